What follows belongs to an exercise in optimizing a design on an open flow for small area; a production flow would make more cautious choices.
Where RTL was checked, it was by simulation tests only, not by an equivalence proof against the original.
The runs stand in the order in which they began. Some may have run side by side, so a run need not build on the results above it, and the first need not be the original design.
Some runs may be left out. An edit can pass the tests and still lose a function that they never use.
The RTL of runs 2 and 3 was laid out without a check of its function.
The clock port is modelled as an ideal driver; clocking choices that lean on that would not hold on a real chip.
No activity file was given, so power comes from the tool's default toggle rates.

`flow/design.v`:
```
module bcdtc (
    input  wire       clk,
    input  wire       rst,
    input  wire       tick,
    input  wire       change_time,
    input  wire       up_down,
    output wire       ind,
    output wire [3:0] sel,
    output wire [3:0] digit
);
    localparam integer N_TICKS = 10;    
    localparam integer S       = 10;    
    localparam integer ACC_W   = 4;     
    localparam integer CNT_W   = 4;     
    localparam [3:0] SEED_HT = 4'd2, SEED_HU = 4'd3;
    localparam [3:0] SEED_MT = 4'd5, SEED_MU = 4'd9;
    localparam [3:0] SEED_ST = 4'd3, SEED_SU = 4'd0;
    localparam [1:0] PH_WRITE = 2'b00;
    localparam [1:0] PH_HOLD  = 2'b01;
    localparam [1:0] PH_OFF   = 2'b10;
    reg [3:0] ht, hu, mt, mu, st, su;    
    reg [ACC_W-1:0] acc;                 
    reg page;                            
    reg dir;                             
    reg ind_r;                           
    reg pct, pud;                        
    reg [1:0] pos;                       
    reg [1:0] ph;                        
    reg [CNT_W-1:0] cnt;                 
    reg [3:0] snap0, snap1, snap2, snap3;
    reg [3:0] inc_ht, inc_hu, inc_mt, inc_mu, inc_st, inc_su;
    reg       c_su, c_st, c_mu, c_mt;
    always @* begin
        inc_ht = ht; inc_hu = hu; inc_mt = mt;
        inc_mu = mu; inc_st = st; inc_su = su;
        c_su = (su == 4'd9);
        c_st = c_su && (st == 4'd5);
        c_mu = c_st && (mu == 4'd9);
        c_mt = c_mu && (mt == 4'd5);
        inc_su = c_su ? 4'd0 : su + 4'd1;
        if (c_su) inc_st = (st == 4'd5) ? 4'd0 : st + 4'd1;
        if (c_st) inc_mu = (mu == 4'd9) ? 4'd0 : mu + 4'd1;
        if (c_mu) inc_mt = (mt == 4'd5) ? 4'd0 : mt + 4'd1;
        if (c_mt) begin
            if (ht == 4'd2 && hu == 4'd3) begin
                inc_hu = 4'd0;
                inc_ht = 4'd0;
            end else if (hu == 4'd9) begin
                inc_hu = 4'd0;
                inc_ht = ht + 4'd1;
            end else begin
                inc_hu = hu + 4'd1;
            end
        end
    end
    reg [3:0] dec_ht, dec_hu, dec_mt, dec_mu, dec_st, dec_su;
    reg       b_su, b_st, b_mu, b_mt, at_zero;
    always @* begin
        dec_ht = ht; dec_hu = hu; dec_mt = mt;
        dec_mu = mu; dec_st = st; dec_su = su;
        at_zero = (ht == 4'd0) && (hu == 4'd0) && (mt == 4'd0) &&
                  (mu == 4'd0) && (st == 4'd0) && (su == 4'd0);
        b_su = (su == 4'd0);
        b_st = b_su && (st == 4'd0);
        b_mu = b_st && (mu == 4'd0);
        b_mt = b_mu && (mt == 4'd0);
        if (!at_zero) begin
            dec_su = b_su ? 4'd9 : su - 4'd1;
            if (b_su) dec_st = (st == 4'd0) ? 4'd5 : st - 4'd1;
            if (b_st) dec_mu = (mu == 4'd0) ? 4'd9 : mu - 4'd1;
            if (b_mu) dec_mt = (mt == 4'd0) ? 4'd5 : mt - 4'd1;
            if (b_mt) begin
                if (hu == 4'd0) begin
                    dec_hu = 4'd9;
                    dec_ht = ht - 4'd1;
                end else begin
                    dec_hu = hu - 4'd1;
                end
            end
        end
    end
    wire acc_last = (acc == N_TICKS - 1);
    always @(posedge clk) begin
        if (rst) begin
            acc <= {ACC_W{1'b0}};
            ht  <= SEED_HT; hu <= SEED_HU;
            mt  <= SEED_MT; mu <= SEED_MU;
            st  <= SEED_ST; su <= SEED_SU;
        end else if (tick) begin
            if (acc_last) begin
                acc <= {ACC_W{1'b0}};
                if (dir) begin
                    ht <= inc_ht; hu <= inc_hu; mt <= inc_mt;
                    mu <= inc_mu; st <= inc_st; su <= inc_su;
                end else begin
                    ht <= dec_ht; hu <= dec_hu; mt <= dec_mt;
                    mu <= dec_mu; st <= dec_st; su <= dec_su;
                end
            end else begin
                acc <= acc + 1'b1;
            end
        end
    end
    wire edge_seen = (change_time != pct) || (up_down != pud);
    always @(posedge clk) begin
        pct <= change_time;
        pud <= up_down;
        if (rst) begin
            page  <= 1'b0;       
            dir   <= 1'b1;       
            ind_r <= 1'b1;       
        end else if (edge_seen) begin
            page  <= change_time;
            dir   <= up_down;
            ind_r <= up_down;
        end
    end
    always @(posedge clk) begin
        if (rst) begin
            pos   <= 2'd0;
            ph    <= PH_WRITE;
            cnt   <= {CNT_W{1'b0}};
            snap0 <= SEED_MT; snap1 <= SEED_MU;
            snap2 <= SEED_ST; snap3 <= SEED_SU;
        end else begin
            case (ph)
                PH_WRITE: begin
                    ph  <= PH_HOLD;
                    cnt <= {CNT_W{1'b0}};
                end
                PH_HOLD: begin
                    if (cnt == S - 1) begin
                        ph  <= PH_OFF;
                        cnt <= {CNT_W{1'b0}};
                    end else begin
                        cnt <= cnt + 1'b1;
                    end
                end
                PH_OFF: begin
                    ph  <= PH_WRITE;
                    cnt <= {CNT_W{1'b0}};
                    if (pos == 2'd3) begin
                        pos <= 2'd0;
                        if (page) begin
                            snap0 <= ht; snap1 <= hu; snap2 <= mt; snap3 <= mu;
                        end else begin
                            snap0 <= mt; snap1 <= mu; snap2 <= st; snap3 <= su;
                        end
                    end else begin
                        pos <= pos + 2'd1;
                    end
                end
                default: begin
                    ph  <= PH_WRITE;
                    cnt <= {CNT_W{1'b0}};
                end
            endcase
        end
    end
    reg [3:0] digit_r;
    always @* begin
        case (pos)
            2'd0:    digit_r = snap0;
            2'd1:    digit_r = snap1;
            2'd2:    digit_r = snap2;
            default: digit_r = snap3;
        endcase
    end
    assign ind   = ind_r;
    assign sel   = (ph == PH_HOLD) ? (4'b0001 << pos) : 4'b0000;
    assign digit = digit_r;
endmodule
```
`flow/run.sh`:
```
#!/bin/bash
# synth_recipe.tcl (not shown) runs the flow's synth.tcl, then flattens the netlist and writes it again
# the make line also repeats each setting of config.mk as NAME=value (left out here)
make -C /OpenROAD-flow-scripts/flow DESIGN_CONFIG=/design/flow/config.mk WORK_HOME=/design/flow/orfs CLKGATE_MAP_FILE= SYNTH_SCRIPT=/design/flow/synth_recipe.tcl finish
```
`flow/config.mk`:
```
export PLATFORM = sky130hd
export DESIGN_NAME = bcdtc
export DESIGN_NICKNAME = bcdtc
export VERILOG_FILES = /design/flow/design.v
export SDC_FILE = /design/flow/constraint.sdc
export NUM_CORES = 4
export LEC_CHECK = 0
export CAP_MARGIN = 20
export CORE_MARGIN = 2
export CORE_UTILIZATION = 40
export SLEW_MARGIN = 20
```
`flow/constraint.sdc`:
```
create_clock -name core_clock -period 10.0 [get_ports {clk}]
set_input_delay 2.0000 -clock core_clock [delete_from_list [all_inputs] [get_ports {clk}]]
set_output_delay 2.0000 -clock core_clock [all_outputs]
set_load 0.01 [all_outputs]
```
==> results.json, run 1 <==
{
  "outcome": "timing/DRC/antenna clean",
  "final_common_cell": "dfxtp_1",
  "hold_viol": 0,
  "synth_edf_count": 0,
  "worst_hold_startpoint": "snap0[0]$_SDFFE_PP1P_",
  "grt_pass1_vias": 2585,
  "p_leak_nw": 1.278,
  "busiest_layer": "met2",
  "maxSlewHeadroom": 0.3226,
  "drtPass1Iterations": 7,
  "yosysSeqAreaShare": 0.3297,
  "cts_root_buffer": "clkbuf_8",
  "tns_ps": 0,
  "fill_cells": 826,
  "drv_cap": 0,
  "dp.cells": 503,
  "async_flop_share": 0,
  "skew_ps": 9.912,
  "die-area_sq_um": 9255,
  "syn-instance-count": 420,
  "h-tree-depth": 2,
  "rsz0062_at_grt": "no",
  "grt_start_max_net_pins": 54,
  "setup.worst_path.class": "input pin to register",
  "port_buffers": 13,
  "syn_nets": 438,
  "vias": 2867,
  "crit_arrival_ps": 4880,
  "peakVddDrop_mv": 0.04770,
  "hold_end": "snap0[0]$_SDFFE_PP1P_",
  "layout_common_cells": "56 x dfxtp_1, 49 x nor2_1, 30 x a21oi_1",
  "required_ps": 10250,
  "synthToLayoutAreaGrowth_pct": 5.923,
  "p_per_area_nw_per_um2": 111.0,
  "io-pin-count": 14,
  "std_cell_rows": 33,
  "clk_latency_ps": 330,
  "start_util": 0.4139,
  "drt_iter0_drc": 130,
  "antenna_found_initial": 0,
  "holdPathStages": 1,
  "use_met3": 0.02506,
  "netlist_area_sq_um": 3401,
  "critPathMaxFanout": 11,
  "drc": 0,
  "grt.overflow.total": 0,
  "core_sq_um": 8217,
  "use_met2": 0.2691,
  "grt_pass1_wl_um": 12410,
  "drv_slew": 0,
  "post-route-period-util": 0.4627,
  "worstMarginPinSlew_ps": 1011,
  "post-cts-setup-buffers": 0,
  "ys_ff_latch": 56,
  "synth.avg_cell_area_sq_um": 8.097,
  "layout_min_cycle_time_ps": 4627,
  "reg2reg_slack_ps": 6690,
  "drive_gt1_frac": 0.05419,
  "cp-start-kind": "input pin",
  "antennaDiodeCount": 0,
  "total_power_uw": 399.7,
  "clockBufferDepth": 2,
  "final-instance-count-excl-fill": 511,
  "clkTransAtPathRegs_ps": 110,
  "cts_buffers": 5,
  "viasPerCell": 5.611,
  "fin_nets": 423,
  "die_w_um": 96.21,
  "track_usage": 0.1681,
  "hold_slack_ps": 480.0,
  "critPathCaptureType": "register",
  "gp_congestion": 0.7710,
  "cts_tree": "built",
  "fin_ws_ps": 5373,
  "hp-class": "register to register",
  "dieHeight_um": 96.21,
  "cts_sinks": 56,
  "reg2reg_depth": 8,
  "routedWlPerCell_um": 14.24,
  "ctsHoldBuffers": 0,
  "synth_ff_type": "dfxtp_1",
  "cts_resized": 0,
  "ys_types": 55,
  "dpl.hpwl_um": 4995,
  "ys_warn_count": 1,
  "setup_viol": 0,
  "met1_usage": 0.2308,
  "wl_um": 7277,
  "antenna_left": 0,
  "pre_cts_ws_ps": 5065,
  "max_freq_mhz": 216.1,
  "reg2reg_to": "mt[3]$_SDFFE_PP0P_",
  "r2r-start": "hu[0]$_SDFFE_PP1P_"
}
[cell usage after synthesis (all sizes together), types with 4 or more instances]
master / instances / area share
a211oi: 16 / 0.035
nand2: 24 / 0.026
o21ai: 20 / 0.029
o211ai: 4 / 0.012
a211o: 8 / 0.021
nor4: 7 / 0.018
buf: 14 / 0.023
a31oi: 4 / 0.0074
nor2: 49 / 0.054
nand4: 5 / 0.011
a222oi: 4 / 0.012
nor2b: 4 / 0.0074
xor2: 8 / 0.021
dfxtp: 56 / 0.33
nor3: 11 / 0.016
nand3: 12 / 0.018
a21oi: 30 / 0.044
inv: 18 / 0.020
xnor2: 10 / 0.026
clkbuf: 22 / 0.024
mux2i: 24 / 0.071
or3: 6 / 0.011
and2: 7 / 0.013
nand2b: 9 / 0.017
ha: 13 / 0.048
[layout make-up]
type | instances | area (sq um) | share of cell area
well taps | 105 | 131.4 | 0.03647
clock inverters | 3 | 28.78 | 0.007989
clock buffers | 5 | 68.82 | 0.01910
multi-input cells | 310 | 2052 | 0.5696
repair buffers | 14 | 132.6 | 0.03682
flip-flops and latches | 56 | 1121 | 0.3112
inverters | 18 | 67.56 | 0.01876
[worst max-delay path by stage]
stage	start	end	slack (ps)	cells past startpoint
after global placement	tick	mt[3]$_SDFFE_PP0P_	5150	7
after detailed placement	tick	mt[3]$_SDFFE_PP0P_	5070	7
after CTS	tick	mt[3]$_SDFFE_PP0P_	5400	7
after global routing	tick	mt[3]$_SDFFE_PP0P_	5090	7
after floorplan	tick	mt[3]$_SDFFE_PP0P_	6580	6
final	tick	mt[3]$_SDFFE_PP0P_	5370	7
[report_power, final]
part / total (mW) / leakage [nW] / switching [mW] / internal (mW)
clock network: 0.138 / 0.0511 / 0.0852 / 0.0531
logic: 0.0304 / 0.773 / 0.0177 / 0.0126
registers: 0.231 / 0.454 / 0.00521 / 0.226
[worst max-delay path: stages]
cell and delay (ps):
clkdlybuf4s50_1 510, nand2_1 140, or3_1 330, a31oi_1 750, nand2_1 390, or4_1 620
a21oi_1 130
[cells by family after synthesis]
logic type,count (synthesis),synth area share
muxes,24,0.07064
DFF,56,0.3297
AOI/OAI and AO/OA,108,0.2160
buffers and inverters,54,0.06696
xor gates and xnor gates,18,0.04636
and+or+nand+nor,147,0.2226
adders and majority gates,13,0.04783
[routing by layer]
metal  up-vias  wire length (um)
li1       1482                 -
met1      1341              3658
met2        37              3304
met3         7               214
met4         0                99
met5         -                 0
[through the flow]
| stage | instance area [sq um] | utilization |
|---|---|---|
| 2_1_floorplan | 3401 | - |
| 3_3_place_gp | 3505 | 0.4265 |
| 3_5_place_dp | 3505 | 0.4265 |
| 4_1_cts | 3602 | 0.4384 |
| 5_1_grt | 3602 | 0.4384 |
| 6_report | 3602 | 0.4384 |
[flip-flops by register name, summed over array words and instances, names as in the netlist]
register / cells
ind_r: 1
st: 4
ht: 4
cnt: 4
page: 1
snap1: 4
pud: 1
pos: 2
mu: 4
mt: 4
snap0: 4
ph: 2
acc: 4
pct: 1
su: 4
hu: 4
snap3: 4
snap2: 4
==> run 2: changes to the inputs <==
==> flow/design.v (replaced) <==
module bcdtc (
    input  wire       clk,
    input  wire       rst,
    input  wire       tick,
    input  wire       change_time,
    input  wire       up_down,
    output wire       ind,
    output wire [3:0] sel,
    output wire [3:0] digit
);
    reg [1:0] ht;
    reg [3:0] hu;
    reg [2:0] mt;
    reg [3:0] mu;
    reg [2:0] st;
    reg [3:0] su;
    reg [3:0] acc;
    reg       pct, pud, md;
    reg [1:0] pos;
    reg [3:0] ph;
    reg [2:0] snap0;
    reg [3:0] snap1;
    reg [2:0] snap2;
    reg [3:0] snap3;
    wire page = md & pct;
    wire dir  = ~md | pud;
    function [3:0] tog10(input [3:0] d, input up);
        begin
            if (up)
                tog10 = {d[0] & d[3] | d[0] & d[2] & d[1], d[1] & d[0], d[0] & ~d[3], 1'b1};
            else
                tog10 = {~d[2] & ~d[1] & ~d[0], ~d[1] & ~d[0] & (d[3] | d[2]),
                         ~d[0] & (d[3] | d[2] | d[1]), 1'b1};
        end
    endfunction
    function [2:0] tog6(input [2:0] d, input up);
        begin
            if (up)
                tog6 = {d[0] & (d[2] | d[1]), d[0] & ~d[2], 1'b1};
            else
                tog6 = {~d[1] & ~d[0], ~d[0] & (d[2] | d[1]), 1'b1};
        end
    endfunction
    wire su_9 = su[3] & su[0];
    wire su_0 = ~|su;
    wire st_5 = st[2] & st[0];
    wire st_0 = ~|st;
    wire mu_9 = mu[3] & mu[0];
    wire mu_0 = ~|mu;
    wire mt_5 = mt[2] & mt[0];
    wire mt_0 = ~|mt;
    wire hu_9 = hu[3] & hu[0];
    wire hu_0 = ~|hu;
    wire h_0  = hu_0 & ~|ht;
    wire su_end = dir ? su_9 : su_0;
    wire st_end = dir ? st_5 : st_0;
    wire mu_end = dir ? mu_9 : mu_0;
    wire mt_end = dir ? mt_5 : mt_0;
    wire acc_last = acc[3] & acc[0];
    wire ms_end   = su_end & st_end & mu_end & mt_end;
    wire en0 = tick & acc_last & (dir | ~(ms_end & h_0));
    wire en1 = en0 & su_end;
    wire en2 = en1 & st_end;
    wire en3 = en2 & mu_end;
    wire en4 = en0 & ms_end;
    wire [3:0] hu_tog = dir ? {hu[0] & (hu[3] | hu[2] & hu[1]), hu[1] & hu[0] & ~ht[1],
                               hu[0] & ~hu[3], 1'b1}
                            : tog10(hu, 1'b0);
    wire [1:0] ht_tog = dir ? {ht[0] & hu_9 | ht[1] & hu[1] & hu[0], hu_9}
                            : {ht[1] & hu_0, hu_0};
    wire [3:0] acc_tog = {acc[0] & (acc[3] | acc[2] & acc[1]), acc[1] & acc[0],
                          acc[0] & ~acc[3], 1'b1};
    always @(posedge clk) begin
        if (rst) begin
            acc <= 4'd0;
            ht <= 2'd2; hu <= 4'd3;
            mt <= 3'd5; mu <= 4'd9;
            st <= 3'd3; su <= 4'd0;
        end else begin
            acc <= acc ^ ({4{tick}} & acc_tog);
            su  <= su  ^ ({4{en0}} & tog10(su, dir));
            st  <= st  ^ ({3{en1}} & tog6(st, dir));
            mu  <= mu  ^ ({4{en2}} & tog10(mu, dir));
            mt  <= mt  ^ ({3{en3}} & tog6(mt, dir));
            hu  <= hu  ^ ({4{en4}} & hu_tog);
            ht  <= ht  ^ ({2{en4}} & ht_tog);
        end
    end
    always @(posedge clk) begin
        pct <= change_time;
        pud <= up_down;
        md  <= ~rst & (md | (change_time ^ pct) | (up_down ^ pud));
    end
    wire ph_off = &ph;
    wire [5:0] seq_inc = {pos, ph} + 6'd1;
    wire load = ph_off & (&pos);
    always @(posedge clk) begin
        if (rst) begin
            pos <= 2'd0;
            ph  <= 4'd4;
            snap0 <= 3'd5; snap1 <= 4'd9; snap2 <= 3'd3; snap3 <= 4'd0;
        end else begin
            {pos, ph} <= seq_inc | {3'b000, ph_off, 2'b00};
            if (load) begin
                if (page) begin
                    snap0 <= {1'b0, ht}; snap1 <= hu; snap2 <= mt; snap3 <= mu;
                end else begin
                    snap0 <= mt; snap1 <= mu; snap2 <= st; snap3 <= su;
                end
            end
        end
    end
    wire hold = ~ph_off & (ph[3] | ph[1] | ph[0]);
    reg [3:0] digit_r;
    always @* begin
        case (pos)
            2'd0:    digit_r = {1'b0, snap0};
            2'd1:    digit_r = snap1;
            2'd2:    digit_r = {1'b0, snap2};
            default: digit_r = snap3;
        endcase
    end
    assign ind   = dir;
    assign sel   = {4{hold}} & {pos[1] & pos[0], pos[1] & ~pos[0], ~pos[1] & pos[0], ~pos[1] & ~pos[0]};
    assign digit = digit_r;
endmodule
--- a/flow/config.mk
+++ b/flow/config.mk
@@ -5,6 +5,7 @@
 export SDC_FILE = /design/flow/constraint.sdc
 export NUM_CORES = 4
 export LEC_CHECK = 0
+export ABC_AREA = 1
 export CAP_MARGIN = 20
 export CORE_MARGIN = 2
 export CORE_UTILIZATION = 40
==> results.json, run 2 <==
{
  "skew_ps": 11.08,
  "clkTransAtPathRegs_ps": 90,
  "p_per_area_nw_per_um2": 124.9,
  "worstMarginPinSlew_ps": 919.5,
  "track_usage": 0.1809,
  "required_ps": 8000,
  "place_area_sq_um": 2625,
  "clockBufferDepth": 2,
  "drive_gt1_frac": 0.07817,
  "setup.worst_path.class": "register to primary output",
  "ys_types": 32,
  "outcome": "timing/DRC/antenna clean",
  "cts_sinks": 47,
  "cts_root_buffer": "clkbuf_8",
  "rsz0062_at_grt": "no",
  "max_freq_mhz": 257.5,
  "ys_ff_latch": 47,
  "std_cell_rows": 28,
  "port_buffers": 13,
  "switchingPower_uw": 85.71,
  "drv_slew": 0,
  "drtPass1Iterations": 4,
  "fin_ws_ps": 6117,
  "cts_tree": "built",
  "crit_family": "buffers and inverters",
  "io-pin-count": 14,
  "syn-instance-count": 363,
  "synth_area_leaders": "dfxtp_1 38%, nand2_1 11%, nand3_1 7.5%, o21ai_0 6.3%, nor2_1 5.6%",
  "dieHeight_um": 82.40,
  "async_flop_share": 0,
  "p_seq_frac": 0.567,
  "yosysSeqAreaShare": 0.3827,
  "ys_warn_count": 1,
  "drv_cap": 0,
  "drc": 0,
  "syn_nets": 369,
  "critPathMaxFanout": 4,
  "post-cts-setup-buffers": 0,
  "synth_ff_type": "dfxtp_1",
  "antenna_left": 0,
  "antennaDiodeCount": 0,
  "clk_latency_ps": 310,
  "design_area_sq_um": 2724,
  "fill_cells": 631,
  "hold_viol": 0,
  "fin_nets": 376,
  "cp_cell_sequence": "ha_1, nand3_1, o31ai_1, nor3_1, clkdlybuf4s50_1",
  "synth.avg_cell_area_sq_um": 6.773,
  "crit_arrival_ps": 1880,
  "wl_um": 5641,
  "grt_pass1_wl_um": 9487,
  "die_w_um": 82.40,
  "hold_slack_ps": 468.6,
  "vias": 2323,
  "die-area_sq_um": 6790,
  "maxSlewHeadroom": 0.3851,
  "dpl.hpwl_um": 3998,
  "antenna_found_initial": 0,
  "tns_ps": 0,
  "h-tree-depth": 2,
  "netlist_area_sq_um": 2459,
  "max_stage_delay_ps": 560,
  "sw_frac_of_total": 0.2519,
  "post-route-period-util": 0.3883,
  "grt_pass1_vias": 2011,
  "synth_edf_count": 0,
  "power.share.clock": 0.363,
  "gp_congestion": 0.8193,
  "grt_start_max_net_pins": 27,
  "synth_area_leader_cell": "dfxtp_1",
  "start_util": 0.4153,
  "cts_resized": 0,
  "cts_buffers": 5,
  "routedWlPerCell_um": 12.65,
  "p_leak_nw": 1.060,
  "crit_slowest_cell": "clkdlybuf4s50_1",
  "ctsHoldBuffers": 0,
  "peakVddDrop_mv": 0.05362,
  "synth_top_area_share": 0.3827,
  "cp-start-kind": "register",
  "layout_min_cycle_time_ps": 3883,
  "ys_top_cells_by_count": "71 x nand2_1, 47 x dfxtp_1, 37 x nand3_1, 37 x nor2_1, 35 x inv_1",
  "combPwrFrac": 0.069,
  "setup_viol": 0,
  "hp-class": "register to register",
  "path_buf_inv": 1,
  "intPower_uw": 254.5,
  "synthToLayoutAreaGrowth_pct": 10.79,
  "core_sq_um": 5921,
  "layout_common_cells": "71 x nand2_1, 47 x dfxtp_1, 37 x nor2_1, 37 x nand3_1, 35 x inv_1",
  "drt_iter0_drc": 117,
  "synth.most_common_cell": "nand2_1",
  "final_common_cell": "nand2_1",
  "viasPerCell": 5.209,
  "pre_cts_ws_ps": 5823,
  "critPathCaptureType": "primary output",
  "grt.overflow.total": 0
}
-- run 2: logic make-up (layout without fill, tap and decap cells) --
logic type | count (synthesis) | in the layout | share of synthesized area
flip-flops | 47 | 47 | 0.3827
AND/OR/NAND/NOR | 176 | 176 | 0.3262
adder cells (fa/ha/maj) | 1 | 1 | 0.005088
AO/OA/AOI/OAI | 84 | 84 | 0.1969
buffers and inverters | 55 | 63 | 0.08906
-- run 2: cell type report --
type | count | area (sq um) | share of cell area
tap | 75 | 93.84 | 0.03445
inverter | 41 | 153.9 | 0.05650
clock buffer | 6 | 82.58 | 0.03032
clock inverter | 2 | 16.27 | 0.005972
sequential | 47 | 940.9 | 0.3454
multi-input combinational | 261 | 1299 | 0.4768
timing repair buffer | 14 | 137.6 | 0.05053
-- run 2: per-layer routing --
metal,track usage,wire [um],up-vias,share of wire
met5,0,0,-,0
met1,0.2458,2865,1052,0.51
met3,0.03587,144,5,0.026
met2,0.2911,2563,24,0.45
li1,-,-,1242,-
met4,0.05000,68,0,0.012
-- run 2: power by group through the flow --
| stage | Combinational (mW) | Sequential, mW | Clock, mW |
|---|---|---|---|
| 3_3_place_gp | 0.0234 | 0.197 | 0 |
| 3_5_place_dp | 0.0237 | 0.197 | 0 |
| 4_1_cts | 0.0237 | 0.193 | 0.129 |
| 6_report | 0.0236 | 0.193 | 0.124 |
| 5_1_grt | 0.0266 | 0.194 | 0.135 |
| 2_1_floorplan | 0.0186 | 0.196 | 0 |
-- run 2: worst paths after layout --
check	depth (start not counted)	endpoint	slack (ps)	startpoint
min reg2reg	1	ph[0]$_SDFF_PP0_	470	ph[0]$_SDFF_PP0_
min	1	ph[0]$_SDFF_PP0_	470	ph[0]$_SDFF_PP0_
max reg2reg	11	mt[2]$_SDFF_PP1_	7690	md$_DFF_P_
max	5	sel[1]	6120	ph[0]$_SDFF_PP0_
-- run 2: stage by stage --
stage	util	total power, mW	cells
after floorplan	-	0.2142	363
after global placement	0.4434	0.2208	438
after detailed placement	0.4434	0.2211	438
after CTS	0.4601	0.3454	446
after global routing	0.4601	0.3553	446
final	0.4601	0.3402	446
-- run 2: worst register-to-register path, stage by stage, from the launching register on --
cell	delay, ps
dfxtp_1	620
nand2_4	240
inv_2	330
nand2_1	90
nand2_1	160
nor2_4	80
nand3_2	120
nand3_2	140
nor2_2	210
nand2_1	70
nand2_1	60
nand3_1	60
==> run 3: changes to the inputs <==
--- a/flow/config.mk
+++ b/flow/config.mk
@@ -8,5 +8,8 @@
 export ABC_AREA = 1
 export CAP_MARGIN = 20
 export CORE_MARGIN = 2
-export CORE_UTILIZATION = 40
+export CORE_UTILIZATION = 70
+export CTS_BUF_LIST = sky130_fd_sc_hd__clkbuf_8
+export CTS_CLUSTER_DIAMETER = 100
+export CTS_CLUSTER_SIZE = 30
 export SLEW_MARGIN = 20
==> results.json, run 3 <==
{
  "synth_area_leader_cell": "dfxtp_1",
  "gp_congestion": 0.8336,
  "vias": 2453,
  "ys_top_cells_by_count": "71 x nand2_1, 47 x dfxtp_1, 37 x nand3_1, 37 x nor2_1, 35 x inv_1",
  "p_per_area_nw_per_um2": 121.8,
  "fin_ws_ps": 6108,
  "core_sq_um": 3363,
  "grt_pass1_wl_um": 9625,
  "ys_types": 32,
  "cts_tree": "built",
  "grt.overflow.total": 0,
  "switchingPower_uw": 80.32,
  "dpl.hpwl_um": 3954,
  "synth_ff_type": "dfxtp_1",
  "hold_viol": 0,
  "p_seq_frac": 0.596,
  "fin_nets": 376,
  "yosysSeqAreaShare": 0.3827,
  "async_flop_share": 0,
  "synth_area_leaders": "dfxtp_1 38%, nand2_1 11%, nand3_1 7.5%, o21ai_0 6.3%, nor2_1 5.6%",
  "maxSlewHeadroom": 0.4037,
  "rsz0062_at_grt": "no",
  "skew_ps": 8.114,
  "ys_warn_count": 1,
  "hold_slack_ps": 482.8,
  "viasPerCell": 5.911,
  "combPwrFrac": 0.075,
  "layout_common_cells": "71 x nand2_1, 47 x dfxtp_1, 37 x nor2_1, 37 x nand3_1, 36 x inv_1",
  "final-seq-area_sq_um": 940.9,
  "io-pin-count": 14,
  "drt_iter0_drc": 172,
  "sw_frac_of_total": 0.2478,
  "max_freq_mhz": 257.0,
  "required_ps": 8000,
  "post-cts-setup-buffers": 0,
  "die-area_sq_um": 4002,
  "antenna_found_initial": 0,
  "peakVddDrop_mv": 0.08145,
  "intPower_uw": 243.8,
  "drv_cap": 0,
  "critPathMaxFanout": 4,
  "cts_sinks": 47,
  "wl_um": 5569,
  "std_cell_rows": 21,
  "ctsHoldBuffers": 0,
  "drive_gt1_frac": 0.07046,
  "grt_pass1_vias": 2209,
  "drtPass1Iterations": 5,
  "h-tree-depth": 2,
  "post-route-period-util": 0.3892,
  "multi_input_area_sq_um": 1299,
  "drc": 0,
  "hp-class": "register to register",
  "synthToLayoutAreaGrowth_pct": 8.244,
  "pre_cts_ws_ps": 5903,
  "cts_root_buffer": "clkbuf_8",
  "grt_start_max_net_pins": 27,
  "cts_buffers": 5,
  "antennaDiodeCount": 0,
  "die_w_um": 63.27,
  "clk_latency_ps": 300,
  "cp-start-kind": "register",
  "port_buffers": 13,
  "routedWlPerCell_um": 13.42,
  "fill_cells": 265,
  "ys_ff_latch": 47,
  "clkTransAtPathRegs_ps": 80,
  "antenna_left": 0,
  "layout_min_cycle_time_ps": 3892,
  "setup.worst_path.class": "register to primary output",
  "track_usage": 0.3032,
  "tns_ps": 0,
  "clockBufferDepth": 2,
  "worstMarginPinSlew_ps": 891.7,
  "start_util": 0.7310,
  "power.share.clock": 0.330,
  "syn_nets": 369,
  "crit_arrival_ps": 1890,
  "drv_slew": 0,
  "synth_top_area_share": 0.3827,
  "synth.avg_cell_area_sq_um": 6.773,
  "setup_viol": 0,
  "final_common_cell": "nand2_1",
  "utilization": 0.7913,
  "dieHeight_um": 63.27,
  "outcome": "timing/DRC/antenna clean",
  "syn-instance-count": 363,
  "critPathCaptureType": "primary output",
  "synth.most_common_cell": "nand2_1",
  "netlist_area_sq_um": 2459,
  "synth_edf_count": 0,
  "cts_resized": 0,
  "p_leak_nw": 1.054
}
[run 3: cell families after synthesis]
group | count (synthesis) | share of synthesized area
DFF | 47 | 0.3827
adders and majority gates | 1 | 0.005088
and+or+nand+nor | 176 | 0.3262
buffers and inverters | 55 | 0.08906
AOI/OAI and AO/OA | 84 | 0.1969
[run 3: per-stage QoR]
step	total power [mW]	area (sq um)	std cells
final	0.3241	2661	415
after global routing	0.3310	2661	415
after CTS	0.3215	2661	415
after detailed placement	0.2211	2589	409
after global placement	0.2202	2589	409
after floorplan	0.2142	2459	363
[run 3: power groups by stage]
stage	clock network [mW]	registers, mW	logic, mW
after CTS	0.105	0.193	0.0240
after floorplan	0	0.196	0.0186
after detailed placement	0	0.197	0.0237
final	0.107	0.193	0.0243
after global placement	0	0.197	0.0229
after global routing	0.110	0.193	0.0274
[run 3: final timing paths]
path,startpoint,cells after the start,endpoint,slack [ps]
setup / recovery,ph[0]$_SDFF_PP0_,5,sel[0],6110
hold / removal,ph[0]$_SDFF_PP0_,1,ph[0]$_SDFF_PP0_,480
setup reg to reg,md$_DFF_P_,11,mt[2]$_SDFF_PP1_,7710
hold reg to reg,ph[0]$_SDFF_PP0_,1,ph[0]$_SDFF_PP0_,480
[run 3: final cells by class]
| class | instances | share of cell area |
|---|---|---|
| clock inverter | 1 | 0.001410 |
| inverter | 41 | 0.05783 |
| multi-input combinational | 261 | 0.4880 |
| timing repair buffer | 14 | 0.05172 |
| sequential | 47 | 0.3535 |
| clock buffer | 5 | 0.02586 |
| tap | 46 | 0.02163 |
[run 3: per-layer routing]
layer / part of all wire / global-route usage
met5: 0 / 0
met4: 0.012 / 0.1141
met3: 0.060 / 0.05357
met2: 0.47 / 0.5213
met1: 0.45 / 0.3797
[run 3: worst max-delay path, cell delays in order (launching register included)]
cell	delay [ps]
dfxtp_1	350
ha_1	230
nand3_1	160
o31ai_1	150
nor3_1	150
clkdlybuf4s50_1	560
==> run 4: changes to the inputs <==
==> flow/design.v (replaced) <==
module bcdtc (
    input  wire       clk,
    input  wire       rst,
    input  wire       tick,
    input  wire       change_time,
    input  wire       up_down,
    output wire       ind,
    output wire [3:0] sel,
    output wire [3:0] digit
);
    function [3:0] d10_next(input [3:0] d, input up);
        begin
            d10_next[0] = ~d[0];
            if (up & d[0])
                d10_next[3:1] = {d[2], d[1], ~(d[3] | d[2])};
            else if (~up & ~d[0])
                d10_next[3:1] = {~(d[2] | d[1]), d[3], d[2]};
            else
                d10_next[3:1] = d[3:1];
        end
    endfunction
    function d10_is9(input [3:0] d);
        d10_is9 = d[0] & d[3] & ~d[2];
    endfunction
    function d10_is0(input [3:0] d);
        d10_is0 = ~d[0] & ~d[3] & ~d[1];
    endfunction
    function [3:0] d10_bcd(input [3:0] d);
        d10_bcd = {d[3] & ~d[2], d[2], d[2] ? d[3] : d[1], d[0]};
    endfunction
    function [2:0] d6_next(input [2:0] j, input up);
        d6_next = up ? {j[1], j[0], ~j[2]} : {~j[0], j[2], j[1]};
    endfunction
    function d6_is5(input [2:0] j);
        d6_is5 = j[2] & ~j[1];
    endfunction
    function d6_is0(input [2:0] j);
        d6_is0 = ~j[2] & ~j[0];
    endfunction
    function [3:0] d6_bcd(input [2:0] j);
        d6_bcd = {1'b0, j[2] & ~j[0], j[1] & j[0], j[2] ^ j[1] ^ j[0]};
    endfunction
    localparam [1:0] SEED_HT = 2'b11;       
    localparam [3:0] SEED_HU = 4'b0011;     
    localparam [2:0] SEED_MT = 3'b100;      
    localparam [3:0] SEED_MU = 4'b1001;     
    localparam [2:0] SEED_ST = 3'b111;      
    localparam [3:0] SEED_SU = 4'b0000;     
    reg [1:0] ht;
    reg [3:0] hu;
    reg [2:0] mt;
    reg [3:0] mu;
    reg [2:0] st;
    reg [3:0] su;
    reg [3:0] acc;
    reg       pct, pud, md;
    reg [1:0] pos;
    reg [3:0] ph;
    reg [2:0] snap0;
    reg [3:0] snap1;
    reg [2:0] snap2;
    reg [3:0] snap3;
    wire page = md & pct;
    wire dir  = ~md | pud;
    wire su_end = dir ? d10_is9(su) : d10_is0(su);
    wire st_end = dir ? d6_is5(st)  : d6_is0(st);
    wire mu_end = dir ? d10_is9(mu) : d10_is0(mu);
    wire mt_end = dir ? d6_is5(mt)  : d6_is0(mt);
    wire h_zero = d10_is0(hu) & ~ht[0];
    wire acc_last = acc[3] & acc[0];
    wire ms_end   = su_end & st_end & mu_end & mt_end;
    wire en0 = tick & acc_last & (dir | ~(ms_end & h_zero));
    wire en1 = en0 & su_end;
    wire en2 = en1 & st_end;
    wire en3 = en2 & mu_end;
    wire en4 = en0 & ms_end;
    wire h_wrap = dir & ht[1] & hu[0] & hu[1] & ~hu[2];     
    wire [3:0] hu_next = h_wrap ? 4'b0000 : d10_next(hu, dir);
    wire [1:0] ht_next = h_wrap ? 2'b00 :
                         dir ? (d10_is9(hu) ? {ht[0], 1'b1} : ht)
                             : (d10_is0(hu) ? {1'b0, ht[1]} : ht);
    wire [3:0] acc_tog = {acc[0] & (acc[3] | acc[2] & acc[1]), acc[1] & acc[0],
                          acc[0] & ~acc[3], 1'b1};
    always @(posedge clk) begin
        if (rst) begin
            acc <= 4'd0;
            ht <= SEED_HT; hu <= SEED_HU;
            mt <= SEED_MT; mu <= SEED_MU;
            st <= SEED_ST; su <= SEED_SU;
        end else begin
            acc <= acc ^ ({4{tick}} & acc_tog);
            if (en0) su <= d10_next(su, dir);
            if (en1) st <= d6_next(st, dir);
            if (en2) mu <= d10_next(mu, dir);
            if (en3) mt <= d6_next(mt, dir);
            if (en4) begin
                hu <= hu_next;
                ht <= ht_next;
            end
        end
    end
    always @(posedge clk) begin
        pct <= change_time;
        pud <= up_down;
        md  <= ~rst & (md | (change_time ^ pct) | (up_down ^ pud));
    end
    wire ph_off = &ph;
    wire [5:0] seq_inc = {pos, ph} + 6'd1;
    wire load = ph_off & (&pos);
    always @(posedge clk) begin
        if (rst) begin
            pos <= 2'd0;
            ph  <= 4'd4;
            snap0 <= SEED_MT; snap1 <= SEED_MU; snap2 <= SEED_ST; snap3 <= SEED_SU;
        end else begin
            {pos, ph} <= seq_inc | {3'b000, ph_off, 2'b00};
            if (load) begin
                if (page) begin
                    snap0 <= {1'b0, ht}; snap1 <= hu; snap2 <= mt; snap3 <= mu;
                end else begin
                    snap0 <= mt; snap1 <= mu; snap2 <= st; snap3 <= su;
                end
            end
        end
    end
    wire hold = ~ph_off & (ph[3] | ph[1] | ph[0]);
    wire [3:0] d_odd  = pos[1] ? snap3 : snap1;
    wire [2:0] d_even = pos[1] ? snap2 : snap0;
    assign ind   = dir;
    assign sel   = {4{hold}} & {pos[1] & pos[0], pos[1] & ~pos[0], ~pos[1] & pos[0], ~pos[1] & ~pos[0]};
    assign digit = pos[0] ? d10_bcd(d_odd) : d6_bcd(d_even);
endmodule
--- a/flow/config.mk
+++ b/flow/config.mk
@@ -8,8 +8,5 @@
 export ABC_AREA = 1
 export CAP_MARGIN = 20
 export CORE_MARGIN = 2
-export CORE_UTILIZATION = 70
-export CTS_BUF_LIST = sky130_fd_sc_hd__clkbuf_8
-export CTS_CLUSTER_DIAMETER = 100
-export CTS_CLUSTER_SIZE = 30
+export CORE_UTILIZATION = 40
 export SLEW_MARGIN = 20
==> results.json, run 4 <==
{
  "antenna_found_initial": 0,
  "setup_viol": 0,
  "worstMarginPinSlew_ps": 895.4,
  "die_w_um": 82.30,
  "cts_sinks": 47,
  "p_seq_frac": 0.581,
  "critPathCaptureType": "primary output",
  "hold_viol": 0,
  "dp.cells": 442,
  "cts_buffers": 5,
  "std_cell_rows": 28,
  "switchingPower_uw": 84.03,
  "gp_congestion": 0.7603,
  "crit_arrival_ps": 2390,
  "required_ps": 8000,
  "power.share.clock": 0.340,
  "grt_pass1_wl_um": 9225,
  "hp-class": "register to register",
  "port_buffers": 13,
  "cts_resized": 0,
  "fin_nets": 382,
  "synth.avg_cell_area_sq_um": 6.719,
  "syn-instance-count": 365,
  "rsz0062_at_grt": "no",
  "critPathMaxFanout": 12,
  "async_flop_share": 0,
  "skew_ps": 5.379,
  "fill_cells": 626,
  "cts_root_buffer": "clkbuf_8",
  "final-instance-count-excl-fill": 450,
  "p_leak_nw": 1.190,
  "synthToLayoutAreaGrowth_pct": 10.97,
  "drive_gt1_frac": 0.06400,
  "synth.most_common_cell": "nand2_1",
  "clockBufferDepth": 2,
  "ys_types": 33,
  "intPower_uw": 248.3,
  "io-pin-count": 14,
  "netlist_area_sq_um": 2452,
  "synth_edf_count": 0,
  "wl_um": 5354,
  "sw_frac_of_total": 0.2528,
  "dieHeight_um": 82.30,
  "drc": 0,
  "synth_ff_type": "dfxtp_1",
  "routedWlPerCell_um": 11.90,
  "synth_top_area_share": 0.3837,
  "outcome": "timing/DRC/antenna clean",
  "cp-start-kind": "register",
  "max_freq_mhz": 227.8,
  "cts_tree": "built",
  "viasPerCell": 5.116,
  "post-route-period-util": 0.4389,
  "grt.overflow.total": 0,
  "drt_iter0_drc": 108,
  "ys_top_cells_by_count": "92 x nand2_1, 47 x dfxtp_1, 41 x inv_1",
  "synth_area_leaders": "dfxtp_1 38%, nand2_1 14%, o21ai_0 6.5%, inv_1 6.3%, nand3_1 6.1%",
  "combPwrFrac": 0.079,
  "multi_input_area_sq_um": 1303,
  "ys_ff_latch": 47,
  "antenna_left": 0,
  "final-seq-area_sq_um": 940.9,
  "yosysSeqAreaShare": 0.3837,
  "vias": 2302,
  "setup.worst_path.class": "register to primary output",
  "drtPass1Iterations": 4,
  "synth_area_leader_cell": "dfxtp_1",
  "core_sq_um": 5921,
  "die-area_sq_um": 6773,
  "track_usage": 0.1767,
  "peakVddDrop_mv": 0.04396,
  "clkTransAtPathRegs_ps": 80,
  "drv_slew": 0,
  "layout_common_cells": "92 x nand2_1, 47 x dfxtp_1, 41 x inv_1",
  "antennaDiodeCount": 0,
  "ys_warn_count": 1,
  "ctsHoldBuffers": 0,
  "syn_nets": 373,
  "p_per_area_nw_per_um2": 122.1,
  "tns_ps": 0,
  "layout_min_cycle_time_ps": 4389,
  "maxSlewHeadroom": 0.4024,
  "grt_pass1_vias": 1988,
  "drv_cap": 0,
  "grt_start_max_net_pins": 32,
  "dpl.hpwl_um": 3904,
  "post-cts-setup-buffers": 0,
  "start_util": 0.4142,
  "h-tree-depth": 2,
  "final_common_cell": "nand2_1",
  "clk_latency_ps": 300
}
==> run 4: cell types whose count changed after synthesis, moves of 4 or more <==
cell / previous run / this run
nand2_1: 71 / 92
a21oi_1: 22 / 15
nand3_1: 37 / 30
inv_1: 35 / 41
nand4_1: 7 / 2
nor3_1: 11 / 6
nor2_1: 37 / 33
o31ai_1: 5 / 1
or2_2: 0 / 4
==> run 4: final timing paths <==
check	start	to	slack, ps	cells past startpoint
worst max register to register	md$_DFF_P_	mu[3]$_SDFFE_PP1P_	7900	9
worst max-delay path	pos[1]$_SDFF_PP0_	digit[0]	5610	8
worst min register to register	snap1[3]$_SDFFE_PP1P_	snap1[3]$_SDFFE_PP1P_	480	2
worst min-delay path	snap1[3]$_SDFFE_PP1P_	snap1[3]$_SDFFE_PP1P_	480	2
==> run 4: critical path: stages (launching register included) <==
cell and delay, ps:
dfxtp_1 570, inv_1 200, or2_2 300, o21ai_0 110
inv_1 100, xor2_1 170, nand2_1 60, nand2_1 50
clkdlybuf4s50_1 520
==> run 4: power groups by stage <==
stage	combinational [mW]	sequential (mW)	clock [mW]
6_report	0.0263	0.193	0.113
5_1_grt	0.0304	0.194	0.124
4_1_cts	0.0265	0.193	0.116
3_5_place_dp	0.0264	0.198	0
3_3_place_gp	0.0263	0.197	0
2_1_floorplan	0.0202	0.196	0
==> run 4: metal layers <==
| layer | up-vias | GRT usage | share of wire |
|---|---|---|---|
| li1 | 1227 | - | - |
| met1 | 1018 | 0.2433 | 0.49 |
| met2 | 49 | 0.2798 | 0.45 |
| met3 | 8 | 0.03587 | 0.042 |
| met4 | 0 | 0.05000 | 0.012 |
| met5 | - | 0 | 0 |
==> run 4: cell type report <==
type                            instances  area share
Clock buffer                            6     0.02667
Multi-Input combinational cell        263      0.4786
Inverter                               43     0.05931
Timing Repair Buffer                   14     0.05057
Clock inverter                          2    0.004598
Sequential cell                        47      0.3457
Tap cell                               75     0.03448
==> run 4: cells by family (layout without fill, tap and decap cells) <==
group	after synthesis	count (layout)	share of synthesized area
AO/OA/AOI/OAI	74	74	0.1730
XOR/XNOR	5	5	0.01786
adder cells (fa/ha/maj)	3	3	0.01531
buffers and inverters	55	65	0.08521
flip-flops	47	47	0.3837
multiplexers	1	1	0.004082
AND/OR/NAND/NOR	180	180	0.3209
==> run 4: per-stage QoR <==
| step | total power, mW | util | area, sq um | hold slack, ps | setup WS, ps |
|---|---|---|---|---|---|
| detailed placement | 0.2240 | 0.4453 | 2636 | 456.7 | 5891 |
| finish | 0.3324 | 0.4596 | 2721 | 478.3 | 5611 |
| global placement | 0.2237 | 0.4453 | 2636 | 457.2 | 5931 |
| CTS | 0.3360 | 0.4596 | 2721 | 480.6 | 5543 |
| floorplan | 0.2159 | - | 2452 | 430.1 | 6768 |
| global route | 0.3484 | 0.4596 | 2721 | 511.8 | 5410 |
==> run 5: changes to the inputs <==
==> flow/flow/run.sh (new file) <==
#!/bin/bash
# Own layout flow:
#  1. the standard synthesis (standard.sh synth), unchanged;
#  2. its combinational logic re-mapped with an area-oriented ABC script
#     (flow/area.abc); the registers and their names are kept;
#  3. the standard layout of that netlist, with 1x buffers on the ports.
# Each tool's output goes to a log file of its own in this folder.
set -euo pipefail
W=$(pwd)
R=$W/orfs/results/$FLOW_PLATFORM/bcdtc/base
LIB=$FLOW_HOME/platforms/$FLOW_PLATFORM/lib/sky130_fd_sc_hd__tt_025C_1v80.lib
YOSYS=$(command -v yosys || echo "$FLOW_HOME/../tools/install/yosys/bin/yosys")

bash standard.sh synth > "$W/flow_1_synth.log" 2>&1
cp "$R/1_2_yosys.v" "$W/1_2_yosys_standard.v"

sed -e "s#@LIB@#$LIB#g" -e "s#@TOP@#$FLOW_TOP#g" \
    -e "s#@IN@#$W/1_2_yosys_standard.v#" -e "s#@OUT@#$W/1_2_yosys_remap.v#" \
    -e "s#@ABC@#$W/flow/area.abc#" -e "s#@STAT@#$W/remap_stat.txt#" \
    flow/remap.ys > "$W/remap.ys"
"$YOSYS" -s "$W/remap.ys" > "$W/flow_2_remap.log" 2>&1

cp "$W/1_2_yosys_remap.v" "$R/1_2_yosys.v"
rm -f "$R/1_synth.odb" "$R/1_synth.sdc"
bash standard.sh "BUFFER_PORTS_ARGS=-buffer_cell sky130_fd_sc_hd__buf_1" finish \
    > "$W/flow_3_layout.log" 2>&1
test -f out/final.def
==> flow/flow/area.abc (new file) <==
strash
dch -f
amap
strash
dch -f
amap
==> flow/flow/remap.ys (new file) <==
# Re-map the combinational logic of the standard synthesis for area.
# Registers (and their instance names) are kept as they are.
read_liberty -ignore_miss_func @LIB@
read_verilog @IN@
hierarchy -top @TOP@
setattr -mod -set keep_hierarchy 1 sky130_fd_sc_hd__*df*
flatten
opt_clean -purge
abc -script @ABC@ -liberty @LIB@ -dont_use sky130_fd_sc_hd__lpflow_bleeder_1 -dont_use sky130_fd_sc_hd__lpflow_clkbufkapwr_1 -dont_use sky130_fd_sc_hd__lpflow_clkbufkapwr_16 -dont_use sky130_fd_sc_hd__lpflow_clkbufkapwr_2 -dont_use sky130_fd_sc_hd__lpflow_clkbufkapwr_4 -dont_use sky130_fd_sc_hd__lpflow_clkbufkapwr_8 -dont_use sky130_fd_sc_hd__lpflow_clkinvkapwr_1 -dont_use sky130_fd_sc_hd__lpflow_clkinvkapwr_16 -dont_use sky130_fd_sc_hd__lpflow_clkinvkapwr_2 -dont_use sky130_fd_sc_hd__lpflow_clkinvkapwr_4 -dont_use sky130_fd_sc_hd__lpflow_clkinvkapwr_8 -dont_use sky130_fd_sc_hd__lpflow_decapkapwr_12 -dont_use sky130_fd_sc_hd__lpflow_decapkapwr_3 -dont_use sky130_fd_sc_hd__lpflow_decapkapwr_4 -dont_use sky130_fd_sc_hd__lpflow_decapkapwr_6 -dont_use sky130_fd_sc_hd__lpflow_decapkapwr_8 -dont_use sky130_fd_sc_hd__lpflow_inputiso0n_1 -dont_use sky130_fd_sc_hd__lpflow_inputiso0p_1 -dont_use sky130_fd_sc_hd__lpflow_inputiso1n_1 -dont_use sky130_fd_sc_hd__lpflow_inputiso1p_1 -dont_use sky130_fd_sc_hd__lpflow_inputisolatch_1 -dont_use sky130_fd_sc_hd__lpflow_isobufsrc_1 -dont_use sky130_fd_sc_hd__lpflow_isobufsrc_16 -dont_use sky130_fd_sc_hd__lpflow_isobufsrc_2 -dont_use sky130_fd_sc_hd__lpflow_isobufsrc_4 -dont_use sky130_fd_sc_hd__lpflow_isobufsrc_8 -dont_use sky130_fd_sc_hd__lpflow_isobufsrckapwr_16 -dont_use sky130_fd_sc_hd__lpflow_lsbuf_lh_hl_isowell_tap_1 -dont_use sky130_fd_sc_hd__lpflow_lsbuf_lh_hl_isowell_tap_2 -dont_use sky130_fd_sc_hd__lpflow_lsbuf_lh_hl_isowell_tap_4 -dont_use sky130_fd_sc_hd__lpflow_lsbuf_lh_isowell_4 -dont_use sky130_fd_sc_hd__lpflow_lsbuf_lh_isowell_tap_1 -dont_use sky130_fd_sc_hd__lpflow_lsbuf_lh_isowell_tap_2 -dont_use sky130_fd_sc_hd__lpflow_lsbuf_lh_isowell_tap_4 -dont_use sky130_fd_sc_hd__probe_p_8 -dont_use sky130_fd_sc_hd__probec_p_8 
opt_clean -purge
splitnets
opt_clean -purge
hilomap -singleton -hicell sky130_fd_sc_hd__conb_1 HI -locell sky130_fd_sc_hd__conb_1 LO
insbuf -buf sky130_fd_sc_hd__buf_1 A X
tee -o @STAT@ stat -liberty @LIB@
select @TOP@
write_verilog -noattr -nohex -nodec -selected @OUT@
==> flow/standard.sh (new file) <==
#!/bin/bash
# synth_recipe.tcl (not shown) runs the flow's synth.tcl, then flattens the netlist and writes it again
# the make line also repeats each setting of config.mk as NAME=value (left out here)
make -C /OpenROAD-flow-scripts/flow DESIGN_CONFIG=/design/flow/config.mk WORK_HOME=/design/flow/orfs CLKGATE_MAP_FILE= SYNTH_SCRIPT=/design/flow/synth_recipe.tcl "${@:-finish}"
removed: flow/run.sh
==> results.json, run 5 <==
{
  "outcome": "timing/DRC/antenna clean",
  "required_ps": 8000,
  "crit_slowest_cell": "dfxtp_1",
  "std_cell_rows": 26,
  "antenna_found_initial": 0,
  "drive_gt1_frac": 0.02685,
  "port_buffers": 13,
  "layout_common_cells": "52 x nor2_1, 47 x dfxtp_1, 44 x clkinv_1",
  "crit_family": "compound AO/OA/AOI/OAI gates",
  "core_sq_um": 5107,
  "vias": 2014,
  "grt_pass1_wl_um": 8611,
  "grt_start_max_net_pins": 28,
  "grt_pass1_vias": 1826,
  "gp_congestion": 0.7910,
  "ys_warn_count": 1,
  "design_area_sq_um": 2360,
  "path_depth": 7,
  "pre_cts_ws_ps": 5981,
  "p_per_area_nw_per_um2": 138.5,
  "fin_ws_ps": 5844,
  "worstMarginPinSlew_ps": 713.5,
  "dp.cells": 361,
  "antenna_left": 0,
  "max_freq_mhz": 240.6,
  "syn_nets": 282,
  "drtPass1Iterations": 4,
  "cp-start-kind": "register",
  "antennaDiodeCount": 0,
  "rsz0062_at_grt": "no",
  "max_stage_delay_ps": 510,
  "cts_resized": 0,
  "reg2reg_depth": 14,
  "drc": 0,
  "clockBufferDepth": 2,
  "reg2reg_slack_ps": 5950,
  "critPathMaxFanout": 10,
  "hold_viol": 0,
  "final-instance-count-excl-fill": 368,
  "synth.avg_cell_area_sq_um": 7.683,
  "fin_nets": 303,
  "tns_ps": 0,
  "final_common_cell": "nor2_1",
  "post-cts-setup-buffers": 0,
  "h-tree-depth": 2,
  "grt.overflow.total": 0,
  "clk_latency_ps": 300,
  "dpl.hpwl_um": 3461,
  "total_power_uw": 326.8,
  "place_area_sq_um": 2272,
  "setup_viol": 0,
  "hold_slack_ps": 445.6,
  "cts_root_buffer": "clkbuf_8",
  "utilization": 0.4620,
  "clkTransAtPathRegs_ps": 80,
  "endpoint": "digit[0]",
  "drt_iter0_drc": 117,
  "cts_sinks": 47,
  "layout_min_cycle_time_ps": 4156,
  "skew_ps": 4.275,
  "p_leak_nw": 0.8083,
  "io-pin-count": 14,
  "hp-class": "register to register",
  "post-route-period-util": 0.4156,
  "maxSlewHeadroom": 0.5226,
  "synthToLayoutAreaGrowth_pct": 10.88,
  "ctsHoldBuffers": 0,
  "wl_um": 4930,
  "peakVddDrop_mv": 0.08281,
  "start_util": 0.4167,
  "die_w_um": 76.95,
  "routedWlPerCell_um": 13.40,
  "viasPerCell": 5.473,
  "syn-instance-count": 277,
  "setup.worst_path.class": "register to primary output",
  "cts_tree": "built",
  "cts_buffers": 5,
  "crit_path_start": "pos[1]$_SDFF_PP0_",
  "reg2reg_to": "mu[2]$_SDFFE_PP0P_",
  "crit_arrival_ps": 2160,
  "critPathCaptureType": "primary output",
  "die-area_sq_um": 5921,
  "r2r-start": "md$_DFF_P_",
  "path_buf_inv": 3,
  "track_usage": 0.1796,
  "path_common_cell": "clkinv_1",
  "drv_cap": 0,
  "drv_slew": 0,
  "netlist_area_sq_um": 2128,
  "cp_cell_sequence": "clkinv_1, o22ai_1, clkinv_1, o21ai_0, a31oi_1, o31ai_1, buf_1",
  "dieHeight_um": 76.95
}
-- run 5: metal layers --
metal | part of all wire | wire length, um | GRT usage
met3 | 0.038 | 187 | 0.03529
met5 | 0 | 0 | 0
met1 | 0.51 | 2508 | 0.2498
met2 | 0.44 | 2159 | 0.2781
met4 | 0.015 | 75 | 0.06000
-- run 5: final cells by class --
| cell class | instances | area [sq um] |
|---|---|---|
| Fill cell | 551 | 2748 |
| Multi-Input combinational cell | 186 | 1022 |
| Sequential cell | 47 | 940.9 |
| Inverter | 44 | 165.2 |
| Tap cell | 70 | 87.58 |
| Clock buffer | 6 | 82.58 |
| Timing Repair Buffer | 14 | 56.30 |
| Clock inverter | 1 | 5.005 |
-- run 5: power breakdown --
| group | switching, mW | leakage [nW] | internal (mW) |
|---|---|---|---|
| combinational | 0.0151 | 0.380 | 0.00625 |
| clock | 0.0601 | 0.0470 | 0.0543 |
| sequential | 0.00170 | 0.382 | 0.189 |
-- run 5: worst min path at each step --
| stage | start | end | slack [ps] | depth (start not counted) |
|---|---|---|---|---|
| floorplan | ph[0]$_SDFF_PP0_ | ph[0]$_SDFF_PP0_ | 410 | 1 |
| finish | snap3[0]$_SDFFE_PP0P_ | snap3[0]$_SDFFE_PP0P_ | 450 | 2 |
| detailed placement | ph[0]$_SDFF_PP0_ | ph[0]$_SDFF_PP0_ | 430 | 1 |
| global placement | ph[0]$_SDFF_PP0_ | ph[0]$_SDFF_PP0_ | 420 | 1 |
| global route | ph[0]$_SDFF_PP0_ | ph[0]$_SDFF_PP0_ | 470 | 1 |
| CTS | snap3[0]$_SDFFE_PP0P_ | snap3[0]$_SDFFE_PP0P_ | 450 | 2 |
-- run 5: worst reg2reg max path, stage by stage (launching register included) --
cell,delay [ps]
dfxtp_1,340
clkinv_1,70
nor2_1,560
clkinv_1,560
nor2_1,280
a31oi_1,170
or4_1,570
o31ai_1,410
nor2_1,140
clkinv_1,130
nor2_1,80
o21ai_0,220
clkinv_1,160
a22oi_1,190
nor2_1,60
==> run 6: changes to the inputs <==
--- a/flow/flow/run.sh
+++ b/flow/flow/run.sh
@@ -22,6 +22,7 @@
 
 cp "$W/1_2_yosys_remap.v" "$R/1_2_yosys.v"
 rm -f "$R/1_synth.odb" "$R/1_synth.sdc"
-bash standard.sh "BUFFER_PORTS_ARGS=-buffer_cell sky130_fd_sc_hd__buf_1" finish \
+bash standard.sh "BUFFER_PORTS_ARGS=-buffer_cell sky130_fd_sc_hd__buf_1" \
+    "CTS_ARGS=-sink_clustering_enable -repair_clock_nets -dont_use_dummy_load -root_buf sky130_fd_sc_hd__clkbuf_8 -buf_list sky130_fd_sc_hd__clkbuf_8 -sink_clustering_size 50 -sink_clustering_max_diameter 500" finish \
     > "$W/flow_3_layout.log" 2>&1
 test -f out/final.def
==> results.json, run 6 <==
{
  "skew_ps": 11.83,
  "ys_warn_count": 1,
  "clk_latency_ps": 290,
  "cts_resized": 0,
  "routedWlPerCell_um": 13.37,
  "antenna_found_initial": 0,
  "core_sq_um": 5107,
  "required_ps": 8000,
  "dieHeight_um": 76.95,
  "netlist_area_sq_um": 2128,
  "drt_iter0_drc": 127,
  "track_usage": 0.1778,
  "pre_cts_ws_ps": 5981,
  "crit_arrival_ps": 2120,
  "p_per_area_nw_per_um2": 134.3,
  "maxSlewHeadroom": 0.5210,
  "viasPerCell": 5.478,
  "setup_viol": 0,
  "critPathMaxFanout": 10,
  "syn-instance-count": 277,
  "setup.worst_path.class": "register to primary output",
  "die_w_um": 76.95,
  "die-area_sq_um": 5921,
  "cts_tree": "built",
  "critPathCaptureType": "primary output",
  "drv_cap": 0,
  "cts_root_buffer": "clkbuf_8",
  "drive_gt1_frac": 0.02027,
  "outcome": "timing/DRC/antenna clean",
  "dpl.hpwl_um": 3461,
  "layout_min_cycle_time_ps": 4125,
  "p_leak_nw": 0.7972,
  "post-route-period-util": 0.4125,
  "wl_um": 4895,
  "post-cts-setup-buffers": 0,
  "antennaDiodeCount": 0,
  "rsz0062_at_grt": "no",
  "cts_sinks": 47,
  "io-pin-count": 14,
  "fin_nets": 303,
  "drv_slew": 0,
  "cp-start-kind": "register",
  "clockBufferDepth": 2,
  "layout_common_cells": "52 x nor2_1, 47 x dfxtp_1, 44 x clkinv_1",
  "std_cell_rows": 26,
  "start_util": 0.4167,
  "hp-class": "register to register",
  "fin_ws_ps": 5875,
  "vias": 2005,
  "gp_congestion": 0.7910,
  "ctsHoldBuffers": 0,
  "grt_pass1_vias": 1828,
  "drc": 0,
  "h-tree-depth": 2,
  "grt_start_max_net_pins": 28,
  "grt_pass1_wl_um": 8576,
  "grt.overflow.total": 0,
  "synthToLayoutAreaGrowth_pct": 9.994,
  "port_buffers": 13,
  "syn_nets": 282,
  "antenna_left": 0,
  "synth.avg_cell_area_sq_um": 7.683,
  "final_common_cell": "nor2_1",
  "hold_viol": 0,
  "max_freq_mhz": 242.4,
  "worstMarginPinSlew_ps": 715.8,
  "drtPass1Iterations": 5,
  "clkTransAtPathRegs_ps": 80,
  "peakVddDrop_mv": 0.08700,
  "tns_ps": 0,
  "cts_buffers": 5
}
## run 6: area by class of cell
class,instances,area [sq um]
Fill cell,551,2766
Multi-Input combinational cell,186,1022
Sequential cell,47,940.9
Inverter,44,165.2
Tap cell,70,87.58
Clock buffer,5,68.82
Timing Repair Buffer,14,56.30
## run 6: worst max-delay path: stages (launching register included)
cell and delay, ps:
dfxtp_1 510, clkinv_1 310, o22ai_1 250, clkinv_1 130, o21ai_0 240, a31oi_1 120, o31ai_1 90, buf_1 180
## run 6: worst paths after layout
check,start,end,slack [ps],cells past startpoint
max reg2reg,md$_DFF_P_,mu[2]$_SDFFE_PP0P_,5950,14
max,pos[1]$_SDFF_PP0_,digit[0],5880,7
min,snap3[0]$_SDFFE_PP0P_,snap3[0]$_SDFFE_PP0P_,450,2
min reg2reg,snap3[0]$_SDFFE_PP0P_,snap3[0]$_SDFFE_PP0P_,450,2
## run 6: layer usage
layer | global-route usage | share of wire | vias to the layer above | routed length (um)
li1 | - | - | 1048 | -
met1 | 0.2491 | 0.50 | 907 | 2451
met2 | 0.2781 | 0.45 | 45 | 2193
met3 | 0.03529 | 0.041 | 5 | 201
met4 | 0.04909 | 0.010 | 0 | 49
met5 | 0 | 0 | - | 0
## run 6: metrics by stage
stage | util | area [sq um] | power, mW | hold slack, ps | cells
global route | 0.4584 | 2341 | 0.3307 | 473.9 | 366
CTS | 0.4584 | 2341 | 0.3193 | 447.7 | 366
finish | 0.4584 | 2341 | 0.3145 | 445.1 | 366
floorplan | - | 2128 | 0.2093 | 407.4 | 277
detailed placement | 0.4449 | 2272 | 0.2168 | 434.3 | 361
global placement | 0.4449 | 2272 | 0.2165 | 423.8 | 361
## run 6: report_power, final
part | internal [mW] | total [mW] | switching, mW
registers | 0.189 | 0.191 | 0.00169
clock network | 0.0451 | 0.102 | 0.0568
logic | 0.00625 | 0.0213 | 0.0151
==> run 7: changes to the inputs <==
--- a/flow/flow/run.sh
+++ b/flow/flow/run.sh
@@ -23,6 +23,6 @@
 cp "$W/1_2_yosys_remap.v" "$R/1_2_yosys.v"
 rm -f "$R/1_synth.odb" "$R/1_synth.sdc"
 bash standard.sh "BUFFER_PORTS_ARGS=-buffer_cell sky130_fd_sc_hd__buf_1" \
-    "CTS_ARGS=-sink_clustering_enable -repair_clock_nets -dont_use_dummy_load -root_buf sky130_fd_sc_hd__clkbuf_8 -buf_list sky130_fd_sc_hd__clkbuf_8 -sink_clustering_size 50 -sink_clustering_max_diameter 500" finish \
+    "CTS_ARGS=-sink_clustering_enable -repair_clock_nets -dont_use_dummy_load -root_buf sky130_fd_sc_hd__clkbuf_16 -buf_list sky130_fd_sc_hd__clkbuf_16 -sink_clustering_size 50 -sink_clustering_max_diameter 500" finish \
     > "$W/flow_3_layout.log" 2>&1
 test -f out/final.def
==> results.json, run 7 <==
{
  "outcome": "timing/DRC/antenna clean",
  "h-tree-depth": 2,
  "worstMarginPinSlew_ps": 724.1,
  "start_util": 0.4167,
  "final_common_cell": "nor2_1",
  "port_buffers": 13,
  "ys_warn_count": 1,
  "worst_hold_startpoint": "snap3[0]$_SDFFE_PP0P_",
  "grt_start_max_net_pins": 28,
  "routedWlPerCell_um": 13.25,
  "syn-instance-count": 277,
  "die-area_sq_um": 5921,
  "die_w_um": 76.95,
  "std_cell_rows": 26,
  "reg2reg_to": "mu[2]$_SDFFE_PP0P_",
  "clockBufferDepth": 2,
  "final-seq-area_sq_um": 940.9,
  "post-cts-setup-buffers": 0,
  "crit_arrival_ps": 2110,
  "p_per_area_nw_per_um2": 151.3,
  "holdPathStages": 2,
  "post-route-period-util": 0.4110,
  "maxSlewHeadroom": 0.5155,
  "synth.avg_cell_area_sq_um": 7.683,
  "utilization": 0.4694,
  "io-pin-count": 14,
  "cts_buffers": 5,
  "grt.overflow.total": 0,
  "grt_pass1_wl_um": 8604,
  "layout_common_cells": "52 x nor2_1, 47 x dfxtp_1, 44 x clkinv_1",
  "place_area_sq_um": 2272,
  "dieHeight_um": 76.95,
  "drive_gt1_frac": 0.02027,
  "synthToLayoutAreaGrowth_pct": 12.64,
  "cts_root_buffer": "clkbuf_16",
  "ctsHoldBuffers": 0,
  "required_ps": 8000,
  "tns_ps": 0,
  "vias": 2008,
  "drv_slew": 0,
  "rsz0062_at_grt": "no",
  "hold_end": "snap3[0]$_SDFFE_PP0P_",
  "core_sq_um": 5107,
  "drc": 0,
  "drt_iter0_drc": 134,
  "syn_nets": 282,
  "peakVddDrop_mv": 0.07921,
  "skew_ps": 9.255,
  "fin_nets": 303,
  "design_area_sq_um": 2397,
  "dpl.hpwl_um": 3461,
  "reg2reg_slack_ps": 5950,
  "setup.worst_path.class": "register to primary output",
  "fill_cells": 541,
  "cts_resized": 0,
  "p_leak_nw": 0.8229,
  "hp-class": "register to register",
  "antenna_left": 0,
  "r2r-start": "md$_DFF_P_",
  "antennaDiodeCount": 0,
  "clkTransAtPathRegs_ps": 60,
  "max_freq_mhz": 243.3,
  "grt_pass1_vias": 1831,
  "cp-start-kind": "register",
  "layout_min_cycle_time_ps": 4110,
  "wl_um": 4850,
  "track_usage": 0.1806,
  "netlist_area_sq_um": 2128,
  "critPathMaxFanout": 10,
  "drtPass1Iterations": 4,
  "critPathCaptureType": "primary output",
  "gp_congestion": 0.7910,
  "setup_viol": 0,
  "viasPerCell": 5.486,
  "drv_cap": 0,
  "clk_latency_ps": 280,
  "antenna_found_initial": 0,
  "cts_tree": "built",
  "hold_viol": 0,
  "multi_input_area_sq_um": 1022,
  "cts_sinks": 47,
  "reg2reg_depth": 14
}
[run 7: final cells by class]
type | instances | share of cell area
inverters | 44 | 0.06889
well taps | 70 | 0.03653
clock buffers | 5 | 0.05219
multi-input cells | 186 | 0.4264
flip-flops and latches | 47 | 0.3925
repair buffers | 14 | 0.02349
[run 7: worst max-delay path: stages (launching register included)]
cell and delay (ps):
dfxtp_1 500, clkinv_1 320, o22ai_1 250, clkinv_1 130, o21ai_0 240, a31oi_1 120
o31ai_1 90, buf_1 180
[run 7: layer usage]
layer | GRT usage | share of wire
met1 | 0.2513 | 0.50
met2 | 0.2772 | 0.45
met3 | 0.04941 | 0.052
met4 | 0.04364 | 0.0062
met5 | 0 | 0
[run 7: worst max path at each step]
stage,from,end,slack [ps]
2_1_floorplan,tick,mt[1]$_SDFFE_PP0P_,6440
3_3_place_gp,md$_DFF_P_,mu[2]$_SDFFE_PP0P_,6100
3_5_place_dp,tick,mt[1]$_SDFFE_PP0P_,5980
4_1_cts,md$_DFF_P_,ind,5880
5_1_grt,md$_DFF_P_,mu[2]$_SDFFE_PP0P_,5570
6_report,pos[1]$_SDFF_PP0_,digit[0],5890
[run 7: power by group]
part | leakage, nW | total, mW | internal [mW] | switching (mW)
combinational | 0.380 | 0.0213 | 0.00625 | 0.0150
sequential | 0.382 | 0.191 | 0.190 | 0.00169
clock | 0.0616 | 0.150 | 0.0883 | 0.0617
total | 0.823 | 0.363 | 0.284 | 0.0784
[run 7: through the flow]
stage	hold slack, ps	power, mW	std cells	worst slack [ps]
final	442.2	0.3627	366	5890
after global routing	467.3	0.3817	366	5568
after CTS	444.8	0.3678	366	5875
after detailed placement	434.3	0.2168	361	5981
after global placement	423.8	0.2165	361	6097
after floorplan	407.4	0.2093	277	6437
==> run 8: changes to the inputs <==
--- a/flow/design.v
+++ b/flow/design.v
@@ -29,22 +29,23 @@
         d10_bcd = {d[3] & ~d[2], d[2], d[2] ? d[3] : d[1], d[0]};
     endfunction
     function [2:0] d6_next(input [2:0] j, input up);
-        d6_next = up ? {j[1], j[0], ~j[2]} : {~j[0], j[2], j[1]};
+        d6_next = j ^ (up ? {j[0] & (j[2] | j[1]), j[0] & ~j[2], 1'b1}
+                          : {~j[1] & ~j[0], ~j[0] & (j[2] | j[1]), 1'b1});
     endfunction
     function d6_is5(input [2:0] j);
-        d6_is5 = j[2] & ~j[1];
+        d6_is5 = j[2] & j[0];
     endfunction
     function d6_is0(input [2:0] j);
-        d6_is0 = ~j[2] & ~j[0];
+        d6_is0 = ~j[2] & ~j[1] & ~j[0];
     endfunction
     function [3:0] d6_bcd(input [2:0] j);
-        d6_bcd = {1'b0, j[2] & ~j[0], j[1] & j[0], j[2] ^ j[1] ^ j[0]};
+        d6_bcd = {1'b0, j};
     endfunction
     localparam [1:0] SEED_HT = 2'b11;       
     localparam [3:0] SEED_HU = 4'b0011;     
-    localparam [2:0] SEED_MT = 3'b100;      
+    localparam [2:0] SEED_MT = 3'd5;
     localparam [3:0] SEED_MU = 4'b1001;     
-    localparam [2:0] SEED_ST = 3'b111;      
+    localparam [2:0] SEED_ST = 3'd3;
     localparam [3:0] SEED_SU = 4'b0000;     
     reg [1:0] ht;
     reg [3:0] hu;
@@ -104,26 +105,27 @@
         pud <= up_down;
         md  <= ~rst & (md | (change_time ^ pct) | (up_down ^ pud));
     end
-    wire ph_off = &ph;
-    wire [5:0] seq_inc = {pos, ph} + 6'd1;
+    wire ph_off = ph[0] & ph[3];
+    wire ph_in  = (~ph[2] & ~ph[3]) | (~ph[1] & ph[2] & ph[3]);
     wire load = ph_off & (&pos);
     always @(posedge clk) begin
         if (rst) begin
             pos <= 2'd0;
-            ph  <= 4'd4;
+            ph  <= 4'd2;
             snap0 <= SEED_MT; snap1 <= SEED_MU; snap2 <= SEED_ST; snap3 <= SEED_SU;
         end else begin
-            {pos, ph} <= seq_inc | {3'b000, ph_off, 2'b00};
+            ph <= {ph[2:0], ph_in};
+            if (ph_off) pos <= pos + 2'd1;
             if (load) begin
                 if (page) begin
-                    snap0 <= {1'b0, ht}; snap1 <= hu; snap2 <= mt; snap3 <= mu;
+                    snap0 <= {1'b0, ht[1], ht[0] & ~ht[1]}; snap1 <= hu; snap2 <= mt; snap3 <= mu;
                 end else begin
                     snap0 <= mt; snap1 <= mu; snap2 <= st; snap3 <= su;
                 end
             end
         end
     end
-    wire hold = ~ph_off & (ph[3] | ph[1] | ph[0]);
+    wire hold = ~ph_off & ~(~ph[0] & ph[1] & ~ph[3]);
     wire [3:0] d_odd  = pos[1] ? snap3 : snap1;
     wire [2:0] d_even = pos[1] ? snap2 : snap0;
     assign ind   = dir;
==> flow/flow/run.sh (replaced) <==
#!/bin/bash
# Own layout flow:
#  1. the standard synthesis (standard.sh synth), unchanged;
#  2. its combinational logic re-mapped for area with four ABC scripts
#     (flow/area1..4.abc) run side by side; the smallest netlist is kept.
#     The registers and their names are kept as they are;
#  3. the standard layout of that netlist, with 1x buffers on the
#     ports, no dummy clock loads and the clock tree's root buffer (which
#     drives only the leaf buffers) sized down.
# Each tool's output goes to a log file of its own in this folder.
set -euo pipefail
W=$(pwd)
R=$W/orfs/results/$FLOW_PLATFORM/bcdtc/base
LIB=$FLOW_HOME/platforms/$FLOW_PLATFORM/lib/sky130_fd_sc_hd__tt_025C_1v80.lib
YOSYS=$(command -v yosys || echo "$FLOW_HOME/../tools/install/yosys/bin/yosys")

bash standard.sh synth > "$W/flow_1_synth.log" 2>&1
cp "$R/1_2_yosys.v" "$W/1_2_yosys_standard.v"

for i in 1 2 3 4; do
  sed -e "s#@LIB@#$LIB#g" -e "s#@TOP@#$FLOW_TOP#g" \
      -e "s#@IN@#$W/1_2_yosys_standard.v#" -e "s#@OUT@#$W/1_2_yosys_remap$i.v#" \
      -e "s#@ABC@#$W/flow/area$i.abc#" -e "s#@STAT@#$W/remap_stat$i.txt#" \
      flow/remap.ys > "$W/remap$i.ys"
  "$YOSYS" -s "$W/remap$i.ys" > "$W/flow_2_remap$i.log" 2>&1 &
done
wait
best=""; best_area=""
for i in 1 2 3 4; do
  a=$(grep -m1 "Chip area" "$W/remap_stat$i.txt" | awk '{print $NF}') || continue
  [ -n "$a" ] || continue
  if [ -z "$best" ] || awk "BEGIN{exit !($a < $best_area)}"; then best=$i; best_area=$a; fi
done
echo "remap: kept script $best, area $best_area" | tee "$W/flow_2_remap.log"

cp "$W/1_2_yosys_remap$best.v" "$R/1_2_yosys.v"
rm -f "$R/1_synth.odb" "$R/1_synth.sdc"
bash standard.sh "BUFFER_PORTS_ARGS=-buffer_cell sky130_fd_sc_hd__buf_1" \
    "CTS_ARGS=-sink_clustering_enable -repair_clock_nets -dont_use_dummy_load" \
    "POST_CTS_TCL=$W/flow/cts_post.tcl" "CTS_ROOT_BUF=sky130_fd_sc_hd__clkbuf_1" finish \
    > "$W/flow_3_layout.log" 2>&1
test -f out/final.def
==> flow/flow/area1.abc (new file) <==
strash
&get -n
&deepsyn -T 120 -S 1
&put
dch -f
amap
==> flow/flow/area2.abc (new file) <==
strash
&get -n
&deepsyn -T 120 -S 2
&put
&get -n
&dch -f
&nf -a -R 1000
&put
==> flow/flow/area3.abc (new file) <==
strash
&get -n
&deepsyn -T 120 -S 3
&put
dch -f
amap
strash
dch -f
amap
==> flow/flow/area4.abc (new file) <==
strash
dch -f
amap
strash
dch -f
amap
==> flow/flow/cts_post.tcl (new file) <==
# The root buffer of the clock tree drives only the leaf buffers: size it
# down to the smallest clock buffer.
replace_cell clkbuf_0_clk $::env(CTS_ROOT_BUF)
detailed_placement
check_placement -verbose
estimate_parasitics -placement
report_clock_skew
removed: flow/flow/area.abc
==> results.json, run 8 <==
{
  "die-area_sq_um": 5703,
  "reg2reg_depth": 21,
  "setup.worst_path.class": "input pin to register",
  "drv_cap": 0,
  "peakVddDrop_mv": 0.04096,
  "track_usage": 0.1786,
  "maxSlewHeadroom": 0.6789,
  "path_common_cell": "nand2_1",
  "crit_path_start": "tick",
  "crit_family": "simple AND/OR/NAND/NOR gates",
  "critPathMaxFanout": 5,
  "setup_viol": 0,
  "crit_arrival_ps": 5310,
  "grt_pass1_wl_um": 7652,
  "drv_slew": 0,
  "antenna_left": 0,
  "post-route-period-util": 0.4863,
  "drt_iter0_drc": 72,
  "path_depth": 22,
  "max_freq_mhz": 205.6,
  "total_power_uw": 298.2,
  "critPathCaptureType": "register",
  "dieHeight_um": 75.52,
  "vias": 1867,
  "viasPerCell": 5.101,
  "worstMarginPinSlew_ps": 477.3,
  "p_per_area_nw_per_um2": 131.3,
  "io-pin-count": 14,
  "fin_ws_ps": 5137,
  "syn-instance-count": 274,
  "cts_sinks": 47,
  "met1_length_um": 2355,
  "grt_start_max_net_pins": 21,
  "pre_cts_ws_ps": 4630,
  "skew_ps": 17.85,
  "final-instance-count-excl-fill": 366,
  "wl_um": 4466,
  "layout_min_cycle_time_ps": 4863,
  "cp-start-kind": "input pin",
  "final_common_cell": "nor2_1",
  "gp_congestion": 0.7956,
  "max_stage_delay_ps": 420,
  "outcome": "timing/DRC/antenna clean",
  "grt_pass1_vias": 1661,
  "clkTransAtPathRegs_ps": 90,
  "dpl.hpwl_um": 3455,
  "endpoint": "ht[0]$_SDFFE_PP1P_",
  "port_buffers": 13,
  "reg2reg_slack_ps": 6350,
  "drive_gt1_frac": 0.02703,
  "r2r-start": "acc[0]$_SDFF_PP0_",
  "antennaDiodeCount": 0,
  "crit_slowest_cell": "nor3_1",
  "p_leak_nw": 0.7696,
  "dr_wl_met2_um": 1869,
  "wl_met3_um": 169,
  "rsz0062_at_grt": "no",
  "layout_common_cells": "56 x nor2_1, 47 x dfxtp_1, 42 x clkinv_1",
  "syn_nets": 279,
  "clk_latency_ps": 540,
  "highest-signal-layer": "met4",
  "die_w_um": 75.52,
  "tns_ps": 0,
  "grt.overflow.total": 0,
  "fin_nets": 303,
  "hold_viol": 0,
  "dp.cells": 361,
  "drc": 0,
  "drtPass1Iterations": 5,
  "synth.avg_cell_area_sq_um": 7.466,
  "core_sq_um": 5010,
  "antenna_found_initial": 0,
  "path_buf_inv": 4,
  "cp_cell_sequence": "buf_1, nand2_1, clkinv_1, nand2_1, nor3_1, and3_1, nand2_1, nand2_1, o21ai_0, nor2_1, nand2_1, nor2_1, nand2_1, o21ai_0, nand2_1, nor2_1, clkinv_1, nor2_1, nor2_1, nor2_1, clkinv_1, o221ai_1",
  "synthToLayoutAreaGrowth_pct": 11.01,
  "required_ps": 10440,
  "ys_warn_count": 1,
  "hp-class": "register to register",
  "reg2reg_to": "ht[0]$_SDFFE_PP1P_",
  "netlist_area_sq_um": 2046,
  "cts_tree": "built",
  "start_util": 0.4083,
  "std_cell_rows": 26,
  "routedWlPerCell_um": 12.20
}
run 8: through the flow:
| step | hold WS, ps | instance area (sq um) | util |
|---|---|---|---|
| 2_1_floorplan | 412.2 | 2046 | - |
| 3_3_place_gp | 433.4 | 2212 | 0.4416 |
| 3_5_place_dp | 435.1 | 2212 | 0.4416 |
| 5_1_grt | 486.5 | 2271 | 0.4533 |
| 6_report | 447.0 | 2271 | 0.4533 |
run 8: cell type report:
class,instances,area [sq um]
Inverter,42,157.7
Fill cell,548,2739
Timing Repair Buffer,17,78.83
Tap cell,70,87.58
Sequential cell,47,940.9
Clock buffer,5,58.81
Multi-Input combinational cell,185,947.2
run 8: how the worst min path moves through the flow:
stage / slack, ps / end / cells after the start / startpoint
floorplan: 410 / ph[2]$_SDFF_PP0_ / 2 / ph[1]$_SDFF_PP1_
global placement: 430 / ph[2]$_SDFF_PP0_ / 2 / ph[1]$_SDFF_PP1_
detailed placement: 440 / ph[2]$_SDFF_PP0_ / 2 / ph[1]$_SDFF_PP1_
global route: 490 / ph[2]$_SDFF_PP0_ / 2 / ph[1]$_SDFF_PP1_
finish: 450 / ph[2]$_SDFF_PP0_ / 2 / ph[1]$_SDFF_PP1_
run 8: worst reg2reg max path, delay by kind of cell (launching register included):
kind | cells | cell delay, ps
flops | 1 | 340
buf+inv | 3 | 310
simple gates | 15 | 2380
compound gates | 3 | 530
run 8: metal layers:
metal	vias to the layer above	track usage
met5	-	0
met4	0	0.06433
met3	8	0.04101
met2	32	0.2744
met1	823	0.2465
li1	1004	-
run 8: power by group:
| group | switching, mW | total, mW | internal (mW) | leakage, nW |
|---|---|---|---|---|
| clock network | 0.0562 | 0.0929 | 0.0367 | 0.0299 |
| registers | 0.00149 | 0.191 | 0.190 | 0.382 |
| logic | 0.00944 | 0.0140 | 0.00457 | 0.358 |
| total | 0.0671 | 0.298 | 0.231 | 0.770 |
==> run 9: changes to the inputs <==
--- a/flow/config.mk
+++ b/flow/config.mk
@@ -9,4 +9,5 @@
 export CAP_MARGIN = 20
 export CORE_MARGIN = 2
 export CORE_UTILIZATION = 40
+export GPL_TIMING_DRIVEN = 0
 export SLEW_MARGIN = 20
==> results.json, run 9 <==
{
  "p_per_area_nw_per_um2": 133.3,
  "r2r-start": "acc[0]$_SDFF_PP0_",
  "busiest_layer": "met2",
  "clk_latency_ps": 530,
  "drt_iter0_drc": 162,
  "routedWlPerCell_um": 12.53,
  "cts_tree": "built",
  "layout_common_cells": "56 x nor2_1, 47 x dfxtp_1, 42 x clkinv_1",
  "outcome": "timing/DRC/antenna clean",
  "setup_viol": 0,
  "port_buffers": 13,
  "std_cell_rows": 26,
  "final_common_cell": "nor2_1",
  "final-seq-area_sq_um": 940.9,
  "fin_nets": 299,
  "cts_sinks": 47,
  "grt.overflow.total": 0,
  "rsz0062_at_grt": "no",
  "reg2reg_to": "hu[1]$_SDFFE_PP1P_",
  "max_freq_mhz": 200.5,
  "viasPerCell": 5.207,
  "drtPass1Iterations": 4,
  "antennaDiodeCount": 0,
  "endpoint": "hu[1]$_SDFFE_PP1P_",
  "met1_usage": 0.2428,
  "p_leak_nw": 0.7504,
  "synthToLayoutAreaGrowth_pct": 9.541,
  "hold_viol": 0,
  "drive_gt1_frac": 0.01370,
  "fill_cells": 564,
  "post-route-period-util": 0.4988,
  "crit_arrival_ps": 5390,
  "dpl.hpwl_um": 3452,
  "critPathCaptureType": "register",
  "tns_ps": 0,
  "cp-start-kind": "input pin",
  "reg2reg_depth": 21,
  "peakVddDrop_mv": 0.05620,
  "ys_warn_count": 1,
  "clkTransAtPathRegs_ps": 90,
  "grt_pass1_wl_um": 7679,
  "syn-instance-count": 274,
  "reg2reg_slack_ps": 6240,
  "syn_nets": 279,
  "vias": 1885,
  "gp_congestion": 0.8518,
  "grt_pass1_vias": 1680,
  "maxSlewHeadroom": 0.3341,
  "synth.avg_cell_area_sq_um": 7.466,
  "crit_path_start": "tick",
  "die_w_um": 75.52,
  "hp-class": "register to register",
  "antenna_found_initial": 0,
  "required_ps": 10410,
  "wl_um": 4536,
  "skew_ps": 20.91,
  "layout_min_cycle_time_ps": 4988,
  "drv_slew": 0,
  "setup.worst_path.class": "input pin to register",
  "drc": 0,
  "use_met2": 0.2831,
  "drv_cap": 0,
  "io-pin-count": 14,
  "track_usage": 0.1805,
  "worstMarginPinSlew_ps": 998.9,
  "total_power_uw": 298.7,
  "start_util": 0.4083,
  "dieHeight_um": 75.52,
  "multi_input_area_sq_um": 947.2,
  "use_met3": 0.04365,
  "utilization": 0.4473,
  "die-area_sq_um": 5703,
  "antenna_left": 0,
  "netlist_area_sq_um": 2046,
  "grt_start_max_net_pins": 21,
  "core_sq_um": 5010,
  "critPathMaxFanout": 5,
  "hold_slack_ps": 444.1
}
[run 9: layout make-up]
type / count / share of cell area
sequential: 47 / 0.4199
multi-input combinational: 185 / 0.4227
inverter: 42 / 0.07035
tap: 70 / 0.03908
timing repair buffer: 13 / 0.02178
clock buffer: 5 / 0.02624
[run 9: how the worst min path moves through the flow]
| stage | start | cells after the start | end |
|---|---|---|---|
| 3_3_place_gp | ph[1]$_SDFF_PP1_ | 2 | ph[2]$_SDFF_PP0_ |
| 3_5_place_dp | ph[1]$_SDFF_PP1_ | 2 | ph[2]$_SDFF_PP0_ |
| 2_1_floorplan | ph[1]$_SDFF_PP1_ | 2 | ph[2]$_SDFF_PP0_ |
| 5_1_grt | ph[1]$_SDFF_PP1_ | 2 | ph[2]$_SDFF_PP0_ |
| 6_report | ph[1]$_SDFF_PP1_ | 2 | ph[2]$_SDFF_PP0_ |
[run 9: metal layers]
| metal | up-vias | routed length, um |
|---|---|---|
| met5 | - | 0 |
| met4 | 0 | 65 |
| met3 | 5 | 194 |
| met2 | 40 | 1997 |
| met1 | 836 | 2279 |
| li1 | 1004 | - |
[run 9: power by group]
part	internal, mW	switching [mW]
clock network	0.0368	0.0572
logic	0.00408	0.00937
registers	0.190	0.00145
[run 9: per-stage QoR]
stage | std cells | instance area [sq um] | worst slack, ps
2_1_floorplan | 274 | 2046 | 5163
3_5_place_dp | 357 | 2182 | 4514
3_3_place_gp | 357 | 2182 | 4528
6_report | 362 | 2241 | 5012
5_1_grt | 362 | 2241 | 4539
[run 9: worst max-delay path, cell delays in order]
cell	delay, ps
buf_1	90
nand2_1	70
clkinv_1	90
nand2_1	100
nor3_1	420
and3_1	270
nand2_1	90
nand2_1	70
o21ai_0	130
nor2_1	220
nand2_1	100
nor2_1	210
nand2_1	100
o21ai_0	240
nand2_1	120
nor2_1	160
clkinv_1	110
nor2_1	220
nand2_1	150
o21ai_0	100
a21oi_1	70
a311o_1	270
==> run 10: changes to the inputs <==
==> flow/flow/run.sh (replaced) <==
#!/bin/bash
# Own layout flow:
#  1. the standard synthesis (standard.sh synth), unchanged;
#  2. its combinational logic re-mapped for area with the ABC scripts
#     flow/area*.abc (deepsyn with several seeds, then amap), run side by
#     side; the smallest netlist is kept. The registers and their names are
#     kept as they are;
#  3. the standard layout of that netlist, with 1x buffers on the
#     ports, no dummy clock loads and the clock tree's root buffer (which
#     drives only the leaf buffers) sized down.
# Each tool's output goes to a log file of its own in this folder.
set -euo pipefail
W=$(pwd)
R=$W/orfs/results/$FLOW_PLATFORM/bcdtc/base
LIB=$FLOW_HOME/platforms/$FLOW_PLATFORM/lib/sky130_fd_sc_hd__tt_025C_1v80.lib
YOSYS=$(command -v yosys || echo "$FLOW_HOME/../tools/install/yosys/bin/yosys")
JOBS=${NUM_CORES:-4}

bash standard.sh synth > "$W/flow_1_synth.log" 2>&1
cp "$R/1_2_yosys.v" "$W/1_2_yosys_standard.v"

remap() {
  local i=$1
  sed -e "s#@LIB@#$LIB#g" -e "s#@TOP@#$FLOW_TOP#g" \
      -e "s#@IN@#$W/1_2_yosys_standard.v#" -e "s#@OUT@#$W/1_2_yosys_remap$i.v#" \
      -e "s#@ABC@#$W/flow/area$i.abc#" -e "s#@STAT@#$W/remap_stat$i.txt#" \
      flow/remap.ys > "$W/remap$i.ys"
  "$YOSYS" -s "$W/remap$i.ys" > "$W/flow_2_remap$i.log" 2>&1 || true
}
n=0
for f in flow/area*.abc; do
  i=$(basename "$f" .abc); i=${i#area}
  remap "$i" &
  n=$((n + 1))
  if [ $((n % JOBS)) -eq 0 ]; then wait; fi
done
wait
best=""; best_area=""
for f in flow/area*.abc; do
  i=$(basename "$f" .abc); i=${i#area}
  [ -f "$W/remap_stat$i.txt" ] && [ -f "$W/1_2_yosys_remap$i.v" ] || continue
  a=$(grep -m1 "Chip area" "$W/remap_stat$i.txt" | awk '{print $NF}')
  [ -n "$a" ] || continue
  echo "script $i: area $a" >> "$W/flow_2_remap.log"
  if [ -z "$best" ] || awk "BEGIN{exit !($a < $best_area)}"; then best=$i; best_area=$a; fi
done
echo "remap: kept script $best, area $best_area" >> "$W/flow_2_remap.log"

cp "$W/1_2_yosys_remap$best.v" "$R/1_2_yosys.v"
rm -f "$R/1_synth.odb" "$R/1_synth.sdc"
bash standard.sh "BUFFER_PORTS_ARGS=-buffer_cell sky130_fd_sc_hd__buf_1" \
    "CTS_ARGS=-sink_clustering_enable -repair_clock_nets -dont_use_dummy_load" \
    "POST_CTS_TCL=$W/flow/cts_post.tcl" "CTS_ROOT_BUF=sky130_fd_sc_hd__clkbuf_1" finish \
    > "$W/flow_3_layout.log" 2>&1
test -f out/final.def
==> flow/flow/area1.abc (replaced) <==
strash
&get -n
&deepsyn -J 200 -T 300 -S 1
&put
dch -f
amap
==> flow/flow/area2.abc (replaced) <==
strash
&get -n
&deepsyn -J 200 -T 300 -S 2
&put
dch -f
amap
==> flow/flow/area3.abc (replaced) <==
strash
&get -n
&deepsyn -J 200 -T 300 -S 3
&put
dch -f
amap
==> flow/flow/area4.abc (replaced) <==
strash
&get -n
&deepsyn -J 200 -T 300 -S 4
&put
dch -f
amap
==> flow/flow/area5.abc (new file) <==
strash
&get -n
&deepsyn -J 200 -T 300 -S 5
&put
dch -f
amap
==> flow/flow/area6.abc (new file) <==
strash
&get -n
&deepsyn -J 200 -T 300 -S 6
&put
dch -f
amap
==> flow/flow/area7.abc (new file) <==
strash
&get -n
&deepsyn -J 200 -T 300 -S 7
&put
dch -f
amap
==> flow/flow/area8.abc (new file) <==
strash
&get -n
&deepsyn -J 200 -T 300 -S 8
&put
dch -f
amap
==> flow/flow/area9.abc (new file) <==
strash
dch -f
amap
strash
dch -f
amap
==> results.json, run 10 <==
{
  "netlist_area_sq_um": 2024,
  "antennaDiodeCount": 0,
  "gp_congestion": 0.8182,
  "drc": 0,
  "maxSlewHeadroom": 0.3123,
  "port_buffers": 13,
  "routedWlPerCell_um": 13.75,
  "wl_um": 4704,
  "dieHeight_um": 75.14,
  "grt.overflow.total": 0,
  "post-route-period-util": 0.4432,
  "drtPass1Iterations": 4,
  "synthToLayoutAreaGrowth_pct": 10.07,
  "p_leak_nw": 0.7545,
  "worstMarginPinSlew_ps": 1032,
  "std_cell_rows": 25,
  "max_freq_mhz": 225.6,
  "reg2reg_depth": 14,
  "p_per_area_nw_per_um2": 135.1,
  "fin_nets": 282,
  "hp-class": "register to register",
  "drv_slew": 0,
  "critPathCaptureType": "register",
  "hold_slack_ps": 449.8,
  "rsz0062_at_grt": "no",
  "grt_pass1_wl_um": 7555,
  "antenna_found_initial": 0,
  "final-seq-area_sq_um": 940.9,
  "drive_gt1_frac": 0.02182,
  "syn-instance-count": 256,
  "synth.avg_cell_area_sq_um": 7.908,
  "ys_warn_count": 1,
  "grt_pass1_vias": 1594,
  "final_common_cell": "nor2_1",
  "dpl.hpwl_um": 3488,
  "setup_viol": 0,
  "hold_viol": 0,
  "drv_cap": 0,
  "peakVddDrop_mv": 0.08559,
  "die_w_um": 75.14,
  "start_util": 0.4203,
  "core_sq_um": 4817,
  "cp-start-kind": "input pin",
  "die-area_sq_um": 5646,
  "holdPathStages": 2,
  "setup.worst_path.class": "input pin to register",
  "layout_min_cycle_time_ps": 4432,
  "clkTransAtPathRegs_ps": 90,
  "final-instance-count-excl-fill": 342,
  "dp.cells": 337,
  "critPathMaxFanout": 4,
  "clk_latency_ps": 560,
  "outcome": "timing/DRC/antenna clean",
  "viasPerCell": 5.392,
  "skew_ps": 10.16,
  "syn_nets": 261,
  "utilization": 0.4626,
  "required_ps": 10450,
  "cts_sinks": 47,
  "track_usage": 0.1810,
  "io-pin-count": 14,
  "grt_start_max_net_pins": 21,
  "cts_tree": "built",
  "fill_cells": 514,
  "multi_input_area_sq_um": 927.1,
  "tns_ps": 0,
  "antenna_left": 0,
  "crit_arrival_ps": 4880,
  "drt_iter0_drc": 151,
  "layout_common_cells": "48 x nor2_1, 47 x dfxtp_1, 43 x clkinv_1",
  "vias": 1844
}
## run 10: power breakdown
| group | switching [mW] | total, mW | internal [mW] |
|---|---|---|---|
| logic | 0.0101 | 0.0143 | 0.00420 |
| clock network | 0.0586 | 0.0954 | 0.0368 |
| registers | 0.00156 | 0.191 | 0.190 |
## run 10: metal layers
layer	track usage	part of all wire
met5	0	0
met4	0.07992	0.016
met3	0.04418	0.041
met2	0.2719	0.42
met1	0.2471	0.52
## run 10: worst max-delay path: stages
cell and delay [ps]:
buf_1 90, nand2_1 80, clkinv_1 80, nand2_1 90
nor4_1 530, nand3_1 270, o21ai_0 350, o21ai_0 200
a21oi_1 190, nand2_1 90, nor2_1 200, a21oi_1 140
o21ai_0 130, o21ai_0 140, a211o_1 290
## run 10: layout make-up
type | instances | share of cell area
inverter | 43 | 0.07243
sequential | 47 | 0.4222
timing repair buffer | 14 | 0.02527
tap | 67 | 0.03762
multi-input combinational | 166 | 0.4161
clock buffer | 5 | 0.02639
## run 10: worst paths after layout
| kind | slack [ps] | to | from |
|---|---|---|---|
| setup reg to reg | 6470 | hu[2]$_SDFFE_PP0P_ | hu[0]$_SDFFE_PP1P_ |
| hold reg to reg | 450 | ph[1]$_SDFF_PP1_ | ph[0]$_SDFF_PP0_ |
| hold / removal | 450 | ph[1]$_SDFF_PP1_ | ph[0]$_SDFF_PP0_ |
| setup / recovery | 5570 | mt[2]$_SDFFE_PP1P_ | tick |
## run 10: through the flow
step / instance area, sq um / worst slack, ps / total power, mW
2_1_floorplan: 2024 / 5662 / 0.2046
3_3_place_gp: 2157 / 5042 / 0.2099
3_5_place_dp: 2170 / 4973 / 0.2102
5_1_grt: 2228 / 5223 / 0.3117
6_report: 2228 / 5568 / 0.3010
==> run 11: changes to the inputs <==
--- a/flow/design.v
+++ b/flow/design.v
@@ -68,7 +68,7 @@
     wire mu_end = dir ? d10_is9(mu) : d10_is0(mu);
     wire mt_end = dir ? d6_is5(mt)  : d6_is0(mt);
     wire h_zero = d10_is0(hu) & ~ht[0];
-    wire acc_last = acc[3] & acc[0];
+    wire acc_last = d10_is9(acc);
     wire ms_end   = su_end & st_end & mu_end & mt_end;
     wire en0 = tick & acc_last & (dir | ~(ms_end & h_zero));
     wire en1 = en0 & su_end;
@@ -80,8 +80,6 @@
     wire [1:0] ht_next = h_wrap ? 2'b00 :
                          dir ? (d10_is9(hu) ? {ht[0], 1'b1} : ht)
                              : (d10_is0(hu) ? {1'b0, ht[1]} : ht);
-    wire [3:0] acc_tog = {acc[0] & (acc[3] | acc[2] & acc[1]), acc[1] & acc[0],
-                          acc[0] & ~acc[3], 1'b1};
     always @(posedge clk) begin
         if (rst) begin
             acc <= 4'd0;
@@ -89,7 +87,7 @@
             mt <= SEED_MT; mu <= SEED_MU;
             st <= SEED_ST; su <= SEED_SU;
         end else begin
-            acc <= acc ^ ({4{tick}} & acc_tog);
+            if (tick) acc <= d10_next(acc, 1'b1);
             if (en0) su <= d10_next(su, dir);
             if (en1) st <= d6_next(st, dir);
             if (en2) mu <= d10_next(mu, dir);
--- a/flow/flow/run.sh
+++ b/flow/flow/run.sh
@@ -50,6 +50,6 @@
 rm -f "$R/1_synth.odb" "$R/1_synth.sdc"
 bash standard.sh "BUFFER_PORTS_ARGS=-buffer_cell sky130_fd_sc_hd__buf_1" \
     "CTS_ARGS=-sink_clustering_enable -repair_clock_nets -dont_use_dummy_load" \
-    "POST_CTS_TCL=$W/flow/cts_post.tcl" "CTS_ROOT_BUF=sky130_fd_sc_hd__clkbuf_1" finish \
+    "POST_CTS_TCL=$W/flow/cts_post.tcl" "CTS_ROOT_BUF=sky130_fd_sc_hd__clkbuf_4" "CTS_LEAF_BUF=sky130_fd_sc_hd__clkbuf_4" "CTS_LEAF_SLEW=0.112" finish \
     > "$W/flow_3_layout.log" 2>&1
 test -f out/final.def
==> flow/flow/cts_post.tcl (replaced) <==
# Size the clock tree that CTS built: the root buffer drives only the leaf
# buffers and gets CTS_ROOT_BUF; each leaf buffer gets CTS_LEAF_BUF if the
# estimated slew at its register clock pins stays within CTS_LEAF_SLEW (ns),
# else it keeps the buffer CTS gave it.
replace_cell clkbuf_0_clk $::env(CTS_ROOT_BUF)
estimate_parasitics -placement
proc leaf_max_slew {name} {
  set net [get_nets -of_objects [get_pins $name/X]]
  set mx 0
  foreach p [get_pins -of_objects $net -filter "direction==input"] {
    set s [get_property $p slew_max]
    if {$s > $mx} { set mx $s }
  }
  return $mx
}
foreach inst [get_cells clkbuf_*_f_clk] {
  set name [get_full_name $inst]
  set orig [get_property $inst ref_name]
  replace_cell $name $::env(CTS_LEAF_BUF)
  estimate_parasitics -placement
  set s [leaf_max_slew $name]
  if {$s > $::env(CTS_LEAF_SLEW)} {
    replace_cell $name $orig
    estimate_parasitics -placement
    puts "clock leaf $name: kept $orig (slew [format %.3f $s] ns with $::env(CTS_LEAF_BUF))"
  } else {
    puts "clock leaf $name: $::env(CTS_LEAF_BUF) (slew [format %.3f $s] ns)"
  }
}
detailed_placement
check_placement -verbose
estimate_parasitics -placement
report_clock_skew
==> results.json, run 11 <==
{
  "outcome": "timing/DRC/antenna clean",
  "syn-instance-count": 257,
  "critPathCaptureType": "register",
  "routedWlPerCell_um": 13.49,
  "viasPerCell": 5.398,
  "design_area_sq_um": 2206,
  "post-route-period-util": 0.4999,
  "final-seq-area_sq_um": 940.9,
  "layout_min_cycle_time_ps": 4999,
  "peakVddDrop_mv": 0.07763,
  "std_cell_rows": 25,
  "drtPass1Iterations": 4,
  "synthToLayoutAreaGrowth_pct": 9.640,
  "start_util": 0.4204,
  "layout_common_cells": "47 x clkinv_1, 47 x dfxtp_1, 41 x nor2_1",
  "setup.worst_path.class": "input pin to register",
  "drc": 0,
  "rsz0062_at_grt": "no",
  "ys_warn_count": 1,
  "die_w_um": 74.92,
  "dp.cells": 337,
  "drive_gt1_frac": 0.02182,
  "path_common_cell": "nand2_1",
  "worstMarginPinSlew_ps": 877.4,
  "required_ps": 10230,
  "dieHeight_um": 74.92,
  "fill_cells": 480,
  "syn_nets": 262,
  "final-instance-count-excl-fill": 342,
  "combPwrFrac": 0.050,
  "core_sq_um": 4786,
  "die-area_sq_um": 5613,
  "netlist_area_sq_um": 2012,
  "synth.avg_cell_area_sq_um": 7.829,
  "tns_ps": 0,
  "total_power_uw": 300.5,
  "port_buffers": 13,
  "antenna_left": 0,
  "drv_cap": 0,
  "path_buf_inv": 2,
  "skew_ps": 30.74,
  "track_usage": 0.1801,
  "cp_cell_sequence": "buf_1, nand2_1, nor2_1, nand3_1, nor3_1, nand2_1, nor2_1, clkinv_1, o22ai_1, nor2b_1, o21bai_1, nor3_1, nand2_1, nor2_1, nand2_1, nor2_1, nand2_1, o221ai_1, nand2_1",
  "max_stage_delay_ps": 270,
  "crit_arrival_ps": 5230,
  "clk_latency_ps": 360,
  "wl_um": 4614,
  "drv_slew": 0,
  "sw_frac_of_total": 0.2301,
  "switchingPower_uw": 69.16,
  "gp_congestion": 0.8644,
  "io-pin-count": 14,
  "crit_slowest_cell": "nor3_1",
  "cts_tree": "built",
  "maxSlewHeadroom": 0.4151,
  "dpl.hpwl_um": 3424,
  "grt_pass1_vias": 1627,
  "p_seq_frac": 0.639,
  "hp-class": "register to register",
  "cp-start-kind": "input pin",
  "vias": 1846,
  "cts_sinks": 47,
  "critPathMaxFanout": 4,
  "p_per_area_nw_per_um2": 136.2,
  "grt_pass1_wl_um": 7631,
  "grt_start_max_net_pins": 18,
  "place_area_sq_um": 2150,
  "clkTransAtPathRegs_ps": 90,
  "power.share.clock": 0.311,
  "drt_iter0_drc": 157,
  "hold_viol": 0,
  "setup_viol": 0,
  "antenna_found_initial": 0,
  "intPower_uw": 231.4,
  "antennaDiodeCount": 0,
  "multi_input_area_sq_um": 899.6,
  "crit_family": "simple AND/OR/NAND/NOR gates",
  "grt.overflow.total": 0,
  "fin_nets": 282,
  "max_freq_mhz": 200.0,
  "p_leak_nw": 0.7438
}
## run 11: final cells by class
| cell class | count | area share |
|---|---|---|
| sequential | 47 | 0.4265 |
| multi-input combinational | 163 | 0.4078 |
| inverter | 47 | 0.07998 |
| tap | 67 | 0.03800 |
| clock buffer | 5 | 0.02552 |
| timing repair buffer | 13 | 0.02212 |
## run 11: final timing paths
kind | from | slack (ps) | cells past startpoint | end
min reg2reg | ph[2]$_SDFF_PP0_ | 440 | 2 | ph[3]$_SDFF_PP0_
max | tick | 5000 | 19 | ht[1]$_SDFFE_PP1P_
max reg2reg | md$_DFF_P_ | 6290 | 18 | ht[1]$_SDFFE_PP1P_
min | ph[2]$_SDFF_PP0_ | 440 | 2 | ph[3]$_SDFF_PP0_
## run 11: per-stage QoR
stage / setup WS [ps] / hold slack (ps) / utilization
2_1_floorplan: 5386 / 412.7 / -
3_3_place_gp: 4733 / 425.7 / 0.4481
3_5_place_dp: 4709 / 427.5 / 0.4492
5_1_grt: 4549 / 456.2 / 0.4609
6_report: 5001 / 443.2 / 0.4609
## run 11: worst reg2reg max path, delay by kind of cell (launching register included)
kind	cells	cell delay, ps
buffers and inverters	2	340
flip-flops	1	340
AO/OA/AOI/OAI	4	740
AND/OR/NAND/NOR	12	2210
## run 11: power by group through the flow
stage | Combinational (mW) | Sequential (mW) | Clock (mW)
6_report | 0.0151 | 0.192 | 0.0934
5_1_grt | 0.0170 | 0.192 | 0.103
3_5_place_dp | 0.0152 | 0.196 | 0
3_3_place_gp | 0.0149 | 0.196 | 0
2_1_floorplan | 0.00999 | 0.196 | 0
## run 11: layer usage
metal  part of all wire  up-vias  track usage
met1               0.51      852       0.2515
met5                  0        -            0
met2               0.44       36       0.2797
met4              0.013        0      0.05357
met3              0.035        6      0.04016
li1                   -      952            -
==> run 12: changes to the inputs <==
--- a/flow/config.mk
+++ b/flow/config.mk
@@ -8,6 +8,7 @@
 export ABC_AREA = 1
 export CAP_MARGIN = 20
 export CORE_MARGIN = 2
-export CORE_UTILIZATION = 40
+export CORE_UTILIZATION = 50
 export GPL_TIMING_DRIVEN = 0
+export PLACE_DENSITY = 0.9
 export SLEW_MARGIN = 20
==> results.json, run 12 <==
{
  "max_stage_delay_ps": 280,
  "io-pin-count": 14,
  "synthToLayoutAreaGrowth_pct": 8.271,
  "drc": 0,
  "track_usage": 0.2074,
  "vias": 1891,
  "path_buf_inv": 2,
  "grt_pass1_wl_um": 7134,
  "ys_warn_count": 1,
  "path_common_cell": "nand2_1",
  "crit_family": "simple AND/OR/NAND/NOR gates",
  "grt_start_max_net_pins": 18,
  "hold_viol": 0,
  "dieHeight_um": 67.44,
  "critPathCaptureType": "register",
  "layout_common_cells": "47 x clkinv_1, 47 x dfxtp_1, 41 x nor2_1",
  "dp.cells": 320,
  "antennaDiodeCount": 0,
  "fin_ws_ps": 5055,
  "cp-start-kind": "input pin",
  "final-instance-count-excl-fill": 325,
  "cts_tree": "built",
  "wl_um": 4444,
  "dpl.hpwl_um": 3303,
  "p_per_area_nw_per_um2": 134.8,
  "setup_viol": 0,
  "routedWlPerCell_um": 13.67,
  "design_area_sq_um": 2178,
  "viasPerCell": 5.818,
  "netlist_area_sq_um": 2012,
  "pre_cts_ws_ps": 4715,
  "use_met3": 0.05000,
  "layout_min_cycle_time_ps": 4945,
  "max_freq_mhz": 202.2,
  "fin_nets": 282,
  "drtPass1Iterations": 9,
  "synth.avg_cell_area_sq_um": 7.829,
  "hold_slack_ps": 437.9,
  "clk_latency_ps": 350,
  "place_area_sq_um": 2128,
  "syn_nets": 262,
  "drv_slew": 0,
  "tns_ps": 0,
  "outcome": "timing/DRC/antenna clean",
  "port_buffers": 13,
  "met1_usage": 0.2425,
  "core_sq_um": 3943,
  "rsz0062_at_grt": "no",
  "worstMarginPinSlew_ps": 883.4,
  "post-route-period-util": 0.4945,
  "p_leak_nw": 0.7412,
  "fill_cells": 359,
  "cp_cell_sequence": "buf_1, nand2_1, nor2_1, nand3_1, nor3_1, nand2_1, nor2_1, clkinv_1, o22ai_1, nor2b_1, o21bai_1, nor3_1, nand2_1, nor2_1, nand2_1, nor2_1, nand2_1, o221ai_1, nand2_1",
  "drt_iter0_drc": 227,
  "die-area_sq_um": 4547,
  "syn-instance-count": 257,
  "skew_ps": 24.52,
  "drv_cap": 0,
  "grt.overflow.total": 0,
  "clkTransAtPathRegs_ps": 90,
  "drive_gt1_frac": 0.02182,
  "grt_pass1_vias": 1686,
  "maxSlewHeadroom": 0.4079,
  "busiest_layer": "met2",
  "hp-class": "register to register",
  "cts_sinks": 47,
  "setup.worst_path.class": "input pin to register",
  "gp_congestion": 0.8681,
  "crit_arrival_ps": 5180,
  "critPathMaxFanout": 4,
  "use_met2": 0.3713,
  "die_w_um": 67.44,
  "antenna_found_initial": 0,
  "antenna_left": 0,
  "peakVddDrop_mv": 0.06410,
  "std_cell_rows": 23,
  "required_ps": 10240,
  "start_util": 0.5103,
  "crit_slowest_cell": "nor3_1"
}
==> run 12: worst paths after layout <==
check,depth (start not counted),end,from,slack [ps]
setup / recovery,19,ht[1]$_SDFFE_PP1P_,tick,5060
hold / removal,2,ph[3]$_SDFF_PP0_,ph[2]$_SDFF_PP0_,440
setup reg to reg,18,ht[1]$_SDFFE_PP1P_,md$_DFF_P_,6330
hold reg to reg,2,ph[3]$_SDFF_PP0_,ph[2]$_SDFF_PP0_,440
==> run 12: tightest hold or removal path: stages, from the launching register on <==
cell and delay [ps]:
dfxtp_1 300, clkinv_1 60, nor2_1 40
==> run 12: layout make-up <==
class                   instances  area [sq um]  area share
repair buffers                 13         48.80     0.02240
well taps                      50         62.56     0.02872
multi-input cells             163         899.6      0.4130
clock buffers                   5         50.05     0.02298
flip-flops and latches         47         940.9      0.4319
inverters                      47         176.4     0.08099
==> run 12: power breakdown <==
| part | internal, mW | switching, mW | total, mW |
|---|---|---|---|
| registers | 0.190 | 0.00183 | 0.192 |
| logic | 0.00466 | 0.0104 | 0.0150 |
| clock network | 0.0321 | 0.0544 | 0.0865 |
| total | 0.227 | 0.0666 | 0.294 |
==> run 12: through the flow <==
stage               power (mW)  utilization
finish                  0.2937       0.5525
global placement        0.2107       0.5386
floorplan               0.2060            -
detailed placement      0.2115       0.5398
global route            0.3024       0.5525
==> run 12: layer usage <==
| layer | part of all wire | vias to the layer above |
|---|---|---|
| li1 | - | 953 |
| met1 | 0.46 | 875 |
| met2 | 0.48 | 58 |
| met3 | 0.055 | 5 |
| met4 | 0.012 | 0 |
| met5 | 0 | - |
==> run 13: changes to the inputs <==
--- a/flow/config.mk
+++ b/flow/config.mk
@@ -8,7 +8,7 @@
 export ABC_AREA = 1
 export CAP_MARGIN = 20
 export CORE_MARGIN = 2
-export CORE_UTILIZATION = 50
+export CORE_UTILIZATION = 40
 export GPL_TIMING_DRIVEN = 0
 export PLACE_DENSITY = 0.9
 export SLEW_MARGIN = 20
==> results.json, run 13 <==
{
  "cp-start-kind": "input pin",
  "ys_warn_count": 1,
  "cts_sinks": 47,
  "routedWlPerCell_um": 13.80,
  "vias": 1931,
  "clk_latency_ps": 360,
  "sw_frac_of_total": 0.2327,
  "fill_cells": 474,
  "track_usage": 0.1834,
  "die-area_sq_um": 5613,
  "gp_congestion": 0.8714,
  "hp-class": "register to register",
  "power.share.clock": 0.299,
  "drv_cap": 0,
  "critPathMaxFanout": 4,
  "io-pin-count": 14,
  "syn-instance-count": 257,
  "synth.avg_cell_area_sq_um": 7.829,
  "worstMarginPinSlew_ps": 895.9,
  "std_cell_rows": 25,
  "layout_min_cycle_time_ps": 5037,
  "maxSlewHeadroom": 0.3995,
  "tns_ps": 0,
  "drt_iter0_drc": 291,
  "place_area_sq_um": 2150,
  "total_power_uw": 296.0,
  "synthToLayoutAreaGrowth_pct": 9.328,
  "grt.overflow.total": 0,
  "drtPass1Iterations": 5,
  "dpl.hpwl_um": 3474,
  "port_buffers": 13,
  "fin_ws_ps": 4963,
  "switchingPower_uw": 68.86,
  "drive_gt1_frac": 0.02182,
  "netlist_area_sq_um": 2012,
  "crit_arrival_ps": 5270,
  "drv_slew": 0,
  "pre_cts_ws_ps": 4725,
  "max_freq_mhz": 198.5,
  "antenna_left": 0,
  "rsz0062_at_grt": "no",
  "hold_viol": 0,
  "dieHeight_um": 74.92,
  "clkTransAtPathRegs_ps": 90,
  "combPwrFrac": 0.051,
  "antennaDiodeCount": 0,
  "design_area_sq_um": 2200,
  "required_ps": 10230,
  "wl_um": 4720,
  "setup_viol": 0,
  "post-route-period-util": 0.5037,
  "p_seq_frac": 0.649,
  "grt_pass1_vias": 1835,
  "syn_nets": 262,
  "outcome": "timing/DRC/antenna clean",
  "grt_pass1_wl_um": 7776,
  "grt_start_max_net_pins": 18,
  "die_w_um": 74.92,
  "peakVddDrop_mv": 0.04987,
  "p_leak_nw": 0.7412,
  "antenna_found_initial": 0,
  "core_sq_um": 4786,
  "dp.cells": 337,
  "cts_tree": "built",
  "setup.worst_path.class": "input pin to register",
  "skew_ps": 24.26,
  "drc": 0,
  "critPathCaptureType": "register",
  "layout_common_cells": "47 x clkinv_1, 47 x dfxtp_1, 41 x nor2_1",
  "final-instance-count-excl-fill": 342,
  "start_util": 0.4204,
  "p_per_area_nw_per_um2": 134.5,
  "viasPerCell": 5.646,
  "fin_nets": 282,
  "intPower_uw": 227.1
}
-- run 13: layout make-up --
cell class | instances | area (sq um) | share of cell area
Clock buffer | 5 | 50.05 | 0.02275
Inverter | 47 | 176.4 | 0.08020
Multi-Input combinational cell | 163 | 899.6 | 0.4090
Sequential cell | 47 | 940.9 | 0.4278
Tap cell | 67 | 83.83 | 0.03811
Timing Repair Buffer | 13 | 48.80 | 0.02218
-- run 13: layer usage --
layer  vias to the layer above  GRT usage  wire length (um)
li1                        947          -                 -
met1                       889     0.2152              2041
met2                        83     0.3216              2275
met3                        12    0.03882               308
met4                         0    0.07937                95
met5                         -          0                 0
-- run 13: final timing paths --
kind	endpoint	start	slack [ps]	depth (start not counted)
worst max-delay path	ht[1]$_SDFFE_PP1P_	tick	4960	19
worst max register to register	ht[1]$_SDFFE_PP1P_	su[3]$_SDFFE_PP0P_	6200	18
worst min-delay path	ph[3]$_SDFF_PP0_	ph[2]$_SDFF_PP0_	450	2
worst min register to register	ph[3]$_SDFF_PP0_	ph[2]$_SDFF_PP0_	450	2
-- run 13: power groups by stage --
stage	logic, mW	clock network, mW	registers, mW
6_report	0.0152	0.0886	0.192
5_1_grt	0.0172	0.0978	0.193
3_5_place_dp	0.0152	0	0.196
3_3_place_gp	0.0145	0	0.196
2_1_floorplan	0.00999	0	0.196
-- run 13: stage by stage --
step                        util  hold WS (ps)
after floorplan                -         412.7
after detailed placement  0.4492         433.5
after global placement    0.4481         427.0
final                     0.4596         450.4
after global routing      0.4596         477.9
-- run 13: worst max-delay path, cell delays in order --
cell      delay (ps)
buf_1             90
nand2_1           90
nor2_1           240
nand3_1          170
nor3_1           250
nand2_1          110
nor2_1           160
clkinv_1         140
o22ai_1          200
nor2b_1          260
o21bai_1         160
nor3_1           270
nand2_1          120
nor2_1           240
nand2_1          150
nor2_1           240
nand2_1          120
o221ai_1         190
nand2_1           70
==> run 14: changes to the inputs <==
--- a/flow/design.v
+++ b/flow/design.v
@@ -47,12 +47,18 @@
     localparam [3:0] SEED_MU = 4'b1001;     
     localparam [2:0] SEED_ST = 3'd3;
     localparam [3:0] SEED_SU = 4'b0000;     
-    reg [1:0] ht;
-    reg [3:0] hu;
-    reg [2:0] mt;
-    reg [3:0] mu;
-    reg [2:0] st;
-    reg [3:0] su;
+    reg [1:0] ht_n;
+    wire [1:0] ht = ~ht_n;
+    reg [3:0] hu_n;
+    wire [3:0] hu = ~hu_n;
+    reg [2:0] mt_n;
+    wire [2:0] mt = ~mt_n;
+    reg [3:0] mu_n;
+    wire [3:0] mu = ~mu_n;
+    reg [2:0] st_n;
+    wire [2:0] st = ~st_n;
+    reg [3:0] su_n;
+    wire [3:0] su = ~su_n;
     reg [3:0] acc;
     reg       pct, pud, md;
     reg [1:0] pos;
@@ -83,18 +89,18 @@
     always @(posedge clk) begin
         if (rst) begin
             acc <= 4'd0;
-            ht <= SEED_HT; hu <= SEED_HU;
-            mt <= SEED_MT; mu <= SEED_MU;
-            st <= SEED_ST; su <= SEED_SU;
+            ht_n <= ~(SEED_HT); hu_n <= ~(SEED_HU);
+            mt_n <= ~(SEED_MT); mu_n <= ~(SEED_MU);
+            st_n <= ~(SEED_ST); su_n <= ~(SEED_SU);
         end else begin
             if (tick) acc <= d10_next(acc, 1'b1);
-            if (en0) su <= d10_next(su, dir);
-            if (en1) st <= d6_next(st, dir);
-            if (en2) mu <= d10_next(mu, dir);
-            if (en3) mt <= d6_next(mt, dir);
+            if (en0) su_n <= ~(d10_next(su, dir));
+            if (en1) st_n <= ~(d6_next(st, dir));
+            if (en2) mu_n <= ~(d10_next(mu, dir));
+            if (en3) mt_n <= ~(d6_next(mt, dir));
             if (en4) begin
-                hu <= hu_next;
-                ht <= ht_next;
+                hu_n <= ~(hu_next);
+                ht_n <= ~(ht_next);
             end
         end
     end
==> results.json, run 14 <==
{
  "hp-class": "register to register",
  "die_w_um": 74.95,
  "viasPerCell": 5.515,
  "drtPass1Iterations": 5,
  "setup.worst_path.class": "input pin to register",
  "grt_pass1_wl_um": 7514,
  "dp.cells": 337,
  "track_usage": 0.1762,
  "final_common_cell": "dfxtp_1",
  "hold_slack_ps": 435.2,
  "post-route-period-util": 0.4975,
  "vias": 1886,
  "cts_sinks": 47,
  "drc": 0,
  "cp-start-kind": "input pin",
  "dpl.hpwl_um": 3351,
  "layout_common_cells": "47 x dfxtp_1, 42 x clkinv_1, 38 x nor2_1",
  "critPathCaptureType": "register",
  "antennaDiodeCount": 0,
  "maxSlewHeadroom": 0.4095,
  "io-pin-count": 14,
  "worstMarginPinSlew_ps": 882.5,
  "antenna_left": 0,
  "grt.overflow.total": 0,
  "reg2reg_depth": 27,
  "clkTransAtPathRegs_ps": 90,
  "holdPathStages": 2,
  "peakVddDrop_mv": 0.06370,
  "routedWlPerCell_um": 13.33,
  "tns_ps": 0,
  "grt_pass1_vias": 1629,
  "required_ps": 10270,
  "rsz0062_at_grt": "no",
  "crit_arrival_ps": 5240,
  "drv_cap": 0,
  "std_cell_rows": 25,
  "layout_min_cycle_time_ps": 4975,
  "max_freq_mhz": 201.0,
  "place_area_sq_um": 2146,
  "ys_warn_count": 1,
  "utilization": 0.4604,
  "drv_slew": 0,
  "die-area_sq_um": 5617,
  "p_per_area_nw_per_um2": 136.0,
  "setup_viol": 0,
  "p_leak_nw": 0.7410,
  "skew_ps": 33.17,
  "syn-instance-count": 257,
  "drt_iter0_drc": 201,
  "cts_tree": "built",
  "core_sq_um": 4786,
  "critPathMaxFanout": 5,
  "grt_start_max_net_pins": 24,
  "hold_viol": 0,
  "start_util": 0.4207,
  "final-instance-count-excl-fill": 342,
  "fin_nets": 282,
  "wl_um": 4558,
  "synthToLayoutAreaGrowth_pct": 9.447,
  "syn_nets": 262,
  "drive_gt1_frac": 0.02182,
  "netlist_area_sq_um": 2013,
  "design_area_sq_um": 2203,
  "outcome": "timing/DRC/antenna clean",
  "clk_latency_ps": 360,
  "synth.avg_cell_area_sq_um": 7.833,
  "gp_congestion": 0.9308,
  "port_buffers": 13,
  "dieHeight_um": 74.95,
  "antenna_found_initial": 0
}
==> run 14: per-layer routing <==
| layer | vias up | track usage | wire (um) |
|---|---|---|---|
| li1 | 959 | - | - |
| met3 | 9 | 0.03213 | 284 |
| met5 | - | 0 | 0 |
| met2 | 53 | 0.2846 | 2099 |
| met4 | 0 | 0.05952 | 64 |
| met1 | 865 | 0.2379 | 2109 |
==> run 14: final timing paths <==
check                    endpoint  slack, ps        startpoint
min              ph[3]$_SDFF_PP0_        440  ph[2]$_SDFF_PP0_
max          ht_n[0]$_SDFFE_PP0P_       5030              tick
max reg2reg  ht_n[0]$_SDFFE_PP0P_       5480        md$_DFF_P_
min reg2reg      ph[3]$_SDFF_PP0_        440  ph[2]$_SDFF_PP0_
==> run 14: area by class of cell <==
cell class                 instances  area, sq um
inverter                          42        157.7
tap                               67        83.83
sequential                        47        940.9
multi-input combinational        168        914.6
fill                             484         2582
clock buffer                       5        56.30
timing repair buffer              13        50.05
==> run 14: where the power goes <==
part           switching (mW)  total [mW]  leakage [nW]  internal, mW
combinational          0.0106      0.0154         0.328       0.00479
clock                  0.0562      0.0925        0.0308        0.0363
sequential            0.00162       0.192         0.382         0.190
==> run 14: metrics by stage <==
step	setup WS [ps]	power, mW
floorplan	5360	0.2058
global placement	4800	0.2110
global route	4605	0.3114
finish	5025	0.2996
detailed placement	4687	0.2114
==> run 14: worst max-delay path, stage by stage <==
cell and delay (ps):
buf_1 90, nand2_1 120, nor2_1 180, nand3_1 130
nor2_1 180, nand3_1 170, nor4_1 540, nor2_1 140
clkinv_1 80, o21ai_0 130, nor2_1 180, nand2_1 90
nand2_1 90, o21ai_0 120, nor3_1 280, a21oi_1 160
clkinv_1 120, nand2_1 60, o31ai_1 100, o21a_1 170
a21oi_1 30, nor2_1 70
==> run 15: changes to the inputs <==
--- a/flow/design.v
+++ b/flow/design.v
@@ -47,18 +47,12 @@
     localparam [3:0] SEED_MU = 4'b1001;     
     localparam [2:0] SEED_ST = 3'd3;
     localparam [3:0] SEED_SU = 4'b0000;     
-    reg [1:0] ht_n;
-    wire [1:0] ht = ~ht_n;
-    reg [3:0] hu_n;
-    wire [3:0] hu = ~hu_n;
-    reg [2:0] mt_n;
-    wire [2:0] mt = ~mt_n;
-    reg [3:0] mu_n;
-    wire [3:0] mu = ~mu_n;
-    reg [2:0] st_n;
-    wire [2:0] st = ~st_n;
-    reg [3:0] su_n;
-    wire [3:0] su = ~su_n;
+    reg [1:0] ht;
+    reg [3:0] hu;
+    reg [2:0] mt;
+    reg [3:0] mu;
+    reg [2:0] st;
+    reg [3:0] su;
     reg [3:0] acc;
     reg       pct, pud, md;
     reg [1:0] pos;
@@ -89,18 +83,18 @@
     always @(posedge clk) begin
         if (rst) begin
             acc <= 4'd0;
-            ht_n <= ~(SEED_HT); hu_n <= ~(SEED_HU);
-            mt_n <= ~(SEED_MT); mu_n <= ~(SEED_MU);
-            st_n <= ~(SEED_ST); su_n <= ~(SEED_SU);
+            ht <= SEED_HT; hu <= SEED_HU;
+            mt <= SEED_MT; mu <= SEED_MU;
+            st <= SEED_ST; su <= SEED_SU;
         end else begin
             if (tick) acc <= d10_next(acc, 1'b1);
-            if (en0) su_n <= ~(d10_next(su, dir));
-            if (en1) st_n <= ~(d6_next(st, dir));
-            if (en2) mu_n <= ~(d10_next(mu, dir));
-            if (en3) mt_n <= ~(d6_next(mt, dir));
+            if (en0) su <= d10_next(su, dir);
+            if (en1) st <= d6_next(st, dir);
+            if (en2) mu <= d10_next(mu, dir);
+            if (en3) mt <= d6_next(mt, dir);
             if (en4) begin
-                hu_n <= ~(hu_next);
-                ht_n <= ~(ht_next);
+                hu <= hu_next;
+                ht <= ht_next;
             end
         end
     end
--- a/flow/flow/run.sh
+++ b/flow/flow/run.sh
@@ -50,6 +50,6 @@
 rm -f "$R/1_synth.odb" "$R/1_synth.sdc"
 bash standard.sh "BUFFER_PORTS_ARGS=-buffer_cell sky130_fd_sc_hd__buf_1" \
     "CTS_ARGS=-sink_clustering_enable -repair_clock_nets -dont_use_dummy_load" \
-    "POST_CTS_TCL=$W/flow/cts_post.tcl" "CTS_ROOT_BUF=sky130_fd_sc_hd__clkbuf_4" "CTS_LEAF_BUF=sky130_fd_sc_hd__clkbuf_4" "CTS_LEAF_SLEW=0.112" finish \
+    "POST_CTS_TCL=$W/flow/cts_post.tcl" "CTS_ROOT_BUF=sky130_fd_sc_hd__clkbuf_4" "CTS_LEAF_BUFS=sky130_fd_sc_hd__clkbuf_2 sky130_fd_sc_hd__buf_2 sky130_fd_sc_hd__clkbuf_4 sky130_fd_sc_hd__buf_4 sky130_fd_sc_hd__buf_6" "CTS_LEAF_SLEW=0.112" finish \
     > "$W/flow_3_layout.log" 2>&1
 test -f out/final.def
==> flow/flow/cts_post.tcl (replaced) <==
# Size the clock tree that CTS built: the root buffer drives only the leaf
# buffers and gets CTS_ROOT_BUF; each leaf buffer gets the first (smallest)
# buffer of CTS_LEAF_BUFS for which the estimated slew at its register clock
# pins stays within CTS_LEAF_SLEW (ns), else it keeps the buffer CTS gave it.
replace_cell clkbuf_0_clk $::env(CTS_ROOT_BUF)
estimate_parasitics -placement
proc leaf_max_slew {name} {
  set net [get_nets -of_objects [get_pins $name/X]]
  set mx 0
  foreach p [get_pins -of_objects $net -filter "direction==input"] {
    set s [get_property $p slew_max]
    if {$s > $mx} { set mx $s }
  }
  return $mx
}
foreach inst [get_cells clkbuf_*_f_clk] {
  set name [get_full_name $inst]
  set orig [get_property $inst ref_name]
  set chosen $orig
  foreach buf $::env(CTS_LEAF_BUFS) {
    replace_cell $name $buf
    estimate_parasitics -placement
    set s [leaf_max_slew $name]
    puts "clock leaf $name: $buf gives slew [format %.3f $s] ns"
    if {$s <= $::env(CTS_LEAF_SLEW)} { set chosen $buf; break }
  }
  replace_cell $name $chosen
  estimate_parasitics -placement
  puts "clock leaf $name: $chosen"
}
detailed_placement
check_placement -verbose
estimate_parasitics -placement
report_clock_skew
==> results.json, run 15 <==
{
  "outcome": "timing/DRC/antenna clean",
  "p_seq_frac": 0.653,
  "sw_frac_of_total": 0.2366,
  "io-pin-count": 14,
  "dieHeight_um": 74.92,
  "p_per_area_nw_per_um2": 134.1,
  "grt.overflow.total": 0,
  "path_common_cell": "nor2_1",
  "die_w_um": 74.92,
  "max_stage_delay_ps": 340,
  "syn-instance-count": 257,
  "peakVddDrop_mv": 0.04837,
  "vias": 1896,
  "drc": 0,
  "post-route-period-util": 0.5069,
  "setup.worst_path.class": "input pin to register",
  "intPower_uw": 224.7,
  "power.share.clock": 0.295,
  "dp.cells": 337,
  "critPathCaptureType": "register",
  "required_ps": 10190,
  "dpl.hpwl_um": 3474,
  "ys_warn_count": 1,
  "synthToLayoutAreaGrowth_pct": 9.079,
  "cp_cell_sequence": "buf_1, nand2_1, nor2_1, nand3_1, nor3_1, nand2_1, nor2_1, clkinv_1, o22ai_1, nor2b_1, o21bai_1, nor2_1, nand3_1, nor2_1, clkinv_1, nor2_1, clkinv_1, nand2_1, nor2_1, a2111oi_0",
  "routedWlPerCell_um": 13.61,
  "synth.avg_cell_area_sq_um": 7.829,
  "drv_slew": 0,
  "hold_slack_ps": 451.6,
  "crit_slowest_cell": "a2111oi_0",
  "cts_tree": "built",
  "grt_pass1_vias": 1835,
  "antenna_found_initial": 0,
  "drt_iter0_drc": 283,
  "clkTransAtPathRegs_ps": 100,
  "core_sq_um": 4786,
  "critPathMaxFanout": 4,
  "netlist_area_sq_um": 2012,
  "max_freq_mhz": 197.3,
  "layout_min_cycle_time_ps": 5069,
  "start_util": 0.4204,
  "cp-start-kind": "input pin",
  "pre_cts_ws_ps": 4725,
  "antenna_left": 0,
  "antennaDiodeCount": 0,
  "holdPathStages": 2,
  "std_cell_rows": 25,
  "drv_cap": 0,
  "clk_latency_ps": 370,
  "grt_start_max_net_pins": 18,
  "rsz0062_at_grt": "no",
  "maxSlewHeadroom": 0.4342,
  "hold_viol": 0,
  "fin_nets": 282,
  "grt_pass1_wl_um": 7776,
  "drtPass1Iterations": 5,
  "port_buffers": 13,
  "gp_congestion": 0.8714,
  "combPwrFrac": 0.051,
  "die-area_sq_um": 5613,
  "switchingPower_uw": 69.63,
  "hp-class": "register to register",
  "crit_arrival_ps": 5260,
  "syn_nets": 262,
  "reg2reg_depth": 19,
  "layout_common_cells": "47 x clkinv_1, 47 x dfxtp_1, 41 x nor2_1",
  "drive_gt1_frac": 0.02182,
  "p_leak_nw": 0.7389,
  "setup_viol": 0,
  "track_usage": 0.1834,
  "viasPerCell": 5.544,
  "final-instance-count-excl-fill": 342,
  "tns_ps": 0,
  "skew_ps": 52.29,
  "wl_um": 4654,
  "total_power_uw": 294.3,
  "cts_sinks": 47,
  "fin_ws_ps": 4931,
  "worstMarginPinSlew_ps": 844.2
}
[run 15: changes by cell type in the layout (fill, tap and decap cells not counted), sizes merged, moves of 4 or more]
cell | before | now
o21ai | 18 | 11
a22oi | 7 | 1
a222oi | 4 | 9
clkinv | 42 | 47
a211oi | 6 | 2
[run 15: path summary, 6_finish.rpt]
check                                   startpoint                  to  slack [ps]
worst max register to register  su[3]$_SDFFE_PP0P_  hu[3]$_SDFFE_PP0P_        6160
worst max-delay path                          tick  hu[3]$_SDFFE_PP0P_        4930
worst min-delay path              ph[2]$_SDFF_PP0_    ph[3]$_SDFF_PP0_         450
worst min register to register    ph[2]$_SDFF_PP0_    ph[3]$_SDFF_PP0_         450
[run 15: layout make-up]
type                            count  area [sq um]
Clock buffer                        5         45.04
Fill cell                         476          2591
Tap cell                           67         83.83
Multi-Input combinational cell    163         899.6
Sequential cell                    47         940.9
Inverter                           47         176.4
Timing Repair Buffer               13         48.80
[run 15: metrics by stage]
step	util	cell area [sq um]
5_1_grt	0.4586	2195
2_1_floorplan	-	2012
6_report	0.4586	2195
3_5_place_dp	0.4492	2150
3_3_place_gp	0.4481	2145
[run 15: power by group through the flow]
stage	Combinational, mW	Sequential, mW	Clock (mW)
after global placement	0.0145	0.196	0
after floorplan	0.00999	0.196	0
after global routing	0.0172	0.193	0.0958
final	0.0151	0.192	0.0870
after detailed placement	0.0152	0.196	0
[run 15: routing by layer]
layer,share of wire,wire (um),GRT usage
met5,0,0,0
met4,0.017,81,0.07937
met3,0.069,323,0.03882
met2,0.48,2220,0.3216
met1,0.44,2028,0.2152
[run 15: worst max-delay path, delay by kind of cell]
kind | cells | cell delay, ps
compound gates | 3 | 690
buf+inv | 4 | 490
simple gates | 13 | 2060
==> run 16: changes to the inputs <==
--- a/flow/flow/run.sh
+++ b/flow/flow/run.sh
@@ -50,6 +50,6 @@
 rm -f "$R/1_synth.odb" "$R/1_synth.sdc"
 bash standard.sh "BUFFER_PORTS_ARGS=-buffer_cell sky130_fd_sc_hd__buf_1" \
     "CTS_ARGS=-sink_clustering_enable -repair_clock_nets -dont_use_dummy_load" \
-    "POST_CTS_TCL=$W/flow/cts_post.tcl" "CTS_ROOT_BUF=sky130_fd_sc_hd__clkbuf_4" "CTS_LEAF_BUFS=sky130_fd_sc_hd__clkbuf_2 sky130_fd_sc_hd__buf_2 sky130_fd_sc_hd__clkbuf_4 sky130_fd_sc_hd__buf_4 sky130_fd_sc_hd__buf_6" "CTS_LEAF_SLEW=0.112" finish \
+    "POST_CTS_TCL=$W/flow/cts_post.tcl" "CTS_ROOT_BUF=sky130_fd_sc_hd__clkbuf_4" "CTS_LEAF_BUFS=sky130_fd_sc_hd__clkbuf_4 sky130_fd_sc_hd__buf_4 sky130_fd_sc_hd__buf_6" "CTS_LEAF_SLEW=0.112" finish \
     > "$W/flow_3_layout.log" 2>&1
 test -f out/final.def
==> results.json, run 16 <==
{
  "critPathCaptureType": "register",
  "grt_start_max_net_pins": 18,
  "maxSlewHeadroom": 0.4342,
  "wl_um": 4654,
  "std_cell_rows": 25,
  "antenna_left": 0,
  "cts_sinks": 47,
  "cp-start-kind": "input pin",
  "ys_warn_count": 1,
  "die_w_um": 74.92,
  "track_usage": 0.1834,
  "viasPerCell": 5.544,
  "layout_common_cells": "47 x clkinv_1, 47 x dfxtp_1, 41 x nor2_1",
  "critPathMaxFanout": 4,
  "hp-class": "register to register",
  "dieHeight_um": 74.92,
  "synth.avg_cell_area_sq_um": 7.829,
  "total_power_uw": 294.3,
  "drc": 0,
  "r2r-start": "su[3]$_SDFFE_PP0P_",
  "combPwrFrac": 0.051,
  "setup.worst_path.class": "input pin to register",
  "tns_ps": 0,
  "antennaDiodeCount": 0,
  "clk_latency_ps": 370,
  "syn-instance-count": 257,
  "outcome": "timing/DRC/antenna clean",
  "drv_slew": 0,
  "synthToLayoutAreaGrowth_pct": 9.079,
  "port_buffers": 13,
  "dpl.hpwl_um": 3474,
  "syn_nets": 262,
  "vias": 1896,
  "utilization": 0.4586,
  "p_per_area_nw_per_um2": 134.1,
  "rsz0062_at_grt": "no",
  "setup_viol": 0,
  "die-area_sq_um": 5613,
  "post-route-period-util": 0.5069,
  "routedWlPerCell_um": 13.61,
  "p_leak_nw": 0.7389,
  "hold_viol": 0,
  "intPower_uw": 224.7,
  "io-pin-count": 14,
  "worst_hold_startpoint": "ph[2]$_SDFF_PP0_",
  "sw_frac_of_total": 0.2366,
  "antenna_found_initial": 0,
  "max_freq_mhz": 197.3,
  "clkTransAtPathRegs_ps": 100,
  "gp_congestion": 0.8714,
  "fin_nets": 282,
  "worstMarginPinSlew_ps": 844.2,
  "layout_min_cycle_time_ps": 5069,
  "grt_pass1_vias": 1835,
  "grt_pass1_wl_um": 7776,
  "peakVddDrop_mv": 0.04837,
  "start_util": 0.4204,
  "final-instance-count-excl-fill": 342,
  "power.share.clock": 0.295,
  "p_seq_frac": 0.653,
  "drtPass1Iterations": 5,
  "dp.cells": 337,
  "cts_tree": "built",
  "drv_cap": 0,
  "crit_path_start": "tick",
  "drive_gt1_frac": 0.02182,
  "drt_iter0_drc": 283,
  "grt.overflow.total": 0,
  "core_sq_um": 4786,
  "netlist_area_sq_um": 2012,
  "switchingPower_uw": 69.63,
  "hold_slack_ps": 451.6,
  "required_ps": 10190,
  "crit_arrival_ps": 5260,
  "skew_ps": 52.29
}
run 16: cell type report:
| type | count | area, sq um |
|---|---|---|
| Clock buffer | 5 | 45.04 |
| Fill cell | 476 | 2591 |
| Inverter | 47 | 176.4 |
| Multi-Input combinational cell | 163 | 899.6 |
| Sequential cell | 47 | 940.9 |
| Tap cell | 67 | 83.83 |
| Timing Repair Buffer | 13 | 48.80 |
run 16: metal layers:
layer,track usage,part of all wire,vias to the layer above
li1,-,-,946
met1,0.2152,0.44,867
met2,0.3216,0.48,74
met3,0.03882,0.069,9
met4,0.07937,0.017,0
met5,0,0,-
run 16: worst paths after layout:
| check | to | cells after the start | slack [ps] |
|---|---|---|---|
| min | ph[3]$_SDFF_PP0_ | 2 | 450 |
| max | hu[3]$_SDFFE_PP0P_ | 20 | 4930 |
| min reg2reg | ph[3]$_SDFF_PP0_ | 2 | 450 |
| max reg2reg | hu[3]$_SDFFE_PP0P_ | 19 | 6160 |
run 16: power groups by stage:
stage          logic [mW]  registers (mW)  clock network, mW
6_report           0.0151           0.192             0.0870
5_1_grt            0.0172           0.193             0.0958
3_5_place_dp       0.0152           0.196                  0
3_3_place_gp       0.0145           0.196                  0
2_1_floorplan     0.00999           0.196                  0
run 16: through the flow:
step | setup WS (ps) | instance area (sq um)
after floorplan | 5386 | 2012
after global routing | 4391 | 2195
final | 4931 | 2195
after global placement | 4862 | 2145
after detailed placement | 4725 | 2150
run 16: worst max-delay path, cell delays in order:
cell and delay, ps:
buf_1 90, nand2_1 90, nor2_1 240, nand3_1 170, nor3_1 260, nand2_1 110
nor2_1 160, clkinv_1 140, o22ai_1 200, nor2b_1 250, o21bai_1 150, nor2_1 170
nand3_1 110, nor2_1 190, clkinv_1 110, nor2_1 160, clkinv_1 150, nand2_1 110
nor2_1 40, a2111oi_0 340
==> run 17: changes to the inputs <==
==> flow/flow/area10.abc (new file) <==
strash
&get -n
&deepsyn -J 200 -T 300 -S 10
&put
dch -f
amap
==> flow/flow/area11.abc (new file) <==
strash
&get -n
&deepsyn -J 200 -T 300 -S 11
&put
dch -f
amap
==> flow/flow/area12.abc (new file) <==
strash
&get -n
&deepsyn -J 200 -T 300 -S 12
&put
dch -f
amap
==> flow/flow/area13.abc (new file) <==
strash
&get -n
&deepsyn -J 200 -T 300 -S 13
&put
dch -f
amap
==> flow/flow/area14.abc (new file) <==
strash
&get -n
&deepsyn -J 200 -T 300 -S 14
&put
dch -f
amap
==> flow/flow/area15.abc (new file) <==
strash
&get -n
&deepsyn -J 200 -T 300 -S 15
&put
dch -f
amap
==> flow/flow/area16.abc (new file) <==
strash
&get -n
&deepsyn -J 200 -T 300 -S 16
&put
dch -f
amap
==> flow/flow/area17.abc (new file) <==
strash
dch -f
amap
strash
dch -f
amap
==> flow/flow/area9.abc (replaced) <==
strash
&get -n
&deepsyn -J 200 -T 300 -S 9
&put
dch -f
amap
==> results.json, run 17 <==
{
  "setup.worst_path.class": "input pin to register",
  "viasPerCell": 5.754,
  "cts_sinks": 47,
  "max_stage_delay_ps": 480,
  "syn_nets": 257,
  "antenna_found_initial": 0,
  "critPathCaptureType": "register",
  "wl_met3_um": 377,
  "hp-class": "register to register",
  "drc": 0,
  "met1_length_um": 1901,
  "grt_start_max_net_pins": 15,
  "drtPass1Iterations": 6,
  "drv_slew": 0,
  "rsz0062_at_grt": "no",
  "track_usage": 0.1862,
  "cts_tree": "built",
  "outcome": "timing/DRC/antenna clean",
  "synthToLayoutAreaGrowth_pct": 9.119,
  "start_util": 0.4186,
  "critPathMaxFanout": 6,
  "dpl.hpwl_um": 3447,
  "utilization": 0.4567,
  "grt.overflow.total": 0,
  "antennaDiodeCount": 0,
  "core_sq_um": 4786,
  "setup_viol": 0,
  "p_per_area_nw_per_um2": 133.6,
  "drive_gt1_frac": 0.02222,
  "worstMarginPinSlew_ps": 847.9,
  "dr_wl_met2_um": 2278,
  "path_buf_inv": 2,
  "drv_cap": 0,
  "peakVddDrop_mv": 0.06283,
  "hold_viol": 0,
  "netlist_area_sq_um": 2003,
  "p_leak_nw": 0.7321,
  "syn-instance-count": 252,
  "drt_iter0_drc": 265,
  "die-area_sq_um": 5590,
  "wl_um": 4712,
  "io-pin-count": 14,
  "synth.avg_cell_area_sq_um": 7.949,
  "clkTransAtPathRegs_ps": 110,
  "grt_pass1_wl_um": 7852,
  "dieHeight_um": 74.77,
  "routedWlPerCell_um": 13.98,
  "std_cell_rows": 25,
  "fill_cells": 474,
  "die_w_um": 74.77,
  "gp_congestion": 0.8696,
  "maxSlewHeadroom": 0.4316,
  "crit_arrival_ps": 5400,
  "crit_slowest_cell": "nor3_1",
  "antenna_left": 0,
  "clk_latency_ps": 350,
  "tns_ps": 0,
  "highest-signal-layer": "met4",
  "max_freq_mhz": 194.8,
  "path_common_cell": "nor2_1",
  "fin_nets": 277,
  "ys_warn_count": 1,
  "skew_ps": 40.46,
  "post-route-period-util": 0.5133,
  "cp-start-kind": "input pin",
  "grt_pass1_vias": 1763,
  "layout_min_cycle_time_ps": 5133,
  "port_buffers": 13,
  "layout_common_cells": "47 x dfxtp_1, 41 x clkinv_1, 38 x nor2_1",
  "cp_cell_sequence": "buf_1, nand2_1, nor3_1, o31ai_1, nor3_1, clkinv_1, nor3_1, nor2_1, nor2_1, nand2_1, nor2_1, a31oi_1, nor2_1, o211ai_1, o221ai_1",
  "vias": 1939,
  "final_common_cell": "dfxtp_1",
  "required_ps": 10270,
  "crit_family": "simple AND/OR/NAND/NOR gates"
}
[run 17: cell types whose count changed in the layout (fill, tap and decap cells not counted), moves of 3 or more]
cell and change:
a222oi_1 -5, a22oi_1 +5, clkinv_1 -6, nand2_1 -7, nor2_1 -3, nor3_1 +3, o211ai_1 -3, o21ai_0 +6
[run 17: per-stage QoR]
stage | cell area (sq um) | setup WS [ps] | hold WS (ps) | total power, mW | std cells
after global placement | 2136 | 4720 | 416.0 | 0.2088 | 332
final | 2186 | 4867 | 470.3 | 0.2920 | 337
after global routing | 2186 | 4361 | 497.8 | 0.3038 | 337
after floorplan | 2003 | 5445 | 412.7 | 0.2045 | 252
after detailed placement | 2141 | 4599 | 431.7 | 0.2099 | 332
[run 17: final timing paths]
check / start / end / slack, ps / depth (start not counted)
worst max-delay path: tick / ht[1]$_SDFFE_PP1P_ / 4870 / 15
worst min-delay path: acc[1]$_SDFFE_PP0P_ / acc[2]$_SDFFE_PP0P_ / 470 / 2
worst max register to register: acc[0]$_SDFFE_PP0P_ / ht[1]$_SDFFE_PP1P_ / 6310 / 14
worst min register to register: acc[1]$_SDFFE_PP0P_ / acc[2]$_SDFFE_PP0P_ / 470 / 2
[run 17: routing by layer]
layer | global-route usage | vias to the layer above
met5 | 0 | -
met4 | 0.09127 | 0
met3 | 0.04552 | 17
met2 | 0.3166 | 79
met1 | 0.2198 | 900
li1 | - | 943
[run 17: where the power goes]
group          switching, mW  internal, mW  leakage [nW]
clock                 0.0559        0.0301        0.0261
sequential           0.00161         0.190         0.382
combinational         0.0102       0.00429         0.324
[run 17: worst register-to-register path: stages, from the launching register on]
cell and delay (ps):
dfxtp_1 370, nand2_1 90, nor3_1 480, o31ai_1 200
nor3_1 440, clkinv_1 210, nor3_1 390, nor2_1 130
nor2_1 160, nand2_1 90, nor2_1 220, a31oi_1 240
nor2_1 290, o211ai_1 160, o221ai_1 170
[run 17: area by class of cell]
type	instances	area [sq um]	area share
flip-flops and latches	47	940.9	0.4305
multi-input cells	164	913.4	0.4179
inverters	41	153.9	0.07041
well taps	67	83.83	0.03835
repair buffers	13	48.80	0.02232
clock buffers	5	45.04	0.02061
==> run 18: changes to the inputs <==
--- a/flow/design.v
+++ b/flow/design.v
@@ -47,12 +47,18 @@
     localparam [3:0] SEED_MU = 4'b1001;     
     localparam [2:0] SEED_ST = 3'd3;
     localparam [3:0] SEED_SU = 4'b0000;     
-    reg [1:0] ht;
-    reg [3:0] hu;
-    reg [2:0] mt;
-    reg [3:0] mu;
-    reg [2:0] st;
-    reg [3:0] su;
+    reg [1:0] ht_n;
+    wire [1:0] ht = ~ht_n;
+    reg [3:0] hu_n;
+    wire [3:0] hu = ~hu_n;
+    reg [2:0] mt_n;
+    wire [2:0] mt = ~mt_n;
+    reg [3:0] mu_n;
+    wire [3:0] mu = ~mu_n;
+    reg [2:0] st_n;
+    wire [2:0] st = ~st_n;
+    reg [3:0] su_n;
+    wire [3:0] su = ~su_n;
     reg [3:0] acc;
     reg       pct, pud, md;
     reg [1:0] pos;
@@ -83,18 +89,18 @@
     always @(posedge clk) begin
         if (rst) begin
             acc <= 4'd0;
-            ht <= SEED_HT; hu <= SEED_HU;
-            mt <= SEED_MT; mu <= SEED_MU;
-            st <= SEED_ST; su <= SEED_SU;
+            ht_n <= ~(SEED_HT); hu_n <= ~(SEED_HU);
+            mt_n <= ~(SEED_MT); mu_n <= ~(SEED_MU);
+            st_n <= ~(SEED_ST); su_n <= ~(SEED_SU);
         end else begin
             if (tick) acc <= d10_next(acc, 1'b1);
-            if (en0) su <= d10_next(su, dir);
-            if (en1) st <= d6_next(st, dir);
-            if (en2) mu <= d10_next(mu, dir);
-            if (en3) mt <= d6_next(mt, dir);
+            if (en0) su_n <= ~(d10_next(su, dir));
+            if (en1) st_n <= ~(d6_next(st, dir));
+            if (en2) mu_n <= ~(d10_next(mu, dir));
+            if (en3) mt_n <= ~(d6_next(mt, dir));
             if (en4) begin
-                hu <= hu_next;
-                ht <= ht_next;
+                hu_n <= ~(hu_next);
+                ht_n <= ~(ht_next);
             end
         end
     end
==> results.json, run 18 <==
{
  "power.share.clock": 0.287,
  "cp-start-kind": "input pin",
  "sw_frac_of_total": 0.2341,
  "cts_tree": "built",
  "use_met2": 0.2846,
  "critPathCaptureType": "register",
  "dieHeight_um": 74.95,
  "required_ps": 10270,
  "grt_pass1_wl_um": 7500,
  "drv_cap": 0,
  "combPwrFrac": 0.053,
  "hold_slack_ps": 438.0,
  "ys_warn_count": 1,
  "critPathMaxFanout": 5,
  "max_freq_mhz": 200.1,
  "track_usage": 0.1759,
  "grt_pass1_vias": 1627,
  "setup_viol": 0,
  "setup.worst_path.class": "input pin to register",
  "post-route-period-util": 0.4997,
  "crit_slowest_cell": "nor4_1",
  "skew_ps": 37.90,
  "grt.overflow.total": 0,
  "layout_min_cycle_time_ps": 4997,
  "use_met3": 0.03213,
  "synthToLayoutAreaGrowth_pct": 8.701,
  "antenna_found_initial": 0,
  "drtPass1Iterations": 4,
  "hold_viol": 0,
  "gp_congestion": 0.9308,
  "tns_ps": 0,
  "grt_start_max_net_pins": 24,
  "layout_common_cells": "47 x dfxtp_1, 42 x clkinv_1, 38 x nor2_1",
  "cp_cell_sequence": "buf_1, nand2_1, nor2_1, nand3_1, nor2_1, nand3_1, nor4_1, nor2_1, clkinv_1, o21ai_0, nor2_1, nand2_1, nand2_1, o21ai_0, nor3_1, a21oi_1, clkinv_1, nand2_1, o31ai_1, o21a_1, a21oi_1, nor2_1",
  "p_per_area_nw_per_um2": 132.7,
  "syn-instance-count": 257,
  "drv_slew": 0,
  "core_sq_um": 4786,
  "intPower_uw": 222.4,
  "p_seq_frac": 0.660,
  "clkTransAtPathRegs_ps": 100,
  "start_util": 0.4207,
  "met1_usage": 0.2371,
  "wl_um": 4562,
  "io-pin-count": 14,
  "crit_arrival_ps": 5260,
  "peakVddDrop_mv": 0.06148,
  "antennaDiodeCount": 0,
  "drt_iter0_drc": 183,
  "synth.avg_cell_area_sq_um": 7.833,
  "clk_latency_ps": 350,
  "die-area_sq_um": 5617,
  "netlist_area_sq_um": 2013,
  "final_common_cell": "dfxtp_1",
  "worstMarginPinSlew_ps": 863.8,
  "outcome": "timing/DRC/antenna clean",
  "dpl.hpwl_um": 3351,
  "die_w_um": 74.95,
  "routedWlPerCell_um": 13.34,
  "max_stage_delay_ps": 540,
  "maxSlewHeadroom": 0.4220,
  "hp-class": "register to register",
  "vias": 1877,
  "port_buffers": 13,
  "cts_sinks": 47,
  "switchingPower_uw": 67.97,
  "final-instance-count-excl-fill": 342,
  "rsz0062_at_grt": "no",
  "path_common_cell": "nor2_1",
  "reg2reg_slack_ps": 5480,
  "dp.cells": 337,
  "p_leak_nw": 0.7351,
  "drive_gt1_frac": 0.02182,
  "syn_nets": 262,
  "fin_nets": 282,
  "antenna_left": 0,
  "busiest_layer": "met2",
  "std_cell_rows": 25,
  "viasPerCell": 5.488,
  "drc": 0
}
==> run 18: cell types whose count changed in the layout (fill, tap and decap cells not counted), moves of 3 or more <==
cell      previous run  this run
a211oi_1             1         6
a31oi_1              6         2
nand2_1             23        29
o221ai_1             5         8
==> run 18: critical path: cells and delay by family <==
kind | cells | cell delay, ps
simple gates | 13 | 2260
compound gates | 6 | 730
buf+inv | 3 | 290
==> run 18: area by class of cell <==
type                    count  area, sq um
clock buffers               5        41.29
fillers                   484         2597
inverters                  42        157.7
multi-input cells         168        914.6
flip-flops and latches     47        940.9
well taps                  67        83.83
repair buffers             13        50.05
==> run 18: power groups by stage <==
stage / logic [mW] / registers [mW] / clock network, mW
after floorplan: 0.0101 / 0.196 / 0
after global placement: 0.0150 / 0.196 / 0
after detailed placement: 0.0153 / 0.196 / 0
after global routing: 0.0177 / 0.192 / 0.0917
final: 0.0154 / 0.192 / 0.0833
==> run 18: metal layers <==
layer | vias up | wire length, um
met4 | 0 | 36
met5 | - | 0
met3 | 6 | 377
met2 | 59 | 2082
li1 | 964 | -
met1 | 848 | 2066
==> run 18: final timing paths <==
| path | startpoint | endpoint | cells past startpoint |
|---|---|---|---|
| setup reg to reg | md$_DFF_P_ | ht_n[0]$_SDFFE_PP0P_ | 27 |
| hold reg to reg | ph[2]$_SDFF_PP0_ | ph[3]$_SDFF_PP0_ | 2 |
| setup / recovery | tick | ht_n[0]$_SDFFE_PP0P_ | 22 |
| hold / removal | ph[2]$_SDFF_PP0_ | ph[3]$_SDFF_PP0_ | 2 |
==> run 18: metrics by stage <==
step	power (mW)	cell area, sq um	setup WS, ps	utilization
after global placement	0.2110	2146	4800	0.4484
final	0.2904	2188	5003	0.4573
after floorplan	0.2058	2013	5360	-
after detailed placement	0.2114	2146	4687	0.4484
after global routing	0.3016	2188	4610	0.4573

==> afterwards: timing with drivers on the ports <==
Ports are ideal in the flow. The routed layouts listed here were re-timed in OpenROAD.
Step 1 sets driving cells, clkbuf_16 on the clock port and buf_2 on the other inputs (assumed; they add their load-dependent delay and slew).
Step 2 adds t to the input delays and takes it off the output delays; t is the mean of the earliest and latest rising clock arrival at the registers after step 1. Input paths then give back, and output paths get back, about the clock's delay inside the block.
Slacks: no drivers / after step 1 / after step 2; pairs: no drivers / after step 1.
run	t, ns	slack for setup (ns)	worst setup path after step 2
run 1	0.354	5.373 / 5.381 / 5.027	input to register
run 2	0.332	6.117 / 6.086 / 5.849	input to register
run 3	0.327	6.108 / 6.080 / 5.843	input to register
run 4	0.326	5.611 / 5.585 / 5.911	register to output
run 5	0.325	5.844 / 5.815 / 5.951	register to register
run 6	0.318	5.875 / 5.846 / 5.951	register to register
run 7	0.308	5.890 / 5.859 / 5.953	register to register
run 8	0.555	5.137 / 5.141 / 4.585	input to register
run 9	0.553	5.012 / 5.018 / 4.465	input to register
run 10	0.579	5.568 / 5.572 / 4.993	input to register
run 11	0.364	5.001 / 5.004 / 4.639	input to register
run 12	0.363	5.055 / 5.052 / 4.689	input to register
run 13	0.377	4.963 / 4.965 / 4.588	input to register
run 14	0.367	5.025 / 5.026 / 4.659	input to register
run 15	0.368	4.931 / 4.932 / 4.564	input to register
run 16	0.368	4.931 / 4.932 / 4.564	input to register
run 17	0.353	4.867 / 4.868 / 4.515	input to register
run 18	0.355	5.003 / 5.003 / 4.648	input to register
After both steps every run listed still meets setup and hold. For run 10, which loses most, drivers alone change the setup slack by +0.004 ns; drivers and shift together by -0.575 ns.
